Background: an optimization exercise with open tools, aiming at small area. Do not read the settings as production practice. At most, simulation tests tie the RTL to the original design; equivalence was not proved. The runs stand in the order in which they began. Some may have run side by side, so a run need not build on the results above it, and the first need not be the original design. Not every run is shown, and edits may drop behaviour that the tests do not exercise. No functional check of the RTL was part of runs 12 and 13. Power is estimated from default activity; no workload was simulated.

==> flow/config.mk <==
export PLATFORM = sky130hd
export DESIGN_NAME = cf2_blframer
export DESIGN_NICKNAME = cf2_blframer
export VERILOG_FILES = /design/flow/design.v
export SDC_FILE = /design/flow/constraint.sdc
export NUM_CORES = 4
export LEC_CHECK = 0
export CAP_MARGIN = 20
export CORE_MARGIN = 2
export CORE_UTILIZATION = 40
export PLACE_DENSITY = 0.6
export SLEW_MARGIN = 20
==> flow/constraint.sdc <==
create_clock -name core_clock -period 8.0 [get_ports {clk}]
set_input_delay 1.6000 -clock core_clock [delete_from_list [all_inputs] [get_ports {clk}]]
set_output_delay 1.6000 -clock core_clock [all_outputs]
set_load 0.01 [all_outputs]
==> flow/design.v <==
module cf2_blframer (
    input  wire        clk,
    input  wire        rst,           
    input  wire        boot_stay,     
    input  wire [31:0] app_word,      
    input  wire        rx_valid,
    input  wire [7:0]  rx_data,
    output wire        rx_ready,      
    output reg         tx_valid,
    output reg  [7:0]  tx_data,
    input  wire        tx_ready,
    output reg         stg_we,
    output reg         stg_re,
    output reg  [13:0] stg_addr,
    output reg  [7:0]  stg_wdata,
    input  wire [7:0]  stg_rdata,
    output reg         fc_we,
    output reg  [1:0]  fc_reg,        
    output reg  [31:0] fc_addr,
    output reg  [31:0] fc_wdata,
    input  wire        fc_busy,
    output reg         diag_valid,
    output reg  [1:0]  diag_code,     
    output wire        idle,
    output wire        app_mode,
    output wire        fault
);
    localparam [7:0]  SYNC1 = 8'hBC;
    localparam [7:0]  SYNC2 = 8'hCF;
    localparam [31:0] FC_KEY1     = 32'h4567_0123;
    localparam [31:0] FC_KEY2     = 32'hCDEF_89AB;
    localparam [31:0] PROGRAM_CFG = 32'h0000_0201;    
    localparam [1:0] REG_KEY = 2'd0, REG_CFG = 2'd1, REG_WORD = 2'd2;
    localparam [1:0] DIAG_CKSUM = 2'd1, DIAG_BOUNDS = 2'd2, DIAG_STAGE = 2'd3;
    reg [7:0] rxq [0:63];
    reg [5:0] rxq_wr;
    reg [5:0] rxq_rd;
    reg [6:0] rxq_cnt;
    wire       rxq_push = rx_valid && rx_ready;
    wire       rxq_pop;
    wire [7:0] c = rxq[rxq_rd];
    assign rx_ready = (rxq_cnt != 7'd64);
    always @(posedge clk) begin
        if (rxq_push)
            rxq[rxq_wr] <= rx_data;
    end
    always @(posedge clk) begin
        if (rst) begin
            rxq_wr  <= 6'd0;
            rxq_rd  <= 6'd0;
            rxq_cnt <= 7'd0;
        end else begin
            if (rxq_push) rxq_wr <= rxq_wr + 6'd1;
            if (rxq_pop)  rxq_rd <= rxq_rd + 6'd1;
            case ({rxq_push, rxq_pop})
                2'b10:   rxq_cnt <= rxq_cnt + 7'd1;
                2'b01:   rxq_cnt <= rxq_cnt - 7'd1;
                default: rxq_cnt <= rxq_cnt;
            endcase
        end
    end
    localparam [2:0] T_BOOT = 3'd0, T_POLL = 3'd1, T_DISPATCH = 3'd2, T_LOAD = 3'd3,
                     T_FLASH = 3'd4, T_SEND = 3'd5, T_APP = 3'd6, T_FAULT = 3'd7;
    localparam [2:0] F_SYNC1 = 3'd0, F_SYNC2 = 3'd1, F_TYPE = 3'd2, F_LEN = 3'd3,
                     F_PAYLOAD = 3'd4, F_CKLO = 3'd5, F_CKHI = 3'd6;
    localparam [3:0] S_PAGE = 4'd0, S_EWAIT1 = 4'd1, S_EKEY1 = 4'd2, S_EKEY2 = 4'd3,
                     S_ECFG = 4'd4, S_EWAIT2 = 4'd5, S_PWAIT1 = 4'd6, S_PKEY1 = 4'd7,
                     S_PKEY2 = 4'd8, S_PCFG = 4'd9, S_RD = 4'd10, S_WR = 4'd11,
                     S_WAITW = 4'd12;
    reg [2:0]  top;
    reg [2:0]  fst;
    reg [5:0]  rx_count;
    reg [7:0]  pkt_type;
    reg [7:0]  pkt_len;
    reg [7:0]  payload [0:31];
    reg [7:0]  ck_a;
    reg [7:0]  ck_b;
    reg        ck_lo_ok;
    reg [4:0]  lb_j;
    reg [4:0]  lb_cnt;
    reg [3:0]  lb_page;
    reg [9:0]  lb_addr;
    reg [15:0] wf_fpage;
    reg [15:0] wf_n;
    reg [15:0] wf_i;
    reg [3:0]  wf_sect;
    reg [3:0]  fl_st;
    reg [31:0] wf_addr;
    reg [7:0]  wf_w;
    reg [2:0]  rd_k;
    reg [31:0] word;
    reg [5:0]  tx_idx;
    reg [7:0]  tx_a;
    reg [7:0]  tx_b;
    assign idle     = (top == T_POLL) && (rxq_cnt == 7'd0);
    assign app_mode = (top == T_APP);
    assign fault    = (top == T_FAULT);
    assign rxq_pop  = (top == T_POLL) && (rxq_cnt != 7'd0);
    wire [7:0]  opcode  = payload[2];
    wire        admit   = (pkt_len >= 8'd3) && (payload[1] == 8'hFF);
    wire [15:0] p_a     = {payload[4], payload[3]};
    wire [15:0] p_b     = {payload[6], payload[5]};
    wire [15:0] p_c     = {payload[8], payload[7]};
    wire [7:0]  lb_count = pkt_len - 8'd7;
    wire        lb_ok   = (pkt_len >= 8'd7) && (p_a <= 16'd9) &&
                          ({1'b0, p_b} + {9'd0, lb_count} <= 17'd1024);
    function automatic [4:0] sector_of(input [31:0] a);
        case (a)
            32'h0800_0000: sector_of = {1'b1, 4'd0};
            32'h0800_4000: sector_of = {1'b1, 4'd1};
            32'h0800_8000: sector_of = {1'b1, 4'd2};
            32'h0800_C000: sector_of = {1'b1, 4'd3};
            32'h0801_0000: sector_of = {1'b1, 4'd4};
            32'h0802_0000: sector_of = {1'b1, 4'd5};
            32'h0804_0000: sector_of = {1'b1, 4'd6};
            32'h0806_0000: sector_of = {1'b1, 4'd7};
            32'h0808_0000: sector_of = {1'b1, 4'd8};
            32'h080A_0000: sector_of = {1'b1, 4'd9};
            32'h080C_0000: sector_of = {1'b1, 4'd10};
            32'h080E_0000: sector_of = {1'b1, 4'd11};
            default:       sector_of = 5'd0;
        endcase
    endfunction
    wire [16:0] page_num  = {1'b0, wf_fpage} + {1'b0, wf_i};
    wire [31:0] page_addr = 32'h0800_0000 + {5'd0, page_num, 10'd0};
    wire [4:0]  page_sect = sector_of(page_addr);
    reg [7:0] tx_byte;
    always @(*) begin
        if (tx_idx == 6'd0)                    tx_byte = SYNC1;
        else if (tx_idx == 6'd1)               tx_byte = SYNC2;
        else if (tx_idx == 6'd2)               tx_byte = pkt_type;
        else if (tx_idx == 6'd3)               tx_byte = pkt_len;
        else if (tx_idx < pkt_len[5:0] + 6'd4) tx_byte = payload[tx_idx[4:0] - 5'd4];
        else if (tx_idx == pkt_len[5:0] + 6'd4) tx_byte = tx_a;
        else                                   tx_byte = tx_b;
    end
    integer k;
    always @(posedge clk) begin
        stg_we     <= 1'b0;
        stg_re     <= 1'b0;
        fc_we      <= 1'b0;
        diag_valid <= 1'b0;
        if (rst) begin
            top      <= T_BOOT;
            fst      <= F_SYNC1;
            rx_count <= 6'd0;
            pkt_type <= 8'd0;
            pkt_len  <= 8'd0;
            for (k = 0; k < 32; k = k + 1)
                payload[k] <= 8'd0;
            ck_a     <= 8'd0;
            ck_b     <= 8'd0;
            ck_lo_ok <= 1'b0;
            tx_valid <= 1'b0;
            tx_data  <= 8'd0;
            tx_idx   <= 6'd0;
            tx_a     <= 8'd0;
            tx_b     <= 8'd0;
            stg_addr <= 14'd0;
            stg_wdata <= 8'd0;
            fc_reg   <= 2'd0;
            fc_addr  <= 32'd0;
            fc_wdata <= 32'd0;
            diag_code <= 2'd0;
            lb_j     <= 5'd0;
            lb_cnt   <= 5'd0;
            lb_page  <= 4'd0;
            lb_addr  <= 10'd0;
            wf_fpage <= 16'd0;
            wf_n     <= 16'd0;
            wf_i     <= 16'd0;
            wf_sect  <= 4'd0;
            wf_addr  <= 32'd0;
            wf_w     <= 8'd0;
            rd_k     <= 3'd0;
            word     <= 32'd0;
            fl_st    <= S_PAGE;
        end else begin
            case (top)
            T_BOOT: begin
                if (!boot_stay && app_word != 32'hFFFF_FFFF)
                    top <= T_APP;
                else
                    top <= T_POLL;
            end
            T_POLL: begin
                if (rxq_cnt != 7'd0) begin
                    case (fst)
                    F_SYNC1: begin
                        if (c == SYNC1) fst <= F_SYNC2;
                        else            rx_count <= 6'd0;
                    end
                    F_SYNC2: begin
                        if (c == SYNC2) fst <= F_TYPE;
                        else            fst <= F_SYNC1;
                    end
                    F_TYPE: begin
                        for (k = 0; k < 32; k = k + 1)
                            payload[k] <= 8'd0;
                        pkt_len  <= 8'd0;
                        pkt_type <= c;
                        ck_a     <= c;
                        ck_b     <= c;
                        fst      <= F_LEN;
                    end
                    F_LEN: begin
                        pkt_len <= c;
                        ck_a    <= ck_a + c;
                        ck_b    <= ck_b + ck_a + c;
                        if (c > 8'd32)
                            fst <= F_SYNC1;
                        else if (c == 8'd0)
                            fst <= F_CKLO;
                        else begin
                            rx_count <= 6'd0;
                            fst      <= F_PAYLOAD;
                        end
                    end
                    F_PAYLOAD: begin
                        payload[rx_count[4:0]] <= c;
                        rx_count <= rx_count + 6'd1;
                        ck_a     <= ck_a + c;
                        ck_b     <= ck_b + ck_a + c;
                        if ({2'b00, rx_count} + 8'd1 == pkt_len)
                            fst <= F_CKLO;
                    end
                    F_CKLO: begin
                        ck_lo_ok <= (c == ck_a);
                        fst      <= F_CKHI;
                    end
                    default: begin  
                        fst <= F_SYNC1;
                        if (ck_lo_ok && c == ck_b) begin
                            top <= T_DISPATCH;
                        end else begin
                            diag_valid <= 1'b1;
                            diag_code  <= DIAG_CKSUM;
                        end
                    end
                    endcase
                end
            end
            T_DISPATCH: begin
                top <= T_POLL;
                if (admit) begin
                    case (opcode)
                    8'h10: begin  
                        payload[3]  <= 8'h00;
                        payload[4]  <= 8'h04;
                        payload[5]  <= 8'h0A;
                        payload[6]  <= 8'h00;
                        payload[7]  <= 8'h00;
                        payload[8]  <= 8'h04;
                        payload[9]  <= 8'h10;
                        payload[10] <= 8'h00;
                        payload[23] <= 8'h10;
                        pkt_len     <= 8'd24;
                        tx_idx      <= 6'd0;
                        top         <= T_SEND;
                    end
                    8'h12: begin  
                        payload[3] <= 8'd4;
                        payload[4] <= 8'd16;
                        payload[5] <= 8'd1;
                        payload[6] <= 8'd64;
                        payload[7] <= 8'd7;
                        payload[8] <= 8'd128;
                        pkt_len    <= 8'd9;
                    end
                    8'h14: begin  
                        if (lb_ok) begin
                            lb_j    <= 5'd0;
                            lb_cnt  <= lb_count[4:0];
                            lb_page <= p_a[3:0];
                            lb_addr <= p_b[9:0];
                            if (lb_count != 8'd0)
                                top <= T_LOAD;
                        end else begin
                            diag_valid <= 1'b1;
                            diag_code  <= DIAG_BOUNDS;
                        end
                    end
                    8'h18: begin  
                        wf_fpage <= p_b;
                        wf_n     <= p_c;
                        wf_i     <= 16'd0;
                        fl_st    <= S_PAGE;
                        top      <= T_FLASH;
                    end
                    8'h19: begin  
                        payload[3] <= 8'h01;
                        payload[4] <= 8'h00;
                        pkt_len    <= 8'd5;
                        tx_idx     <= 6'd0;
                        top        <= T_SEND;
                    end
                    default: ;  
                    endcase
                end
            end
            T_LOAD: begin
                stg_we    <= 1'b1;
                stg_addr  <= {lb_page, 10'd0} + {4'd0, lb_addr} + {9'd0, lb_j};
                stg_wdata <= payload[lb_j + 5'd7];
                lb_j      <= lb_j + 5'd1;
                if (lb_j + 5'd1 == lb_cnt)
                    top <= T_POLL;
            end
            T_FLASH: begin
                case (fl_st)
                S_PAGE: begin
                    if (wf_i == wf_n) begin
                        payload[3] <= 8'h01;
                        payload[4] <= 8'h00;
                        pkt_len    <= 8'd5;
                        tx_idx     <= 6'd0;
                        top        <= T_SEND;
                    end else if (wf_i >= 16'd10) begin
                        diag_valid <= 1'b1;
                        diag_code  <= DIAG_STAGE;
                        top        <= T_FAULT;
                    end else begin
                        wf_addr <= page_addr;
                        wf_sect <= page_sect[3:0];
                        wf_w    <= 8'd0;
                        fl_st   <= page_sect[4] ? S_EWAIT1 : S_PWAIT1;
                    end
                end
                S_EWAIT1: if (!fc_busy) fl_st <= S_EKEY1;
                S_EKEY1: begin
                    fc_we    <= 1'b1;
                    fc_reg   <= REG_KEY;
                    fc_wdata <= FC_KEY1;
                    fl_st    <= S_EKEY2;
                end
                S_EKEY2: begin
                    fc_we    <= 1'b1;
                    fc_reg   <= REG_KEY;
                    fc_wdata <= FC_KEY2;
                    fl_st    <= S_ECFG;
                end
                S_ECFG: begin
                    fc_we    <= 1'b1;
                    fc_reg   <= REG_CFG;
                    fc_wdata <= {15'd0, 1'b1, 6'd0, 2'b10, 1'b0, wf_sect, 3'b010};  
                    fl_st    <= S_EWAIT2;
                end
                S_EWAIT2: if (!fc_we && !fc_busy) fl_st <= S_PWAIT1;
                S_PWAIT1: if (!fc_busy) fl_st <= S_PKEY1;
                S_PKEY1: begin
                    fc_we    <= 1'b1;
                    fc_reg   <= REG_KEY;
                    fc_wdata <= FC_KEY1;
                    fl_st    <= S_PKEY2;
                end
                S_PKEY2: begin
                    fc_we    <= 1'b1;
                    fc_reg   <= REG_KEY;
                    fc_wdata <= FC_KEY2;
                    fl_st    <= S_PCFG;
                end
                S_PCFG: begin
                    fc_we    <= 1'b1;
                    fc_reg   <= REG_CFG;
                    fc_wdata <= PROGRAM_CFG;
                    rd_k     <= 3'd0;
                    fl_st    <= S_RD;
                end
                S_RD: begin
                    if (rd_k < 3'd4) begin
                        stg_re   <= 1'b1;
                        stg_addr <= {wf_i[3:0], wf_w, rd_k[1:0]};
                    end
                    if (rd_k >= 3'd2)
                        word <= {stg_rdata, word[31:8]};
                    rd_k <= rd_k + 3'd1;
                    if (rd_k == 3'd5)
                        fl_st <= S_WR;
                end
                S_WR: begin
                    fc_we    <= 1'b1;
                    fc_reg   <= REG_WORD;
                    fc_addr  <= wf_addr + {22'd0, wf_w, 2'b00};
                    fc_wdata <= word;
                    fl_st    <= S_WAITW;
                end
                S_WAITW: begin
                    if (!fc_we && !fc_busy) begin
                        rd_k <= 3'd0;
                        if (wf_w == 8'd255) begin
                            wf_i  <= wf_i + 16'd1;
                            fl_st <= S_PAGE;
                        end else begin
                            wf_w  <= wf_w + 8'd1;
                            fl_st <= S_RD;
                        end
                    end
                end
                default: fl_st <= S_PAGE;
                endcase
            end
            T_SEND: begin
                if (!tx_valid) begin
                    tx_valid <= 1'b1;
                    tx_data  <= tx_byte;
                    if (tx_idx == 6'd2) begin
                        tx_a <= tx_byte;
                        tx_b <= tx_byte;
                    end else if (tx_idx >= 6'd3 && tx_idx < pkt_len[5:0] + 6'd4) begin
                        tx_a <= tx_a + tx_byte;
                        tx_b <= tx_b + tx_a + tx_byte;
                    end
                end else if (tx_ready) begin
                    tx_valid <= 1'b0;
                    tx_idx   <= tx_idx + 6'd1;
                    if (tx_idx == pkt_len[5:0] + 6'd5)
                        top <= T_POLL;
                end
            end
            T_APP:   ;
            default: ;  
            endcase
        end
    end
endmodule
==> flow/run.sh <==
#!/bin/bash
# synth_recipe.tcl (not shown) runs the flow's synth.tcl, then flattens the netlist and writes it again
# the make line also repeats each setting of config.mk as NAME=value (left out here)
make -C /OpenROAD-flow-scripts/flow DESIGN_CONFIG=/design/flow/config.mk WORK_HOME=/design/flow/orfs CLKGATE_MAP_FILE= SYNTH_SCRIPT=/design/flow/synth_recipe.tcl finish
==> impl_results.md, run 1 <==
- Status: timing/DRC/antenna clean
- CP bufs+invs: 4
- Cell count after synthesis: 4288
- Share of the synthesized area in the top cell type: between 40% and 50%
- Sequential share of power: between 40% and 50%
- Fin nets: 4536
- Residual DRC: 0
- Placed insts: approximately 6000
- Fin cells: slightly above 6000
- Area growth syn-to-layout: 13.4%
- Final clock skew: 0.0806 ns
- ANT nets after route: 0
- Max IR drop VDD: approximately 0.18 mV
- Chip width: roughly 360 um
- Worst-Skew Late Latency: just under 0.8 ns
- Initial antenna violation count: 1
- Final Setup Violations: 0
- Warnings from Yosys: 1
- Final core occ: a little under half
- Post-synthesis sequential area ratio: a little under three fifths
- Sink Count: 1098
- Post-synth EDFFs: approximately 770
- Final worst-path cycle share: between 70% and 80%
- Largest register FFs: ~510
- Drt pass-1 iters: 5
- Critical Path Source Type: flop
- Fraction of layout cells with a size suffix above 1: between 10% and 20%
- Top delay family on crit path: adder cells
- Synth cell types: 90
- Slowest CP cell: fa_1
- Main synth FF type: edfxtp_1
- Filler instances: between 10000 and 15000
- CTS Root Cell: clkbuf_16
- Data arrival, critical path: ~6.6 ns
- Setup ws final: 2.04 ns
- Crit path max fanout: 8
- Clock share of power: between 30% and 40%
- Die Area: 133000 um2
- Cts repair resizes: 0
- Vias per std cell: roughly 5.7
- Gr ovfl total: 0
- Tightest Pin Transition: around 1.2 ns
- Area contributors post-synth: edfxtp_1 (44%), dfxtp_1 (13%), mux4_2 (11%), nor2_1 (4.3%), nand2_1 (3.5%)
- Worst path cell trace: inv_1 -> ha_1 -> clkinv_1 -> buf_4 -> mux4_2 -> mux2i_1 -> mux2i_1 -> a211oi_1 -> o21ai_0 -> and2_1 -> fa_1 -> ha_1 -> inv_1 -> fa_1 -> nor2b_1 -> o21ai_0 -> nand2b_1 -> a21o_1 -> a21oi_1 -> xnor2_1 -> nand2_1 -> a21o_1 -> o211ai_1 -> a21oi_1
- Max-cap violations: 0
- Largest net degree at the start of global routing: approximately 100
- Synth area leader: edfxtp_1
- Biggest cell delay along the critical path: a little under 0.5 ns
- Vias: ~35000
- CTS tree: built
- Ys async rst share: 0%
- Comb power frac: between 10% and 20%
- Num CTS Buffers: about 120
- Switch Pwr: about 3.7 mW
- Number of global-route vias before repair: 34400
- Placed wire-length estimate: ~99000 um
- N_diodes: 0
- Gpl congestion: 0.910
- Pwr Density: roughly 230 nW/um2
- Maximum clock rate: around 170 MHz
- RSZ-0062 raised after global routing: false
- Slew margin rel.: roughly 22%
- Post-route setup TNS: 0 ns
- Die Y: roughly 360 um
- Global-route wire length before repair: 221000 um
- Multi-input gate area: between 20000 and 25000 um2
- Maximum clock insertion buffer count: 3
- Net Sw Frac: 27.2%
- Iteration-0 DRC Markers: around 4100
- Initial Utilization: between 40% and 50%
- Clock transition at path regs: around 0.07 ns
- Slew Limit Fails: 0
- Setup WS pre-CTS: about 2.1 ns
- Tmin final: slightly below 6 ns
- Leakage: roughly 20 nW
- H-tree depth: 3
- Routed len/inst: 23.7 um
- Largest registers: rxq: 512 flops, payload: 256 flops
- Row cnt: around 130
- Req. time, crit path: around 8.6 ns
- Port bufs: roughly 150
- HP Class: reg2reg
- Internal power: ~10 mW
- Overall Global Routing Usage: a little over a fifth
- Cts hold-fix bufs: 0
- Final WL: about 150000 um
- Hold Vio Cnt, Final: 0
- FF/Latch Area: roughly 30000 um2
- Flops & latches, synth: 1098
- Setup CP Type: reg2reg
- Top reg by flops: rxq
- Avg Cell Area, Syn: 12.1 um2
- Core area: approximately 130000 um2
- Ports: 161
- Mapped cell area: 52000 um2
- Post-CTS Setup Bufs: 0
- Power Total: between 10 and 15 mW
- Critical path endpoint category: flop
cell usage in the layout (no fill, tap or decap), types with 13 or more instances in the layout:
cell type	synthesis	layout
or3_1	21	21
nand4_1	43	43
and2_1	21	21
nor2b_1	40	40
nand3_1	80	80
mux2i_1	107	105
a21o_1	35	35
clkinv_1	3	22
nand2_1	480	480
clkdlybuf4s50_1	0	145
clkbuf_16	0	118
o22ai_1	22	22
buf_4	18	62
a211oi_1	48	48
o21a_1	21	20
and3_1	25	25
nor2_1	594	590
o211ai_1	13	13
mux2_2	18	18
inv_1	94	94
nand2b_1	24	24
mux4_2	258	258
clkinv_2	0	27
a21oi_1	293	292
nor4_1	26	26
nor3_1	64	64
a22oi_1	27	27
edfxtp_1	768	768
a31oi_1	25	25
xor2_1	62	62
xnor2_1	85	83
clkbuf_1	166	22
ha_1	97	96
dfxtp_1	330	324
fa_1	22	22
o21ai_0	118	118
cell usage after synthesis (12+ instances only):
| master | count |
|---|---|
| nand4_1 | 43 |
| a21o_1 | 35 |
| inv_1 | 94 |
| mux2_2 | 18 |
| fa_1 | 22 |
| a31oi_1 | 25 |
| nor2b_1 | 40 |
| xnor2_1 | 85 |
| mux2i_1 | 107 |
| o22ai_1 | 22 |
| nor2_1 | 594 |
| mux4_2 | 258 |
| clkbuf_1 | 166 |
| nor4_1 | 26 |
| o21ai_0 | 118 |
| xor2_1 | 62 |
| a211oi_1 | 48 |
| buf_2 | 29 |
| a22oi_1 | 27 |
| or3_1 | 21 |
| and3_1 | 25 |
| buf_4 | 18 |
| nand3b_1 | 12 |
| dfxtp_1 | 330 |
| nand3_1 | 80 |
| o21a_1 | 21 |
| a21oi_1 | 293 |
| edfxtp_1 | 768 |
| ha_1 | 97 |
| o211ai_1 | 13 |
| buf_1 | 42 |
| nor3_1 | 64 |
| nand2b_1 | 24 |
| nand2_1 | 480 |
| and2_1 | 21 |
power groups by stage:
stage / Combinational (mW) / Clock, mW / Sequential, mW
after global routing: 2.12 / 5.66 / 6.38
after detailed placement: 1.97 / 0 / 6.48
after CTS: 1.98 / 5.44 / 6.36
final: 1.98 / 5.36 / 6.36
after global placement: 1.95 / 0 / 6.48
after floorplan: 1.38 / 0 / 6.36
final cells by class:
cell class | instances | area share [%]
clock inverters | 69 | 1.16
repair buffers | 214 | 3.38
flip-flops and latches | 1098 | 50.3
clock buffers | 147 | 5.25
multi-input cells | 2836 | 35.6
well taps | 1742 | 3.70
inverters | 97 | 0.617
kinds of logic after synthesis:
group | after synthesis | synth area share, %
AOI/OAI and AO/OA | 696 | 8.21
xor gates and xnor gates | 147 | 2.48
adders and majority gates | 120 | 3.20
buffers and inverters | 359 | 2.87
DFF | 1098 | 57.1
muxes | 384 | 13.6
other | 1 | 0.00721
and+or+nand+nor | 1483 | 12.5
layer usage:
metal,GRT usage (%),vias to the layer above,share of wire [%]
li1,-,16100,-
met1,30.2,17700,42
met2,35.4,1493,47
met3,3.35,261,7.7
met4,7.72,0,3.4
met5,0,-,0
worst register-to-register path, delay by kind of cell (launching register included):
kind                       cells  cell delay, ns
AOI/OAI and AO/OA              8            1.08
xor gates and xnor gates       1            0.16
adders and majority gates      4            1.51
buffers and inverters          4            0.95
DFF                            1            0.46
muxes                          3            1.07
and+or+nand+nor                4            0.58
metrics by stage:
step | instance area [um2] | hold WS, ns
5_1_grt | 59000 | 0.469
4_1_cts | 59000 | 0.453
3_5_place_dp | 55200 | 0.445
3_3_place_gp | 55200 | 0.440
2_1_floorplan | 52000 | 0.426
6_report | 59000 | 0.450
final timing paths:
path	endpoint	cells past startpoint	start	slack, ns
max	tx_b[7]$_SDFFE_PP0P_	24	tx_idx[3]$_SDFFE_PP0P_	2.04
min	fc_wdata[3]$_SDFFE_PP0P_	2	fc_wdata[3]$_SDFFE_PP0P_	0.45
max reg2reg	tx_b[7]$_SDFFE_PP0P_	24	tx_idx[3]$_SDFFE_PP0P_	2.04
min reg2reg	fc_wdata[3]$_SDFFE_PP0P_	2	fc_wdata[3]$_SDFFE_PP0P_	0.45
==> inputs of run 2 (changes only) <==
==> flow/design.v (replaced) <==
module cf2_blframer (
    input  wire        clk,
    input  wire        rst,           
    input  wire        boot_stay,
    input  wire [31:0] app_word,
    input  wire        rx_valid,
    input  wire [7:0]  rx_data,
    output wire        rx_ready,
    output reg         tx_valid,
    output reg  [7:0]  tx_data,
    input  wire        tx_ready,
    output wire        stg_we,
    output wire        stg_re,
    output wire [13:0] stg_addr,
    output wire [7:0]  stg_wdata,
    input  wire [7:0]  stg_rdata,
    output wire        fc_we,
    output reg  [1:0]  fc_reg,
    output wire [31:0] fc_addr,
    output reg  [31:0] fc_wdata,
    input  wire        fc_busy,
    output wire        diag_valid,
    output wire [1:0]  diag_code,
    output wire        idle,
    output wire        app_mode,
    output wire        fault
);
    localparam [7:0]  SYNC1 = 8'hBC;
    localparam [7:0]  SYNC2 = 8'hCF;
    localparam [31:0] FC_KEY1     = 32'h4567_0123;
    localparam [31:0] FC_KEY2     = 32'hCDEF_89AB;
    localparam [31:0] PROGRAM_CFG = 32'h0000_0201;
    localparam [4:0] S_BOOT = 5'd0, S_APP = 5'd1, S_FAULT = 5'd2,
                     S_SYNC1 = 5'd8, S_SYNC2 = 5'd9, S_TYPE = 5'd10, S_LEN = 5'd11,
                     S_PAY = 5'd12, S_CKLO = 5'd13, S_CKHI = 5'd14, S_CKBAD = 5'd15,
                     S_DWAIT = 5'd3, S_LOAD = 5'd4, S_SEND = 5'd5,
                     W_PAGE = 5'd16, W_EK2 = 5'd17, W_ECFG = 5'd18, W_PK1 = 5'd19,
                     W_PK2 = 5'd20, W_PCFG = 5'd21, W_WORD = 5'd22;
    reg [4:0] st;
    wire framing = (st[4:3] == 2'b01);
    wire flash   = st[4];
    reg [7:0] q [0:63];
    reg [5:0] wpos;       
    reg [5:0] hp1;        
    reg [6:0] cnt;        
    reg [7:0] d1, d2, d3;
    reg       v1, v2, v3;
    wire push = rx_valid && !cnt[6];
    assign rx_ready = !cnt[6];
    wire       wtap = (wpos[1:0] == 2'd0);
    wire       s3 = v3;
    wire       s2 = !v3 && v2;
    wire       s1 = !v3 && !v2 && v1;
    wire       s0 = !v3 && !v2 && !v1;
    wire       qwr = wtap && (v3 || v2 || v1 || push);
    wire [7:0] qwd = s3 ? d3 : s2 ? d2 : s1 ? d1 : rx_data;
    wire       ring_has = (wpos != hp1) || cnt[6];
    wire       at_rtap  = (hp1[4:0] == 5'd0);
    wire [7:0] c        = hp1[5] ? q[31] : q[63];
    wire       want     = framing;
    wire       pop      = want && ring_has && at_rtap;
    integer k;
    always @(posedge clk) begin
        for (k = 0; k < 64; k = k + 1)
            if (qwr && wpos == k[5:0])
                q[k] <= qwd;
            else
                q[k] <= q[(k + 63) % 64];
        d1 <= rx_data;
        d2 <= d1;
        d3 <= d2;
    end
    always @(posedge clk) begin
        if (rst) begin
            wpos <= 6'd1;
            hp1  <= 6'd1;
            cnt  <= 7'd0;
            v1   <= 1'b0;
            v2   <= 1'b0;
            v3   <= 1'b0;
        end else begin
            if (!qwr) wpos <= wpos + 6'd1;
            if (!pop) hp1  <= hp1 + 6'd1;
            cnt <= cnt + {6'd0, push} - {6'd0, pop};
            v1 <= push && !(qwr && s0);
            v2 <= v1 && !(qwr && s1);
            v3 <= v2 && !(qwr && s2);
        end
    end
    reg [7:0] p [0:31];
    reg [4:0] pj;
    reg       pw;
    reg [7:0] pwd;
    always @(posedge clk) begin
        p[0] <= pw ? pwd : p[31];
        for (k = 1; k < 32; k = k + 1)
            p[k] <= p[k - 1];
    end
    reg [7:0]  pkt_type;
    reg [5:0]  len;
    reg [7:0]  ck_a, ck_b;
    reg [13:0] addr;
    reg        rgi;        
    reg        bzok;       
    wire [5:0] idx = addr[5:0];
    wire [3:0] wf_i = addr[11:8];
    wire        admit = (len >= 6'd3) && (p[30] == 8'hFF);
    wire [7:0]  opcode = p[29];
    wire [5:0]  lb_cnt = len - 6'd7;
    wire        lb_ok = (len >= 6'd7) && ({p[27], p[28]} <= 16'd9) &&
                        ({1'b0, p[25], p[26]} + {11'd0, lb_cnt} <= 17'd1024);
    wire        dispatch = (st == S_DWAIT) && (pj == 5'd0);
    wire        fslot  = (pj == 5'd12);
    wire [15:0] wf_n   = {p[3], p[4]};
    wire [16:0] pg     = {1'b0, p[5], p[6]} + {13'd0, wf_i};
    wire        wf_end = (wf_n == {12'd0, wf_i});
    wire        wf_flt = (wf_i == 4'd10);
    wire        sect   = (pg[16:10] == 7'd0) && (pg[3:0] == 4'd0) &&
                         (pg[9:7] == 3'd0 ? (pg[6:4] <= 3'd4) : (pg[6:4] == 3'd0));
    wire [3:0]  sidx   = (pg[9:7] == 3'd0) ? {1'b0, pg[6:4]} : ({1'b0, pg[9:7]} + 4'd4);
    wire        go     = fslot && bzok && !fc_busy;
    assign fc_we = go && flash && ((st != W_PAGE) || (!wf_end && !wf_flt));
    assign fc_addr = {5'b00001, pg, addr[7:0], 2'b00};
    always @(*) begin
        case (st)
            W_ECFG:  begin fc_reg = 2'd1; fc_wdata = 32'h0001_0202 | {25'd0, sidx, 3'd0}; end
            W_PCFG:  begin fc_reg = 2'd1; fc_wdata = PROGRAM_CFG; end
            W_WORD:  begin fc_reg = 2'd2; fc_wdata = {stg_rdata, p[0], p[1], p[2]}; end
            W_EK2, W_PK2: begin fc_reg = 2'd0; fc_wdata = FC_KEY2; end
            default: begin fc_reg = 2'd0; fc_wdata = FC_KEY1; end
        endcase
    end
    assign stg_we    = (st == S_LOAD) && (pj >= 5'd7);
    assign stg_wdata = p[31];
    assign stg_re    = flash && (pj[4:2] == 3'd2);
    assign stg_addr  = flash ? {addr[11:0], pj[1:0]} : addr;
    wire d_ck = pop && ((st == S_CKHI && c != ck_b) || st == S_CKBAD);
    wire d_lb = dispatch && admit && opcode == 8'h14 && !lb_ok;
    wire d_st = (st == W_PAGE) && fslot && !wf_end && wf_flt;
    assign diag_valid = d_ck || d_lb || d_st;
    assign diag_code  = {d_lb || d_st, d_ck || d_st};
    assign idle     = framing && (cnt == 7'd0);
    assign app_mode = (st == S_APP);
    assign fault    = (st == S_FAULT);
    wire [5:0] rlen = rgi ? 6'd24 : 6'd5;
    wire       t_hdr = (idx[5:2] == 4'b1111);
    wire       t_pay = !t_hdr && (idx < rlen);
    wire       t_a   = (idx == rlen);
    reg  [7:0] t_pb;
    always @(*) begin
        t_pb = p[31];
        if (rgi) begin
            case (idx[4:0])
                5'd3:  t_pb = 8'h00;
                5'd4:  t_pb = 8'h04;
                5'd5:  t_pb = 8'h0A;
                5'd6:  t_pb = 8'h00;
                5'd7:  t_pb = 8'h00;
                5'd8:  t_pb = 8'h04;
                5'd9:  t_pb = 8'h10;
                5'd10: t_pb = 8'h00;
                5'd23: t_pb = 8'h10;
                default: ;
            endcase
        end else begin
            if (idx[4:0] == 5'd3) t_pb = 8'h01;
            if (idx[4:0] == 5'd4) t_pb = 8'h00;
        end
    end
    reg [7:0] t_byte;
    always @(*) begin
        if (t_hdr)
            case (idx[1:0])
                2'd0: t_byte = SYNC1;
                2'd1: t_byte = SYNC2;
                2'd2: t_byte = pkt_type;
                default: t_byte = {2'b00, rlen};
            endcase
        else if (t_pay) t_byte = t_pb;
        else if (t_a)   t_byte = ck_a;
        else            t_byte = ck_b;
    end
    wire t_ready = t_hdr || !t_pay || (pj == idx[4:0]);
    wire t_load  = (st == S_SEND) && !tx_valid && t_ready;
    wire t_done  = (st == S_SEND) && tx_valid && tx_ready && (idx == rlen + 6'd1);
    wire       ck_clr = (st == S_TYPE) || ((st == S_SEND) && (idx == 6'd62));
    wire       ck_acc = (pop && (st == S_TYPE || st == S_LEN || st == S_PAY)) ||
                        (t_load && (idx[5:1] == 5'b11111 || t_pay));
    wire [7:0] ck_x   = (st == S_SEND) ? t_byte : c;
    wire [7:0] ck_an  = (ck_clr ? 8'd0 : ck_a) + ck_x;
    wire [7:0] ck_bn  = (ck_clr ? 8'd0 : ck_b) + ck_an;
    wire zone = (st == S_PAY) || (st == S_CKLO) || (st == S_CKHI) ||
                (st == S_CKBAD) || (st == S_DWAIT);
    always @(*) begin
        pw  = 1'b0;
        pwd = 8'd0;
        if (zone && {1'b0, pj} >= len) pw = 1'b1;
        if (st == S_PAY && pop) begin
            pw  = 1'b1;
            pwd = c;
        end
        if (flash && (pj == 5'd9 || pj == 5'd10 || pj == 5'd11)) begin
            pw  = 1'b1;
            pwd = stg_rdata;
        end
    end
    always @(posedge clk) begin
        if (ck_acc) begin
            ck_a <= ck_an;
            ck_b <= ck_bn;
        end
        if (pop && st == S_TYPE) pkt_type <= c;
        if (pop && st == S_LEN)  len <= c[5:0];
        pj <= (pop && st == S_LEN) ? 5'd0 : pj + 5'd1;
        if (t_load) tx_data <= t_byte;
    end
    always @(posedge clk) begin
        if (rst) begin
            st       <= S_BOOT;
            tx_valid <= 1'b0;
            bzok     <= 1'b0;
            rgi      <= 1'b0;
            addr     <= 14'd0;
        end else begin
            if (fc_we && (st == W_WORD || st == W_ECFG))
                bzok <= 1'b0;
            else if (!fc_busy)
                bzok <= 1'b1;
            case (st)
            S_BOOT: st <= (!boot_stay && app_word != 32'hFFFF_FFFF) ? S_APP : S_SYNC1;
            S_SYNC1: if (pop && c == SYNC1) st <= S_SYNC2;
            S_SYNC2: if (pop) st <= (c == SYNC2) ? S_TYPE : S_SYNC1;
            S_TYPE:  if (pop) st <= S_LEN;
            S_LEN:   if (pop) st <= (c > 8'd32) ? S_SYNC1 : (c == 8'd0) ? S_CKLO : S_PAY;
            S_PAY:   if (pop && {1'b0, pj} == len - 6'd1) st <= S_CKLO;
            S_CKLO:  if (pop) st <= (c == ck_a) ? S_CKHI : S_CKBAD;
            S_CKHI:  if (pop) st <= (c == ck_b) ? S_DWAIT : S_SYNC1;
            S_CKBAD: if (pop) st <= S_SYNC1;
            S_DWAIT: if (pj == 5'd0) begin
                st <= S_SYNC1;
                if (admit) begin
                    case (opcode)
                    8'h10: begin st <= S_SEND; rgi <= 1'b1; addr <= 14'd60; end
                    8'h19: begin st <= S_SEND; rgi <= 1'b0; addr <= 14'd60; end
                    8'h14: if (lb_ok && lb_cnt != 6'd0) begin
                        st   <= S_LOAD;
                        addr <= {p[28][3:0], p[25][1:0], p[26]};
                    end
                    8'h18: begin st <= W_PAGE; addr <= 14'd0; end
                    default: ;
                    endcase
                end
            end
            S_LOAD: if (pj >= 5'd7) begin
                addr <= addr + 14'd1;
                if ({1'b0, pj} == len - 6'd1) st <= S_SYNC1;
            end
            W_PAGE: if (fslot) begin
                if (wf_end) begin
                    st <= S_SEND; rgi <= 1'b0; addr <= 14'd60;
                end else if (wf_flt)
                    st <= S_FAULT;
                else if (go)
                    st <= sect ? W_EK2 : W_PK2;
            end
            W_EK2:  if (go) st <= W_ECFG;
            W_ECFG: if (go) st <= W_PK1;
            W_PK1:  if (go) st <= W_PK2;
            W_PK2:  if (go) st <= W_PCFG;
            W_PCFG: if (go) st <= W_WORD;
            W_WORD: if (go) begin
                addr <= addr + 14'd1;
                if (addr[7:0] == 8'd255) st <= W_PAGE;
            end
            S_SEND: begin
                if (t_load)
                    tx_valid <= 1'b1;
                else if (tx_valid && tx_ready) begin
                    tx_valid <= 1'b0;
                    addr <= addr + 14'd1;
                    if (t_done) st <= S_SYNC1;
                end
            end
            default: ;  
            endcase
        end
    end
endmodule
==> run 2 against run 1 <==
Still clean. Maximum frequency rose by 3.4%. Hold slack got worse by 0.13 ns. First-iteration DRC count fell by 64%. Global-route usage fell by 3.1 points. Core utilization rose by 1.5 points. Non-clock buffer count fell by 34. Worst setup slack improved by 0.19 ns. Sequential share of layout area rose by 0.13 points. Combinational power rose by 9%. Flip-flop and latch count fell by 219. Critical path type is now reg2out.
==> impl_results.md, run 2 <==
- Filler instances: about 7200
- Port bufs: around 150
- Pwr Density: between 300 and 400 nW/um2
- Die Y: between 200 and 300 um
- Largest registers: q: 512 flops, p: 256 flops, addr: 14 flops
- Slew margin rel.: 26.4%
- Cts repair resizes: 0
- Iteration-0 DRC Markers: 1461
- Vias per std cell: 5.01
- Maximum clock insertion buffer count: 3
- Avg Cell Area, Syn: between 9 and 10 um2
- Chip width: 280 um
- Initial Utilization: between 40% and 50%
- Post-synth EDFFs: 38
- Setup CP Type: reg2out
- Gr ovfl total: 0
- Req. time, crit path: approximately 6.4 ns
- Worst-Skew Late Latency: 0.64 ns
- Post-Layout Inst Area: 35600 um2
- Top-count cell post-synth: dfxtp_1
- Post-CTS Setup Bufs: 0
- Placed wire-length estimate: 48700 um
- Final core occ: between 40 and 50%
- Top reg by flops: q
- CTS tree: built
- Drt pass-1 iters: 5
- Fin nets: around 3400
- Number of global-route vias before repair: slightly above 20000
- Crit path max fanout: 5
- Fraction of layout cells with a size suffix above 1: ~7%
- Status: timing/DRC/antenna clean
- Die Area: a little under 80000 um2
- Final clock skew: 0.0265 ns
- Largest register FFs: ~500
- Main synth FF type: dfxtp_1
- HP Class: reg2reg
- Reg2Reg Setup Slack: ~2.7 ns
- Post-synthesis sequential area ratio: 59.1%
- Hold Vio Cnt, Final: 0
- Data arrival, critical path: approximately 4.2 ns
- Area contributors post-synth: dfxtp_1 (55%), a21oi_1 (7.6%), nor2_1 (6.9%), edfxtp_1 (3.8%), o21ai_0 (2.9%)
- Sink Count: roughly 880
- Area growth syn-to-layout: 17.2%
- Most frequent cells in the layout: dfxtp_1 (841), nor2_1 (553), a21oi_1 (459)
- Row cnt: between 100 and 150
- Clock transition at path regs: ~0.06 ns
- Post-route setup TNS: 0 ns
- Critical path endpoint category: output pin
- Final Setup Violations: 0
- Max IR drop VDD: 0.167 mV
- Worst hold margin: ~0.32 ns
- Core area: between 70000 and 80000 um2
- Ports: 161
- Tmin final: ~5.8 ns
- Num CTS Buffers: between 80 and 90
- Tightest Pin Transition: roughly 1.1 ns
- H-tree depth: 3
- RSZ-0062 raised after global routing: false
- Cts hold-fix bufs: 0
- Gpl congestion: between 0.9 and 1
- Vias: 21600
- Flops & latches, synth: roughly 880
- Max-cap violations: 0
- Residual DRC: 0
- Placed Area: 32500 um2
- Overall Global Routing Usage: 18.8%
- Synth cell types: 87
- Maximum clock rate: between 150 and 200 MHz
- Slew Limit Fails: 0
- CTS Root Cell: clkbuf_16
- Final worst-path cycle share: between 70% and 80%
- Routed len/inst: 17.1 um
- Warnings from Yosys: 3
- Ys async rst share: 0%
- Mapped cell area: just over 30000 um2
- Share of the synthesized area in the top cell type: 55.4%
- Synth area leader: dfxtp_1
- Global-route wire length before repair: between 100000 and 150000 um
- Critical Path Source Type: flop
- Most common cell after layout, fill and taps aside: dfxtp_1
- Most frequent cells after synthesis: dfxtp_1 (841), nor2_1 (557), a21oi_1 (463), nand2_1 (223), o21ai_0 (175)
- ANT nets after route: 0
- Initial antenna violation count: 2
- Cell count after synthesis: between 3000 and 4000
- Largest net degree at the start of global routing: between 60 and 70
- N_diodes: 0
- Final WL: ~74000 um
- Leakage: around 14 nW
[run 2: critical path, stage by stage (launching register included)]
cell,delay (ns)
edfxtp_1,0.42
inv_1,0.09
ha_1,0.34
inv_1,0.07
fa_1,0.42
nand2b_1,0.17
o2bb2ai_1,0.20
a2111oi_0,0.43
o21ai_0,0.19
o211a_1,0.16
o21ai_0,0.34
nand2b_1,0.16
clkdlybuf4s50_1,0.54
[run 2: cell families (layout without fill, tap and decap cells)]
group                    after synthesis  in the layout  synth area share, %
AND/OR/NAND/NOR                     1041           1041                 15.0
adder cells (fa/ha/maj)               64             64                 2.76
buffers and inverters                272            409                 3.97
flip-flops                           879            879                 59.1
other                                  2              7               0.0247
AO/OA/AOI/OAI                        797            797                 14.8
XOR/XNOR                             101            101                 2.91
multiplexers                          39             39                 1.38
[run 2: stage by stage]
step           power, mW  setup WS (ns)  std cells
4_1_cts             12.3           2.26       4315
5_1_grt             12.9           2.00       4315
6_report            12.2           2.24       4315
3_3_place_gp        8.02           2.91       4151
3_5_place_dp        8.02           2.78       4151
2_1_floorplan       7.34           3.39       3200
[run 2: report_power, final]
part           switching [mW]  internal [mW]  total [mW]
Combinational            1.29          0.874        2.16
Clock                    1.76           2.52        4.27
Sequential              0.415           5.39        5.81
[run 2: per-layer routing]
metal,wire length [um],share of wire (%),global-route usage [%]
met5,0,0,0
met4,2120,2.9,6.32
met3,3360,4.5,2.88
met2,34100,46,30.8
met1,34400,47,25.4
[run 2: layout make-up]
type / count / area, um2 / share of cell area, %
Timing Repair Buffer: 180 / 1730 / 4.85
Clock inverter: 42 / 527 / 1.48
Clock buffer: 122 / 2550 / 7.17
Tap cell: 978 / 1220 / 3.43
Multi-Input combinational cell: 2049 / 11400 / 31.9
Inverter: 65 / 244 / 0.685
Sequential cell: 879 / 18000 / 50.5
[run 2: worst paths after layout]
kind,start,to,cells past startpoint
max reg2reg,rgi$_SDFFE_PP0P_,ck_b[7]$_DFFE_PP_,21
min,p[23][2]$_DFF_P_,p[24][2]$_DFF_P_,0
min reg2reg,p[23][2]$_DFF_P_,p[24][2]$_DFF_P_,0
max,len[0]$_DFFE_PP_,diag_valid,12
==> inputs of run 3 (changes only) <==
--- a/flow/design.v
+++ b/flow/design.v
@@ -62,7 +62,7 @@
     integer k;
     always @(posedge clk) begin
         for (k = 0; k < 64; k = k + 1)
-            if (qwr && wpos == k[5:0])
+            if (k % 4 == 0 && qwr && wpos[5:2] == k[5:2])
                 q[k] <= qwd;
             else
                 q[k] <= q[(k + 63) % 64];
==> run 3 against run 2 <==
Clock skew up 0.022 ns. Critical path depth down 1. First-iteration DRC count down 11%. Register-to-register slack got worse by 0.06 ns. Total power down 9.8%. Final cell count is 22% lower. Combinational power is 26% lower. Die area down 13%. Global-route usage is 0.30 points higher. Via count down 23%. Critical endpoint is now fc_wdata[5].
==> impl_results.md, run 3 <==
- Slowest CP cell: clkdlybuf4s50_1
- Most common cell after layout, fill and taps aside: dfxtp_1
- Hold Vio Cnt, Final: 0
- Filler instances: 5934
- Post-Layout Inst Area: between 30000 and 40000 um2
- Setup CP Type: reg2out
- N_diodes: 0
- Req. time, crit path: ~6.4 ns
- Maximum clock rate: between 150 and 200 MHz
- Chip width: between 200 and 300 um
- Number of global-route vias before repair: 16600
- Tmin final: slightly above 6 ns
- Critical Path Source Type: flop
- Max IR drop VDD: ~0.2 mV
- Avg Cell Area, Syn: between 10 and 15 um2
- Largest net degree at the start of global routing: between 40 and 50
- Status: timing/DRC/antenna clean
- Cts repair resizes: 0
- WHS Path Cells: 0
- Clock transition at path regs: ~0.06 ns
- Largest register FFs: around 510
- Iteration-0 DRC Markers: roughly 1300
- Reg2Reg Setup Slack: about 2.7 ns
- R2R depth: 21
- Worst path cell trace: ha_1 -> inv_1 -> fa_1 -> nand2b_1 -> a21oi_1 -> nand2_1 -> xnor2_1 -> o21bai_1 -> a221oi_1 -> o21ai_0 -> clkdlybuf4s50_1
- ANT nets after route: 0
- Post-synthesis sequential area ratio: about two thirds
- Worst R2R End: ck_b[7]$_DFFE_PP_
- Slew margin rel.: 25.3%
- Top delay family on crit path: compound AO/OA/AOI/OAI gates
- Top reg by flops: q
- Core area: around 65000 um2
- Biggest cell delay along the critical path: roughly 0.67 ns
- Ys async rst share: 0%
- Post-synth EDFFs: 38
- Residual DRC: 0
- Vias: 16700
- Overall Global Routing Usage: between 10% and 20%
- Pwr Density: 350 nW/um2
- Top-count cell post-synth: dfxtp_1
- HP Start: q[18][7]$_DFF_P_
- Fin cells: 3345
- Gr ovfl total: 0
- Final Setup Violations: 0
- Sink Count: about 900
- Power Total: around 11 mW
- Cell count after synthesis: around 2300
- Tightest Pin Transition: about 1.1 ns
- Die Area: slightly below 70000 um2
- Max-cap violations: 0
- Cts hold-fix bufs: 0
- Worst-Skew Late Latency: 0.65 ns
- RSZ-0062 raised after global routing: false
- Largest registers: q: 512 flops, p: 256 flops, addr: 14 flops
- Worst hold margin: roughly 0.31 ns
- Area contributors post-synth: dfxtp_1 (64%), edfxtp_1 (4.3%), a21oi_1 (3.3%), nor2_1 (3.1%), ha_1 (2.7%)
- Placed Area: between 20000 and 30000 um2
- Setup WS pre-CTS: between 2 and 3 ns
- Maximum clock insertion buffer count: 3
- Placed wire-length estimate: between 40000 and 50000 um
- Final core occ: roughly 48%
- Initial antenna violation count: 6
- Mapped cell area: between 20000 and 30000 um2
- R2r startpoint: addr[1]$_SDFFE_PP0P_
- Area growth syn-to-layout: 20.1%
- Main synth FF type: dfxtp_1
- Global-route wire length before repair: about 99000 um
- CP bufs+invs: 2
- Synth area leader: dfxtp_1
- Initial Utilization: between 40% and 50%
- Synth cell types: 86
- Die Y: between 200 and 300 um
- Setup ws final: approximately 1.8 ns
- Warnings from Yosys: 3
- H-tree depth: 3
- Row cnt: between 90 and 100
- Post-CTS Setup Bufs: 0
- Placed insts: about 3200
- Final worst-path cycle share: between 70 and 80%
- Num CTS Buffers: 85
- Final clock skew: slightly below 0.05 ns
- Post-route setup TNS: 0 ns
- CTS tree: built
- Routed len/inst: approximately 19 um
- Drt pass-1 iters: 5
- Share of the synthesized area in the top cell type: ~64%
- Critical path endpoint category: output pin
- Gpl congestion: a little over 0.9
- Slew Limit Fails: 0
- Crit path max fanout: 9
- Final WL: ~65000 um
- Worst Hold End: q[19][7]$_DFF_P_
- Fraction of layout cells with a size suffix above 1: about 9%
- Flops & latches, synth: just under 900
- Leakage: 12.4 nW
- Port bufs: about 150
- CTS Root Cell: clkbuf_16
- Most frequent cells after synthesis: dfxtp_1 (841), nor2_1 (214), a21oi_1 (171), nand2_1 (109), o21ai_0 (88)
- Fin nets: around 2500
- Most frequent cells in the layout: dfxtp_1 (841), nor2_1 (210), a21oi_1 (171)
- Ports: between 150 and 200
- Data arrival, critical path: 4.57 ns
- Vias per std cell: between 5 and 6
- HP Class: reg2reg
-- run 3: layer usage --
metal | up-vias | GRT usage [%] | routed length, um
li1 | 8021 | - | -
met1 | 8067 | 25.6 | 29200
met2 | 515 | 30.9 | 29800
met3 | 124 | 4.13 | 4210
met4 | 6 | 6.06 | 1650
met5 | - | 0 | 71
-- run 3: kinds of logic (layout without fill, tap and decap cells) --
kind of cell               count (synthesis)  in the layout  share of synthesized area, %
other                                      2              7                        0.0286
muxes                                     39             39                          1.57
xor gates and xnor gates                  96             96                          3.20
DFF                                      879            879                          68.3
buffers and inverters                    172            396                          3.05
AOI/OAI and AO/OA                        422            422                          9.99
adders and majority gates                 62             62                          3.09
and+or+nand+nor                          580            580                          10.7
-- run 3: layout make-up --
cell class / count / area (um2) / share of cell area, %
well taps: 864 / 1080 / 3.42
clock buffers: 107 / 2300 / 7.29
flip-flops and latches: 879 / 18000 / 56.9
multi-input cells: 1206 / 7610 / 24.1
clock inverters: 43 / 629 / 1.99
inverters: 64 / 240 / 0.761
repair buffers: 182 / 1740 / 5.52
-- run 3: how the worst max path moves through the flow --
stage,from,end,slack (ns),depth (start not counted)
after floorplan,rgi$_SDFFE_PP0P_,ck_b[7]$_DFFE_PP_,2.85,21
after global placement,st[0]$_SDFFE_PP0P_,fc_wdata[9],2.71,8
after detailed placement,addr[8]$_SDFFE_PP0P_,fc_wdata[5],2.59,11
after CTS,addr[8]$_SDFFE_PP0P_,fc_wdata[5],1.90,11
after global routing,addr[8]$_SDFFE_PP0P_,fc_wdata[5],1.63,11
final,addr[8]$_SDFFE_PP0P_,fc_wdata[5],1.83,11
-- run 3: report_power, final --
group	internal, mW	switching (mW)	total, mW
logic	0.676	0.921	1.60
clock network	2.39	1.70	4.09
registers	4.99	0.370	5.36
==> inputs of run 4 (changes only) <==
--- a/flow/config.mk
+++ b/flow/config.mk
@@ -8,5 +8,7 @@
 export CAP_MARGIN = 20
 export CORE_MARGIN = 2
 export CORE_UTILIZATION = 40
+export CTS_CLUSTER_DIAMETER = 100
+export CTS_CLUSTER_SIZE = 30
 export PLACE_DENSITY = 0.6
 export SLEW_MARGIN = 20
==> run 4 against run 3 <==
Still clean on timing, DRC and antenna. Final cell count shrank 3.0%. Combinational power is essentially flat. Hold slack gained 0.0068 ns. Global-route usage shrank 0.49 points. Clock power shrank 45%. Critical path depth is the same. Total power shrank 17%. Wire length shrank 1.9%. Via count shrank 2.2%.
==> impl_results.md, run 4 <==
- Status: timing/DRC/antenna clean
- Setup WS pre-CTS: around 2.6 ns
- Max IR drop VDD: ~0.25 mV
- Initial antenna violation count: 6
- Ys async rst share: 0%
- Pwr Density: 309 nW/um2
- Fraction of layout cells with a size suffix above 1: 5.63%
- Flops & latches, synth: 879
- Core area: 65400 um2
- HP Class: reg2reg
- Iteration-0 DRC Markers: approximately 1300
- Final clock skew: 0.0327 ns
- Leakage: approximately 12 nW
- Most frequent cells after synthesis: dfxtp_1 (841), nor2_1 (214), a21oi_1 (171), nand2_1 (109), o21ai_0 (88)
- Final worst-path cycle share: ~76%
- Cts repair resizes: 0
- Warnings from Yosys: 3
- Req. time, crit path: around 6.4 ns
- Initial Utilization: 40.2%
- Slew Limit Fails: 0
- Gr ovfl total: 0
- Area contributors post-synth: dfxtp_1 (64%), edfxtp_1 (4.3%), a21oi_1 (3.3%), nor2_1 (3.1%), ha_1 (2.7%)
- CTS tree: built
- Data arrival, critical path: around 4.5 ns
- Vias per std cell: 5.05
- Drt pass-1 iters: 5
- Max-cap violations: 0
- Post-CTS Setup Bufs: 0
- Num CTS Buffers: 37
- CTS Root Cell: clkbuf_16
- Vias: roughly 16000
- Overall Global Routing Usage: about a fifth
- Largest net degree at the start of global routing: 41
- Final Setup Violations: 0
- Fin nets: between 2000 and 2500
- RSZ-0062 raised after global routing: false
- ANT nets after route: 0
- Top-count cell post-synth: dfxtp_1
- Residual DRC: 0
- Maximum clock insertion buffer count: 3
- Share of the synthesized area in the top cell type: approximately 64%
- Final core occ: between 40% and 50%
- Most common cell after layout, fill and taps aside: dfxtp_1
- Tmin final: between 6 and 7 ns
- Mapped cell area: around 26000 um2
- Avg Cell Area, Syn: around 12 um2
- Slew margin rel.: 26.1%
- Gpl congestion: just over 0.9
- Die Area: around 68000 um2
- Maximum clock rate: 164 MHz
- Sink Count: 879
- Largest register FFs: about 510
- Critical path endpoint category: output pin
- Ports: 161
- Top reg by flops: q
- Row cnt: 94
- Global-route wire length before repair: just under 100000 um
- H-tree depth: 2
- Cts hold-fix bufs: 0
- Clock transition at path regs: 0.12 ns
- Power Total: slightly above 9 mW
- Chip width: 260 um
- Post-route setup TNS: 0 ns
- Most frequent cells in the layout: dfxtp_1 (841), nor2_1 (210), a21oi_1 (171)
- Critical Path Source Type: flop
- Synth cell types: 86
- Cell count after synthesis: 2252
- Setup ws final: between 1.5 and 2 ns
- Worst hold margin: ~0.32 ns
- Post-synthesis sequential area ratio: ~68%
- Placed wire-length estimate: approximately 46000 um
- Post-synth EDFFs: 38
- Crit path max fanout: 9
- Port bufs: roughly 150
- Main synth FF type: dfxtp_1
- Hold Vio Cnt, Final: 0
- Number of global-route vias before repair: about 16000
- Tightest Pin Transition: 1.10 ns
- Die Y: around 260 um
- Area growth syn-to-layout: 13.1%
- Largest registers: q: 512 flops, p: 256 flops, addr: 14 flops
- Worst-Skew Late Latency: about 0.61 ns
- Synth area leader: dfxtp_1
- Routed len/inst: 19.6 um
- Final WL: 63700 um
- Setup CP Type: reg2out
run 4: worst paths after layout:
kind / start / endpoint / slack [ns] / cells after the start
worst min register to register: q[33][4]$_DFF_P_ / q[34][4]$_DFF_P_ / 0.32 / 0
worst max register to register: addr[1]$_SDFFE_PP0P_ / ck_b[7]$_DFFE_PP_ / 2.66 / 21
worst min-delay path: q[33][4]$_DFF_P_ / q[34][4]$_DFF_P_ / 0.32 / 0
worst max-delay path: addr[8]$_SDFFE_PP0P_ / fc_wdata[5] / 1.89 / 11
run 4: worst max-delay path, cell delays in order, from the launching register on:
cell and delay, ns:
dfxtp_1 0.62, ha_1 0.26, inv_1 0.06, fa_1 0.40
nand2b_1 0.18, a21oi_1 0.44, nand2_1 0.13, xnor2_1 0.30
o21bai_1 0.20, a221oi_1 0.12, o21ai_0 0.54, clkdlybuf4s50_1 0.67
run 4: layout make-up:
type,instances,area [um2]
antenna,2,5.00
clock buffer,40,958
clock inverter,7,133
fill,6083,35600
inverter,64,240
multi-input combinational,1206,7610
sequential,879,18000
tap,864,1080
timing repair buffer,182,1740
run 4: routing by layer:
| layer | routed length [um] | track usage [%] |
|---|---|---|
| met4 | 1620 | 5.54 |
| met2 | 29200 | 30.3 |
| met3 | 3820 | 2.71 |
| met1 | 29000 | 25.7 |
| met5 | 70 | 0 |
run 4: logic make-up after synthesis:
group / after synthesis / synth area share [%]
xor gates and xnor gates: 96 / 3.20
adders and majority gates: 62 / 3.09
DFF: 879 / 68.3
other: 2 / 0.0286
muxes: 39 / 1.57
and+or+nand+nor: 580 / 10.7
buffers and inverters: 172 / 3.05
AOI/OAI and AO/OA: 422 / 9.99
run 4: per-stage QoR:
step | cell area (um2) | instances
detailed placement | 28600 | 3195
global route | 29700 | 3242
floorplan | 26300 | 2257
CTS | 29700 | 3242
finish | 29700 | 3244
global placement | 28600 | 3195
run 4: report_power, final:
| part | total (mW) | switching, mW | internal, mW |
|---|---|---|---|
| logic | 1.59 | 0.919 | 0.676 |
| registers | 5.35 | 0.370 | 4.98 |
| clock network | 2.24 | 1.33 | 0.902 |
==> inputs of run 5 (changes only) <==
--- a/flow/design.v
+++ b/flow/design.v
@@ -35,7 +35,7 @@
                      S_PAY = 5'd12, S_CKLO = 5'd13, S_CKHI = 5'd14, S_CKBAD = 5'd15,
                      S_DWAIT = 5'd3, S_LOAD = 5'd4, S_SEND = 5'd5,
                      W_PAGE = 5'd16, W_EK2 = 5'd17, W_ECFG = 5'd18, W_PK1 = 5'd19,
-                     W_PK2 = 5'd20, W_PCFG = 5'd21, W_WORD = 5'd22;
+                     W_PK2 = 5'd20, W_PCFG = 5'd21, W_WORD = 5'd22, W_INC = 5'd23;
     reg [4:0] st;
     wire framing = (st[4:3] == 2'b01);
     wire flash   = st[4];
@@ -102,24 +102,29 @@
     reg [13:0] addr;
     reg        rgi;        
     reg        bzok;       
+    reg        pcy;        
+    reg        pc16;       
+    wire       w_inc = (st == W_INC) && (pj == 5'd5 || pj == 5'd6);
+    wire [8:0] p_inc = {1'b0, p[31]} + {8'd0, (pj == 5'd5) ? 1'b1 : pcy};
     wire [5:0] idx = addr[5:0];
     wire [3:0] wf_i = addr[11:8];
     wire        admit = (len >= 6'd3) && (p[30] == 8'hFF);
     wire [7:0]  opcode = p[29];
-    wire [5:0]  lb_cnt = len - 6'd7;
-    wire        lb_ok = (len >= 6'd7) && ({p[27], p[28]} <= 16'd9) &&
-                        ({1'b0, p[25], p[26]} + {11'd0, lb_cnt} <= 17'd1024);
+    wire [11:0] lb_sum = {1'b0, p[25][2:0], p[26]} + {6'd0, len};
+    wire        lb_ok = (len >= 6'd7) && (p[27] == 8'd0) && (p[28] <= 8'd9) &&
+                        (p[25][7:3] == 5'd0) && !lb_sum[11] &&
+                        (!lb_sum[10] || lb_sum[9:3] == 7'd0);
     wire        dispatch = (st == S_DWAIT) && (pj == 5'd0);
     wire        fslot  = (pj == 5'd12);
     wire [15:0] wf_n   = {p[3], p[4]};
-    wire [16:0] pg     = {1'b0, p[5], p[6]} + {13'd0, wf_i};
+    wire [16:0] pg     = {pc16, p[5], p[6]};
     wire        wf_end = (wf_n == {12'd0, wf_i});
     wire        wf_flt = (wf_i == 4'd10);
     wire        sect   = (pg[16:10] == 7'd0) && (pg[3:0] == 4'd0) &&
                          (pg[9:7] == 3'd0 ? (pg[6:4] <= 3'd4) : (pg[6:4] == 3'd0));
     wire [3:0]  sidx   = (pg[9:7] == 3'd0) ? {1'b0, pg[6:4]} : ({1'b0, pg[9:7]} + 4'd4);
     wire        go     = fslot && bzok && !fc_busy;
-    assign fc_we = go && flash && ((st != W_PAGE) || (!wf_end && !wf_flt));
+    assign fc_we = go && flash && (st != W_INC) && ((st != W_PAGE) || (!wf_end && !wf_flt));
     assign fc_addr = {5'b00001, pg, addr[7:0], 2'b00};
     always @(*) begin
         case (st)
@@ -203,6 +208,10 @@
             pw  = 1'b1;
             pwd = stg_rdata;
         end
+        if (w_inc) begin
+            pw  = 1'b1;
+            pwd = p_inc[7:0];
+        end
     end
     always @(posedge clk) begin
         if (ck_acc) begin
@@ -213,6 +222,7 @@
         if (pop && st == S_LEN)  len <= c[5:0];
         pj <= (pop && st == S_LEN) ? 5'd0 : pj + 5'd1;
         if (t_load) tx_data <= t_byte;
+        if (w_inc) pcy <= p_inc[8];
     end
     always @(posedge clk) begin
         if (rst) begin
@@ -221,6 +231,7 @@
             bzok     <= 1'b0;
             rgi      <= 1'b0;
             addr     <= 14'd0;
+            pc16     <= 1'b0;
         end else begin
             if (fc_we && (st == W_WORD || st == W_ECFG))
                 bzok <= 1'b0;
@@ -242,11 +253,11 @@
                     case (opcode)
                     8'h10: begin st <= S_SEND; rgi <= 1'b1; addr <= 14'd60; end
                     8'h19: begin st <= S_SEND; rgi <= 1'b0; addr <= 14'd60; end
-                    8'h14: if (lb_ok && lb_cnt != 6'd0) begin
+                    8'h14: if (lb_ok && len != 6'd7) begin
                         st   <= S_LOAD;
                         addr <= {p[28][3:0], p[25][1:0], p[26]};
                     end
-                    8'h18: begin st <= W_PAGE; addr <= 14'd0; end
+                    8'h18: begin st <= W_PAGE; addr <= 14'd0; pc16 <= 1'b0; end
                     default: ;
                     endcase
                 end
@@ -270,7 +281,11 @@
             W_PCFG: if (go) st <= W_WORD;
             W_WORD: if (go) begin
                 addr <= addr + 14'd1;
-                if (addr[7:0] == 8'd255) st <= W_PAGE;
+                if (addr[7:0] == 8'd255) st <= W_INC;
+            end
+            W_INC: if (pj == 5'd6) begin
+                st <= W_PAGE;
+                if (p_inc[8]) pc16 <= 1'b1;
             end
             S_SEND: begin
                 if (t_load)
==> run 5 against run 4 <==
Sequential share of layout area rose by 0.62 points. Synthesized cell count fell by 2.1%. Clock power barely moved. Area after synthesis fell by 0.50%. Critical path depth fell by 5. Die area fell by 0.49%. Wire length fell by 2.9%. Critical endpoint is now fc_wdata[24]. Highest routed layer is now met4.
==> impl_results.md, run 5 <==
- Critical path endpoint category: output pin
- Critical Path Source Type: flop
- Cell count after synthesis: 2204
- Die Area: 67500 um2
- Fin nets: roughly 2400
- Final core occ: 45.7%
- Avg Cell Area, Syn: 11.9 um2
- N_diodes: 0
- Wire length on met1: roughly 28000 um
- Post-Layout Inst Area: slightly below 30000 um2
- Ports: 161
- Slowest CP cell: dfxtp_1
- Req. time, crit path: about 6.4 ns
- Leakage: 11.4 nW
- Pwr Density: 292 nW/um2
- Core area: between 60000 and 70000 um2
- Overall Global Routing Usage: a little under a fifth
- Row cnt: 93
- Maximum clock insertion buffer count: 3
- Sink Count: a little under 900
- Main synth FF type: dfxtp_1
- Routed len/inst: just under 20 um
- Biggest cell delay along the critical path: between 0.8 and 0.9 ns
- Flops & latches, synth: ~880
- Ys async rst share: 0%
- Tmin final: between 6 and 7 ns
- Final clock skew: approximately 0.028 ns
- Slew Limit Fails: 0
- Top delay family on crit path: buffers and inverters
- Largest register FFs: 512
- Slew margin rel.: between 30% and 40%
- H-tree depth: 2
- Top reg by flops: q
- Synth cell types: 99
- Post-synthesis sequential area ratio: ~70%
- Max-cap violations: 0
- Post-synth EDFFs: 39
- Post-CTS Setup Bufs: 0
- Placed Area: roughly 28000 um2
- Share of the synthesized area in the top cell type: between 60% and 70%
- Mapped cell area: about 26000 um2
- Number of global-route vias before repair: 15600
- Drt pass-1 iters: 5
- CTS Root Cell: clkbuf_16
- Final Setup Violations: 0
- Largest registers: q: 512 flops, p: 256 flops, addr: 14 flops
- Port bufs: about 150
- Status: timing/DRC/antenna clean
- Fraction of layout cells with a size suffix above 1: under 10%
- Final WL: around 62000 um
- Residual DRC: 0
- Crit path max fanout: 21
- Initial Utilization: roughly two fifths
- Global-route wire length before repair: 93400 um
- Iteration-0 DRC Markers: between 1000 and 1500
- Initial antenna violation count: 2
- Gpl congestion: a little over 0.9
- Warnings from Yosys: 3
- Worst-Skew Late Latency: roughly 0.60 ns
- Num CTS Buffers: 37
- RSZ-0062 raised after global routing: false
- Cts repair resizes: 0
- Tightest Pin Transition: between 1 and 1.5 ns
- Vias: ~16000
- Data arrival, critical path: 4.59 ns
- Final worst-path cycle share: a little under 80%
- Max Used Layer: met4
- Critical path's most frequent cell: nor2_1
- CTS tree: built
- Filler instances: 5923
- Cts hold-fix bufs: 0
- Most frequent cells in the layout: dfxtp_1 (842), nor2_1 (210), a21oi_1 (163)
- Maximum clock rate: 162 MHz
- Area growth syn-to-layout: 12.8%
- Setup CP Type: reg2out
- HP Class: reg2reg
- Area contributors post-synth: dfxtp_1 (64%), edfxtp_1 (4.5%), a21oi_1 (3.1%), nor2_1 (3.1%), ha_1 (2.6%)
- FF/Latch Area: between 15000 and 20000 um2
- Vias per std cell: roughly 5
- CP bufs+invs: 2
- Met3 wire len: roughly 3600 um
- Post-route setup TNS: 0 ns
- Max IR drop VDD: 0.208 mV
- Gr ovfl total: 0
- Placed wire-length estimate: around 44000 um
- ANT nets after route: 0
- Hold Vio Cnt, Final: 0
- Synth area leader: dfxtp_1
- Chip width: around 260 um
- Largest net degree at the start of global routing: 46
- Multi-input gate area: around 7300 um2
- Clock transition at path regs: roughly 0.11 ns
- Worst path cell trace: nand2b_1 -> nor2_1 -> o21ai_0 -> clkinv_1 -> nor2_1 -> clkdlybuf4s50_1
- Die Y: ~260 um
- Met2 wire len: approximately 28000 um
- Most common cell after layout, fill and taps aside: dfxtp_1
- Top-count cell post-synth: dfxtp_1
- Most frequent cells after synthesis: dfxtp_1 (842), nor2_1 (214), a21oi_1 (163), nand2_1 (102), o21ai_0 (82)
[run 5: cell type report]
cell class / instances / area share (%)
Timing Repair Buffer: 183 / 5.93
Inverter: 65 / 0.826
Multi-Input combinational cell: 1153 / 24.9
Tap cell: 855 / 3.62
Sequential cell: 881 / 61.1
Clock inverter: 6 / 0.348
Clock buffer: 41 / 3.33
[run 5: metrics by stage]
step | cells | hold WS [ns] | power, mW | setup slack (ns)
2_1_floorplan | 2209 | 0.310 | 6.05 | 3.33
3_3_place_gp | 3137 | 0.310 | 6.46 | 2.50
3_5_place_dp | 3137 | 0.312 | 6.49 | 2.43
4_1_cts | 3184 | 0.328 | 8.71 | 2.02
5_1_grt | 3184 | 0.334 | 9.04 | 1.80
6_report | 3184 | 0.327 | 8.63 | 1.81
[run 5: report_power, final]
| group | switching [mW] | internal, mW |
|---|---|---|
| sequential | 0.274 | 4.96 |
| clock | 1.30 | 0.934 |
| combinational | 0.671 | 0.487 |
| total | 2.24 | 6.38 |
[run 5: worst register-to-register path: stages, from the launching register on]
cell and delay [ns]:
dfxtp_1 0.64, inv_1 0.22, ha_1 0.37, a21oi_1 0.16, nor2b_1 0.08, nor4_2 0.73
o221ai_1 0.29, a31o_2 0.30, mux2_2 0.26, ha_1 0.23, fa_1 0.41, a21o_1 0.19
a21oi_1 0.21, o21bai_1 0.09, a21oi_1 0.17, xnor2_1 0.10, ha_1 0.23, o41ai_1 0.38
xnor2_1 0.14, xnor2_1 0.14
[run 5: path summary, 6_finish.rpt]
kind              cells past startpoint  slack (ns)               start                 to
hold / removal                        0        0.33    q[25][5]$_DFF_P_   q[26][5]$_DFF_P_
setup reg to reg                     19        2.38    rgi$_SDFFE_PP0P_  ck_b[7]$_DFFE_PP_
setup / recovery                      6        1.81  st[1]$_SDFFE_PP0P_       fc_wdata[24]
hold reg to reg                       0        0.33    q[25][5]$_DFF_P_   q[26][5]$_DFF_P_
[run 5: cell families (layout without fill, tap and decap cells)]
logic type / after synthesis / in the layout / share of synthesized area [%]
and+or+nand+nor: 561 / 561 / 10.8
DFF: 881 / 881 / 68.9
AOI/OAI and AO/OA: 407 / 407 / 10.0
buffers and inverters: 175 / 295 / 3.17
other: 2 / 7 / 0.0287
xor gates and xnor gates: 81 / 81 / 2.71
muxes: 40 / 40 / 1.60
adders and majority gates: 57 / 57 / 2.81
[run 5: layer usage]
metal  vias up  track usage, %
met4         0            5.57
met3       100            3.15
li1       7709               -
met5         -               0
met2       401            29.4
met1      7664            24.6
==> inputs of run 6 (changes only) <==
--- a/flow/config.mk
+++ b/flow/config.mk
@@ -8,7 +8,7 @@
 export CAP_MARGIN = 20
 export CORE_MARGIN = 2
 export CORE_UTILIZATION = 40
-export CTS_CLUSTER_DIAMETER = 100
+export CTS_CLUSTER_DIAMETER = 60
 export CTS_CLUSTER_SIZE = 30
 export PLACE_DENSITY = 0.6
 export SLEW_MARGIN = 20
==> run 6 against run 5 <==
Die area did not move. Largest cell class unchanged. First-iteration DRC count rose by 8.0%. Flip-flop and latch count did not move. Cell area rose by 1.8%. Clock power rose by 23%. Combinational power barely moved. Hold slack got worse by 0.014 ns. Register-to-register slack improved by 0.02 ns. Sequential share of layout area fell by 1.1 points. Area after synthesis did not move. Synthesized cell count did not move. Wire length rose by 0.46%.
==> impl_results.md, run 6 <==
- Status: timing/DRC/antenna clean
- Initial antenna violation count: 2
- Top delay family on crit path: buffers and inverters
- Vias per std cell: just under 5
- Area contributors post-synth: dfxtp_1 (64%), edfxtp_1 (4.5%), a21oi_1 (3.1%), nor2_1 (3.1%), ha_1 (2.6%)
- Largest net degree at the start of global routing: 46
- Cts repair resizes: 0
- H-tree depth: 2
- Die Y: roughly 260 um
- Setup WS pre-CTS: 2.43 ns
- Synth area leader: dfxtp_1
- M1 GR Usage: roughly 25%
- Avg Cell Area, Syn: 11.9 um2
- Flops & latches, synth: approximately 900
- Worst-Skew Late Latency: between 0.6 and 0.7 ns
- Ports: about 160
- Final clock skew: between 0.04 and 0.05 ns
- Overall Global Routing Usage: 18.3%
- Maximum clock rate: around 160 MHz
- HP Class: reg2reg
- Cell count after synthesis: ~2200
- Top reg by flops: q
- Residual DRC: 0
- Slew Limit Fails: 0
- Leakage: approximately 12 nW
- Setup ws final: about 1.9 ns
- Row cnt: 93
- Setup CP Type: reg2out
- Ys async rst share: 0%
- Hold Vio Cnt, Final: 0
- Gpl congestion: about 0.91
- Maximum clock insertion buffer count: 3
- GR peak layer: met2
- Met3 Usage GRT: 3.17%
- Post-Layout Inst Area: roughly 30000 um2
- N_diodes: 0
- RSZ-0062 raised after global routing: false
- Critical path's most frequent cell: nor2_1
- Most frequent cells after synthesis: dfxtp_1 (842), nor2_1 (214), a21oi_1 (163), nand2_1 (102), o21ai_0 (82)
- Xor-xnor portion of the synthesized cell area: about 2.7%
- Sink Count: approximately 900
- Final core occ: roughly 47%
- Routed len/inst: 19.3 um
- Pwr Density: 304 nW/um2
- Tmin final: around 6.1 ns
- Gr ovfl total: 0
- Data arrival, critical path: about 4.5 ns
- Chip width: around 260 um
- Number of global-route vias before repair: 15800
- Critical Path Source Type: flop
- Req. time, crit path: 6.40 ns
- Placed wire-length estimate: about 44000 um
- Die Area: approximately 67000 um2
- Max IR drop VDD: between 0.2 and 0.25 mV
- Slowest CP cell: dfxtp_1
- Main synth FF type: dfxtp_1
- Largest register FFs: a little over 500
- R2r startpoint: rgi$_SDFFE_PP0P_
- Drt pass-1 iters: 7
- ANT nets after route: 0
- Biggest cell delay along the critical path: between 0.8 and 0.9 ns
- Worst path cell trace: nand2b_1 -> nor2_1 -> o21ai_0 -> clkinv_1 -> nor2_1 -> clkdlybuf4s50_1
- Simple-gate area share of the yosys netlist: a little over a tenth
- Core area: approximately 65000 um2
- Final Setup Violations: 0
- Cts hold-fix bufs: 0
- Compound-gate portion of the synthesized area: approximately a tenth
- Most frequent cells in the layout: dfxtp_1 (842), nor2_1 (210), a21oi_1 (163)
- Final worst-path cycle share: 75.8%
- Num CTS Buffers: 47
- Post-synth EDFFs: 39
- Largest registers: q: 512 flops, p: 256 flops, addr: 14 flops
- Tightest Pin Transition: 1.04 ns
- Area growth syn-to-layout: 14.9%
- Mux contribution to synthesized area: under 10%
- Mapped cell area: about 26000 um2
- Port bufs: 153
- Power Total: 9.14 mW
- Worst hold margin: 0.313 ns
- Post-CTS Setup Bufs: 0
- Initial Utilization: between 40% and 50%
- Synth cell types: slightly below 100
- Most common cell after layout, fill and taps aside: dfxtp_1
- Post-synthesis sequential area ratio: roughly 69%
- Largest family of logic cells by synthesized area: simple AND/OR/NAND/NOR gates
- GR Util met2: between 20% and 30%
- Iteration-0 DRC Markers: between 1000 and 1500
- Fin nets: approximately 2400
- Max-cap violations: 0
- CTS Root Cell: clkbuf_16
- Warnings from Yosys: 3
- Share of the synthesized area in the top cell type: between 60 and 70%
- Placed Area: 28400 um2
- Critical path endpoint category: output pin
- Final WL: approximately 62000 um
- Placed insts: ~3100
- CTS tree: built
- Top-count cell post-synth: dfxtp_1
- Slew margin rel.: between 30% and 40%
- CP startpoint: st[1]$_SDFFE_PP0P_
- Fraction of layout cells with a size suffix above 1: under 10%
- Crit path max fanout: 21
- Clock transition at path regs: roughly 0.10 ns
- Post-route setup TNS: 0 ns
- Vias: around 16000
- Adder-Cell Fraction of Synth Area: between 2 and 3%
- CP bufs+invs: 2
- HP Start: p[10][7]$_DFF_P_
- Global-route wire length before repair: approximately 94000 um
- Fin cells: ~3200
-- run 6: kinds of logic (layout without fill, tap and decap cells) --
family	count (synthesis)	count (layout)
fa+ha+maj	57	57
mux	40	40
other cells	2	7
compound gates	407	407
simple gates	561	561
xor+xnor	81	81
flops	881	881
buf+inv	175	328
-- run 6: worst paths after layout --
kind,endpoint,slack (ns),depth (start not counted)
max,fc_wdata[24],1.94,6
min,p[11][7]$_DFF_P_,0.31,0
max reg2reg,ck_b[7]$_DFFE_PP_,2.40,19
min reg2reg,p[11][7]$_DFF_P_,0.31,0
-- run 6: final cells by class --
class | count | area, um2
clock buffer | 50 | 1200
clock inverter | 30 | 432
fill | 5885 | 34500
inverter | 65 | 244
multi-input combinational | 1153 | 7350
sequential | 881 | 18000
tap | 855 | 1070
timing repair buffer | 183 | 1750
-- run 6: metal layers --
metal / wire [um] / vias up
li1: - / 7755
met5: 0 / -
met1: 28200 / 7675
met3: 3620 / 92
met2: 28600 / 401
met4: 1720 / 0
-- run 6: power by group --
part           leakage (nW)  switching (mW)  internal, mW
registers              7.23           0.275          4.96
logic                  3.60           0.672         0.487
clock network         0.795            1.52          1.23
==> inputs of run 7 (changes only) <==
==> flow/flow/run.sh (new file) <==
#!/bin/bash
set -euo pipefail
bash standard.sh finish "BUFFER_PORTS_ARGS=-buffer_cell sky130_fd_sc_hd__buf_1" > standard_flow.log 2>&1
==> flow/standard.sh (new file) <==
#!/bin/bash
# synth_recipe.tcl (not shown) runs the flow's synth.tcl, then flattens the netlist and writes it again
# the make line also repeats each setting of config.mk as NAME=value (left out here)
make -C /OpenROAD-flow-scripts/flow DESIGN_CONFIG=/design/flow/config.mk WORK_HOME=/design/flow/orfs CLKGATE_MAP_FILE= SYNTH_SCRIPT=/design/flow/synth_recipe.tcl "${@:-finish}"
--- a/flow/config.mk
+++ b/flow/config.mk
@@ -8,7 +8,7 @@
 export CAP_MARGIN = 20
 export CORE_MARGIN = 2
 export CORE_UTILIZATION = 40
-export CTS_CLUSTER_DIAMETER = 60
+export CTS_CLUSTER_DIAMETER = 100
 export CTS_CLUSTER_SIZE = 30
 export PLACE_DENSITY = 0.6
 export SLEW_MARGIN = 20
removed: flow/run.sh
==> run 7 against run 6 <==
Non-clock buffer count down 2. Synthesized cell count unchanged. Critical path depth up 13. Register-to-register slack about the same. Worst setup slack better by 0.48 ns. Combinational power down 5%. Sequential share of layout area up 3.2 points. First-iteration DRC count up 9.8%. Count of clock-buffer cells in the layout down 11. Global-route usage down 0.18 points. Final cell count down 1.1%.
==> impl_results.md, run 7 <==
- Final worst-path cycle share: 69.9%
- Max IR drop VDD: 0.201 mV
- Power Total: about 8.5 mW
- HP Class: reg2reg
- Largest registers: q: 512 flops, p: 256 flops, addr: 14 flops
- Simple-gate area share of the yosys netlist: roughly 11%
- Largest register FFs: 512
- Setup CP Type: reg2reg
- Data arrival, critical path: 5.95 ns
- R2R depth: 19
- Most common cell after layout, fill and taps aside: dfxtp_1
- Max Used Layer: met5
- Cell count after synthesis: about 2200
- Largest net degree at the start of global routing: 46
- Final WL: 61700 um
- Maximum clock insertion buffer count: 3
- Worst-Skew Late Latency: approximately 0.60 ns
- Die Area: about 67000 um2
- WHS Path Cells: 0
- Post-CTS Setup Bufs: 0
- Mapped cell area: approximately 26000 um2
- Synth cell types: slightly below 100
- Share of the synthesized area in the top cell type: between 60 and 70%
- Worst hold margin: roughly 0.33 ns
- R2r startpoint: rgi$_SDFFE_PP0P_
- Pwr Density: between 200 and 300 nW/um2
- CTS tree: built
- Initial Utilization: ~41%
- Xor-xnor portion of the synthesized cell area: around 2.7%
- CTS Root Cell: clkbuf_16
- Core area: around 65000 um2
- Fraction of layout cells with a size suffix above 1: 5.55%
- Req. time, crit path: ~8.4 ns
- Max-cap violations: 0
- Wire length on met1: between 20000 and 30000 um
- Final Setup Violations: 0
- Biggest cell delay along the critical path: 0.69 ns
- Adder-Cell Fraction of Synth Area: 2.81%
- Residual DRC: 0
- Cts hold-fix bufs: 0
- Main synth FF type: dfxtp_1
- Drt pass-1 iters: 5
- Worst Hold End: q[39][7]$_DFF_P_
- Critical path endpoint category: flop
- Num CTS Buffers: 36
- Iteration-0 DRC Markers: 1269
- Cts repair resizes: 0
- Post-synthesis sequential area ratio: 68.9%
- Ys async rst share: 0%
- Area growth syn-to-layout: 9.12%
- Fin nets: roughly 2400
- Vias per std cell: approximately 5.0
- HP Start: q[38][7]$_DFF_P_
- Crit path max fanout: 15
- Global-route wire length before repair: slightly above 90000 um
- Worst R2R End: ck_b[7]$_DFFE_PP_
- Vias: ~16000
- Clock transition at path regs: between 0.1 and 0.15 ns
- Slew margin rel.: between 20% and 30%
- Status: timing/DRC/antenna clean
- Tightest Pin Transition: about 1.1 ns
- Leakage: ~11 nW
- Slowest CP cell: nor4_2
- Placed wire-length estimate: roughly 44000 um
- Warnings from Yosys: 3
- RSZ-0062 raised after global routing: false
- Row cnt: 93
- Synth area leader: dfxtp_1
- Filler instances: about 6000
- Top-count cell post-synth: dfxtp_1
- Flops & latches, synth: slightly below 900
- Hold Vio Cnt, Final: 0
- Tmin final: between 5 and 6 ns
- Port bufs: 153
- Most frequent cells after synthesis: dfxtp_1 (842), nor2_1 (214), a21oi_1 (163), nand2_1 (102), o21ai_0 (82)
- ANT nets after route: 0
- Met3 wire len: 3440 um
- Area contributors post-synth: dfxtp_1 (64%), edfxtp_1 (4.5%), a21oi_1 (3.1%), nor2_1 (3.1%), ha_1 (2.6%)
- Most frequent cells in the layout: dfxtp_1 (842), nor2_1 (213), a21oi_1 (155)
- Slew Limit Fails: 0
- Die Y: 260 um
- Critical Path Source Type: flop
- Post-route setup TNS: 0 ns
- Reg2Reg Setup Slack: ~2.4 ns
- Top reg by flops: q
- Largest family of logic cells by synthesized area: simple AND/OR/NAND/NOR gates
- Avg Cell Area, Syn: ~12 um2
- Final clock skew: about 0.026 ns
- Gr ovfl total: 0
- Sink Count: about 880
- Initial antenna violation count: 4
- N_diodes: 0
- Met2 wire len: ~28000 um
- Mux contribution to synthesized area: roughly 1.6%
- Worst path cell trace: inv_1 -> ha_1 -> a21oi_1 -> nor2b_1 -> nor4_2 -> o221ai_1 -> a31o_2 -> mux2_2 -> ha_1 -> fa_1 -> a21o_1 -> a21oi_1 -> o21bai_1 -> a21oi_1 -> xnor2_1 -> ha_1 -> o41ai_1 -> xnor2_1 -> xnor2_1
- Routed len/inst: between 15 and 20 um
- Ports: 161
- Number of global-route vias before repair: around 16000
- Compound-gate portion of the synthesized area: approximately 10%
- Maximum clock rate: approximately 180 MHz
- Overall Global Routing Usage: between 10% and 20%
- Post-synth EDFFs: 39
- Chip width: 260 um
- H-tree depth: 2
- Gpl congestion: around 0.93
-- run 7: cell types whose count changed in the layout (fill, tap and decap cells not counted), moves of 5 or more --
cell             previous run  this run
a21oi_2                     0         8
clkinv_2                    5         0
a21oi_1                   163       155
clkbuf_16                  47        37
buf_1                       0       152
inv_6                       6         0
clkdlybuf4s50_1           152         0
-- run 7: critical path: cells and delay by family, from the launching register on --
family | cells | cell delay [ns]
flip-flops | 1 | 0.67
XOR/XNOR | 3 | 0.37
adder cells (fa/ha/maj) | 4 | 1.23
AND/OR/NAND/NOR | 2 | 0.77
buffers and inverters | 1 | 0.21
multiplexers | 1 | 0.27
AO/OA/AOI/OAI | 8 | 1.83
-- run 7: cell type report --
class | instances | area (um2) | share of cell area [%]
tap | 855 | 1070 | 3.75
multi-input combinational | 1153 | 7370 | 25.8
clock buffer | 39 | 933 | 3.27
sequential | 881 | 18000 | 63.1
clock inverter | 7 | 129 | 0.451
inverter | 65 | 244 | 0.854
timing repair buffer | 181 | 786 | 2.75
-- run 7: metal layers --
layer / vias up / track usage [%]
met5: - / 0
met4: 2 / 5.92
met3: 75 / 2.92
met2: 415 / 29.1
met1: 7775 / 24.7
li1: 7716 / -
-- run 7: cell families (layout without fill, tap and decap cells) --
| family | count (synthesis) | in the layout |
|---|---|---|
| AO/OA/AOI/OAI | 407 | 407 |
| XOR/XNOR | 81 | 81 |
| adder cells (fa/ha/maj) | 57 | 57 |
| buffers and inverters | 175 | 292 |
| flip-flops | 881 | 881 |
| multiplexers | 40 | 40 |
| other | 2 | 7 |
| AND/OR/NAND/NOR | 561 | 561 |
-- run 7: worst max path at each step --
stage                      from                end  cells after the start
2_1_floorplan  rgi$_SDFFE_PP0P_  ck_b[7]$_DFFE_PP_                     19
3_3_place_gp   rgi$_SDFFE_PP0P_  ck_b[7]$_DFFE_PP_                     21
3_5_place_dp   rgi$_SDFFE_PP0P_  ck_b[7]$_DFFE_PP_                     19
4_1_cts        rgi$_SDFFE_PP0P_  ck_b[7]$_DFFE_PP_                     19
5_1_grt        rgi$_SDFFE_PP0P_  ck_b[7]$_DFFE_PP_                     19
6_report       rgi$_SDFFE_PP0P_  ck_b[7]$_DFFE_PP_                     19
-- run 7: through the flow --
stage	setup slack, ns	instances	cell area (um2)	util (%)
after floorplan	3.33	2209	26200	-
after global placement	2.55	3133	27500	42.5
after detailed placement	2.45	3133	27500	42.5
after CTS	2.43	3179	28500	44.2
after global routing	1.94	3181	28600	44.2
final	2.41	3181	28600	44.2
-- run 7: report_power, final --
part           internal (mW)  switching (mW)
combinational          0.433           0.669
sequential              4.96           0.284
clock                  0.900            1.30
total                   6.30            2.25
==> inputs of run 8 (changes only) <==
--- a/flow/design.v
+++ b/flow/design.v
@@ -56,16 +56,18 @@
     wire [7:0] qwd = s3 ? d3 : s2 ? d2 : s1 ? d1 : rx_data;
     wire       ring_has = (wpos != hp1) || cnt[6];
     wire       at_rtap  = (hp1[4:0] == 5'd0);
-    wire [7:0] c        = hp1[5] ? q[31] : q[63];
+    wire [7:0] c        = ~(hp1[5] ? q[31] : q[63]);
     wire       want     = framing;
     wire       pop      = want && ring_has && at_rtap;
     integer k;
     always @(posedge clk) begin
         for (k = 0; k < 64; k = k + 1)
-            if (k % 4 == 0 && qwr && wpos[5:2] == k[5:2])
-                q[k] <= qwd;
+            if (k % 4 != 0)
+                q[k] <= q[k - 1];
+            else if (qwr && wpos[5:2] == k[5:2])
+                q[k] <= qwd ^ {8{k[2]}};
             else
-                q[k] <= q[(k + 63) % 64];
+                q[k] <= ~q[(k + 63) % 64];
         d1 <= rx_data;
         d2 <= d1;
         d3 <= d2;
@@ -107,7 +109,9 @@
     wire       w_inc = (st == W_INC) && (pj == 5'd5 || pj == 5'd6);
     wire [8:0] p_inc = {1'b0, p[31]} + {8'd0, (pj == 5'd5) ? 1'b1 : pcy};
     wire [5:0] idx = addr[5:0];
-    wire [3:0] wf_i = addr[11:8];
+    wire [3:0] wf_i = addr[13:10];
+    wire [11:0] addr_hi = addr[13:2] + {11'd0, flash || addr[1:0] == 2'd3};
+    wire [13:0] addr_n  = {addr_hi, addr[1:0] + 2'd1};
     wire        admit = (len >= 6'd3) && (p[30] == 8'hFF);
     wire [7:0]  opcode = p[29];
     wire [11:0] lb_sum = {1'b0, p[25][2:0], p[26]} + {6'd0, len};
@@ -125,7 +129,7 @@
     wire [3:0]  sidx   = (pg[9:7] == 3'd0) ? {1'b0, pg[6:4]} : ({1'b0, pg[9:7]} + 4'd4);
     wire        go     = fslot && bzok && !fc_busy;
     assign fc_we = go && flash && (st != W_INC) && ((st != W_PAGE) || (!wf_end && !wf_flt));
-    assign fc_addr = {5'b00001, pg, addr[7:0], 2'b00};
+    assign fc_addr = {5'b00001, pg, addr[9:2], 2'b00};
     always @(*) begin
         case (st)
             W_ECFG:  begin fc_reg = 2'd1; fc_wdata = 32'h0001_0202 | {25'd0, sidx, 3'd0}; end
@@ -138,7 +142,7 @@
     assign stg_we    = (st == S_LOAD) && (pj >= 5'd7);
     assign stg_wdata = p[31];
     assign stg_re    = flash && (pj[4:2] == 3'd2);
-    assign stg_addr  = flash ? {addr[11:0], pj[1:0]} : addr;
+    assign stg_addr  = addr;
     wire d_ck = pop && ((st == S_CKHI && c != ck_b) || st == S_CKBAD);
     wire d_lb = dispatch && admit && opcode == 8'h14 && !lb_ok;
     wire d_st = (st == W_PAGE) && fslot && !wf_end && wf_flt;
@@ -237,6 +241,7 @@
                 bzok <= 1'b0;
             else if (!fc_busy)
                 bzok <= 1'b1;
+            if (flash) addr[1:0] <= pj[1:0] + 2'd1;
             case (st)
             S_BOOT: st <= (!boot_stay && app_word != 32'hFFFF_FFFF) ? S_APP : S_SYNC1;
             S_SYNC1: if (pop && c == SYNC1) st <= S_SYNC2;
@@ -263,7 +268,7 @@
                 end
             end
             S_LOAD: if (pj >= 5'd7) begin
-                addr <= addr + 14'd1;
+                addr <= addr_n;
                 if ({1'b0, pj} == len - 6'd1) st <= S_SYNC1;
             end
             W_PAGE: if (fslot) begin
@@ -280,8 +285,8 @@
             W_PK2:  if (go) st <= W_PCFG;
             W_PCFG: if (go) st <= W_WORD;
             W_WORD: if (go) begin
-                addr <= addr + 14'd1;
-                if (addr[7:0] == 8'd255) st <= W_INC;
+                addr <= addr_n;
+                if (addr[9:2] == 8'd255) st <= W_INC;
             end
             W_INC: if (pj == 5'd6) begin
                 st <= W_PAGE;
@@ -292,7 +297,7 @@
                     tx_valid <= 1'b1;
                 else if (tx_valid && tx_ready) begin
                     tx_valid <= 1'b0;
-                    addr <= addr + 14'd1;
+                    addr <= addr_n;
                     if (t_done) st <= S_SYNC1;
                 end
             end
==> flow/flow/run.sh (replaced) <==
#!/bin/bash
# The standard layout with three changes to how it is made:
#  - synthesis maps logic with an area-oriented ABC script (the yosys script
#    and its register mapping are unchanged; only abc_speed.script differs);
#  - the port buffers use the smallest buffer cell;
#  - CTS clusters 30 sinks per leaf buffer and inserts no dummy loads.
set -euo pipefail
rm -rf scripts_area
cp -r "$FLOW_HOME/scripts" scripts_area
cp flow/abc_area_map.script scripts_area/abc_speed.script
bash standard.sh synth "SCRIPTS_DIR=$PWD/scripts_area" > synth.log 2>&1
bash standard.sh finish \
  "BUFFER_PORTS_ARGS=-buffer_cell sky130_fd_sc_hd__buf_1" \
  "CTS_ARGS=-sink_clustering_enable -repair_clock_nets -sink_clustering_size 30 -sink_clustering_max_diameter 60 -dont_use_dummy_load" \
  > finish.log 2>&1
==> flow/flow/abc_area_map.script (new file) <==
strash
dch -f
amap
mfs2
strash
dch -f
amap
topo
stime -c
--- a/flow/config.mk
+++ b/flow/config.mk
@@ -8,7 +8,5 @@
 export CAP_MARGIN = 20
 export CORE_MARGIN = 2
 export CORE_UTILIZATION = 40
-export CTS_CLUSTER_DIAMETER = 100
-export CTS_CLUSTER_SIZE = 30
 export PLACE_DENSITY = 0.6
 export SLEW_MARGIN = 20
==> run 8 against run 7 <==
Critical path depth fell by 8. Count of clock-buffer cells in the layout grew 5. Clock skew up 0.082 ns. Worst setup slack worse by 0.75 ns. Via count decreased by 3.0%. Wire length shrank 1.2%. Still clean on timing, DRC and antenna. Clock power increased by 3%. First-iteration DRC count fell by 16%.
==> impl_results.md, run 8 <==
- RSZ-0062 raised after global routing: false
- Most frequent cells in the layout: dfxtp_1 (842), clkinv_1 (198), nor2_1 (188)
- Placed Area: between 20000 and 30000 um2
- Pwr Density: around 330 nW/um2
- Clock transition at path regs: 0.10 ns
- Leakage: roughly 10 nW
- Warnings from Yosys: 3
- Most common cell after layout, fill and taps aside: dfxtp_1
- Gr ovfl total: 0
- Ys async rst share: 0%
- Sink Count: 881
- Num CTS Buffers: 44
- Largest registers: q: 512 flops, p: 256 flops, addr: 14 flops
- Share of the synthesized area in the top cell type: about 69%
- Flops & latches, synth: between 800 and 900
- Overall Global Routing Usage: between 10% and 20%
- Number of global-route vias before repair: roughly 15000
- Avg Cell Area, Syn: around 12 um2
- Final clock skew: about 0.11 ns
- Status: timing/DRC/antenna clean
- Slowest CP cell: o22ai_1
- Setup CP Type: reg2out
- H-tree depth: 2
- Gpl congestion: 0.959
- Post-synth EDFFs: 39
- GR Util met2: 31.2%
- Largest net degree at the start of global routing: 38
- Initial antenna violation count: 2
- Synth cell types: 52
- Routed len/inst: about 20 um
- Largest register FFs: just over 500
- GR peak layer: met2
- Top-count cell post-synth: dfxtp_1
- Top reg by flops: q
- Vias per std cell: about 5.1
- Core area: 60500 um2
- Ports: 161
- Worst path cell trace: clkinv_1 -> o22ai_1 -> clkinv_1 -> a221o_1 -> or4_1 -> nor4_1 -> nor2_1 -> nor2_1 -> o21bai_1 -> or2_0 -> buf_1
- Area contributors post-synth: dfxtp_1 (69%), edfxtp_1 (4.8%), o22ai_1 (4.6%), clkinv_1 (3.0%), nor2_1 (2.9%)
- Cts repair resizes: 0
- Initial Utilization: roughly two fifths
- Xor-xnor portion of the synthesized cell area: 0%
- Maximum clock insertion buffer count: 3
- Final Setup Violations: 0
- Tmin final: roughly 6.3 ns
- Largest family of logic cells by synthesized area: compound AO/OA/AOI/OAI gates
- Die Y: approximately 250 um
- Post-route setup TNS: 0 ns
- Row cnt: 90
- Max IR drop VDD: ~0.23 mV
- R2r startpoint: rgi$_SDFFE_PP0P_
- Placed wire-length estimate: about 44000 um
- Biggest cell delay along the critical path: approximately 0.61 ns
- Worst R2R End: ck_b[7]$_DFFE_PP_
- Cts hold-fix bufs: 0
- Cell count after synthesis: 2043
- Worst-Skew Late Latency: ~0.63 ns
- Post-CTS Setup Bufs: 0
- Mux contribution to synthesized area: 0%
- Post-synthesis sequential area ratio: about three quarters
- Simple-gate area share of the yosys netlist: 8.17%
- CTS tree: built
- Slew margin rel.: a little under a quarter
- WHS Path Cells: 0
- CP startpoint: hp1[5]$_SDFFE_PP0N_
- Synth area leader: dfxtp_1
- Die Area: ~63000 um2
- Compound-gate portion of the synthesized area: between 10% and 20%
- Iteration-0 DRC Markers: approximately 1100
- Slew Limit Fails: 0
- Chip width: 252 um
- Mapped cell area: 24500 um2
- Drt pass-1 iters: 5
- Global-route wire length before repair: 90700 um
- Met3 Usage GRT: roughly 2.4%
- Worst Hold End: p[15][7]$_DFF_P_
- Req. time, crit path: approximately 6.4 ns
- HP Class: reg2reg
- R2R depth: 25
- Max-cap violations: 0
- Residual DRC: 0
- Area growth syn-to-layout: 11.2%
- Final core occ: roughly 45%
- M1 GR Usage: approximately a quarter
- Critical Path Source Type: flop
- CTS Root Cell: clkbuf_16
- Vias: roughly 16000
- Final WL: about 61000 um
- Tightest Pin Transition: 1.13 ns
- Hold Vio Cnt, Final: 0
- Fraction of layout cells with a size suffix above 1: approximately 3.2%
- Data arrival, critical path: ~4.7 ns
- Crit path max fanout: 12
- HP Start: p[14][7]$_DFF_P_
- Main synth FF type: dfxtp_1
- Reg2Reg Setup Slack: approximately 2.1 ns
- Maximum clock rate: 158 MHz
- Port bufs: approximately 150
- Post-Layout Inst Area: approximately 27000 um2
- Final worst-path cycle share: 79.2%
- Fin nets: 2366
- Adder-Cell Fraction of Synth Area: under 10%
- Critical path endpoint category: output pin
- ANT nets after route: 0
- Most frequent cells after synthesis: dfxtp_1 (842), clkinv_1 (198), nor2_1 (188), o22ai_1 (180), nand2_1 (101)
-- run 8: power by group --
group | internal [mW] | total (mW) | switching [mW]
Combinational | 0.478 | 1.42 | 0.946
Clock | 0.982 | 2.26 | 1.27
Sequential | 5.05 | 5.37 | 0.318
Total | 6.51 | 9.05 | 2.54
-- run 8: layer usage --
metal	vias to the layer above	part of all wire [%]
li1	7509	-
met1	7505	47
met2	400	46
met3	91	4.7
met4	0	2.3
met5	-	0
-- run 8: how the worst max path moves through the flow --
stage                              to  slack, ns  cells after the start
global placement    ck_b[7]$_DFFE_PP_       1.63                     25
global route               diag_valid       1.30                     11
detailed placement  ck_b[7]$_DFFE_PP_       2.14                     25
CTS                        diag_valid       1.66                     11
floorplan           ck_b[7]$_DFFE_PP_       2.94                     25
finish                     diag_valid       1.66                     11
-- run 8: per-stage QoR --
| step | hold WS (ns) | setup slack, ns | power [mW] | instances |
|---|---|---|---|---|
| after global placement | 0.310 | 1.63 | 6.86 | 2989 |
| after floorplan | 0.310 | 2.94 | 6.26 | 2048 |
| after CTS | 0.289 | 1.66 | 9.11 | 3033 |
| after global routing | 0.300 | 1.30 | 9.46 | 3033 |
| after detailed placement | 0.312 | 2.14 | 6.87 | 2989 |
| final | 0.291 | 1.66 | 9.05 | 3034 |
-- run 8: cell type report --
cell class	instances	area [um2]
timing repair buffer	175	741
clock buffer	44	1100
multi-input combinational	953	5680
sequential	881	18000
inverter	198	743
tap	782	978
antenna	1	2.50
fill	5507	33200
-- run 8: cells by family (layout without fill, tap and decap cells) --
kind of cell | Yosys count | after routing
adders and majority gates | 59 | 59
other | 2 | 8
buffers and inverters | 214 | 417
AOI/OAI and AO/OA | 438 | 438
DFF | 881 | 881
and+or+nand+nor | 449 | 449
-- run 8: critical path: cells and delay by family, from the launching register on --
family                 cells  cell delay [ns]
AO/OA/AOI/OAI              3             1.17
flip-flops                 1             0.56
AND/OR/NAND/NOR            5             1.56
buffers and inverters      3             0.83
==> inputs of run 9 (changes only) <==
--- a/flow/flow/run.sh
+++ b/flow/flow/run.sh
@@ -11,5 +11,5 @@
 bash standard.sh synth "SCRIPTS_DIR=$PWD/scripts_area" > synth.log 2>&1
 bash standard.sh finish \
   "BUFFER_PORTS_ARGS=-buffer_cell sky130_fd_sc_hd__buf_1" \
-  "CTS_ARGS=-sink_clustering_enable -repair_clock_nets -sink_clustering_size 30 -sink_clustering_max_diameter 60 -dont_use_dummy_load" \
+  "CTS_ARGS=-sink_clustering_enable -repair_clock_nets -sink_clustering_size 30 -sink_clustering_max_diameter 100 -dont_use_dummy_load" \
   > finish.log 2>&1
==> run 9 against run 8 <==
Count of clock-buffer cells in the layout decreased by 8. Area after synthesis unchanged. Critical path depth is the same. Worst setup slack better by 0.013 ns. Cell area decreased by 0.72%. Still clean on timing, DRC and antenna. Final cell count shrank 0.23%. Flip-flop and latch count did not move. Total power fell by 2.2%.
==> impl_results.md, run 9 <==
- Status: timing/DRC/antenna clean
- Leakage: between 10 and 15 nW
- CTS Root Cell: clkbuf_16
- Final core occ: between 40% and 50%
- Worst-Skew Late Latency: ~0.60 ns
- Final Setup Violations: 0
- ANT nets after route: 0
- Iteration-0 DRC Markers: just under 1000
- Cts repair resizes: 0
- Pwr Density: approximately 330 nW/um2
- Die Area: roughly 63000 um2
- Residual DRC: 0
- Placed wire-length estimate: between 40000 and 50000 um
- Post-synthesis sequential area ratio: 73.5%
- Filler instances: 5512
- Hold Vio Cnt, Final: 0
- Fraction of layout cells with a size suffix above 1: 2.81%
- Global-route wire length before repair: roughly 91000 um
- Post-CTS Setup Bufs: 0
- Tmin final: 6.33 ns
- Power Total: approximately 8.9 mW
- Vias per std cell: 5.09
- Num CTS Buffers: 36
- Area contributors post-synth: dfxtp_1 (69%), edfxtp_1 (4.8%), o22ai_1 (4.6%), clkinv_1 (3.0%), nor2_1 (2.9%)
- Reg2Reg Setup Slack: a little under 2 ns
- Cell count after synthesis: 2043
- Maximum clock rate: ~160 MHz
- HP Class: reg2reg
- Vias: about 15000
- Port bufs: 153
- Slew Limit Fails: 0
- Warnings from Yosys: 3
- Cts hold-fix bufs: 0
- Drt pass-1 iters: 6
- Row cnt: 90
- Largest register FFs: roughly 500
- Setup CP Type: reg2out
- Post-synth EDFFs: 39
- Initial antenna violation count: 2
- Data arrival, critical path: 4.73 ns
- Most common cell after layout, fill and taps aside: dfxtp_1
- Req. time, crit path: roughly 6.4 ns
- Routed len/inst: 20.1 um
- Share of the synthesized area in the top cell type: roughly 69%
- Fin nets: between 2000 and 2500
- Synth cell types: 52
- Chip width: about 250 um
- Avg Cell Area, Syn: about 12 um2
- Largest net degree at the start of global routing: 38
- Critical path endpoint category: output pin
- Final clock skew: 0.0744 ns
- Core area: 60500 um2
- H-tree depth: 2
- Max-cap violations: 0
- Final WL: roughly 61000 um
- CTS tree: built
- Max IR drop VDD: about 0.22 mV
- Clock transition at path regs: ~0.11 ns
- Top reg by flops: q
- Critical Path Source Type: flop
- Initial Utilization: 40.6%
- Top-count cell post-synth: dfxtp_1
- Synth area leader: dfxtp_1
- Maximum clock insertion buffer count: 3
- Most frequent cells after synthesis: dfxtp_1 (842), clkinv_1 (198), nor2_1 (188), o22ai_1 (180), nand2_1 (101)
- Final worst-path cycle share: about four fifths
- Sink Count: between 800 and 900
- Ports: between 150 and 200
- Tightest Pin Transition: between 1 and 1.5 ns
- Gr ovfl total: 0
- Gpl congestion: roughly 0.96
- Die Y: approximately 250 um
- Most frequent cells in the layout: dfxtp_1 (842), clkinv_1 (198), nor2_1 (188)
- RSZ-0062 raised after global routing: false
- Flops & latches, synth: 881
- Main synth FF type: dfxtp_1
- Post-route setup TNS: 0 ns
- Area growth syn-to-layout: 10.4%
- Number of global-route vias before repair: approximately 15000
- Ys async rst share: 0%
- Multi-input gate area: 5680 um2
- Slew margin rel.: about a quarter
- Largest registers: q: 512 flops, p: 256 flops, addr: 14 flops
- Crit path max fanout: 12
- Overall Global Routing Usage: approximately a fifth
- FF/Latch Area: about 18000 um2
- Mapped cell area: between 20000 and 25000 um2
## run 9: cell counts after synthesis
No cell type changed its count.
## run 9: final timing paths
| kind | start | end | cells past startpoint |
|---|---|---|---|
| max | hp1[5]$_SDFFE_PP0N_ | diag_valid | 11 |
| min | q[0][1]$_DFF_P_ | q[1][1]$_DFF_P_ | 0 |
| max reg2reg | rgi$_SDFFE_PP0P_ | ck_b[7]$_DFFE_PP_ | 25 |
| min reg2reg | q[0][1]$_DFF_P_ | q[1][1]$_DFF_P_ | 0 |
## run 9: critical path: stages (launching register included)
cell	delay, ns
dfxtp_1	0.56
clkinv_1	0.32
o22ai_1	0.63
clkinv_1	0.39
a221o_1	0.44
or4_1	0.53
nor4_1	0.54
nor2_1	0.12
nor2_1	0.14
o21bai_1	0.13
or2_0	0.24
buf_1	0.13
## run 9: power breakdown
group	internal, mW	switching (mW)
combinational	0.478	0.946
sequential	5.05	0.319
clock	0.815	1.24
total	6.34	2.51
## run 9: cell type report
| cell class | count | share of cell area, % |
|---|---|---|
| inverter | 198 | 2.74 |
| timing repair buffer | 175 | 2.74 |
| sequential | 881 | 66.6 |
| tap | 782 | 3.61 |
| clock buffer | 36 | 3.33 |
| antenna | 2 | 0.0185 |
| multi-input combinational | 953 | 21.0 |
## run 9: cells by family (layout without fill, tap and decap cells)
group,Yosys count,count (layout),synth area share (%)
flip-flops,881,881,73.5
AND/OR/NAND/NOR,449,449,8.17
AO/OA/AOI/OAI,438,438,11.7
buffers and inverters,214,409,3.52
adder cells (fa/ha/maj),59,59,3.10
other,2,9,0.0306
## run 9: layer usage
metal / vias up / track usage (%) / routed length, um
li1: 7492 / - / -
met3: 78 / 2.41 / 3050
met1: 7457 / 26.1 / 28500
met5: - / 0 / 0
met2: 395 / 31.5 / 28200
met4: 0 / 4.74 / 1250
## run 9: metrics by stage
step                      cell area [um2]  hold slack, ns  worst slack, ns  std cells
after floorplan                     24500           0.310             2.94       2048
after global placement              26200           0.310             1.63       2989
after detailed placement            26200           0.312             2.14       2989
after CTS                           27100           0.297             1.72       3025
after global routing                27100           0.308             1.36       3025
final                               27100           0.300             1.67       3027
==> inputs of run 10 (changes only) <==
--- a/flow/flow/run.sh
+++ b/flow/flow/run.sh
@@ -11,5 +11,5 @@
 bash standard.sh synth "SCRIPTS_DIR=$PWD/scripts_area" > synth.log 2>&1
 bash standard.sh finish \
   "BUFFER_PORTS_ARGS=-buffer_cell sky130_fd_sc_hd__buf_1" \
-  "CTS_ARGS=-sink_clustering_enable -repair_clock_nets -sink_clustering_size 30 -sink_clustering_max_diameter 100 -dont_use_dummy_load" \
+  "CTS_ARGS=-sink_clustering_enable -repair_clock_nets -sink_clustering_size 20 -sink_clustering_max_diameter 50 -dont_use_dummy_load -buf_list sky130_fd_sc_hd__clkbuf_8" \
   > finish.log 2>&1
==> run 10 against run 9 <==
Wire length increased by 0.33%. Hold slack lost 0.037 ns. Combinational power about the same. Core utilization down 0.097 points. Register-to-register slack better by 0.05 ns. Clock skew increased by 0.067 ns. Non-clock buffer count unchanged. Clock power down 6%. Flip-flop and latch count stayed put. Total power down 1.5%. Maximum frequency is 2.6% lower. Global-route usage grew 0.056 points.
==> impl_results.md, run 10 <==
- WHS Path Cells: 0
- CTS tree: built
- R2R depth: 25
- Overall Global Routing Usage: between 10% and 20%
- Setup CP Type: reg2out
- Final core occ: ~45%
- Flops & latches, synth: 881
- Fin nets: 2383
- Top delay family on crit path: simple AND/OR/NAND/NOR gates
- Post-Layout Inst Area: between 20000 and 30000 um2
- Largest net degree at the start of global routing: 38
- Power Total: 8.72 mW
- Gpl congestion: about 0.96
- Die Area: about 63000 um2
- HP Start: p[7][1]$_DFF_P_
- Tightest Pin Transition: between 1 and 1.5 ns
- Worst R2R End: ck_b[7]$_DFFE_PP_
- Maximum clock insertion buffer count: 3
- Main synth FF type: dfxtp_1
- Req. time, crit path: 6.40 ns
- Residual DRC: 0
- Final WL: a little over 60000 um
- Core area: 60500 um2
- HP Class: reg2reg
- Worst path cell trace: clkinv_1 -> o22ai_1 -> clkinv_1 -> a221o_1 -> or4_1 -> nor4_1 -> nor2_1 -> nor2_1 -> o21bai_1 -> or2_0 -> buf_1
- Placed Area: 26200 um2
- Worst Hold End: p[8][1]$_DFF_P_
- Fin cells: between 3000 and 4000
- Pwr Density: 323 nW/um2
- Number of global-route vias before repair: 15100
- Largest register FFs: 512
- Vias: between 15000 and 20000
- Largest registers: q: 512 flops, p: 256 flops, addr: 14 flops
- CP bufs+invs: 3
- FF/Latch Area: about 18000 um2
- CTS Root Cell: clkbuf_8
- Top-count cell post-synth: dfxtp_1
- Cell count after synthesis: 2043
- RSZ-0062 raised after global routing: false
- Final Setup Violations: 0
- Initial Utilization: slightly above 40%
- Clock transition at path regs: roughly 0.10 ns
- ANT nets after route: 0
- Reg2Reg Setup Slack: 2.04 ns
- Global-route wire length before repair: between 90000 and 100000 um
- Top reg by flops: q
- Most frequent cells in the layout: dfxtp_1 (842), clkinv_1 (198), nor2_1 (188)
- Synth area leader: dfxtp_1
- Worst-Skew Late Latency: 0.72 ns
- Maximum clock rate: roughly 150 MHz
- Die Y: between 200 and 300 um
- Area growth syn-to-layout: 10.1%
- Vias per std cell: between 5 and 6
- Synth cell types: 52
- Filler instances: approximately 5500
- Initial antenna violation count: 3
- Iteration-0 DRC Markers: roughly 1100
- Cts repair resizes: 0
- Chip width: approximately 250 um
- Port bufs: between 150 and 200
- Drt pass-1 iters: 5
- Leakage: roughly 10 nW
- Multi-input gate area: 5680 um2
- Routed len/inst: between 20 and 25 um
- Slew margin rel.: around 29%
- Max-cap violations: 0
- Hold Vio Cnt, Final: 0
- Ys async rst share: 0%
- Slew Limit Fails: 0
- Data arrival, critical path: 4.89 ns
- Max IR drop VDD: a little under 0.2 mV
- Row cnt: 90
- Post-route setup TNS: 0 ns
- Tmin final: around 6.5 ns
- Post-CTS Setup Bufs: 0
- Final clock skew: about 0.14 ns
- Mapped cell area: 24500 um2
- Slowest CP cell: o22ai_1
- Post-synth EDFFs: 39
- Area contributors post-synth: dfxtp_1 (69%), edfxtp_1 (4.8%), o22ai_1 (4.6%), clkinv_1 (3.0%), nor2_1 (2.9%)
- Share of the synthesized area in the top cell type: 68.7%
- Critical path endpoint category: output pin
- Most frequent cells after synthesis: dfxtp_1 (842), clkinv_1 (198), nor2_1 (188), o22ai_1 (180), nand2_1 (101)
- Avg Cell Area, Syn: 12.0 um2
- Final worst-path cycle share: about four fifths
- H-tree depth: 2
- Critical Path Source Type: flop
- Num CTS Buffers: between 60 and 70
- Crit path max fanout: 12
- Ports: between 150 and 200
- Post-synthesis sequential area ratio: about 73%
- Gr ovfl total: 0
- Sink Count: 881
- Warnings from Yosys: 3
- Placed insts: approximately 3000
- R2r startpoint: rgi$_SDFFE_PP0P_
- Fraction of layout cells with a size suffix above 1: 3.88%
- Cts hold-fix bufs: 0
- Placed wire-length estimate: between 40000 and 50000 um
- Status: timing/DRC/antenna clean
- Most common cell after layout, fill and taps aside: dfxtp_1
- Biggest cell delay along the critical path: around 0.62 ns
-- run 10: cell counts after synthesis --
Identical to the previous run, type by type.
-- run 10: cell families (layout without fill, tap and decap cells) --
| group | count (synthesis) | in the layout | share of synthesized area (%) |
|---|---|---|---|
| simple gates | 449 | 449 | 8.17 |
| other cells | 2 | 10 | 0.0306 |
| buf+inv | 214 | 434 | 3.52 |
| flops | 881 | 881 | 73.5 |
| compound gates | 438 | 438 | 11.7 |
| fa+ha+maj | 59 | 59 | 3.10 |
-- run 10: cell type report --
cell class | count | area share [%]
Timing Repair Buffer | 175 | 2.74
Sequential cell | 881 | 66.7
Clock buffer | 61 | 3.11
Tap cell | 782 | 3.62
Multi-Input combinational cell | 953 | 21.0
Antenna cell | 3 | 0.0278
Inverter | 198 | 2.75
-- run 10: worst max-delay path by stage --
stage                             start                 to  slack (ns)  cells past startpoint
floorplan              rgi$_SDFFE_PP0P_  ck_b[7]$_DFFE_PP_        2.94                     25
detailed placement     rgi$_SDFFE_PP0P_  ck_b[7]$_DFFE_PP_        2.14                     25
finish              hp1[5]$_SDFFE_PP0N_         diag_valid        1.51                     11
global route        hp1[5]$_SDFFE_PP0N_         diag_valid        1.16                     11
global placement       rgi$_SDFFE_PP0P_  ck_b[7]$_DFFE_PP_        1.63                     25
CTS                 hp1[5]$_SDFFE_PP0N_         diag_valid        1.52                     11
-- run 10: worst register-to-register path, cell delays in order, from the launching register on --
cell,delay (ns)
dfxtp_1,0.51
clkinv_1,0.29
ha_1,0.38
nand4b_1,0.16
a21oi_1,0.07
nor4_2,0.63
clkinv_1,0.43
nor3_1,0.30
a21oi_1,0.07
o221ai_1,0.14
o21ai_0,0.18
o22ai_1,0.32
ha_1,0.30
a21o_1,0.15
a21oi_1,0.17
nor2_1,0.08
or2_0,0.20
a21oi_1,0.19
nor2_1,0.07
a21oi_1,0.17
ha_1,0.29
a21o_1,0.17
a21oi_1,0.18
nor2_1,0.06
a21oi_1,0.14
o21ai_0,0.09
-- run 10: through the flow --
step           hold WS, ns  setup slack [ns]
3_3_place_gp         0.310              1.63
6_report             0.262              1.51
5_1_grt              0.263              1.16
3_5_place_dp         0.312              2.14
4_1_cts              0.265              1.52
2_1_floorplan        0.310              2.94
-- run 10: layer usage --
metal	wire length [um]	vias to the layer above	track usage (%)
met5	8	-	0
met4	1450	2	5.37
met3	3040	100	2.83
met2	28000	414	31.1
met1	28700	7530	26.0
li1	-	7534	-
-- run 10: power by group --
group	leakage, nW	switching [mW]	total [mW]	internal, mW
sequential	7.35	0.317	5.37	5.05
combinational	2.26	0.950	1.43	0.478
clock	0.439	1.25	1.93	0.678
total	10.0	2.52	8.72	6.21
==> inputs of run 11 (changes only) <==
--- a/flow/flow/run.sh
+++ b/flow/flow/run.sh
@@ -11,5 +11,5 @@
 bash standard.sh synth "SCRIPTS_DIR=$PWD/scripts_area" > synth.log 2>&1
 bash standard.sh finish \
   "BUFFER_PORTS_ARGS=-buffer_cell sky130_fd_sc_hd__buf_1" \
-  "CTS_ARGS=-sink_clustering_enable -repair_clock_nets -sink_clustering_size 20 -sink_clustering_max_diameter 50 -dont_use_dummy_load -buf_list sky130_fd_sc_hd__clkbuf_8" \
+  "CTS_ARGS=-sink_clustering_enable -repair_clock_nets -sink_clustering_size 12 -sink_clustering_max_diameter 40 -dont_use_dummy_load -buf_list sky130_fd_sc_hd__clkbuf_4" \
   > finish.log 2>&1
==> run 11 against run 10 <==
Still clean. Count of clock-buffer cells in the layout increased by 34. Non-clock buffer count unchanged. Wire length increased by 0.33%. Core utilization decreased by 0.20 points. Worst setup slack got worse by 0.12 ns. Combinational power about the same. Via count increased by 1.3%. Sequential share of layout area increased by 0.29 points. Global-route usage increased by 0.25 points. Largest cell class unchanged.
==> impl_results.md, run 11 <==
- Largest register FFs: just over 500
- Post-route setup TNS: 0 ns
- Crit path max fanout: 12
- Top reg by flops: q
- Overall Global Routing Usage: around a fifth
- Port bufs: around 150
- H-tree depth: 3
- Leakage: between 10 and 15 nW
- Biggest cell delay along the critical path: roughly 0.63 ns
- Data arrival, critical path: ~5 ns
- Worst path cell trace: clkinv_1 -> o22ai_1 -> clkinv_1 -> a221o_1 -> or4_1 -> nor4_1 -> nor2_1 -> nor2_1 -> o21bai_1 -> or2_0 -> buf_1
- Slowest CP cell: o22ai_1
- M1 GR Usage: a little over a quarter
- Warnings from Yosys: 3
- Mapped cell area: approximately 25000 um2
- Final Setup Violations: 0
- Most frequent cells after synthesis: dfxtp_1 (842), clkinv_1 (198), nor2_1 (188), o22ai_1 (180), nand2_1 (101)
- Num CTS Buffers: between 90 and 100
- Maximum clock insertion buffer count: 3
- Gr ovfl total: 0
- Flops & latches, synth: roughly 880
- Largest net degree at the start of global routing: 38
- Die Area: 63300 um2
- Sink Count: approximately 880
- Max-cap violations: 0
- Largest registers: q: 512 flops, p: 256 flops, addr: 14 flops
- Drt pass-1 iters: 5
- Cell count after synthesis: between 2000 and 2500
- Sequential share of power: between 60% and 70%
- Routed len/inst: slightly below 20 um
- Worst hold margin: between 0.2 and 0.25 ns
- Largest family of logic cells by synthesized area: compound AO/OA/AOI/OAI gates
- Worst-Skew Late Latency: 0.92 ns
- Internal power: 6.07 mW
- Gpl congestion: 0.959
- Placed wire-length estimate: approximately 44000 um
- Cts repair resizes: 0
- Iteration-0 DRC Markers: approximately 1100
- Most frequent cells in the layout: dfxtp_1 (842), clkinv_1 (198), nor2_1 (188)
- Cts hold-fix bufs: 0
- Synth cell types: 52
- Post-synthesis sequential area ratio: about 73%
- Post-Layout Inst Area: ~27000 um2
- Net Sw Frac: about 30%
- Fin nets: roughly 2400
- Final clock skew: roughly 0.15 ns
- Adder-Cell Fraction of Synth Area: under 10%
- Post-CTS Setup Bufs: 0
- HP Class: reg2reg
- Global-route wire length before repair: between 90000 and 100000 um
- Compound-gate portion of the synthesized area: 11.7%
- Max IR drop VDD: around 0.18 mV
- Fraction of layout cells with a size suffix above 1: under 10%
- Hold Vio Cnt, Final: 0
- Slew Limit Fails: 0
- Share of the synthesized area in the top cell type: 68.7%
- CTS tree: built
- Critical Path Source Type: flop
- CP bufs+invs: 3
- Final WL: between 60000 and 70000 um
- Ports: ~160
- GR peak layer: met2
- Xor-xnor portion of the synthesized cell area: 0%
- Vias per std cell: 5.11
- Req. time, crit path: between 6 and 7 ns
- RSZ-0062 raised after global routing: false
- CTS Root Cell: clkbuf_4
- Chip width: approximately 250 um
- Maximum clock rate: 151 MHz
- Final worst-path cycle share: 82.7%
- Main synth FF type: dfxtp_1
- Switch Pwr: 2.51 mW
- Synth area leader: dfxtp_1
- Met3 Usage GRT: about 3.6%
- Row cnt: 90
- Die Y: 252 um
- Critical path endpoint category: output pin
- Vias: 15800
- ANT nets after route: 0
- Slew margin rel.: between 20 and 30%
- Avg Cell Area, Syn: 12.0 um2
- GR Util met2: 31.4%
- Initial antenna violation count: 3
- Mux contribution to synthesized area: 0%
- Setup CP Type: reg2out
- Setup WS pre-CTS: around 2.1 ns
- Number of global-route vias before repair: between 15000 and 20000
- Pwr Density: around 320 nW/um2
- Top delay family on crit path: simple AND/OR/NAND/NOR gates
- Clock transition at path regs: approximately 0.12 ns
- Tmin final: around 6.6 ns
- Comb power frac: between 10% and 20%
- Placed Area: 26200 um2
- Area growth syn-to-layout: 9.66%
- Simple-gate area share of the yosys netlist: 8.17%
- Status: timing/DRC/antenna clean
- Residual DRC: 0
- Tightest Pin Transition: 1.06 ns
- Setup ws final: roughly 1.4 ns
- Most common cell after layout, fill and taps aside: dfxtp_1
- Initial Utilization: between 40% and 50%
- Ys async rst share: 0%
- Post-synth EDFFs: 39
- Top-count cell post-synth: dfxtp_1
- Clock share of power: 20.9%
- Core area: 60500 um2
- Area contributors post-synth: dfxtp_1 (69%), edfxtp_1 (4.8%), o22ai_1 (4.6%), clkinv_1 (3.0%), nor2_1 (2.9%)
## run 11: changes by cell type in the layout (fill, tap and decap cells not counted), sizes merged
cell / before / now
clkbuf: 62 / 96
diode: 3 / 6
## run 11: path summary, 6_finish.rpt
path / start / slack, ns / end / cells after the start
max: hp1[5]$_SDFFE_PP0N_ / 1.39 / diag_valid / 11
min: q[60][5]$_DFF_P_ / 0.23 / q[61][5]$_DFF_P_ / 0
max reg2reg: rgi$_SDFFE_PP0P_ / 2.08 / ck_b[7]$_DFFE_PP_ / 25
min reg2reg: q[60][5]$_DFF_P_ / 0.23 / q[61][5]$_DFF_P_ / 0
## run 11: area by class of cell
cell class	instances	area [um2]
timing repair buffer	175	741
antenna	6	15.0
fill	5583	33600
tap	782	978
sequential	881	18000
clock buffer	95	713
inverter	198	743
multi-input combinational	953	5680
## run 11: cell families (layout without fill, tap and decap cells)
| logic type | count (synthesis) | in the layout |
|---|---|---|
| other | 2 | 13 |
| buffers and inverters | 214 | 468 |
| AO/OA/AOI/OAI | 438 | 438 |
| adder cells (fa/ha/maj) | 59 | 59 |
| AND/OR/NAND/NOR | 449 | 449 |
| flip-flops | 881 | 881 |
## run 11: power by group through the flow
stage                     Combinational [mW]  Clock (mW)  Sequential [mW]
after floorplan                        0.911           0             5.35
after global placement                  1.41           0             5.45
after detailed placement                1.41           0             5.46
after CTS                               1.42        1.87             5.37
after global routing                    1.57        2.04             5.43
final                                   1.42        1.80             5.37
## run 11: layer usage
| metal | part of all wire, % | routed length [um] |
|---|---|---|
| met1 | 46 | 28300 |
| met4 | 1.9 | 1140 |
| met3 | 5.3 | 3270 |
| met2 | 47 | 28600 |
| met5 | 0 | 0 |
## run 11: stage by stage
stage / total power [mW] / cells / utilization [%]
after global routing: 9.03 / 3089 / 44.5
after detailed placement: 6.87 / 2989 / 43.3
final: 8.59 / 3090 / 44.5
after CTS: 8.66 / 3084 / 44.5
after global placement: 6.86 / 2989 / 43.3
after floorplan: 6.26 / 2048 / -
==> inputs of run 12 (changes only) <==
--- a/flow/design.v
+++ b/flow/design.v
@@ -42,11 +42,15 @@
     reg [7:0] q [0:63];
     reg [5:0] wpos;       
     reg [5:0] hp1;        
-    reg [6:0] cnt;        
+    reg       rfull;      
     reg [7:0] d1, d2, d3;
     reg       v1, v2, v3;
-    wire push = rx_valid && !cnt[6];
-    assign rx_ready = !cnt[6];
+    wire [5:0] qdiff = wpos - hp1;
+    wire [1:0] pend  = {1'b0, v1} + {1'b0, v2} + {1'b0, v3};
+    wire       qfull = (pend == 2'd0) ? rfull : (qdiff == {4'd0, pend});
+    wire       qempty = (qdiff == 6'd0) && !rfull && !v1 && !v2 && !v3;
+    wire push = rx_valid && !qfull;
+    assign rx_ready = !qfull;
     wire       wtap = (wpos[1:0] == 2'd0);
     wire       s3 = v3;
     wire       s2 = !v3 && v2;
@@ -54,7 +58,7 @@
     wire       s0 = !v3 && !v2 && !v1;
     wire       qwr = wtap && (v3 || v2 || v1 || push);
     wire [7:0] qwd = s3 ? d3 : s2 ? d2 : s1 ? d1 : rx_data;
-    wire       ring_has = (wpos != hp1) || cnt[6];
+    wire       ring_has = (qdiff != 6'd0) || rfull;
     wire       at_rtap  = (hp1[4:0] == 5'd0);
     wire [7:0] c        = ~(hp1[5] ? q[31] : q[63]);
     wire       want     = framing;
@@ -76,14 +80,14 @@
         if (rst) begin
             wpos <= 6'd1;
             hp1  <= 6'd1;
-            cnt  <= 7'd0;
+            rfull <= 1'b0;
             v1   <= 1'b0;
             v2   <= 1'b0;
             v3   <= 1'b0;
         end else begin
             if (!qwr) wpos <= wpos + 6'd1;
             if (!pop) hp1  <= hp1 + 6'd1;
-            cnt <= cnt + {6'd0, push} - {6'd0, pop};
+            rfull <= rfull ? !pop : (qwr && !pop && qdiff == 6'd1);
             v1 <= push && !(qwr && s0);
             v2 <= v1 && !(qwr && s1);
             v3 <= v2 && !(qwr && s2);
@@ -148,7 +152,7 @@
     wire d_st = (st == W_PAGE) && fslot && !wf_end && wf_flt;
     assign diag_valid = d_ck || d_lb || d_st;
     assign diag_code  = {d_lb || d_st, d_ck || d_st};
-    assign idle     = framing && (cnt == 7'd0);
+    assign idle     = framing && qempty;
     assign app_mode = (st == S_APP);
     assign fault    = (st == S_FAULT);
     wire [5:0] rlen = rgi ? 6'd24 : 6'd5;
--- a/flow/flow/run.sh
+++ b/flow/flow/run.sh
@@ -11,5 +11,5 @@
 bash standard.sh synth "SCRIPTS_DIR=$PWD/scripts_area" > synth.log 2>&1
 bash standard.sh finish \
   "BUFFER_PORTS_ARGS=-buffer_cell sky130_fd_sc_hd__buf_1" \
-  "CTS_ARGS=-sink_clustering_enable -repair_clock_nets -sink_clustering_size 12 -sink_clustering_max_diameter 40 -dont_use_dummy_load -buf_list sky130_fd_sc_hd__clkbuf_4" \
+  "CTS_ARGS=-sink_clustering_enable -repair_clock_nets -sink_clustering_size 14 -sink_clustering_max_diameter 40 -dont_use_dummy_load -buf_list {sky130_fd_sc_hd__clkbuf_4 sky130_fd_sc_hd__clkbuf_8}" \
   > finish.log 2>&1
==> run 12 against run 11 <==
Combinational power decreased by 13%. Critical path depth decreased by 2. Clock power increased by 31%. Hold slack improved by 0.038 ns. Global-route usage increased by 0.43 points. Cell area increased by 1.3%. Wire length increased by 1.6%. Maximum frequency increased by 9.4%. Critical path type unchanged. Largest cell class unchanged. Highest routed layer unchanged.
==> impl_results.md, run 12 <==
- Initial antenna violation count: 3
- Ports: around 160
- Status: timing/DRC/antenna clean
- Clock share of power: 27.0%
- Gpl congestion: slightly below 1
- Global-route wire length before repair: about 93000 um
- Worst-Skew Late Latency: about 0.70 ns
- Synth area leader: dfxtp_1
- Maximum clock insertion buffer count: 3
- Routed len/inst: slightly above 20 um
- Post-Layout Inst Area: 27300 um2
- Largest net degree at the start of global routing: 32
- Worst hold margin: 0.269 ns
- Critical path endpoint category: output pin
- Die Y: ~250 um
- Port bufs: roughly 150
- Num CTS Buffers: 94
- Tightest Pin Transition: 1.07 ns
- Vias: about 16000
- Ys async rst share: 0%
- Maximum clock rate: 165 MHz
- Die Area: approximately 63000 um2
- Initial Utilization: roughly two fifths
- Largest registers: q: 512 flops, p: 256 flops, addr: 14 flops
- Final clock skew: roughly 0.096 ns
- Tmin final: 6.04 ns
- HP Class: reg2reg
- Residual DRC: 0
- Post-synth EDFFs: 39
- Switch Pwr: 2.39 mW
- Post-CTS Setup Bufs: 0
- Most common cell after layout, fill and taps aside: dfxtp_1
- Clock transition at path regs: roughly 0.080 ns
- CTS tree: built
- Vias per std cell: approximately 5.1
- Sequential share of power: between 50% and 60%
- Main synth FF type: dfxtp_1
- Placed Area: 25900 um2
- Crit path max fanout: 12
- Warnings from Yosys: 3
- Pwr Density: 320 nW/um2
- Area contributors post-synth: dfxtp_1 (69%), o22ai_1 (5.0%), edfxtp_1 (4.8%), clkinv_1 (2.9%), ha_1 (2.7%)
- Max IR drop VDD: 0.168 mV
- Most frequent cells after synthesis: dfxtp_1 (836), o22ai_1 (196), clkinv_1 (188), nor2_1 (168), nand2_1 (80)
- Reg2Reg Setup Slack: around 2.5 ns
- Placed insts: between 2000 and 3000
- Drt pass-1 iters: 7
- Internal power: ~6.3 mW
- Max-cap violations: 0
- Final worst-path cycle share: around 76%
- Sink Count: 875
- Fin nets: roughly 2400
- CTS Root Cell: clkbuf_8
- Post-synthesis sequential area ratio: 73.7%
- Fraction of layout cells with a size suffix above 1: about 5.4%
- Post-route setup TNS: 0 ns
- Avg Cell Area, Syn: approximately 12 um2
- Synth cell types: 52
- Most frequent cells in the layout: dfxtp_1 (836), o22ai_1 (196), clkinv_1 (188)
- Top reg by flops: q
- Req. time, crit path: around 6.4 ns
- Final WL: around 62000 um
- Cts hold-fix bufs: 0
- Share of the synthesized area in the top cell type: between 60 and 70%
- Slew Limit Fails: 0
- Top-count cell post-synth: dfxtp_1
- Critical Path Source Type: flop
- Placed wire-length estimate: about 45000 um
- Comb power frac: around 14%
- Area growth syn-to-layout: 12.2%
- Iteration-0 DRC Markers: 933
- Overall Global Routing Usage: 19.6%
- Setup CP Type: reg2out
- Largest register FFs: slightly above 500
- Power Total: between 8 and 9 mW
- Flops & latches, synth: about 880
- Data arrival, critical path: about 4.4 ns
- Chip width: between 200 and 300 um
- Cell count after synthesis: 2005
- Mapped cell area: about 24000 um2
- Leakage: ~10 nW
- Hold Vio Cnt, Final: 0
- Number of global-route vias before repair: around 15000
- Fin cells: between 3000 and 4000
- ANT nets after route: 0
- Slew margin rel.: 28.1%
- Gr ovfl total: 0
- Cts repair resizes: 0
- Net Sw Frac: roughly 27%
- H-tree depth: 3
- Core area: about 60000 um2
- Final Setup Violations: 0
- Row cnt: 90
- RSZ-0062 raised after global routing: false
## run 12: cell count changes after synthesis, moves of 11 or more
cell	previous run	this run
nand2_1	101	80
nor2_1	188	168
o22ai_1	180	196
o221ai_1	20	5
a22oi_1	20	8
nor3_1	53	64
## run 12: worst paths after layout
check | startpoint | cells after the start | endpoint
setup / recovery | hp1[5]$_SDFFE_PP0N_ | 9 | diag_valid
hold / removal | q[37][7]$_DFF_P_ | 0 | q[38][7]$_DFF_P_
setup reg to reg | rgi$_SDFFE_PP0P_ | 24 | ck_b[7]$_DFFE_PP_
hold reg to reg | q[37][7]$_DFF_P_ | 0 | q[38][7]$_DFF_P_
## run 12: per-stage QoR
step | utilization, % | worst slack, ns
after floorplan | - | 1.84
after global placement | 43.1 | 2.71
after detailed placement | 43.1 | 2.61
after CTS | 45.2 | 1.94
after global routing | 45.2 | 1.59
final | 45.2 | 1.96
## run 12: power groups by stage
| stage | clock network, mW | registers (mW) | logic [mW] |
|---|---|---|---|
| 2_1_floorplan | 0 | 5.14 | 0.765 |
| 3_3_place_gp | 0 | 5.22 | 1.21 |
| 3_5_place_dp | 0 | 5.22 | 1.21 |
| 4_1_cts | 2.44 | 5.14 | 1.22 |
| 5_1_grt | 2.61 | 5.18 | 1.35 |
| 6_report | 2.36 | 5.14 | 1.23 |
## run 12: cell families after synthesis
| family | count (synthesis) | synth area share [%] |
|---|---|---|
| other cells | 2 | 0.0309 |
| buf+inv | 204 | 3.40 |
| flops | 875 | 73.7 |
| fa+ha+maj | 56 | 3.01 |
| compound gates | 456 | 12.2 |
| simple gates | 412 | 7.68 |
## run 12: cell type report
cell class,count,area [um2]
Inverter,188,706
Fill cell,5512,33000
Sequential cell,875,17900
Tap cell,782,978
Multi-Input combinational cell,931,5590
Timing Repair Buffer,178,763
Antenna cell,4,10.0
Clock buffer,94,1290
## run 12: layer usage
metal,vias up,GRT usage [%],wire length [um]
met4,0,8.42,2390
met3,128,3.60,3030
li1,7531,-,-
met1,7454,24.9,27200
met2,498,32.8,29700
met5,-,0,0
## run 12: critical path, cell delays in order, from the launching register on
cell and delay (ns):
dfxtp_1 0.55, clkinv_1 0.32, o22ai_1 0.55, clkinv_1 0.47, a221o_1 0.45, or4_1 0.56
a21oi_1 0.34, o21bai_1 0.19, or2_0 0.24, buf_1 0.13
==> inputs of run 13 (changes only) <==
--- a/flow/flow/run.sh
+++ b/flow/flow/run.sh
@@ -11,5 +11,5 @@
 bash standard.sh synth "SCRIPTS_DIR=$PWD/scripts_area" > synth.log 2>&1
 bash standard.sh finish \
   "BUFFER_PORTS_ARGS=-buffer_cell sky130_fd_sc_hd__buf_1" \
-  "CTS_ARGS=-sink_clustering_enable -repair_clock_nets -sink_clustering_size 14 -sink_clustering_max_diameter 40 -dont_use_dummy_load -buf_list {sky130_fd_sc_hd__clkbuf_4 sky130_fd_sc_hd__clkbuf_8}" \
+  "CTS_ARGS=-sink_clustering_enable -repair_clock_nets -sink_clustering_size 10 -sink_clustering_max_diameter 30 -dont_use_dummy_load -buf_list sky130_fd_sc_hd__clkbuf_4" \
   > finish.log 2>&1
==> run 13 against run 12 <==
Clock power shrank 11%. Cell area is 0.98% lower. Flip-flop and latch count unchanged.
==> impl_results.md, run 13 <==
- Status: timing/DRC/antenna clean
- Mapped cell area: roughly 24000 um2
- Port bufs: about 150
- Post-Layout Inst Area: between 20000 and 30000 um2
- Final clock skew: approximately 0.14 ns
- Placed Area: around 26000 um2
- H-tree depth: 4
- Die Y: ~250 um
- Routed len/inst: slightly above 20 um
- Largest register FFs: 512
- Post-synthesis sequential area ratio: ~74%
- Power Total: 8.45 mW
- Final WL: ~63000 um
- Worst-Skew Late Latency: approximately 0.96 ns
- Req. time, crit path: about 6.4 ns
- Synth cell types: between 50 and 60
- Vias: around 16000
- Global-route wire length before repair: about 93000 um
- Top-count cell post-synth: dfxtp_1
- Leakage: ~10 nW
- Setup WS pre-CTS: around 2.6 ns
- Max IR drop VDD: approximately 0.15 mV
- Largest registers: q: 512 flops, p: 256 flops, addr: 14 flops
- Final Setup Violations: 0
- CTS Root Cell: clkbuf_4
- Post-CTS Setup Bufs: 0
- Slew Limit Fails: 0
- Vias per std cell: 5.17
- Pwr Density: between 300 and 400 nW/um2
- Flops & latches, synth: 875
- Sink Count: just under 900
- Max-cap violations: 0
- Overall Global Routing Usage: roughly 20%
- Largest net degree at the start of global routing: 32
- Gpl congestion: between 0.9 and 1
- Initial antenna violation count: 4
- Worst hold margin: between 0.2 and 0.25 ns
- HP Class: reg2reg
- RSZ-0062 raised after global routing: false
- Most frequent cells in the layout: dfxtp_1 (836), o22ai_1 (196), clkinv_1 (188)
- Maximum clock insertion buffer count: 3
- Initial Utilization: ~40%
- Data arrival, critical path: roughly 4.7 ns
- Filler instances: approximately 5600
- Die Area: between 60000 and 70000 um2
- Hold Vio Cnt, Final: 0
- Post-synth EDFFs: 39
- Setup ws final: roughly 1.7 ns
- Main synth FF type: dfxtp_1
- Slew margin rel.: between 30% and 40%
- Most frequent cells after synthesis: dfxtp_1 (836), o22ai_1 (196), clkinv_1 (188), nor2_1 (168), nand2_1 (80)
- Maximum clock rate: around 160 MHz
- Number of global-route vias before repair: approximately 16000
- Iteration-0 DRC Markers: 930
- Residual DRC: 0
- Warnings from Yosys: 3
- Multi-input gate area: ~5600 um2
- Clock transition at path regs: ~0.080 ns
- Fin nets: 2420
- Tmin final: 6.34 ns
- Cts hold-fix bufs: 0
- Final worst-path cycle share: between 70% and 80%
- Fraction of layout cells with a size suffix above 1: between 7 and 8%
- Post-route setup TNS: 0 ns
- Share of the synthesized area in the top cell type: between 60% and 70%
- Ys async rst share: 0%
- Area contributors post-synth: dfxtp_1 (69%), o22ai_1 (5.0%), edfxtp_1 (4.8%), clkinv_1 (2.9%), ha_1 (2.7%)
- Drt pass-1 iters: 7
- Placed wire-length estimate: 44600 um
- Most common cell after layout, fill and taps aside: dfxtp_1
- Top reg by flops: q
- Cell count after synthesis: between 2000 and 2500
- Ports: 161
- Critical Path Source Type: flop
- FF/Latch Area: roughly 18000 um2
- Chip width: around 250 um
- Synth area leader: dfxtp_1
- Avg Cell Area, Syn: approximately 12 um2
- Row cnt: 90
- Setup CP Type: reg2out
- Tightest Pin Transition: between 1 and 1.5 ns
- Gr ovfl total: 0
- Cts repair resizes: 0
- CTS tree: built
- Core area: approximately 60000 um2
- Critical path endpoint category: output pin
- Area growth syn-to-layout: 11.1%
- Crit path max fanout: 12
- ANT nets after route: 0
- Num CTS Buffers: 136
## run 13: power breakdown
part	total, mW	switching [mW]	internal, mW
Clock	2.09	1.31	0.779
Combinational	1.23	0.817	0.412
Sequential	5.13	0.257	4.88
Total	8.45	2.38	6.07
## run 13: cell type report
cell class	instances	area share [%]
Timing Repair Buffer	178	2.83
Tap cell	782	3.63
Multi-Input combinational cell	931	20.7
Clock buffer	136	3.78
Antenna cell	6	0.0556
Inverter	188	2.62
Sequential cell	875	66.4
## run 13: critical path, stage by stage (launching register included)
cell and delay (ns):
dfxtp_1 0.55, clkinv_1 0.32, o22ai_1 0.56, clkinv_1 0.47, a221o_1 0.46, or4_1 0.55, a21oi_1 0.35, o21bai_1 0.19
or2_0 0.24, buf_1 0.13
## run 13: cells by family after synthesis
| logic type | synth area share (%) |
|---|---|
| AND/OR/NAND/NOR | 7.68 |
| AO/OA/AOI/OAI | 12.2 |
| buffers and inverters | 3.40 |
| flip-flops | 73.7 |
| adder cells (fa/ha/maj) | 3.01 |
| other | 0.0309 |
## run 13: per-layer routing
layer | vias to the layer above | global-route usage (%) | part of all wire, %
met4 | 2 | 8.43 | 3.1
li1 | 7682 | - | -
met3 | 115 | 4.46 | 5.7
met5 | - | 0 | 0.022
met1 | 7668 | 24.9 | 43
met2 | 535 | 33.1 | 48
## run 13: final timing paths
| check | start | to | slack [ns] | depth (start not counted) |
|---|---|---|---|---|
| setup / recovery | hp1[5]$_SDFFE_PP0N_ | diag_valid | 1.66 | 9 |
| hold reg to reg | p[10][2]$_DFF_P_ | p[11][2]$_DFF_P_ | 0.24 | 0 |
| setup reg to reg | rgi$_SDFFE_PP0P_ | ck_b[7]$_DFFE_PP_ | 2.61 | 24 |
| hold / removal | p[10][2]$_DFF_P_ | p[11][2]$_DFF_P_ | 0.24 | 0 |
## run 13: through the flow
stage / utilization, % / cells
after global routing: 44.8 / 3094
after global placement: 43.1 / 2954
after detailed placement: 43.1 / 2954
after CTS: 44.8 / 3090
after floorplan: - / 2010
final: 44.8 / 3096
==> inputs of run 14 (changes only) <==
--- a/flow/design.v
+++ b/flow/design.v
@@ -110,6 +110,7 @@
     reg        bzok;       
     reg        pcy;        
     reg        pc16;       
+    reg        zsweep;     
     wire       w_inc = (st == W_INC) && (pj == 5'd5 || pj == 5'd6);
     wire [8:0] p_inc = {1'b0, p[31]} + {8'd0, (pj == 5'd5) ? 1'b1 : pcy};
     wire [5:0] idx = addr[5:0];
@@ -202,12 +203,10 @@
     wire [7:0] ck_x   = (st == S_SEND) ? t_byte : c;
     wire [7:0] ck_an  = (ck_clr ? 8'd0 : ck_a) + ck_x;
     wire [7:0] ck_bn  = (ck_clr ? 8'd0 : ck_b) + ck_an;
-    wire zone = (st == S_PAY) || (st == S_CKLO) || (st == S_CKHI) ||
-                (st == S_CKBAD) || (st == S_DWAIT);
     always @(*) begin
         pw  = 1'b0;
         pwd = 8'd0;
-        if (zone && {1'b0, pj} >= len) pw = 1'b1;
+        if (zsweep) pw = 1'b1;
         if (st == S_PAY && pop) begin
             pw  = 1'b1;
             pwd = c;
@@ -229,6 +228,7 @@
         if (pop && st == S_TYPE) pkt_type <= c;
         if (pop && st == S_LEN)  len <= c[5:0];
         pj <= (pop && st == S_LEN) ? 5'd0 : pj + 5'd1;
+        zsweep <= (pop && st == S_LEN) || (zsweep && pj != 5'd31);
         if (t_load) tx_data <= t_byte;
         if (w_inc) pcy <= p_inc[8];
     end
==> flow/flow/run.sh (replaced) <==
#!/bin/bash
# The standard layout with three changes to how it is made:
#  - synthesis maps logic with an area-oriented ABC script (the yosys script
#    and its register mapping are unchanged; only abc_speed.script differs);
#  - the port buffers use the smallest buffer cell;
#  - CTS builds the tree from clkbuf_4 cells, 11 sinks per leaf buffer,
#    and inserts no dummy loads.
set -euo pipefail
rm -rf scripts_area
cp -r "$FLOW_HOME/scripts" scripts_area
cp flow/abc_area_map.script scripts_area/abc_speed.script
bash standard.sh synth "SCRIPTS_DIR=$PWD/scripts_area" > synth.log 2>&1
bash standard.sh finish \
  "BUFFER_PORTS_ARGS=-buffer_cell sky130_fd_sc_hd__buf_1" \
  "CTS_ARGS=-sink_clustering_enable -repair_clock_nets -sink_clustering_size 11 -sink_clustering_max_diameter 40 -dont_use_dummy_load -buf_list sky130_fd_sc_hd__clkbuf_4" \
  > finish.log 2>&1
==> run 14 against run 13 <==
Cell area fell by 1.5%. Largest power group unchanged. Wire length fell by 4.4%. Critical path type unchanged. Sequential share of layout area rose by 1.1 points. Sequential power rose by 4%. Hold slack improved by 0.022 ns. Global-route usage fell by 0.72 points. Register-to-register slack got worse by 0.59 ns.
==> impl_results.md, run 14 <==
- WHS Path Cells: 0
- Fin nets: roughly 2400
- Biggest cell delay along the critical path: ~0.55 ns
- H-tree depth: 3
- Vias per std cell: 5.13
- Slew Limit Fails: 0
- Slew margin rel.: 28.9%
- Gpl congestion: between 0.8 and 0.9
- WP depth: 15
- Most frequent cells after synthesis: dfxtp_1 (837), o22ai_1 (191), clkinv_1 (188), nor2_1 (177), nand2_1 (97)
- Most frequent cells in the layout: dfxtp_1 (837), o22ai_1 (191), clkinv_1 (188)
- CP bufs+invs: 1
- Global-route wire length before repair: ~91000 um
- Compound-gate portion of the synthesized area: a little under an eighth
- Final WL: 59800 um
- Comb power frac: between 10% and 20%
- Sequential share of power: 62.5%
- Post-synthesis sequential area ratio: between 70% and 80%
- Critical Path Source Type: flop
- Clock share of power: between 20% and 30%
- Data arrival, critical path: slightly below 5 ns
- HP Class: reg2reg
- Overall Global Routing Usage: approximately a fifth
- Num CTS Buffers: 100
- Cts repair resizes: 0
- Maximum clock rate: 154 MHz
- Initial Utilization: 40.3%
- Iteration-0 DRC Markers: approximately 980
- Req. time, crit path: approximately 6.4 ns
- Residual DRC: 0
- Top delay family on crit path: simple AND/OR/NAND/NOR gates
- Adder-Cell Fraction of Synth Area: 2.81%
- Post-Layout Inst Area: between 20000 and 30000 um2
- CTS Root Cell: clkbuf_4
- Largest register FFs: approximately 510
- Post-CTS Setup Bufs: 0
- Setup CP Type: reg2out
- Largest registers: q: 512 flops, p: 256 flops, addr: 14 flops
- Ys async rst share: 0%
- Slowest CP cell: nor3b_1
- Mux contribution to synthesized area: 0%
- Worst path cell trace: ha_1 -> and3_1 -> a221o_1 -> a21o_1 -> and2_0 -> o32ai_1 -> nor3_1 -> a31oi_1 -> a2111oi_0 -> a21oi_1 -> nor4_1 -> nor3_1 -> nor3b_1 -> or2_0 -> buf_1
- Net Sw Frac: between 20% and 30%
- ANT nets after route: 0
- Fin cells: roughly 3100
- Synth area leader: dfxtp_1
- Hold Vio Cnt, Final: 0
- Final worst-path cycle share: 81.0%
- Post-synth EDFFs: 39
- Die Y: about 250 um
- Pwr Density: approximately 320 nW/um2
- Mapped cell area: around 24000 um2
- Synth cell types: 49
- Most common cell after layout, fill and taps aside: dfxtp_1
- Chip width: around 250 um
- Row cnt: 90
- Tightest Pin Transition: about 1.1 ns
- Die Area: about 63000 um2
- RSZ-0062 raised after global routing: false
- Placed insts: between 2000 and 3000
- Cts hold-fix bufs: 0
- Placed Area: about 26000 um2
- Simple-gate area share of the yosys netlist: about 8%
- CTS tree: built
- Sink Count: around 880
- Placed wire-length estimate: between 40000 and 50000 um
- Gr ovfl total: 0
- Top-count cell post-synth: dfxtp_1
- Drt pass-1 iters: 5
- Flops & latches, synth: a little under 900
- Worst-Skew Late Latency: 0.87 ns
- Max IR drop VDD: approximately 0.19 mV
- Status: timing/DRC/antenna clean
- Port bufs: between 150 and 200
- Cell count after synthesis: roughly 2000
- Leakage: between 9 and 10 nW
- Critical path endpoint category: output pin
- Initial antenna violation count: 4
- Top reg by flops: q
- Ports: 161
- Warnings from Yosys: 3
- Avg Cell Area, Syn: 12.1 um2
- Tmin final: 6.48 ns
- Switch Pwr: roughly 2.5 mW
- Post-route setup TNS: 0 ns
- Core area: between 60000 and 70000 um2
- Final Setup Violations: 0
- Area contributors post-synth: dfxtp_1 (69%), o22ai_1 (4.9%), edfxtp_1 (4.8%), clkinv_1 (2.9%), nor2_1 (2.7%)
- Number of global-route vias before repair: around 15000
- Main synth FF type: dfxtp_1
- Routed len/inst: a little under 20 um
- Critical path's most frequent cell: nor3_1
- Share of the synthesized area in the top cell type: 69.2%
- Maximum clock insertion buffer count: 3
- Largest net degree at the start of global routing: 36
- Area growth syn-to-layout: 9.73%
- Fraction of layout cells with a size suffix above 1: approximately 5.3%
- R2R depth: 22
- Internal power: 6.04 mW
- Clock transition at path regs: 0.10 ns
- Xor-xnor portion of the synthesized cell area: 0%
- Max-cap violations: 0
- Crit path max fanout: 5
- Final clock skew: around 0.12 ns
- Vias: 15700
- Largest family of logic cells by synthesized area: compound AO/OA/AOI/OAI gates
[run 14: cell count changes in the layout (fill, tap and decap cells not counted), sizes merged, moves of 5 or more]
cell and change:
o22ai -5, o221ai +7, a222oi +6, or2 +5, a32o -8, buf -5, nor3 -17, nand2 +17
nor2 +9, o21a -6, clkbuf -36
[run 14: power by group through the flow]
| stage | Combinational, mW | Clock [mW] | Sequential (mW) |
|---|---|---|---|
| after floorplan | 0.879 | 0 | 5.30 |
| after global placement | 1.36 | 0 | 5.41 |
| after detailed placement | 1.36 | 0 | 5.42 |
| after CTS | 1.36 | 1.91 | 5.32 |
| after global routing | 1.52 | 2.09 | 5.39 |
| final | 1.37 | 1.82 | 5.32 |
[run 14: per-stage QoR]
stage	hold slack [ns]	worst slack (ns)	power [mW]	util, %
2_1_floorplan	0.310	2.79	6.18	-
3_3_place_gp	0.310	2.26	6.77	42.9
3_5_place_dp	0.312	2.17	6.77	43.0
4_1_cts	0.250	1.55	8.59	44.2
5_1_grt	0.237	1.21	8.99	44.2
6_report	0.265	1.52	8.51	44.2
[run 14: final cells by class]
type                       instances  area [um2]
antenna                            3        7.51
tap                              782         978
timing repair buffer             173         722
inverter                         188         706
multi-input combinational        932        5500
fill                            5667       33500
clock buffer                     100         751
sequential                       876       17900
[run 14: final timing paths]
check                      end  slack (ns)               start
max reg2reg  ck_b[7]$_DFFE_PP_        2.02  addr[1]$_SDFF_PP0_
max               diag_code[1]        1.52    len[2]$_DFFE_PP_
min reg2reg   q[63][4]$_DFF_P_        0.27    q[62][4]$_DFF_P_
min           q[63][4]$_DFF_P_        0.27    q[62][4]$_DFF_P_
[run 14: kinds of logic (layout without fill, tap and decap cells)]
family	after synthesis	after routing
adder cells (fa/ha/maj)	52	52
other	2	10
AND/OR/NAND/NOR	433	433
buffers and inverters	204	461
AO/OA/AOI/OAI	440	440
flip-flops	876	876
[run 14: metal layers]
layer / part of all wire (%) / global-route usage, % / routed length, um / vias to the layer above
li1: - / - / - / 7544
met1: 46 / 25.3 / 27400 / 7465
met2: 45 / 30.5 / 26700 / 508
met3: 5.7 / 4.22 / 3400 / 150
met4: 3.9 / 8.06 / 2360 / 0
met5: 0 / 0 / 0 / -
==> inputs of run 15 (changes only) <==
--- a/flow/design.v
+++ b/flow/design.v
@@ -34,8 +34,8 @@
                      S_SYNC1 = 5'd8, S_SYNC2 = 5'd9, S_TYPE = 5'd10, S_LEN = 5'd11,
                      S_PAY = 5'd12, S_CKLO = 5'd13, S_CKHI = 5'd14, S_CKBAD = 5'd15,
                      S_DWAIT = 5'd3, S_LOAD = 5'd4, S_SEND = 5'd5,
-                     W_PAGE = 5'd16, W_EK2 = 5'd17, W_ECFG = 5'd18, W_PK1 = 5'd19,
-                     W_PK2 = 5'd20, W_PCFG = 5'd21, W_WORD = 5'd22, W_INC = 5'd23;
+                     W_PAGE = 5'd16, W_PK1 = 5'd20, W_EK2 = 5'd24, W_PK2 = 5'd28,
+                     W_ECFG = 5'd17, W_PCFG = 5'd21, W_WORD = 5'd18, W_INC = 5'd19;
     reg [4:0] st;
     wire framing = (st[4:3] == 2'b01);
     wire flash   = st[4];
@@ -136,13 +136,13 @@
     assign fc_we = go && flash && (st != W_INC) && ((st != W_PAGE) || (!wf_end && !wf_flt));
     assign fc_addr = {5'b00001, pg, addr[9:2], 2'b00};
     always @(*) begin
-        case (st)
-            W_ECFG:  begin fc_reg = 2'd1; fc_wdata = 32'h0001_0202 | {25'd0, sidx, 3'd0}; end
-            W_PCFG:  begin fc_reg = 2'd1; fc_wdata = PROGRAM_CFG; end
-            W_WORD:  begin fc_reg = 2'd2; fc_wdata = {stg_rdata, p[0], p[1], p[2]}; end
-            W_EK2, W_PK2: begin fc_reg = 2'd0; fc_wdata = FC_KEY2; end
-            default: begin fc_reg = 2'd0; fc_wdata = FC_KEY1; end
-        endcase
+        fc_reg = st[1:0];
+        if (st[1])
+            fc_wdata = {stg_rdata, p[0], p[1], p[2]};
+        else if (st[0])
+            fc_wdata = st[2] ? PROGRAM_CFG : (32'h0001_0202 | {25'd0, sidx, 3'd0});
+        else
+            fc_wdata = st[3] ? FC_KEY2 : FC_KEY1;
     end
     assign stg_we    = (st == S_LOAD) && (pj >= 5'd7);
     assign stg_wdata = p[31];
--- a/flow/flow/run.sh
+++ b/flow/flow/run.sh
@@ -12,5 +12,5 @@
 bash standard.sh synth "SCRIPTS_DIR=$PWD/scripts_area" > synth.log 2>&1
 bash standard.sh finish \
   "BUFFER_PORTS_ARGS=-buffer_cell sky130_fd_sc_hd__buf_1" \
-  "CTS_ARGS=-sink_clustering_enable -repair_clock_nets -sink_clustering_size 11 -sink_clustering_max_diameter 40 -dont_use_dummy_load -buf_list sky130_fd_sc_hd__clkbuf_4" \
+  "CTS_ARGS=-sink_clustering_enable -repair_clock_nets -sink_clustering_size 10 -sink_clustering_max_diameter 40 -dont_use_dummy_load -buf_list sky130_fd_sc_hd__clkbuf_4" \
   > finish.log 2>&1
==> run 15 against run 14 <==
Still clean. Critical path depth down 5. Worst setup slack gained 0.14 ns. Count of clock-buffer cells in the layout up 8. Core utilization about the same. Area after synthesis decreased by 0.12%. Cell area is essentially flat. Critical path type unchanged.
==> impl_results.md, run 15 <==
- Status: timing/DRC/antenna clean
- Vias per std cell: ~5.2
- Placed wire-length estimate: 43400 um
- Largest register FFs: roughly 510
- Warnings from Yosys: 3
- Num CTS Buffers: approximately 110
- Area contributors post-synth: dfxtp_1 (69%), edfxtp_1 (4.8%), o22ai_1 (4.5%), clkinv_1 (2.7%), nor2_1 (2.5%)
- Main synth FF type: dfxtp_1
- H-tree depth: 3
- Max IR drop VDD: about 0.17 mV
- Number of global-route vias before repair: ~15000
- Final core occ: between 40% and 50%
- Residual DRC: 0
- Chip width: about 250 um
- Largest net degree at the start of global routing: 35
- Die Y: between 200 and 250 um
- Setup CP Type: reg2out
- Sink Count: 876
- Hold Vio Cnt, Final: 0
- Req. time, crit path: 6.40 ns
- Final Setup Violations: 0
- FF/Latch Area: between 15000 and 20000 um2
- CTS tree: built
- ANT nets after route: 0
- Ports: about 160
- Mapped cell area: 24200 um2
- Data arrival, critical path: between 4 and 5 ns
- Critical Path Source Type: flop
- Die Area: approximately 62000 um2
- Global-route wire length before repair: between 90000 and 100000 um
- Area growth syn-to-layout: 9.82%
- Pwr Density: 329 nW/um2
- Most frequent cells after synthesis: dfxtp_1 (837), o22ai_1 (175), clkinv_1 (173), nor2_1 (164), nand2_1 (99)
- Share of the synthesized area in the top cell type: roughly 69%
- Maximum clock rate: 158 MHz
- HP Class: reg2reg
- Ys async rst share: 0%
- Clock transition at path regs: about 0.10 ns
- Initial Utilization: around two fifths
- Synth cell types: 56
- Port bufs: 153
- Vias: about 16000
- Filler instances: ~5800
- Slew Limit Fails: 0
- Tightest Pin Transition: 1.06 ns
- Max-cap violations: 0
- Post-synth EDFFs: 39
- Post-CTS Setup Bufs: 0
- Gr ovfl total: 0
- Power Total: between 8 and 9 mW
- Most common cell after layout, fill and taps aside: dfxtp_1
- Iteration-0 DRC Markers: 1300
- Final clock skew: 0.105 ns
- Cell count after synthesis: a little under 2000
- Overall Global Routing Usage: around a fifth
- Drt pass-1 iters: 8
- Cts hold-fix bufs: 0
- Post-route setup TNS: 0 ns
- CTS Root Cell: clkbuf_4
- Routed len/inst: about 20 um
- Final WL: about 61000 um
- Most frequent cells in the layout: dfxtp_1 (837), o22ai_1 (175), clkinv_1 (173)
- Top-count cell post-synth: dfxtp_1
- Fraction of layout cells with a size suffix above 1: under 10%
- Post-synthesis sequential area ratio: 74.1%
- Multi-input gate area: ~5500 um2
- Crit path max fanout: 12
- Worst-Skew Late Latency: 0.89 ns
- Core area: roughly 60000 um2
- Flops & latches, synth: approximately 880
- Top reg by flops: q
- Fin nets: ~2400
- Final worst-path cycle share: slightly below 80%
- RSZ-0062 raised after global routing: false
- Maximum clock insertion buffer count: 3
- Slew margin rel.: between 20 and 30%
- Avg Cell Area, Syn: between 10 and 15 um2
- Gpl congestion: about 0.95
- Critical path endpoint category: output pin
- Largest registers: q: 512 flops, p: 256 flops, addr: 14 flops
- Initial antenna violation count: 2
- Synth area leader: dfxtp_1
- Leakage: 10.0 nW
- Cts repair resizes: 0
- Row cnt: 90
- Tmin final: around 6.3 ns
==> run 15: cell count changes after synthesis, moves of 5 or more <==
| cell | previous run | this run |
|---|---|---|
| a21oi_1 | 61 | 54 |
| nand4_1 | 16 | 23 |
| a22oi_1 | 5 | 10 |
| clkinv_1 | 188 | 173 |
| nor2_1 | 177 | 164 |
| o22ai_1 | 191 | 175 |
| nor3_1 | 47 | 52 |
==> run 15: area by class of cell <==
type	instances	share of cell area (%)
clock buffer	108	3.05
tap	782	3.68
antenna	4	0.0377
sequential	876	67.5
timing repair buffer	168	2.59
inverter	173	2.44
multi-input combinational	921	20.7
==> run 15: logic make-up after synthesis <==
| kind of cell | after synthesis | synth area share [%] |
|---|---|---|
| AND/OR/NAND/NOR | 431 | 8.13 |
| buffers and inverters | 191 | 3.24 |
| other | 2 | 0.0310 |
| AO/OA/AOI/OAI | 429 | 11.6 |
| flip-flops | 876 | 74.1 |
| adder cells (fa/ha/maj) | 52 | 2.81 |
| XOR/XNOR | 2 | 0.0724 |
==> run 15: per-stage QoR <==
stage / hold WS (ns) / area [um2] / instances / setup WS (ns)
floorplan: 0.310 / 24200 / 1988 / 2.30
global placement: 0.310 / 25800 / 2920 / 2.49
detailed placement: 0.312 / 25800 / 2920 / 2.35
CTS: 0.283 / 26600 / 3028 / 1.64
global route: 0.278 / 26600 / 3031 / 1.21
finish: 0.284 / 26600 / 3032 / 1.66
==> run 15: where the power goes <==
part	internal, mW	leakage (nW)	switching [mW]
Sequential	5.02	7.31	0.319
Clock	0.617	0.497	1.28
Combinational	0.482	2.20	1.02
==> run 15: final timing paths <==
kind | from | end | slack (ns) | cells past startpoint
setup reg to reg | rgi$_SDFFE_PP0P_ | ck_b[7]$_DFFE_PP_ | 2.29 | 26
hold / removal | q[62][0]$_DFF_P_ | q[63][0]$_DFF_P_ | 0.28 | 0
hold reg to reg | q[62][0]$_DFF_P_ | q[63][0]$_DFF_P_ | 0.28 | 0
setup / recovery | hp1[5]$_SDFFE_PP0N_ | diag_valid | 1.66 | 10
==> run 15: per-layer routing <==
layer | wire length [um] | global-route usage [%] | part of all wire (%) | vias up
li1 | - | - | - | 7481
met1 | 26800 | 25.1 | 44 | 7449
met2 | 27900 | 31.2 | 46 | 591
met3 | 3750 | 4.07 | 6.1 | 146
met4 | 2580 | 8.95 | 4.2 | 0
met5 | 0 | 0 | 0 | -
==> run 15: critical path: stages (launching register included) <==
cell and delay (ns):
dfxtp_1 0.54, clkinv_1 0.31, o22ai_1 0.79, o22ai_1 0.16
or4_1 0.54, nor3_1 0.15, o221ai_1 0.27, o21ai_0 0.40
o21ai_0 0.28, or2_0 0.29, buf_1 0.13
==> inputs of run 16 (changes only) <==
--- a/flow/flow/run.sh
+++ b/flow/flow/run.sh
@@ -12,5 +12,5 @@
 bash standard.sh synth "SCRIPTS_DIR=$PWD/scripts_area" > synth.log 2>&1
 bash standard.sh finish \
   "BUFFER_PORTS_ARGS=-buffer_cell sky130_fd_sc_hd__buf_1" \
-  "CTS_ARGS=-sink_clustering_enable -repair_clock_nets -sink_clustering_size 10 -sink_clustering_max_diameter 40 -dont_use_dummy_load -buf_list sky130_fd_sc_hd__clkbuf_4" \
+  "CTS_ARGS=-sink_clustering_enable -repair_clock_nets -sink_clustering_size 11 -sink_clustering_max_diameter 35 -dont_use_dummy_load -buf_list sky130_fd_sc_hd__clkbuf_4" \
   > finish.log 2>&1
==> run 16 against run 15 <==
Still clean on timing, DRC and antenna. Combinational power hardly changed. Count of clock-buffer cells in the layout shrank 1. Clock skew increased by 0.012 ns. Via count decreased by 0.41%. Die area unchanged. Critical path depth unchanged. Non-clock buffer count stayed put. Hold slack got worse by 0.0056 ns. Synthesized cell count is the same. Wire length is 0.25% lower. First-iteration DRC count down 8.2%. Core utilization about the same.
==> impl_results.md, run 16 <==
- Worst-Skew Late Latency: roughly 0.88 ns
- Tmin final: 6.36 ns
- Max IR drop VDD: between 0.15 and 0.2 mV
- Max-cap violations: 0
- Top-count cell post-synth: dfxtp_1
- Die Area: about 62000 um2
- Final WL: about 61000 um
- Port bufs: roughly 150
- Fraction of layout cells with a size suffix above 1: roughly 5.5%
- Synth area leader: dfxtp_1
- Share of the synthesized area in the top cell type: about 69%
- Req. time, crit path: 6.40 ns
- Initial Utilization: between 40% and 50%
- Core area: roughly 60000 um2
- Mapped cell area: ~24000 um2
- Data arrival, critical path: 4.76 ns
- Maximum clock insertion buffer count: 3
- Reg2Reg Setup Slack: 2.28 ns
- Tightest Pin Transition: 1.07 ns
- Row cnt: 90
- Gpl congestion: around 0.95
- FF/Latch Area: 17900 um2
- Most frequent cells after synthesis: dfxtp_1 (837), o22ai_1 (175), clkinv_1 (173), nor2_1 (164), nand2_1 (99)
- Main synth FF type: dfxtp_1
- Setup CP Type: reg2out
- Initial antenna violation count: 2
- Routed len/inst: 20.1 um
- Multi-input gate area: 5510 um2
- Status: timing/DRC/antenna clean
- Drt pass-1 iters: 6
- Synth cell types: between 50 and 60
- Avg Cell Area, Syn: between 10 and 15 um2
- RSZ-0062 raised after global routing: false
- Cts hold-fix bufs: 0
- Leakage: between 10 and 15 nW
- Num CTS Buffers: around 110
- Area growth syn-to-layout: 9.78%
- Hold Vio Cnt, Final: 0
- Slew Limit Fails: 0
- HP Class: reg2reg
- Critical Path Source Type: flop
- Largest net degree at the start of global routing: 35
- Clock transition at path regs: about 0.11 ns
- H-tree depth: 3
- Warnings from Yosys: 3
- Placed wire-length estimate: approximately 43000 um
- Crit path max fanout: 12
- Top reg by flops: q
- CTS tree: built
- Flops & latches, synth: around 880
- Ports: approximately 160
- Global-route wire length before repair: a little over 90000 um
- CTS Root Cell: clkbuf_4
- Ys async rst share: 0%
- Cell count after synthesis: ~2000
- Maximum clock rate: 157 MHz
- Most frequent cells in the layout: dfxtp_1 (837), o22ai_1 (175), clkinv_1 (173)
- Largest registers: q: 512 flops, p: 256 flops, addr: 14 flops
- Critical path endpoint category: output pin
- Final Setup Violations: 0
- Residual DRC: 0
- Area contributors post-synth: dfxtp_1 (69%), edfxtp_1 (4.8%), o22ai_1 (4.5%), clkinv_1 (2.7%), nor2_1 (2.5%)
- Die Y: about 250 um
- Cts repair resizes: 0
- Vias per std cell: slightly above 5
- Gr ovfl total: 0
- ANT nets after route: 0
- Post-CTS Setup Bufs: 0
- Filler instances: 5781
- Chip width: approximately 250 um
- Post-synthesis sequential area ratio: 74.1%
- Sink Count: 876
- Most common cell after layout, fill and taps aside: dfxtp_1
- Vias: roughly 16000
- Overall Global Routing Usage: 19.3%
- Post-route setup TNS: 0 ns
- Final worst-path cycle share: between 70 and 80%
- Iteration-0 DRC Markers: ~1200
- Largest register FFs: 512
- Power Total: roughly 8.7 mW
- Slew margin rel.: between 20% and 30%
- Fin nets: 2353
- Final clock skew: about 0.12 ns
- Pwr Density: about 330 nW/um2
- Number of global-route vias before repair: approximately 16000
- Post-synth EDFFs: 39
run 16: per-layer routing:
| layer | vias up | part of all wire [%] | global-route usage (%) |
|---|---|---|---|
| li1 | 7465 | - | - |
| met1 | 7403 | 44 | 24.9 |
| met2 | 592 | 45 | 30.9 |
| met3 | 143 | 6.3 | 4.48 |
| met4 | 0 | 4.5 | 8.95 |
| met5 | - | 0 | 0 |
run 16: area by class of cell:
class | instances | share of cell area (%)
timing repair buffer | 168 | 2.59
clock buffer | 107 | 3.02
tap | 782 | 3.68
multi-input combinational | 921 | 20.8
inverter | 173 | 2.44
antenna | 3 | 0.0283
sequential | 876 | 67.5
run 16: cells by family after synthesis:
family	synth area share [%]
other	0.0310
buffers and inverters	3.24
XOR/XNOR	0.0724
adder cells (fa/ha/maj)	2.81
AND/OR/NAND/NOR	8.13
AO/OA/AOI/OAI	11.6
flip-flops	74.1
run 16: critical path: stages (launching register included):
cell and delay, ns:
dfxtp_1 0.54, clkinv_1 0.31, o22ai_1 0.79, o22ai_1 0.16
or4_1 0.54, nor3_1 0.15, o221ai_1 0.27, o21ai_0 0.43
o21ai_0 0.29, or2_0 0.29, buf_1 0.13
run 16: final timing paths:
path / endpoint / cells past startpoint / from
setup / recovery: diag_valid / 10 / hp1[5]$_SDFFE_PP0N_
hold / removal: q[10][1]$_DFF_P_ / 0 / q[9][1]$_DFF_P_
setup reg to reg: ck_b[7]$_DFFE_PP_ / 26 / rgi$_SDFFE_PP0P_
hold reg to reg: q[10][1]$_DFF_P_ / 0 / q[9][1]$_DFF_P_
run 16: power by group:
group / total [mW] / internal [mW] / switching, mW
clock: 1.88 / 0.611 / 1.27
combinational: 1.50 / 0.483 / 1.01
sequential: 5.35 / 5.02 / 0.320
total: 8.72 / 6.12 / 2.60
run 16: per-stage QoR:
stage               utilization [%]  instances  area [um2]  hold WS, ns  worst slack [ns]
global route                   44.2       3029       26600        0.272              1.25
global placement               42.8       2920       25800        0.310              2.49
floorplan                         -       1988       24200        0.310              2.30
finish                         44.2       3030       26600        0.278              1.64
detailed placement             42.8       2920       25800        0.312              2.35
CTS                            44.2       3027       26600        0.274              1.65
==> inputs of run 17 (changes only) <==
==> flow/flow/run.sh (replaced) <==
#!/bin/bash
# The standard layout with three changes to how it is made:
#  - synthesis maps logic with an area-oriented ABC script (the yosys script
#    and its register mapping are unchanged; only abc_speed.script differs);
#  - the port buffers use the smallest buffer cell;
#  - CTS builds the tree from clkbuf_4 cells, 10 sinks per leaf buffer,
#    and inserts no dummy loads.
set -euo pipefail
rm -rf scripts_area
cp -r "$FLOW_HOME/scripts" scripts_area
cp flow/abc_area_map.script scripts_area/abc_speed.script
bash standard.sh synth "SCRIPTS_DIR=$PWD/scripts_area" > synth.log 2>&1
bash standard.sh finish \
  "BUFFER_PORTS_ARGS=-buffer_cell sky130_fd_sc_hd__buf_1" \
  "CTS_ARGS=-sink_clustering_enable -repair_clock_nets -sink_clustering_size 10 -sink_clustering_max_diameter 40 -dont_use_dummy_load -buf_list sky130_fd_sc_hd__clkbuf_4" \
  > finish.log 2>&1
--- a/flow/config.mk
+++ b/flow/config.mk
@@ -7,6 +7,6 @@
 export LEC_CHECK = 0
 export CAP_MARGIN = 20
 export CORE_MARGIN = 2
-export CORE_UTILIZATION = 40
-export PLACE_DENSITY = 0.6
+export CORE_UTILIZATION = 60
+export PLACE_DENSITY = 0.85
 export SLEW_MARGIN = 20
==> run 17 against run 16 <==
Synthesized cell count did not move. Core utilization rose by 22 points. Area after synthesis is the same.
==> impl_results.md, run 17 <==
- Status: timing/DRC/antenna clean
- Clock transition at path regs: around 0.10 ns
- HP Class: reg2reg
- Pwr Density: approximately 330 nW/um2
- Final Setup Violations: 0
- Area growth syn-to-layout: 8.32%
- Placed insts: around 2700
- Req. time, crit path: 6.40 ns
- Fin nets: about 2300
- Main synth FF type: dfxtp_1
- Final WL: approximately 59000 um
- Port bufs: between 150 and 200
- Reg2Reg Setup Slack: roughly 2.3 ns
- Iteration-0 DRC Markers: 1230
- R2r startpoint: rgi$_SDFFE_PP0P_
- Power Total: around 8.7 mW
- Maximum clock insertion buffer count: 3
- Sink Count: 876
- Worst Hold End: q[63][7]$_DFF_P_
- Chip width: about 200 um
- Synth area leader: dfxtp_1
- Synth cell types: 56
- Initial antenna violation count: 4
- Final clock skew: around 0.11 ns
- H-tree depth: 3
- Critical Path Source Type: flop
- RSZ-0062 raised after global routing: false
- Mapped cell area: 24200 um2
- Area contributors post-synth: dfxtp_1 (69%), edfxtp_1 (4.8%), o22ai_1 (4.5%), clkinv_1 (2.7%), nor2_1 (2.5%)
- Cts hold-fix bufs: 0
- Most frequent cells after synthesis: dfxtp_1 (837), o22ai_1 (175), clkinv_1 (173), nor2_1 (164), nand2_1 (99)
- Avg Cell Area, Syn: 12.2 um2
- Fraction of layout cells with a size suffix above 1: about 5.3%
- Maximum clock rate: ~160 MHz
- Vias: ~16000
- Cts repair resizes: 0
- R2R depth: 26
- Cell count after synthesis: slightly below 2000
- Post-route setup TNS: 0 ns
- Core area: approximately 40000 um2
- WHS Path Cells: 0
- Top reg by flops: q
- Top-count cell post-synth: dfxtp_1
- Initial Utilization: slightly above 60%
- Most common cell after layout, fill and taps aside: dfxtp_1
- Row cnt: 73
- Slew margin rel.: around 22%
- Vias per std cell: between 5 and 6
- Gr ovfl total: 0
- Largest register FFs: around 510
- Data arrival, critical path: about 4.7 ns
- Post-CTS Setup Bufs: 0
- Worst-Skew Late Latency: 0.85 ns
- Leakage: 9.98 nW
- Num CTS Buffers: between 100 and 150
- Number of global-route vias before repair: roughly 16000
- Overall Global Routing Usage: 28.2%
- CTS tree: built
- GR peak layer: met2
- Crit path max fanout: 8
- M1 GR Usage: 35.4%
- GR Util met2: between 40% and 50%
- Fin cells: ~2800
- HP Start: q[62][7]$_DFF_P_
- Routed len/inst: about 21 um
- Final worst-path cycle share: about four fifths
- Filler instances: approximately 2900
- CTS Root Cell: clkbuf_4
- Drt pass-1 iters: 5
- Slew Limit Fails: 0
- Tmin final: around 6.3 ns
- Hold Vio Cnt, Final: 0
- Gpl congestion: about 0.97
- Max-cap violations: 0
- Max IR drop VDD: 0.206 mV
- Critical path endpoint category: output pin
- Die Area: ~42000 um2
- Flops & latches, synth: 876
- Most frequent cells in the layout: dfxtp_1 (837), o22ai_1 (175), clkinv_1 (173)
- Tightest Pin Transition: roughly 1.1 ns
- Warnings from Yosys: 3
- Placed wire-length estimate: 42200 um
- Post-synth EDFFs: 39
- Global-route wire length before repair: ~90000 um
- Ys async rst share: 0%
- ANT nets after route: 0
- Share of the synthesized area in the top cell type: between 60% and 70%
- Die Y: approximately 200 um
- Post-synthesis sequential area ratio: 74.1%
- Worst R2R End: ck_b[7]$_DFFE_PP_
- Largest registers: q: 512 flops, p: 256 flops, addr: 14 flops
- Met3 Usage GRT: 5.44%
- Residual DRC: 0
- Ports: roughly 160
- Setup CP Type: reg2out
- Largest net degree at the start of global routing: 35
run 17: how the worst max path moves through the flow:
stage	start	end	depth (start not counted)
2_1_floorplan	rgi$_SDFFE_PP0P_	ck_b[7]$_DFFE_PP_	25
3_3_place_gp	rgi$_SDFFE_PP0P_	ck_b[7]$_DFFE_PP_	26
3_5_place_dp	rgi$_SDFFE_PP0P_	ck_b[7]$_DFFE_PP_	26
4_1_cts	hp1[2]$_SDFFE_PP0N_	diag_valid	13
5_1_grt	st[1]$_SDFFE_PP0P_	diag_code[1]	8
6_report	hp1[2]$_SDFFE_PP0N_	diag_valid	13
run 17: stage by stage:
stage	hold slack, ns	area (um2)	setup WS, ns	util, %
2_1_floorplan	0.310	24200	2.30	-
3_3_place_gp	0.310	25400	2.56	64.0
3_5_place_dp	0.312	25400	2.42	64.0
4_1_cts	0.285	26200	1.72	65.9
5_1_grt	0.289	26200	1.37	66.0
6_report	0.273	26200	1.66	66.0
run 17: routing by layer:
layer  vias up  routed length, um
met2       669              28100
met1      7551              24300
met5         -                  0
met4         0               2170
met3       149               4050
li1       7472                  -
run 17: layout make-up:
type                       instances  area (um2)  share of cell area [%]
timing repair buffer             168         687                    2.62
tap                              525         657                    2.51
multi-input combinational        921        5510                    21.0
clock buffer                     103         773                    2.95
inverter                         173         649                    2.48
antenna                            3        7.51                  0.0286
sequential                       876       17900                    68.4
run 17: power breakdown:
group | internal [mW] | switching [mW] | total [mW]
Combinational | 0.483 | 0.981 | 1.46
Clock | 0.591 | 1.24 | 1.83
Sequential | 5.03 | 0.337 | 5.36
Total | 6.10 | 2.56 | 8.66
run 17: critical path, stage by stage, from the launching register on:
cell and delay (ns):
dfxtp_1 0.35, clkinv_1 0.15, ha_1 0.40, nand2_1 0.07
o21ai_0 0.20, and2_0 0.19, nor3_1 0.08, a211o_1 0.25
a2111oi_0 0.90, nand3_1 0.22, nand4_1 0.39, o21ai_0 0.33
or2_0 0.30, buf_1 0.13
run 17: kinds of logic (layout without fill, tap and decap cells):
group                    count (synthesis)  after routing  share of synthesized area (%)
XOR/XNOR                                 2              2                         0.0724
other                                    2             10                         0.0310
buffers and inverters                  191            444                           3.24
adder cells (fa/ha/maj)                 52             52                           2.81
flip-flops                             876            876                           74.1
AO/OA/AOI/OAI                          429            429                           11.6
AND/OR/NAND/NOR                        431            431                           8.13
==> inputs of run 18 (changes only) <==
==> flow/flow/run.sh (replaced) <==
#!/bin/bash
# The standard layout with three changes to how it is made:
#  - synthesis maps logic with an area-oriented ABC script (the yosys script
#    and its register mapping are unchanged; only abc_speed.script differs);
#  - the port buffers use the smallest buffer cell;
#  - CTS builds the tree from clkbuf_4 cells, 11 sinks per leaf buffer,
#    and inserts no dummy loads.
set -euo pipefail
rm -rf scripts_area
cp -r "$FLOW_HOME/scripts" scripts_area
cp flow/abc_area_map.script scripts_area/abc_speed.script
bash standard.sh synth "SCRIPTS_DIR=$PWD/scripts_area" > synth.log 2>&1
bash standard.sh finish \
  "BUFFER_PORTS_ARGS=-buffer_cell sky130_fd_sc_hd__buf_1" \
  "CTS_ARGS=-sink_clustering_enable -repair_clock_nets -sink_clustering_size 11 -sink_clustering_max_diameter 40 -dont_use_dummy_load -buf_list sky130_fd_sc_hd__clkbuf_4" \
  > finish.log 2>&1
==> run 18 against run 17 <==
Still clean on timing, DRC and antenna. First-iteration DRC count decreased by 0.16%. Clock skew rose by 0.0098 ns. Clock power fell by 3%. Die area stayed put. Flip-flop and latch count unchanged. Critical path type unchanged. Largest cell class unchanged.
==> impl_results.md, run 18 <==
- Status: timing/DRC/antenna clean
- CTS Root Cell: clkbuf_4
- Num CTS Buffers: 96
- Placed wire-length estimate: between 40000 and 50000 um
- Cell count after synthesis: between 1500 and 2000
- Post-synth EDFFs: 39
- Die Area: approximately 42000 um2
- Share of the synthesized area in the top cell type: between 60% and 70%
- Largest registers: q: 512 flops, p: 256 flops, addr: 14 flops
- Reg2Reg Setup Slack: 2.41 ns
- Global-route wire length before repair: approximately 90000 um
- Worst R2R End: ck_b[7]$_DFFE_PP_
- Final clock skew: approximately 0.12 ns
- Gpl congestion: ~0.97
- Cts repair resizes: 0
- Drt pass-1 iters: 5
- Worst path cell trace: clkinv_1 -> ha_1 -> nand2_1 -> o21ai_0 -> and2_0 -> nor3_1 -> a211o_1 -> a2111oi_0 -> nand3_1 -> nand4_1 -> o21ai_0 -> or2_0 -> buf_1
- Port bufs: between 150 and 200
- Crit path max fanout: 8
- Xor-xnor portion of the synthesized cell area: less than 1%
- Hold Vio Cnt, Final: 0
- Post-synthesis sequential area ratio: about 74%
- Leakage: between 9 and 10 nW
- Routed len/inst: around 21 um
- HP Start: q[62][7]$_DFF_P_
- Most common cell after layout, fill and taps aside: dfxtp_1
- Pwr Density: about 330 nW/um2
- Synth cell types: between 50 and 60
- HP Class: reg2reg
- Post-route setup TNS: 0 ns
- Chip width: between 200 and 250 um
- Most frequent cells after synthesis: dfxtp_1 (837), o22ai_1 (175), clkinv_1 (173), nor2_1 (164), nand2_1 (99)
- Post-CTS Setup Bufs: 0
- Slew Limit Fails: 0
- Compound-gate portion of the synthesized area: 11.6%
- Maximum clock rate: roughly 160 MHz
- Avg Cell Area, Syn: around 12 um2
- Power Total: around 8.6 mW
- Cts hold-fix bufs: 0
- Critical path endpoint category: output pin
- Iteration-0 DRC Markers: 1228
- Most frequent cells in the layout: dfxtp_1 (837), o22ai_1 (175), clkinv_1 (173)
- Fraction of layout cells with a size suffix above 1: 5.01%
- Top reg by flops: q
- Overall Global Routing Usage: between 20 and 30%
- H-tree depth: 3
- Core area: between 30000 and 40000 um2
- Vias per std cell: 5.76
- Warnings from Yosys: 3
- Vias: ~16000
- Req. time, crit path: between 6 and 7 ns
- Ys async rst share: 0%
- Die Y: between 200 and 250 um
- Data arrival, critical path: ~4.7 ns
- Setup WS pre-CTS: 2.42 ns
- Maximum clock insertion buffer count: 3
- Largest net degree at the start of global routing: 35
- Gr ovfl total: 0
- Ports: 161
- Area growth syn-to-layout: 8.14%
- Max-cap violations: 0
- Slew margin rel.: roughly a fifth
- Largest family of logic cells by synthesized area: compound AO/OA/AOI/OAI gates
- Critical Path End: diag_valid
- R2R depth: 26
- Row cnt: 73
- Placed insts: about 2700
- Sink Count: ~880
- Final worst-path cycle share: about four fifths
- Tightest Pin Transition: roughly 1.2 ns
- Fin cells: roughly 2800
- Critical path's most frequent cell: o21ai_0
- CP startpoint: hp1[2]$_SDFFE_PP0N_
- Main synth FF type: dfxtp_1
- Synth area leader: dfxtp_1
- Mapped cell area: ~24000 um2
- ANT nets after route: 0
- Initial Utilization: 60.9%
- Clock transition at path regs: about 0.11 ns
- Area contributors post-synth: dfxtp_1 (69%), edfxtp_1 (4.8%), o22ai_1 (4.5%), clkinv_1 (2.7%), nor2_1 (2.5%)
- Final Setup Violations: 0
- Adder-Cell Fraction of Synth Area: roughly 2.8%
- R2r startpoint: rgi$_SDFFE_PP0P_
- Residual DRC: 0
- Biggest cell delay along the critical path: about 0.9 ns
- Number of global-route vias before repair: between 15000 and 20000
- CTS tree: built
- Critical Path Source Type: flop
- Max IR drop VDD: 0.223 mV
- Initial antenna violation count: 5
- Fin nets: 2342
- Setup CP Type: reg2out
- Tmin final: approximately 6.3 ns
- Mux contribution to synthesized area: 0%
- Final WL: slightly below 60000 um
- Flops & latches, synth: about 880
- Slowest CP cell: a2111oi_0
- Top-count cell post-synth: dfxtp_1
- Worst-Skew Late Latency: around 0.84 ns
- RSZ-0062 raised after global routing: false
- Setup ws final: between 1.5 and 2 ns
- Largest register FFs: roughly 500
- Simple-gate area share of the yosys netlist: under 10%
## run 18: worst min-delay path by stage
stage                        to  cells past startpoint
6_report       q[63][7]$_DFF_P_                      0
4_1_cts        q[63][7]$_DFF_P_                      0
5_1_grt        q[63][7]$_DFF_P_                      0
3_3_place_gp    p[9][0]$_DFF_P_                      0
2_1_floorplan  p[10][0]$_DFF_P_                      0
3_5_place_dp   p[13][0]$_DFF_P_                      0
## run 18: through the flow
step                area, um2  hold WS [ns]  util (%)
detailed placement      25400         0.312      64.0
global route            26200         0.279      65.9
finish                  26200         0.288      65.9
global placement        25400         0.310      64.0
floorplan               24200         0.310         -
CTS                     26200         0.296      65.8
## run 18: layout make-up
class	count	area, um2
Sequential cell	876	17900
Multi-Input combinational cell	921	5510
Fill cell	2905	13600
Inverter	173	649
Tap cell	525	657
Antenna cell	6	15.0
Clock buffer	96	721
Timing Repair Buffer	168	687
## run 18: power breakdown
group | internal, mW | switching, mW | leakage (nW) | total [mW]
clock network | 0.552 | 1.23 | 0.442 | 1.78
registers | 5.03 | 0.339 | 7.31 | 5.36
logic | 0.483 | 0.978 | 2.19 | 1.46
total | 6.06 | 2.54 | 9.95 | 8.60
## run 18: logic make-up after synthesis
kind of cell / after synthesis
DFF: 876
xor gates and xnor gates: 2
other: 2
and+or+nand+nor: 431
buffers and inverters: 191
AOI/OAI and AO/OA: 429
adders and majority gates: 52
## run 18: metal layers
layer | vias up | wire length [um] | global-route usage (%)
li1 | 7460 | - | -
met1 | 7610 | 24200 | 35.2
met2 | 707 | 28400 | 47.9
met3 | 149 | 3860 | 5.19
met4 | 0 | 2150 | 12.0
met5 | - | 0 | 0
## run 18: critical path: cells and delay by family, from the launching register on
family | cells | cell delay (ns)
and+or+nand+nor | 6 | 1.25
buffers and inverters | 2 | 0.28
adders and majority gates | 1 | 0.40
AOI/OAI and AO/OA | 4 | 1.68
DFF | 1 | 0.37

## port drivers added, routing unchanged
In the flow no input, the clock included, has a driving cell. The finished layouts below were timed again as built, in two steps. Step 1: set_driving_cell puts a clkbuf_16 on clk and a buf_2 on each other input, an assumption about the parent block. Step 2 times the ports against the registers' clock, not the clock port: input delays grow and output delays shrink by t, the midpoint of the rising clock arrivals with the driver on. Three values: ideal ports, drivers, drivers and shift; two values: the first two.
run	shift t [ns]	setup slack, ns	worst register clock-pin slew, ns	cell pins on the clock port's net
run 1	0.810	2.043 / 2.043 / 2.043	0.07 / 0.07	1
run 2	0.688	2.237 / 2.178 / 2.726	0.07 / 0.07	1
run 3	0.685	1.832 / 1.775 / 2.460	0.07 / 0.07	1
run 4	0.653	1.886 / 1.824 / 2.477	0.12 / 0.12	1
run 5	0.642	1.812 / 1.754 / 2.376	0.11 / 0.11	1
run 6	0.668	1.936 / 1.878 / 2.402	0.11 / 0.11	1
run 7	0.641	2.412 / 2.412 / 2.412	0.12 / 0.12	1
run 8	0.630	1.662 / 1.605 / 2.086	0.11 / 0.11	1
run 9	0.629	1.675 / 1.612 / 1.991	0.11 / 0.11	1
run 10	0.707	1.507 / 1.453 / 2.041	0.12 / 0.12	1
run 11	0.897	1.386 / 1.333 / 2.079	0.12 / 0.12	1
run 12	0.710	1.957 / 1.900 / 2.512	0.09 / 0.09	1
run 13	0.950	1.660 / 1.605 / 2.554	0.11 / 0.11	1
run 14	0.870	1.517 / 1.466 / 2.020	0.12 / 0.12	1
run 15	0.892	1.660 / 1.607 / 2.287	0.11 / 0.11	1
run 16	0.877	1.638 / 1.586 / 2.280	0.12 / 0.12	1
run 17	0.837	1.656 / 1.607 / 2.268	0.11 / 0.11	1
run 18	0.826	1.656 / 1.609 / 2.406	0.12 / 0.12	1
After both steps every run listed still meets setup and hold.
